This design comes from an exercise in tuning for small area on the open sky130 flow, not from production work. At most, simulation tests tie the RTL to the original design; equivalence was not proved. Runs are listed by start time; runs that overlapped did not see each other's results, and the first one shown may already differ from the original design. The series may have gaps, and a smaller design here may also do less where the tests do not look. Function not checked in runs 4 to 7, 12, 14 to 16, 18, 19, 24 and 26: the RTL went through the layout flow alone. The clock port is modelled as an ideal driver; clocking choices that lean on that would not hold on a real chip. Power and IR drop assume default switching activity.

## config.mk

```make
export PLATFORM = sky130hd
export DESIGN_NAME = wmr928_fsc
export DESIGN_NICKNAME = wmr928_fsc
export VERILOG_FILES = /design/flow/design.v
export SDC_FILE = /design/flow/constraint.sdc
export NUM_CORES = 4
export LEC_CHECK = 0
export CAP_MARGIN = 20
export CORE_MARGIN = 2
export CORE_UTILIZATION = 40
export SLEW_MARGIN = 20
```

## constraint.sdc

```tcl
create_clock -name core_clock -period 7.0 [get_ports {clk}]
set_input_delay 1.4000 -clock core_clock [delete_from_list [all_inputs] [get_ports {clk}]]
set_output_delay 1.4000 -clock core_clock [all_outputs]
set_load 0.01 [all_outputs]
```

## design.v

```verilog
module wmr928_fsc (
    input  wire         clk,
    input  wire         rst,           
    input  wire         in_valid,
    input  wire [7:0]   in_data,
    input  wire [1:0]   in_fail,       
    output wire         in_ready,
    output wire [2:0]   o_state,
    output wire [1:0]   o_err,
    output wire [7:0]   o_dev,
    output wire [3:0]   o_len,
    output wire [3:0]   o_cnt,
    output wire [7:0]   o_acc,
    output wire [103:0] o_fb,          
    output reg          o_sync,
    output reg          o_frame_ok,
    output reg          o_cksum_fail,
    output reg          o_nop,
    output wire         o_unk_skip,
    output wire         o_fatal,
    output wire         o_low_batt,
    output wire [10:0]  o_wind_dir,
    output wire [14:0]  o_wind_gust_c,
    output wire         o_rain_rate_over,
    output wire         o_rain_total_over,
    output wire         o_rain_yest_over,
    output wire [7:0]   o_minute,
    input  wire [7:0]   bcd_in,
    output wire [7:0]   bcd_out
);
    localparam [2:0] ST_HUNT  = 3'd0;
    localparam [2:0] ST_MARK1 = 3'd1;
    localparam [2:0] ST_CODE  = 3'd2;
    localparam [2:0] ST_DATA  = 3'd3;
    localparam [2:0] ST_HALT  = 3'd4;
    localparam [1:0] ERR_NONE    = 2'd0;
    localparam [1:0] ERR_UNKNOWN = 2'd1;
    localparam [1:0] ERR_CLOSED  = 2'd2;
    localparam [1:0] ERR_ERROR   = 2'd3;
    localparam [7:0] MINUTE_MASK = 8'h7F;
    function [7:0] bcd;
        input [7:0] b;
        begin
            bcd = {4'd0, b[3:0]} + 8'd10 * {4'd0, b[7:4]};
        end
    endfunction
    function [4:0] flen;             
        input [7:0] c;
        begin
            case (c)
                8'd0:    flen = {1'b1, 4'd8};    
                8'd1:    flen = {1'b1, 4'd13};   
                8'd2:    flen = {1'b1, 4'd0};    
                8'd3:    flen = {1'b1, 4'd6};    
                8'd4:    flen = {1'b1, 4'd0};    
                8'd5:    flen = {1'b1, 4'd0};    
                8'd6:    flen = {1'b1, 4'd11};   
                8'd14:   flen = {1'b1, 4'd2};    
                8'd15:   flen = {1'b1, 4'd0};    
                default: flen = {1'b0, 4'd0};    
            endcase
        end
    endfunction
    reg [2:0] st;
    reg [1:0] err;
    reg [7:0] dev;
    reg [3:0] len;
    reg [3:0] cnt;
    reg [7:0] acc;
    reg [7:0] fb [0:12];
    assign in_ready = !rst && (st != ST_HALT);
    wire take_fail = in_ready && (in_fail != 2'b00);
    wire take_byte = in_ready && (in_fail == 2'b00) && in_valid;
    wire [4:0] code_info = flen(in_data);
    wire       code_reg  = code_info[4];
    wire [3:0] code_len  = code_info[3:0];
    wire       last_byte = (cnt == len - 4'd1);
    always @(posedge clk) begin
        if (rst) begin
            st           <= ST_HUNT;
            err          <= ERR_NONE;
            dev          <= 8'd0;
            len          <= 4'd0;
            cnt          <= 4'd0;
            acc          <= 8'd0;
            o_sync       <= 1'b0;
            o_frame_ok   <= 1'b0;
            o_cksum_fail <= 1'b0;
            o_nop        <= 1'b0;
        end else begin
            o_sync       <= 1'b0;
            o_frame_ok   <= 1'b0;
            o_cksum_fail <= 1'b0;
            o_nop        <= 1'b0;
            if (take_fail) begin
                st  <= ST_HALT;
                err <= (in_fail == 2'b01) ? ERR_CLOSED : ERR_ERROR;
            end else if (take_byte) begin
                case (st)
                    ST_HUNT: begin
                        if (in_data == 8'hFF)
                            st <= ST_MARK1;
                    end
                    ST_MARK1: begin
                        if (in_data == 8'hFF) begin
                            st     <= ST_CODE;
                            o_sync <= 1'b1;
                        end else begin
                            st <= ST_HUNT;
                        end
                    end
                    ST_CODE: begin
                        dev <= in_data;
                        if (!code_reg) begin
                            st  <= ST_HALT;
                            err <= ERR_UNKNOWN;
                        end else begin
                            len <= code_len;
                            cnt <= 4'd0;
                            acc <= in_data;
                            if (code_len == 4'd0) begin
                                st    <= ST_HUNT;
                                o_nop <= 1'b1;
                            end else begin
                                st <= ST_DATA;
                            end
                        end
                    end
                    ST_DATA: begin
                        if (last_byte) begin
                            cnt <= 4'd0;
                            st  <= ST_HUNT;
                            if (acc == in_data)
                                o_frame_ok <= 1'b1;
                            else
                                o_cksum_fail <= 1'b1;
                        end else begin
                            cnt <= cnt + 4'd1;
                            acc <= acc + in_data;
                        end
                    end
                    default: ;
                endcase
            end
        end
    end
    always @(posedge clk) begin
        if (!rst && take_byte && st == ST_DATA)
            fb[cnt] <= in_data;
    end
    assign o_state    = st;
    assign o_err      = err;
    assign o_dev      = dev;
    assign o_len      = len;
    assign o_cnt      = cnt;
    assign o_acc      = acc;
    assign o_fatal    = (st == ST_HALT);
    assign o_unk_skip = 1'b0;     
    genvar gi;
    generate
        for (gi = 0; gi < 13; gi = gi + 1) begin : g_fb
            assign o_fb[8*gi +: 8] = fb[gi];
        end
    endgenerate
    assign o_low_batt        = (dev == 8'd14) ? fb[0][7] : fb[0][6];
    assign o_wind_dir        = {3'd0, bcd(fb[1])} + 11'd100 * {3'd0, bcd({4'd0, fb[2][3:0]})};
    assign o_wind_gust_c     = 15'd100 * {7'd0, bcd(fb[3])} + {7'd0, bcd({4'd0, fb[2][7:4]})};
    assign o_rain_rate_over  = fb[0][4];
    assign o_rain_total_over = fb[0][5];
    assign o_rain_yest_over  = fb[0][7];
    assign o_minute          = bcd(fb[0] & MINUTE_MASK);
    assign bcd_out = bcd(bcd_in);
endmodule
```

## run.sh

```bash
#!/bin/bash
# synth_recipe.tcl (not shown) runs the flow's synth.tcl, then flattens the netlist and writes it again
# the make line also repeats each setting of config.mk as NAME=value (left out here)
make -C /OpenROAD-flow-scripts/flow DESIGN_CONFIG=/design/flow/config.mk WORK_HOME=/design/flow/orfs CLKGATE_MAP_FILE= SYNTH_SCRIPT=/design/flow/synth_recipe.tcl finish
```

==> impl_metrics.ini, run 1 <==
[outcome]
status = complete, no violations

[route]
wire_per_inst_um = 17.7
drtAntennaViolNets = 0
drt_iter0_markers = 299
drt_wl_total_mm = 19.3
first_pass_iters = 4
drc = 0
vias = 5652
vias_per_cell = 5.16

[yosys]
synth_area_mm2 = 0.00764
yosys-top-cells-area = edfxtp_1 41%, ha_1 14%, dfxtp_1 8.7%
synthTopCellsByCount = 104 x edfxtp_1, 85 x ha_1, 48 x inv_1
netlist-cell-type-count = 62
synthCells = 637
yosysTopAreaCell = edfxtp_1
ys_ff_latch = 137
synth_edf_count = 104
synth_top_area_share_pct = 40.9
synth_most_common_cell = edfxtp_1
syn_area_per_cell_um2 = 12.0
seq_area_frac_synth_pct = 49.5
async_reset_ff_share_pct = 0
synth-main-ff-cell = edfxtp_1
ys.warnings.count = 1

[pwr]
p_int_mw = 1.41
power_leakage_nw = 4.04
ir_drop_v = 0.000150
p_switching_mw = 0.404
p_sw_share_pct = 22.2
p_per_area_mw_per_mm2 = 173
pwr-share-seq_pct = 48.2
combPwrFrac_pct = 5.7
power_frac_clock_pct = 46.1

[setup_path]
arrival_ns = 5.30
required_ns = 5.60
path_class = flip-flop to primary output
startpoint_type = flip-flop
end_kind = primary output
cp_max_fo = 4

[sta]
whs_ns = 0.493
worst_slew_pin_slew_ns = 0.768
period_needed_ns = 6.70
setup_slack_ns = 0.303
fin_skew_ns = 0.00681
setup_viol = 0
relSlewSlack_pct = 48.7
finalMaxSlewViolations = 0
period_share_pct = 95.7
final.setup.tns_ns = 0
hold_viol_final = 0
max_clock_freq_ghz = 0.149

[grt]
antenna_found_initial = 0
grt_first_pass_wirelength_mm = 30.9
grt-ovfl-total = 0
grt_pass1_vias = 5823
grt_start_max_net_pins = 25
grt_usage_pct = 19.8

[run]
drv_cap = 0

[clock_tree]
cts_tree = built
ctsHtreeMaxLevel = 4
clock-sinks = 137
clock_path_buffers = 2
cts_made_buffers = 17
root_buffer = clkbuf_16
path_clk_slew_ns = 0.06
insertion_delay_ns = 0.42

[floorplan]
num_io_pins = 207
initial_utilization_pct = 40.8
core-area_mm2 = 0.0187
dieArea_mm2 = 0.0202
die_y_um = 142
die_w_um = 142
std_cell_rows = 50

[placed_design]
place_hpwl_mm = 14.5
dp_slack_ns = 0.604
placed_cell_area_mm2 = 0.00989
gp_congestion = 0.852
port_buffers = 203

[finish]
drive_gt1_share_pct = 7.43
finalNetCount = 967
final_core_util_pct = 56.2
fin_area_mm2 = 0.0105
diodes = 0
area_growth_pct = 37.8

[worst_hold_path]
hold_class = flip-flop to flip-flop
==> kinds of logic after synthesis <==
logic type      synth area share, %
compound gates                 8.85
xor+xnor                       6.64
fa+ha+maj                      17.3
buf+inv                        4.32
flops                          49.5
mux                            2.92
other cells                  0.0491
simple gates                   10.4
==> flip-flops by register name (all words and copies together) (netlist names) <==
signal,count
cnt,4
len,4
o_nop,1
o_frame_ok,1
fb,104
acc,8
st,3
o_cksum_fail,1
err,2
dev,8
o_sync,1
==> path summary, 6_finish.rpt <==
path | endpoint | cells after the start | from | slack (ns)
worst max-delay path | o_wind_gust_c[14] | 17 | fb[3][5]$_DFFE_PP_ | 0.30
worst min-delay path | len[3]$_SDFFE_PP0P_ | 2 | len[3]$_SDFFE_PP0P_ | 0.49
worst max register to register | fb[5][4]$_DFFE_PP_ | 5 | st[0]$_SDFFE_PP0P_ | 4.18
worst min register to register | len[3]$_SDFFE_PP0P_ | 2 | len[3]$_SDFFE_PP0P_ | 0.49
==> placed cells by master, fill, tap and decap left out, types with 6 or more instances in the layout <==
master           instances
clkdlybuf4s50_1        203
edfxtp_1               104
ha_1                    84
inv_1                   48
nor2_1                  44
xnor2_1                 37
dfxtp_1                 33
nand2_1                 30
a21oi_1                 26
mux2i_1                 20
nor3_1                  18
clkbuf_16               17
xor2_1                  16
fa_1                    13
buf_4                   13
and2_1                  12
nand3_1                 11
nor2b_1                  9
a21o_1                   9
o21bai_1                 8
o21ai_0                  7
nand2b_1                 6
o21a_1                   6
==> area by class of cell <==
type                            instances  area, um2
Inverter                               48        180
Clock buffer                           19        433
Timing Repair Buffer                  216       2130
Fill cell                            1573       8180
Tap cell                              234        293
Clock inverter                         13        123
Sequential cell                       137       3780
Multi-Input combinational cell        428       3580
==> worst max-delay path, cell delays in order (launching register included) <==
cell and delay [ns]:
edfxtp_1 0.44, ha_1 0.33, ha_1 0.24, fa_1 0.56, nand2_1 0.08, o21bai_1 0.19, mux2i_1 0.20, a22oi_2 0.10
fa_1 0.49, inv_1 0.04, ha_1 0.33, or2_2 0.31, o311a_1 0.16, o31ai_2 0.20, a21bo_2 0.28, nor3_1 0.21
xor2_1 0.16, clkdlybuf4s50_1 0.55
==> power groups by stage <==
stage / combinational (mW) / clock [mW] / sequential (mW)
floorplan: 0.0446 / 0 / 0.893
finish: 0.103 / 0.838 / 0.875
CTS: 0.105 / 0.853 / 0.875
global placement: 0.102 / 0 / 0.892
detailed placement: 0.104 / 0 / 0.892
global route: 0.113 / 0.888 / 0.875
==> per-stage QoR <==
step	std cells	total power [mW]
finish	1095	1.82
global route	1095	1.88
CTS	1092	1.83
detailed placement	1060	0.996
global placement	1060	0.994
floorplan	637	0.938
==> repair_timing <==
| item | 4_1_cts | 5_1_grt |
|---|---|---|
| resized for setup | 0 | 10 |
| setup buffers | 0 | 3 |
| endpoints found under the setup margin | 0 | 3 |
| hold buffers | 0 | 0 |
==> per-layer routing <==
| metal | share of wire (%) | global-route usage, % | up-vias |
|---|---|---|---|
| met5 | 0 | 0 | - |
| met4 | 1.8 | 5.74 | 0 |
| met3 | 5.9 | 5.75 | 28 |
| met2 | 48 | 33.3 | 184 |
| met1 | 44 | 24.9 | 2732 |
| li1 | - | - | 2708 |
==> run 2: changes to the inputs <==
==> design.v (replaced) <==
module wmr928_fsc (
    input  wire         clk,
    input  wire         rst,           
    input  wire         in_valid,
    input  wire [7:0]   in_data,
    input  wire [1:0]   in_fail,       
    output wire         in_ready,
    output wire [2:0]   o_state,
    output wire [1:0]   o_err,
    output wire [7:0]   o_dev,
    output wire [3:0]   o_len,
    output wire [3:0]   o_cnt,
    output wire [7:0]   o_acc,
    output wire [103:0] o_fb,          
    output reg          o_sync,
    output reg          o_frame_ok,
    output reg          o_cksum_fail,
    output reg          o_nop,
    output wire         o_unk_skip,
    output wire         o_fatal,
    output wire         o_low_batt,
    output wire [10:0]  o_wind_dir,
    output wire [14:0]  o_wind_gust_c,
    output wire         o_rain_rate_over,
    output wire         o_rain_total_over,
    output wire         o_rain_yest_over,
    output wire [7:0]   o_minute,
    input  wire [7:0]   bcd_in,
    output wire [7:0]   bcd_out
);
    localparam [1:0] ST_HUNT  = 2'd0;
    localparam [1:0] ST_MARK1 = 2'd1;
    localparam [1:0] ST_CODE  = 2'd2;
    localparam [1:0] ST_DATA  = 2'd3;
    reg [1:0] st;
    reg [1:0] err;
    reg [7:0] dev;
    reg [3:1] len;
    reg [3:0] cnt;
    reg [7:0] acc;
    reg [7:0] fb [0:12];
    wire halted = err[1] | err[0];
    assign in_ready = !rst && !halted;
    wire is_fail   = in_fail[1] | in_fail[0];
    wire take_fail = !halted && is_fail;
    wire take_byte = !halted && !is_fail && in_valid;
    wire       hi_zero  = (in_data[7:4] == 4'd0);
    wire [3:0] c        = in_data[3:0];
    wire       code_ok  = hi_zero && (c[3] ? (c[2] & c[1]) : !(c[2] & c[1] & c[0]));
    reg  [3:1] code_len;             
    always @(*) begin
        case (c)
            4'd0:    code_len = 3'b100;   
            4'd1:    code_len = 3'b110;   
            4'd3:    code_len = 3'b011;   
            4'd6:    code_len = 3'b101;   
            4'd14:   code_len = 3'b001;   
            default: code_len = 3'b000;   
        endcase
    end
    wire code_nop = (code_len == 3'b000);
    wire last_byte = len[3] ? (len[2] ? (cnt[3] & cnt[2])                
                                      : (len[1] ? (cnt[3] & cnt[1])        
                                                : (cnt[2] & cnt[1] & cnt[0])))  
                            : (cnt[0] & (!len[2] | cnt[2]));             
    wire in_code = (st == ST_CODE);
    wire in_data_st = (st == ST_DATA);
    wire [7:0] acc_sum = (in_data_st ? acc : 8'd0) + in_data;
    wire       cks_eq  = (acc == in_data);
    always @(posedge clk) begin
        if (rst) begin
            st           <= ST_HUNT;
            err          <= 2'd0;
            dev          <= 8'd0;
            len          <= 3'd0;
            cnt          <= 4'd0;
            acc          <= 8'd0;
            o_sync       <= 1'b0;
            o_frame_ok   <= 1'b0;
            o_cksum_fail <= 1'b0;
            o_nop        <= 1'b0;
        end else begin
            o_sync       <= take_byte && (st == ST_MARK1) && (in_data == 8'hFF);
            o_nop        <= take_byte && in_code && code_ok && code_nop;
            o_frame_ok   <= take_byte && in_data_st && last_byte && cks_eq;
            o_cksum_fail <= take_byte && in_data_st && last_byte && !cks_eq;
            if (take_fail) begin
                st  <= ST_HUNT;
                err <= {1'b1, in_fail[1]};
            end else if (take_byte) begin
                case (st)
                    ST_HUNT: begin
                        if (in_data == 8'hFF)
                            st <= ST_MARK1;
                    end
                    ST_MARK1: begin
                        if (in_data == 8'hFF)
                            st <= ST_CODE;
                        else
                            st <= ST_HUNT;
                    end
                    ST_CODE: begin
                        dev <= in_data;
                        if (!code_ok) begin
                            st  <= ST_HUNT;
                            err <= 2'd1;
                        end else begin
                            len <= code_len;
                            acc <= acc_sum;
                            st  <= code_nop ? ST_HUNT : ST_DATA;
                        end
                    end
                    ST_DATA: begin
                        if (last_byte) begin
                            cnt <= 4'd0;
                            st  <= ST_HUNT;
                        end else begin
                            cnt <= cnt + 4'd1;
                            acc <= acc_sum;
                        end
                    end
                endcase
            end
        end
    end
    always @(posedge clk) begin
        if (!rst && take_byte && in_data_st)
            fb[cnt] <= in_data;
    end
    assign o_state    = {halted, st};
    assign o_err      = err;
    assign o_dev      = dev;
    assign o_len      = {len, len[3] & (len[2] | len[1])};
    assign o_cnt      = cnt;
    assign o_acc      = acc;
    assign o_fatal    = halted;
    assign o_unk_skip = 1'b0;     
    genvar gi;
    generate
        for (gi = 0; gi < 13; gi = gi + 1) begin : g_fb
            assign o_fb[8*gi +: 8] = fb[gi];
        end
    endgenerate
    wire [7:0] fb0 = fb[0];
    wire [7:0] fb1 = fb[1];
    wire [7:0] fb2 = fb[2];
    wire [7:0] fb3 = fb[3];
    assign o_low_batt        = dev[3] ? fb0[7] : fb0[6];
    assign o_rain_rate_over  = fb0[4];
    assign o_rain_total_over = fb0[5];
    assign o_rain_yest_over  = fb0[7];
    wire bo_1, bo_2, bo_3, bo_4, bo_5, bo_6, bo_7, bo_8, bo_9, bo_10, bo_11, bo_12, bo_13, bo_14, bo_15, bo_16;
    ha_cell bo_u2 (.a(bcd_in[1]), .b(bcd_in[4]), .s(bo_1), .k(bo_2));
    fa_cell bo_u4 (.a(bcd_in[2]), .b(bcd_in[5]), .c(bo_2), .s(bo_3), .k(bo_4));
    fa_cell bo_u6 (.a(bcd_in[3]), .b(bcd_in[6]), .c(bcd_in[4]), .s(bo_5), .k(bo_6));
    ha_cell bo_u8 (.a(bo_4), .b(bo_5), .s(bo_7), .k(bo_8));
    fa_cell bo_u10 (.a(bcd_in[7]), .b(bcd_in[5]), .c(bo_6), .s(bo_9), .k(bo_10));
    ha_cell bo_u12 (.a(bo_8), .b(bo_9), .s(bo_11), .k(bo_12));
    fa_cell bo_u14 (.a(bcd_in[6]), .b(bo_10), .c(bo_12), .s(bo_13), .k(bo_14));
    ha_cell bo_u16 (.a(bcd_in[7]), .b(bo_14), .s(bo_15), .k(bo_16));
    assign bcd_out[0] = bcd_in[0];
    assign bcd_out[1] = bo_1;
    assign bcd_out[2] = bo_3;
    assign bcd_out[3] = bo_7;
    assign bcd_out[4] = bo_11;
    assign bcd_out[5] = bo_13;
    assign bcd_out[6] = bo_15;
    assign bcd_out[7] = bo_16;
    wire mi_1, mi_2, mi_3, mi_4, mi_5, mi_6, mi_7, mi_8, mi_9, mi_10, mi_11, mi_12;
    ha_cell mi_u2 (.a(fb0[1]), .b(fb0[4]), .s(mi_1), .k(mi_2));
    fa_cell mi_u4 (.a(fb0[2]), .b(fb0[5]), .c(mi_2), .s(mi_3), .k(mi_4));
    fa_cell mi_u6 (.a(fb0[3]), .b(fb0[6]), .c(fb0[4]), .s(mi_5), .k(mi_6));
    ha_cell mi_u8 (.a(mi_4), .b(mi_5), .s(mi_7), .k(mi_8));
    fa_cell mi_u10 (.a(fb0[5]), .b(mi_6), .c(mi_8), .s(mi_9), .k(mi_10));
    ha_cell mi_u12 (.a(fb0[6]), .b(mi_10), .s(mi_11), .k(mi_12));
    assign o_minute[0] = fb0[0];
    assign o_minute[1] = mi_1;
    assign o_minute[2] = mi_3;
    assign o_minute[3] = mi_7;
    assign o_minute[4] = mi_9;
    assign o_minute[5] = mi_11;
    assign o_minute[6] = mi_12;
    assign o_minute[7] = 1'b0;
    wire wd_1, wd_2, wd_3, wd_4, wd_5, wd_6, wd_7, wd_8, wd_9, wd_10, wd_11, wd_12, wd_13, wd_14, wd_15, wd_16, wd_17, wd_18, wd_19, wd_20, wd_21, wd_22, wd_23, wd_24, wd_25, wd_26, wd_27, wd_28, wd_29, wd_30, wd_31, wd_32, wd_33, wd_34, wd_35, wd_36, wd_37, wd_38, wd_39, wd_40;
    ha_cell wd_u2 (.a(fb1[1]), .b(fb1[4]), .s(wd_1), .k(wd_2));
    fa_cell wd_u4 (.a(fb1[2]), .b(fb1[5]), .c(fb2[0]), .s(wd_3), .k(wd_4));
    ha_cell wd_u6 (.a(wd_2), .b(wd_3), .s(wd_5), .k(wd_6));
    fa_cell wd_u8 (.a(fb1[3]), .b(fb1[6]), .c(fb1[4]), .s(wd_7), .k(wd_8));
    fa_cell wd_u10 (.a(fb2[1]), .b(wd_4), .c(wd_6), .s(wd_9), .k(wd_10));
    ha_cell wd_u12 (.a(wd_7), .b(wd_9), .s(wd_11), .k(wd_12));
    fa_cell wd_u14 (.a(fb1[7]), .b(fb1[5]), .c(fb2[2]), .s(wd_13), .k(wd_14));
    fa_cell wd_u16 (.a(wd_8), .b(wd_10), .c(wd_12), .s(wd_15), .k(wd_16));
    ha_cell wd_u18 (.a(wd_13), .b(wd_15), .s(wd_17), .k(wd_18));
    fa_cell wd_u20 (.a(fb1[6]), .b(fb2[3]), .c(fb2[0]), .s(wd_19), .k(wd_20));
    fa_cell wd_u22 (.a(wd_14), .b(wd_16), .c(wd_18), .s(wd_21), .k(wd_22));
    ha_cell wd_u24 (.a(wd_19), .b(wd_21), .s(wd_23), .k(wd_24));
    fa_cell wd_u26 (.a(fb1[7]), .b(fb2[1]), .c(fb2[0]), .s(wd_25), .k(wd_26));
    fa_cell wd_u28 (.a(wd_20), .b(wd_22), .c(wd_24), .s(wd_27), .k(wd_28));
    ha_cell wd_u30 (.a(wd_25), .b(wd_27), .s(wd_29), .k(wd_30));
    fa_cell wd_u32 (.a(fb2[2]), .b(fb2[1]), .c(wd_26), .s(wd_31), .k(wd_32));
    fa_cell wd_u34 (.a(wd_28), .b(wd_30), .c(wd_31), .s(wd_33), .k(wd_34));
    fa_cell wd_u36 (.a(fb2[3]), .b(fb2[2]), .c(wd_32), .s(wd_35), .k(wd_36));
    ha_cell wd_u38 (.a(wd_34), .b(wd_35), .s(wd_37), .k(wd_38));
    fa_cell wd_u40 (.a(fb2[3]), .b(wd_36), .c(wd_38), .s(wd_39), .k(wd_40));
    assign o_wind_dir[0] = fb1[0];
    assign o_wind_dir[1] = wd_1;
    assign o_wind_dir[2] = wd_5;
    assign o_wind_dir[3] = wd_11;
    assign o_wind_dir[4] = wd_17;
    assign o_wind_dir[5] = wd_23;
    assign o_wind_dir[6] = wd_29;
    assign o_wind_dir[7] = wd_33;
    assign o_wind_dir[8] = wd_37;
    assign o_wind_dir[9] = wd_39;
    assign o_wind_dir[10] = wd_40;
    wire wg_1, wg_2, wg_3, wg_4, wg_5, wg_6, wg_7, wg_8, wg_9, wg_10, wg_11, wg_12, wg_13, wg_14, wg_15, wg_16, wg_17, wg_18, wg_19, wg_20, wg_21, wg_22, wg_23, wg_24, wg_25, wg_26, wg_27, wg_28, wg_29, wg_30, wg_31, wg_32, wg_33, wg_34, wg_35, wg_36, wg_37, wg_38, wg_39, wg_40, wg_41, wg_42, wg_43, wg_44, wg_45, wg_46, wg_47, wg_48, wg_49, wg_50, wg_51, wg_52, wg_53, wg_54;
    ha_cell wg_u2 (.a(fb3[1]), .b(fb3[4]), .s(wg_1), .k(wg_2));
    fa_cell wg_u4 (.a(fb3[2]), .b(fb3[5]), .c(wg_2), .s(wg_3), .k(wg_4));
    fa_cell wg_u6 (.a(fb3[3]), .b(fb3[6]), .c(fb3[4]), .s(wg_5), .k(wg_6));
    ha_cell wg_u8 (.a(wg_4), .b(wg_5), .s(wg_7), .k(wg_8));
    fa_cell wg_u10 (.a(fb3[7]), .b(fb3[5]), .c(wg_6), .s(wg_9), .k(wg_10));
    ha_cell wg_u12 (.a(wg_8), .b(wg_9), .s(wg_11), .k(wg_12));
    fa_cell wg_u14 (.a(fb3[6]), .b(wg_10), .c(wg_12), .s(wg_13), .k(wg_14));
    ha_cell wg_u16 (.a(fb3[7]), .b(wg_14), .s(wg_15), .k(wg_16));
    ha_cell wg_u18 (.a(fb3[0]), .b(fb2[6]), .s(wg_17), .k(wg_18));
    fa_cell wg_u20 (.a(wg_1), .b(fb2[7]), .c(wg_18), .s(wg_19), .k(wg_20));
    ha_cell wg_u22 (.a(wg_3), .b(wg_20), .s(wg_21), .k(wg_22));
    fa_cell wg_u24 (.a(wg_7), .b(fb3[0]), .c(wg_22), .s(wg_23), .k(wg_24));
    fa_cell wg_u26 (.a(wg_11), .b(wg_1), .c(fb3[0]), .s(wg_25), .k(wg_26));
    ha_cell wg_u28 (.a(wg_24), .b(wg_25), .s(wg_27), .k(wg_28));
    fa_cell wg_u30 (.a(wg_13), .b(wg_3), .c(wg_1), .s(wg_29), .k(wg_30));
    fa_cell wg_u32 (.a(wg_26), .b(wg_28), .c(wg_29), .s(wg_31), .k(wg_32));
    fa_cell wg_u34 (.a(wg_15), .b(wg_7), .c(wg_3), .s(wg_33), .k(wg_34));
    fa_cell wg_u36 (.a(wg_30), .b(wg_32), .c(wg_33), .s(wg_35), .k(wg_36));
    fa_cell wg_u38 (.a(wg_16), .b(wg_11), .c(wg_7), .s(wg_37), .k(wg_38));
    fa_cell wg_u40 (.a(wg_34), .b(wg_36), .c(wg_37), .s(wg_39), .k(wg_40));
    fa_cell wg_u42 (.a(wg_13), .b(wg_11), .c(wg_38), .s(wg_41), .k(wg_42));
    ha_cell wg_u44 (.a(wg_40), .b(wg_41), .s(wg_43), .k(wg_44));
    fa_cell wg_u46 (.a(wg_15), .b(wg_13), .c(wg_42), .s(wg_45), .k(wg_46));
    ha_cell wg_u48 (.a(wg_44), .b(wg_45), .s(wg_47), .k(wg_48));
    fa_cell wg_u50 (.a(wg_16), .b(wg_15), .c(wg_46), .s(wg_49), .k(wg_50));
    ha_cell wg_u52 (.a(wg_48), .b(wg_49), .s(wg_51), .k(wg_52));
    fa_cell wg_u54 (.a(wg_16), .b(wg_50), .c(wg_52), .s(wg_53), .k(wg_54));
    assign o_wind_gust_c[0] = fb2[4];
    assign o_wind_gust_c[1] = fb2[5];
    assign o_wind_gust_c[2] = wg_17;
    assign o_wind_gust_c[3] = wg_19;
    assign o_wind_gust_c[4] = wg_21;
    assign o_wind_gust_c[5] = wg_23;
    assign o_wind_gust_c[6] = wg_27;
    assign o_wind_gust_c[7] = wg_31;
    assign o_wind_gust_c[8] = wg_35;
    assign o_wind_gust_c[9] = wg_39;
    assign o_wind_gust_c[10] = wg_43;
    assign o_wind_gust_c[11] = wg_47;
    assign o_wind_gust_c[12] = wg_51;
    assign o_wind_gust_c[13] = wg_53;
    assign o_wind_gust_c[14] = wg_54;
endmodule
module fa_cell (input a, input b, input c, output s, output k);
    assign s = a ^ b ^ c;
    assign k = (a & b) | (a & c) | (b & c);
endmodule
module ha_cell (input a, input b, output s, output k);
    assign s = a ^ b;
    assign k = a & b;
endmodule
--- a/config.mk
+++ b/config.mk
@@ -10,2 +10,3 @@
 export CORE_UTILIZATION = 40
 export SLEW_MARGIN = 20
+export SYNTH_HIERARCHICAL = 1
==> impl_metrics.ini, run 2 <==
[sta]
setup_viol = 0
period_needed_ns = 6.81
fin_skew_ns = 0.00831
hold_viol_final = 0
worst_slew_pin_slew_ns = 1.01
max_clock_freq_ghz = 0.147
finalMaxSlewViolations = 0
period_share_pct = 97.3
relSlewSlack_pct = 32.6
rsz0062_at_grt = no

[yosys]
yosys-top-cells-area = edfxtp_1 48%, fa_1 12%, dfxtp_1 9.5%
ys.warnings.count = 7
synth_comb_area_leader = adder cells
yosysTopAreaCell = edfxtp_1
seq_area_frac_synth_pct = 57.0
synthTopCellsByCount = 104 x edfxtp_1, 47 x buf_4, 38 x fa_1
synth_top_area_share_pct = 47.6
syn_area_per_cell_um2 = 14.1
synth_edf_count = 104
synthAdderAreaFrac_pct = 18.3
netlist-cell-type-count = 62
ys_ff_latch = 135
synth_mux_area_share_pct = 1.09
async_reset_ff_share_pct = 0
synth_most_common_cell = edfxtp_1
synth_area_mm2 = 0.00657
synth_xor_area_share_pct = 1.33
yosys.area_share.simple_pct = 9.55
synthCells = 465
synth_compound_area_share_pct = 5.93
synth-main-ff-cell = edfxtp_1

[clock_tree]
cts_tree = built
hold_buffers = 0
clock_path_buffers = 2
ctsHtreeMaxLevel = 4
path_clk_slew_ns = 0.05
root_buffer = clkbuf_16
clock-sinks = 135
insertion_delay_ns = 0.41
cts_made_buffers = 17

[floorplan]
core-area_mm2 = 0.0159
std_cell_rows = 46
die_y_um = 132
die_w_um = 132
initial_utilization_pct = 41.2
dieArea_mm2 = 0.0175
num_io_pins = 207

[finish]
fillers = 1308
largest_reg_flops = 104
final_core_util_pct = 57.1
multi_input_area_mm2 = 0.00239
final_common_cell = clkdlybuf4s50_1
reg_top3 = fb: 104 flops, acc: 8 flops, dev: 8 flops
finalNetCount = 735
top_register = fb
area_growth_pct = 38.8
diodes = 0
area.sequential_mm2 = 0.00374
layout_common_cells = 198 x clkdlybuf4s50_1, 104 x edfxtp_1, 35 x fa_1, 35 x ha_1, 31 x dfxtp_1
drive_gt1_share_pct = 9.17

[pwr]
power_frac_clock_pct = 46.5
combPwrFrac_pct = 5.1
ir_drop_v = 0.000119
p_per_area_mw_per_mm2 = 196
pwr-share-seq_pct = 48.4
p_int_mw = 1.42
power_leakage_nw = 3.33
p_switching_mw = 0.365
p_sw_share_pct = 20.4
power_mw = 1.79

[setup_path]
required_ns = 5.60
reg2reg_depth = 4
cp_max_fo = 2
startpoint_type = flip-flop
reg2reg_from = st[1]$_SDFFE_PP0P_
end_kind = primary output
arrival_ns = 5.41
reg2reg_to = fb[6][3]$_DFFE_PP_
r2r_setup_slack_ns = 4.46
path_class = flip-flop to primary output

[placed_design]
place_hpwl_mm = 11.6
gp_congestion = 0.818
port_buffers = 202

[grt]
grt_usage_pct = 19.3
grt_first_pass_wirelength_mm = 25.7
grt_start_max_net_pins = 33
grt-ovfl-total = 0
antenna_found_initial = 0
grt_pass1_vias = 4486

[outcome]
status = complete, no violations

[route]
drt_iter0_markers = 238
drtAntennaViolNets = 0
vias_per_cell = 4.88
wire_per_inst_um = 18.7
vias = 4242
drc = 0
first_pass_iters = 4
drt_wl_total_mm = 16.3

[run]
drv_cap = 0

[worst_hold_path]
hold_class = flip-flop to flip-flop
holdPathStages = 2
hold_end = dev[0]$_SDFFE_PP0P_
min_from = dev[0]$_SDFFE_PP0P_
run 2: cell types whose count changed in the layout (fill, tap and decap cells not counted), moves of 14 or more:
| cell | change |
|---|---|
| inv_1 | -36 |
| nor3_1 | -15 |
| ha_1 | -49 |
| nand2_1 | -16 |
| xor2_1 | -16 |
| nor2_1 | -14 |
| xnor2_1 | -27 |
| mux2i_1 | -14 |
| fa_1 | +22 |
run 2: worst max-delay path: stages (launching register included):
cell and delay, ns:
edfxtp_1 0.43, fa_1 0.47, fa_1 0.45, ha_1 0.23, fa_2 0.61, fa_1 0.43, fa_2 0.36, fa_2 0.38
fa_1 0.40, ha_1 0.21, ha_1 0.20, ha_1 0.20, fa_1 0.35, dlygate4sd2_1 0.30
run 2: cells by family after synthesis:
| family | count (synthesis) |
|---|---|
| other | 1 |
| adders and majority gates | 73 |
| muxes | 7 |
| DFF | 135 |
| and+or+nand+nor | 111 |
| AOI/OAI and AO/OA | 59 |
| buffers and inverters | 69 |
| xor gates and xnor gates | 10 |
run 2: area by class of cell:
| type | count | share of cell area (%) |
|---|---|---|
| Timing Repair Buffer | 213 | 23.0 |
| Clock inverter | 14 | 1.47 |
| Clock buffer | 18 | 4.71 |
| Tap cell | 216 | 2.97 |
| Sequential cell | 135 | 41.1 |
| Inverter | 12 | 0.494 |
| Multi-Input combinational cell | 262 | 26.2 |
run 2: timing repair:
action | CTS | global route
endpoints found under the setup margin | 5 | 3
setup buffers | 5 | 2
pin swaps | 1 | 0
resized for setup | 6 | 3
run 2: power by group through the flow:
stage	clock (mW)	combinational (mW)	sequential (mW)
detailed placement	0	0.0917	0.881
global placement	0	0.0907	0.881
global route	0.892	0.100	0.864
finish	0.832	0.0911	0.864
CTS	0.852	0.0924	0.864
floorplan	0	0.0459	0.881
run 2: stage by stage:
step | cell area [um2] | instances | worst slack [ns] | TNS, ns | hold slack, ns
final | 9110 | 870 | 0.188 | 0 | 0.503
after global routing | 9110 | 870 | 0.00888 | 0 | 0.523
after CTS | 9090 | 868 | 0.0156 | 0 | 0.508
after detailed placement | 8490 | 831 | -0.0192 | -0.0192 | 0.489
after global placement | 8490 | 831 | 0.209 | 0 | 0.470
after floorplan | 6570 | 466 | 0.648 | 0 | 0.511
run 2: per-layer routing:
metal / wire length, um / GRT usage [%]
met1: 7210 / 24.5
met4: 61 / 4.83
met2: 7760 / 31.3
met3: 1290 / 7.23
met5: 0 / 0
run 2: Yosys stat by module, one instance, submodules excluded:
module / copies in the design / cell area, um2 / cells / flops+latches
fa_cell: 37 / 20.0 / 1 / 0
ha_cell: 24 / 12.5 / 1 / 0
wmr928_fsc: 1 / 5520 / 404 / 135
run 2: worst max-delay path by stage:
stage,startpoint,to,depth (start not counted)
finish,fb[3][3]$_DFFE_PP_,o_wind_gust_c[14],13
global route,fb[1][2]$_DFFE_PP_,o_wind_dir[9],14
CTS,fb[3][3]$_DFFE_PP_,o_wind_gust_c[13],13
detailed placement,fb[3][6]$_DFFE_PP_,o_wind_gust_c[13],13
global placement,fb[3][6]$_DFFE_PP_,o_wind_gust_c[13],13
floorplan,fb[3][6]$_DFFE_PP_,o_wind_gust_c[13],13
==> run 3: changes to the inputs <==
==> flow/run.sh (new file) <==
#!/bin/bash
# Standard ORFS layout; only the port buffers use the smallest buffer cell.
set -euo pipefail
bash standard.sh "BUFFER_PORTS_ARGS=-buffer_cell sky130_fd_sc_hd__buf_1" finish > standard.log 2>&1
==> standard.sh (new file) <==
#!/bin/bash
# synth_recipe.tcl (not shown) runs the flow's synth.tcl, then flattens the netlist and writes it again
# the make line also repeats each setting of config.mk as NAME=value (left out here)
make -C /OpenROAD-flow-scripts/flow DESIGN_CONFIG=/design/flow/config.mk WORK_HOME=/design/flow/orfs CLKGATE_MAP_FILE= SYNTH_SCRIPT=/design/flow/synth_recipe.tcl "${@:-finish}"
removed: run.sh
==> impl_metrics.ini, run 3 <==
[finish]
top_register = fb
diodes = 0
fin_cells = 870
area.sequential_mm2 = 0.00374
fin_area_mm2 = 0.00786
largest_reg_flops = 104
final_common_cell = buf_1
reg_top3 = fb: 104 flops, acc: 8 flops, dev: 8 flops
multi_input_area_mm2 = 0.00238
layout_common_cells = 201 x buf_1, 104 x edfxtp_1, 37 x fa_1, 35 x ha_1, 31 x dfxtp_1
fillers = 1449
drive_gt1_share_pct = 8.87
area_growth_pct = 19.8
final_core_util_pct = 49.3
finalNetCount = 735

[pwr]
ir_drop_v = 0.000151
p_sw_share_pct = 20.2
p_int_mw = 1.44
combPwrFrac_pct = 4.1
pwr-share-seq_pct = 48.0
p_per_area_mw_per_mm2 = 229
power_leakage_nw = 2.79
power_frac_clock_pct = 47.9
p_switching_mw = 0.364

[route]
vias_per_cell = 4.91
drc = 0
vias = 4272
drt_iter0_markers = 198
first_pass_iters = 4
drt_wl_total_mm = 15.8
wire_per_inst_um = 18.2
drtAntennaViolNets = 0

[sta]
setup_viol = 0
max_clock_freq_ghz = 0.146
final.setup.tns_ns = 0
period_needed_ns = 6.85
worst_slew_pin_slew_ns = 0.658
finalMaxSlewViolations = 0
relSlewSlack_pct = 55.7
rsz0062_at_grt = no
hold_viol_final = 0
period_share_pct = 97.8
whs_ns = 0.499
fin_skew_ns = 0.0110

[grt]
grt-ovfl-total = 0
grt_pass1_vias = 4443
grt_first_pass_wirelength_mm = 24.8
grt.met1_usage_pct = 23.6
grt_busiest_layer = met2
grt.met3_usage_pct = 5.88
grt_usage_pct = 18.4
use_met2_pct = 30.3
antenna_found_initial = 0
grt_start_max_net_pins = 33

[yosys]
netlist-cell-type-count = 62
yosysTopAreaCell = edfxtp_1
ys_ff_latch = 135
synth-main-ff-cell = edfxtp_1
synth_area_mm2 = 0.00657
synthTopCellsByCount = 104 x edfxtp_1, 47 x buf_4, 38 x fa_1
yosys-top-cells-area = edfxtp_1 48%, fa_1 12%, dfxtp_1 9.5%
synth_edf_count = 104
synthCells = 465
synth_top_area_share_pct = 47.6
seq_area_frac_synth_pct = 57.0
synth_most_common_cell = edfxtp_1
async_reset_ff_share_pct = 0
ys.warnings.count = 7
syn_area_per_cell_um2 = 14.1

[placed_design]
place_hpwl_mm = 11.2
dp.cells = 836
placed_cell_area_mm2 = 0.00727
port_buffers = 202
gp_congestion = 0.886

[clock_tree]
insertion_delay_ns = 0.41
cts_made_buffers = 17
cts_tree = built
clock_path_buffers = 2
root_buffer = clkbuf_16
hold_buffers = 0
path_clk_slew_ns = 0.06
ctsHtreeMaxLevel = 4
clock-sinks = 135

[setup_path]
path_common_cell = fa_1
cp_max_fo = 2
cp_cell_sequence = fa_1 -> fa_1 -> ha_1 -> fa_2 -> fa_1 -> fa_1 -> fa_1 -> fa_1 -> ha_1 -> ha_1 -> ha_1 -> fa_1 -> clkbuf_2
path_class = flip-flop to primary output
cpPeakStageDelay_ns = 0.60
crit_slowest_cell = fa_2
startpoint_type = flip-flop
path_buf_inv = 1
required_ns = 5.60
path_delay_family = adder cells
end_kind = primary output
arrival_ns = 5.45

[worst_hold_path]
hold_class = flip-flop to flip-flop

[floorplan]
die_w_um = 132
num_io_pins = 207
die_y_um = 132
core-area_mm2 = 0.0159
std_cell_rows = 46
initial_utilization_pct = 41.2
dieArea_mm2 = 0.0175

[outcome]
status = complete, no violations

[run]
drv_cap = 0
[run 3: cell counts after synthesis]
Identical to the previous run, type by type.
[run 3: metrics by stage]
stage	setup slack, ns	total power, mW
6_report	0.153	1.80
5_1_grt	0.00889	1.86
4_1_cts	0.0182	1.82
3_5_place_dp	0.408	0.955
3_3_place_gp	0.591	0.953
2_1_floorplan	0.648	0.927
[run 3: cell type report]
type	instances	area share, %
clock buffer	24	6.13
clock inverter	8	1.24
inverter	12	0.573
multi-input combinational	262	30.3
sequential	135	47.6
tap	216	3.44
timing repair buffer	213	10.7
[run 3: logic make-up after synthesis]
| group | count (synthesis) | synth area share (%) |
|---|---|---|
| AO/OA/AOI/OAI | 59 | 5.93 |
| other | 1 | 0.0571 |
| buffers and inverters | 69 | 6.77 |
| adder cells (fa/ha/maj) | 73 | 18.3 |
| multiplexers | 7 | 1.09 |
| flip-flops | 135 | 57.0 |
| XOR/XNOR | 10 | 1.33 |
| AND/OR/NAND/NOR | 111 | 9.55 |
[run 3: layer usage]
metal | up-vias | wire length [um]
li1 | 1988 | -
met1 | 2088 | 6860
met2 | 184 | 7630
met3 | 12 | 1200
met4 | 0 | 131
met5 | - | 0
[run 3: worst paths after layout]
path                       start             endpoint  slack (ns)  cells after the start
max           fb[3][3]$_DFFE_PP_    o_wind_gust_c[13]        0.15                     13
min          dev[0]$_SDFFE_PP0P_  dev[0]$_SDFFE_PP0P_        0.50                      2
max reg2reg   st[1]$_SDFFE_PP0P_   fb[6][0]$_DFFE_PP_        4.45                      4
min reg2reg  dev[0]$_SDFFE_PP0P_  dev[0]$_SDFFE_PP0P_        0.50                      2
[run 3: repair_timing]
item                                    in CTS  in global routing
setup buffers                                1                  1
gates resized for setup                      0                  2
pin swaps                                    0                  1
endpoints found under the setup margin       1                  1
[run 3: modules after synthesis, one instance, submodules excluded]
| module | times used | area (um2) | cells inside | flip-flops and latches |
|---|---|---|---|---|
| fa_cell | 37 | 20.0 | 1 | 0 |
| ha_cell | 24 | 12.5 | 1 | 0 |
| wmr928_fsc | 1 | 5520 | 404 | 135 |
[run 3: worst reg2reg max path: cells and delay by family, from the launching register on]
kind          cells  cell delay, ns
flops             1            0.64
simple gates      4            1.56
[run 3: power groups by stage]
stage	Combinational [mW]	Clock, mW	Sequential [mW]
final	0.0736	0.863	0.864
after global routing	0.0824	0.918	0.863
after detailed placement	0.0746	0	0.880
after floorplan	0.0459	0	0.881
after global placement	0.0724	0	0.880
after CTS	0.0751	0.882	0.864
==> run 4: changes to the inputs <==
--- a/design.v
+++ b/design.v
@@ -13,8 +13,8 @@
     output wire [7:0]   o_acc,
     output wire [103:0] o_fb,          
-    output reg          o_sync,
-    output reg          o_frame_ok,
-    output reg          o_cksum_fail,
-    output reg          o_nop,
+    output wire         o_sync,
+    output wire         o_frame_ok,
+    output wire         o_cksum_fail,
+    output wire         o_nop,
     output wire         o_unk_skip,
     output wire         o_fatal,
@@ -64,25 +64,37 @@
                                                 : (cnt[2] & cnt[1] & cnt[0])))  
                             : (cnt[0] & (!len[2] | cnt[2]));             
-    wire in_code = (st == ST_CODE);
+    wire in_code    = (st == ST_CODE);
     wire in_data_st = (st == ST_DATA);
-    wire [7:0] acc_sum = (in_data_st ? acc : 8'd0) + in_data;
-    wire       cks_eq  = (acc == in_data);
+    wire tb_code    = take_byte && in_code;
+    wire tb_data    = take_byte && in_data_st;
+    wire       nrst  = !rst;
+    wire [7:0] din   = in_data & {8{nrst}};
+    wire [7:0] acc_g = acc & {8{in_data_st & nrst}};
+    wire [7:0] acc_sum;
+    wire       cks_eq = (acc == in_data);
+    wire code_take = tb_code && code_ok;
+    wire acc_en    = code_take || (tb_data && !last_byte);
+    always @(posedge clk) begin
+        if (rst || tb_code)
+            dev <= din;
+        if (rst || code_take)
+            len <= code_len & {3{nrst}};
+        if (rst || acc_en)
+            acc <= acc_sum;
+        if (rst || tb_data)
+            cnt <= (rst || last_byte) ? 4'd0 : cnt + 4'd1;
+    end
+    reg  [1:0] strobe;
+    wire       fend = tb_data && last_byte;
+    wire       ff   = (in_data == 8'hFF);
     always @(posedge clk) begin
         if (rst) begin
-            st           <= ST_HUNT;
-            err          <= 2'd0;
-            dev          <= 8'd0;
-            len          <= 3'd0;
-            cnt          <= 4'd0;
-            acc          <= 8'd0;
-            o_sync       <= 1'b0;
-            o_frame_ok   <= 1'b0;
-            o_cksum_fail <= 1'b0;
-            o_nop        <= 1'b0;
+            st     <= ST_HUNT;
+            err    <= 2'd0;
+            strobe <= 2'b00;
         end else begin
-            o_sync       <= take_byte && (st == ST_MARK1) && (in_data == 8'hFF);
-            o_nop        <= take_byte && in_code && code_ok && code_nop;
-            o_frame_ok   <= take_byte && in_data_st && last_byte && cks_eq;
-            o_cksum_fail <= take_byte && in_data_st && last_byte && !cks_eq;
+            strobe[1] <= fend;
+            strobe[0] <= fend ? cks_eq
+                              : take_byte && (((st == ST_MARK1) && ff) || (code_take && code_nop));
             if (take_fail) begin
                 st  <= ST_HUNT;
@@ -90,40 +102,25 @@
             end else if (take_byte) begin
                 case (st)
-                    ST_HUNT: begin
-                        if (in_data == 8'hFF)
-                            st <= ST_MARK1;
-                    end
-                    ST_MARK1: begin
-                        if (in_data == 8'hFF)
-                            st <= ST_CODE;
-                        else
-                            st <= ST_HUNT;
-                    end
+                    ST_HUNT:  if (ff) st <= ST_MARK1;
+                    ST_MARK1: st <= ff ? ST_CODE : ST_HUNT;
                     ST_CODE: begin
-                        dev <= in_data;
                         if (!code_ok) begin
                             st  <= ST_HUNT;
                             err <= 2'd1;
                         end else begin
-                            len <= code_len;
-                            acc <= acc_sum;
                             st  <= code_nop ? ST_HUNT : ST_DATA;
                         end
                     end
-                    ST_DATA: begin
-                        if (last_byte) begin
-                            cnt <= 4'd0;
-                            st  <= ST_HUNT;
-                        end else begin
-                            cnt <= cnt + 4'd1;
-                            acc <= acc_sum;
-                        end
-                    end
+                    ST_DATA:  if (last_byte) st <= ST_HUNT;
                 endcase
             end
         end
     end
+    assign o_frame_ok   = strobe[1] & strobe[0];
+    assign o_cksum_fail = strobe[1] & !strobe[0];
+    assign o_sync       = !strobe[1] & strobe[0] & st[1];
+    assign o_nop        = !strobe[1] & strobe[0] & !st[1];
     always @(posedge clk) begin
-        if (!rst && take_byte && in_data_st)
+        if (!rst && tb_data)
             fb[cnt] <= in_data;
     end
@@ -257,4 +254,21 @@
     assign o_wind_gust_c[13] = wg_53;
     assign o_wind_gust_c[14] = wg_54;
+    wire ac_1, ac_2, ac_3, ac_4, ac_5, ac_6, ac_7, ac_8, ac_9, ac_10, ac_11, ac_12, ac_13, ac_14, ac_15, ac_16;
+    ha_cell ac_u2 (.a(acc_g[0]), .b(din[0]), .s(ac_1), .k(ac_2));
+    fa_cell ac_u4 (.a(acc_g[1]), .b(din[1]), .c(ac_2), .s(ac_3), .k(ac_4));
+    fa_cell ac_u6 (.a(acc_g[2]), .b(din[2]), .c(ac_4), .s(ac_5), .k(ac_6));
+    fa_cell ac_u8 (.a(acc_g[3]), .b(din[3]), .c(ac_6), .s(ac_7), .k(ac_8));
+    fa_cell ac_u10 (.a(acc_g[4]), .b(din[4]), .c(ac_8), .s(ac_9), .k(ac_10));
+    fa_cell ac_u12 (.a(acc_g[5]), .b(din[5]), .c(ac_10), .s(ac_11), .k(ac_12));
+    fa_cell ac_u14 (.a(acc_g[6]), .b(din[6]), .c(ac_12), .s(ac_13), .k(ac_14));
+    fa_cell ac_u16 (.a(acc_g[7]), .b(din[7]), .c(ac_14), .s(ac_15), .k(ac_16));
+    assign acc_sum[0] = ac_1;
+    assign acc_sum[1] = ac_3;
+    assign acc_sum[2] = ac_5;
+    assign acc_sum[3] = ac_7;
+    assign acc_sum[4] = ac_9;
+    assign acc_sum[5] = ac_11;
+    assign acc_sum[6] = ac_13;
+    assign acc_sum[7] = ac_15;
 endmodule
 module fa_cell (input a, input b, input c, output s, output k);
==> flow/run.sh (replaced) <==
#!/bin/bash
# Standard ORFS layout with the smallest buffer cell on the ports and a
# clock tree of fewer, larger leaf clusters.
set -euo pipefail
bash standard.sh "BUFFER_PORTS_ARGS=-buffer_cell sky130_fd_sc_hd__buf_1" \
  "CTS_ARGS=-sink_clustering_enable -repair_clock_nets -dont_use_dummy_load -buf_list sky130_fd_sc_hd__clkbuf_8 -sink_clustering_size 30" \
  finish > standard.log 2>&1
==> impl_metrics.ini, run 4 <==
[outcome]
status = complete, no violations

[grt]
grt_start_max_net_pins = 24
grt_first_pass_wirelength_mm = 20.9
grt-ovfl-total = 0
grt.met1_usage_pct = 20.5
grt_usage_pct = 16.9
use_met2_pct = 28.8
grt_pass1_vias = 3765
grt.met3_usage_pct = 5.54
antenna_found_initial = 0
grt_busiest_layer = met2

[pwr]
p_per_area_mw_per_mm2 = 197
power_frac_clock_pct = 31.6
pwr-share-seq_pct = 61.8
p_switching_mw = 0.320
p_sw_share_pct = 22.1
combPwrFrac_pct = 6.7
ir_drop_v = 0.0000909
p_int_mw = 1.13
power_leakage_nw = 2.54

[finish]
top_register = fb
fin_area_mm2 = 0.00737
largest_reg_flops = 104
diodes = 0
fin_cells = 784
drive_gt1_share_pct = 7.75
reg_top3 = fb: 104 flops, acc: 8 flops, dev: 8 flops
final_common_cell = buf_1
finalNetCount = 664
fillers = 1479
area_growth_pct = 14.7
layout_common_cells = 201 x buf_1, 127 x edfxtp_1, 41 x fa_1, 29 x ha_1, 23 x and2_1

[yosys]
synth_top_area_share_pct = 59.3
netlist-cell-type-count = 47
ys.warnings.count = 7
yosysTopAreaCell = edfxtp_1
synthTopCellsByCount = 127 x edfxtp_1, 52 x buf_4, 44 x fa_1
ys_ff_latch = 133
synth_area_mm2 = 0.00643
syn_area_per_cell_um2 = 16.4
synthCells = 393
synth_edf_count = 127
synth_most_common_cell = edfxtp_1
yosys-top-cells-area = edfxtp_1 59%, fa_1 14%, buf_4 6.1%
async_reset_ff_share_pct = 0
synth-main-ff-cell = edfxtp_1
seq_area_frac_synth_pct = 61.2

[floorplan]
std_cell_rows = 46
num_io_pins = 207
initial_utilization_pct = 40.8
die_y_um = 131
core-area_mm2 = 0.0158
die_w_um = 131
dieArea_mm2 = 0.0171

[placed_design]
dp.cells = 765
placed_cell_area_mm2 = 0.00711
gp_congestion = 0.792
port_buffers = 202
place_hpwl_mm = 10.3

[clock_tree]
insertion_delay_ns = 0.43
hold_buffers = 0
clock_path_buffers = 2
path_clk_slew_ns = 0.07
root_buffer = clkbuf_8
clock-sinks = 133
cts_tree = built
cts_made_buffers = 17
ctsHtreeMaxLevel = 4

[sta]
setup_viol = 0
period_share_pct = 97.3
rsz0062_at_grt = no
worst_slew_pin_slew_ns = 0.714
max_clock_freq_ghz = 0.147
fin_skew_ns = 0.0153
finalMaxSlewViolations = 0
relSlewSlack_pct = 52.2
final.setup.tns_ns = 0
hold_viol_final = 0
period_needed_ns = 6.81

[setup_path]
cp_cell_sequence = fa_1 -> ha_1 -> fa_1 -> ha_1 -> fa_1 -> ha_1 -> fa_1 -> ha_1 -> fa_1 -> ha_1 -> fa_1 -> ha_1 -> fa_1 -> buf_1
cpPeakStageDelay_ns = 0.49
startpoint_type = flip-flop
cp_max_fo = 4
arrival_ns = 5.41
reg2reg_depth = 11
crit_slowest_cell = edfxtp_1
end_kind = primary output
required_ns = 5.60
path_common_cell = fa_1
path_class = flip-flop to primary output

[route]
first_pass_iters = 4
drt_wl_total_mm = 14.3
wire_per_inst_um = 18.2
drtAntennaViolNets = 0
drc = 0
vias = 3740
drt_iter0_markers = 177
vias_per_cell = 4.77

[worst_hold_path]
holdPathStages = 2
hold_class = flip-flop to flip-flop

[run]
drv_cap = 0
-- run 4: cell types whose count changed in the layout (fill, tap and decap cells not counted), sizes merged, moves of 7 or more --
cell / previous run / this run
a21oi: 20 / 1
and2: 14 / 23
and3: 10 / 2
clkbuf: 25 / 18
dfxtp: 31 / 6
edfxtp: 104 / 127
inv: 12 / 4
nor2: 31 / 15
nor2b: 4 / 11
-- run 4: cells by family (layout without fill, tap and decap cells) --
family / count (synthesis) / after routing / share of synthesized area [%]
AOI/OAI and AO/OA: 20 / 20 / 2.49
xor gates and xnor gates: 10 / 10 / 1.36
adders and majority gates: 73 / 73 / 19.3
buffers and inverters: 60 / 234 / 6.70
DFF: 133 / 133 / 61.2
muxes: 2 / 2 / 0.331
other: 1 / 2 / 0.0583
and+or+nand+nor: 94 / 94 / 8.51
-- run 4: worst max-delay path, delay by kind of cell, from the launching register on --
family	cells	cell delay [ns]
flops	1	0.49
fa+ha+maj	13	4.35
buf+inv	1	0.15
-- run 4: per-layer routing --
| layer | share of wire, % | vias up |
|---|---|---|
| met5 | 0 | - |
| met4 | 1.3 | 0 |
| met3 | 6.4 | 13 |
| li1 | - | 1690 |
| met2 | 51 | 155 |
| met1 | 42 | 1882 |
-- run 4: path summary, 6_finish.rpt --
path                            start                  end  slack [ns]
hold / removal    err[1]$_SDFFE_PP0P_  err[1]$_SDFFE_PP0P_        0.52
setup / recovery   fb[2][0]$_DFFE_PP_        o_wind_dir[9]        0.19
hold reg to reg   err[1]$_SDFFE_PP0P_  err[1]$_SDFFE_PP0P_        0.52
setup reg to reg   st[1]$_SDFFE_PP0P_     acc[7]$_DFFE_PP_        2.76
-- run 4: layout make-up --
class                   count  area (um2)  area share [%]
inverters                   4        15.0           0.204
multi-input cells         201        2070            28.1
well taps                 216         270            3.67
clock buffers              17         234            3.17
flip-flops and latches    133        3930            53.4
repair buffers            213         842            11.4
-- run 4: through the flow --
stage                     util [%]  total power, mW  setup WS [ns]  hold WS [ns]
after floorplan                  -            0.972          0.648         0.516
after global placement        45.1             1.01          0.586         0.490
after detailed placement      45.1             1.01          0.484         0.512
after CTS                     46.6             1.47         0.0351         0.523
after global routing          46.7             1.51        0.00901         0.595
final                         46.7             1.45          0.189         0.523
-- run 4: per-module statistics from Yosys, one instance, submodules excluded --
module      copies in the design  flops+latches  cells inside  area, um2
fa_cell                       44              0             1       20.0
ha_cell                       25              0             1       12.5
wmr928_fsc                     1            133           324       5230
-- run 4: what timing repair did --
action                                  CTS  global route
endpoints found under the setup margin    0             1
resized for setup                         0             4
endpoints found under the hold margin     0             0
setup buffers                             0             2
-- run 4: power by group through the flow --
stage / sequential (mW) / clock [mW] / combinational (mW)
floorplan: 0.911 / 0 / 0.0606
global placement: 0.910 / 0 / 0.0957
detailed placement: 0.911 / 0 / 0.0979
CTS: 0.894 / 0.474 / 0.0989
global route: 0.895 / 0.505 / 0.109
finish: 0.894 / 0.457 / 0.0965
==> run 5: changes to the inputs <==
==> flow/run.sh (replaced) <==
#!/bin/bash
# Standard ORFS layout with the smallest buffer cell on the ports and a
# clock tree of clkbuf_4 cells without dummy loads.
set -euo pipefail
bash standard.sh "BUFFER_PORTS_ARGS=-buffer_cell sky130_fd_sc_hd__buf_1" \
  "CTS_ARGS=-repair_clock_nets -dont_use_dummy_load -buf_list sky130_fd_sc_hd__clkbuf_4" \
  finish > standard.log 2>&1
--- a/config.mk
+++ b/config.mk
@@ -6,7 +6,8 @@
 export NUM_CORES = 4
 export LEC_CHECK = 0
-export CAP_MARGIN = 20
+export ABC_AREA = 1
+export CAP_MARGIN = 0
 export CORE_MARGIN = 2
-export CORE_UTILIZATION = 40
-export SLEW_MARGIN = 20
+export CORE_UTILIZATION = 55
+export SLEW_MARGIN = 0
 export SYNTH_HIERARCHICAL = 1
==> impl_metrics.ini, run 5 <==
[outcome]
status = complete, no violations

[route]
vias = 3842
vias_per_cell = 5.00
drt_iter0_markers = 207
first_pass_iters = 4
drt_wl_total_mm = 12.7
drc = 0
drtAntennaViolNets = 0
wire_per_inst_um = 16.6

[placed_design]
place_hpwl_mm = 9.27
gp_congestion = 0.809
port_buffers = 202

[finish]
top_register = fb
area_growth_pct = 13.6
drive_gt1_share_pct = 8.47
layout_common_cells = 200 x buf_1, 127 x edfxtp_1, 60 x nor2_1, 41 x nand2_1, 41 x fa_1
final_common_cell = buf_1
largest_reg_flops = 104
final_core_util_pct = 63.5
diodes = 0
fillers = 959
reg_top3 = fb: 104 flops, acc: 8 flops, dev: 8 flops
finalNetCount = 722

[floorplan]
die_w_um = 112
dieArea_mm2 = 0.0124
initial_utilization_pct = 55.9
core-area_mm2 = 0.0114
num_io_pins = 207
die_y_um = 112
std_cell_rows = 39

[grt]
grt_usage_pct = 20.6
antenna_found_initial = 0
grt_start_max_net_pins = 20
grt_first_pass_wirelength_mm = 19.5
grt-ovfl-total = 0
grt_pass1_vias = 3685

[sta]
finalMaxSlewViolations = 0
setup_viol = 0
whs_ns = 0.508
worst_slew_pin_slew_ns = 1.03
period_needed_ns = 6.83
hold_viol_final = 0
period_share_pct = 97.6
fin_skew_ns = 0.0357
rsz0062_at_grt = yes
relSlewSlack_pct = 31.2
max_clock_freq_ghz = 0.146

[yosys]
synth_most_common_cell = edfxtp_1
netlist-cell-type-count = 29
synth_edf_count = 127
yosys-top-cells-area = edfxtp_1 60%, fa_1 14%, ha_1 5.7%
yosysTopAreaCell = edfxtp_1
synthTopCellsByCount = 127 x edfxtp_1, 60 x nor2_1, 47 x buf_4
syn_area_per_cell_um2 = 14.5
async_reset_ff_share_pct = 0
ys.warnings.count = 7
ys_ff_latch = 133
synth_area_mm2 = 0.00636
synth_top_area_share_pct = 60.0
synth-main-ff-cell = edfxtp_1
seq_area_frac_synth_pct = 61.9
synthCells = 437

[pwr]
combPwrFrac_pct = 7.5
power_leakage_nw = 2.67
p_per_area_mw_per_mm2 = 181
p_sw_share_pct = 21.9
pwr-share-seq_pct = 68.0
power_frac_clock_pct = 24.5
p_int_mw = 1.02
ir_drop_v = 0.000107
p_switching_mw = 0.287

[setup_path]
required_ns = 5.60
path_buf_inv = 1
cp_cell_sequence = fa_1 -> ha_2 -> fa_1 -> ha_2 -> fa_1 -> ha_1 -> fa_1 -> ha_2 -> fa_1 -> ha_2 -> fa_1 -> ha_2 -> fa_1 -> clkbuf_2
cp_max_fo = 4
arrival_ns = 5.43
path_class = flip-flop to primary output
crit_start = fb[2][0]$_DFFE_PP_
crit_slowest_cell = fa_1
cpPeakStageDelay_ns = 0.54
end_kind = primary output
path_delay_family = adder cells
path_common_cell = fa_1
startpoint_type = flip-flop
reg2reg_from = st[1]$_SDFFE_PP0P_

[clock_tree]
insertion_delay_ns = 0.50
ctsHtreeMaxLevel = 4
hold_buffers = 0
clock-sinks = 133
path_clk_slew_ns = 0.11
cts_made_buffers = 17
clock_path_buffers = 2
root_buffer = clkbuf_4
cts_tree = built

[run]
drv_cap = 0

[worst_hold_path]
min_from = err[1]$_SDFFE_PP0P_
hold_class = flip-flop to flip-flop
[run 5: cells by family (layout without fill, tap and decap cells)]
family / Yosys count / in the layout / share of synthesized area (%)
simple gates: 123 / 123 / 8.19
other cells: 1 / 2 / 0.0590
fa+ha+maj: 73 / 73 / 19.6
flops: 133 / 133 / 61.9
compound gates: 9 / 9 / 0.827
mux: 1 / 1 / 0.177
xor+xnor: 10 / 10 / 1.38
buf+inv: 87 / 275 / 7.91
[run 5: worst paths after layout]
path                            slack, ns  depth (start not counted)                  end
worst min register to register       0.51                          2  err[1]$_SDFFE_PP0P_
worst max-delay path                 0.17                         14        o_wind_dir[9]
worst min-delay path                 0.51                          2  err[1]$_SDFFE_PP0P_
worst max register to register       2.99                         12     acc[7]$_DFFE_PP_
[run 5: cell type report]
| class | count | area (um2) | share of cell area [%] |
|---|---|---|---|
| Sequential cell | 133 | 3930 | 54.5 |
| Multi-Input combinational cell | 218 | 1940 | 26.9 |
| Timing Repair Buffer | 219 | 888 | 12.3 |
| Tap cell | 143 | 179 | 2.48 |
| Inverter | 39 | 146 | 2.03 |
| Clock buffer | 17 | 128 | 1.77 |
[run 5: per-stage QoR]
| step | cell area [um2] | total power, mW | TNS, ns | cells | worst slack (ns) |
|---|---|---|---|---|---|
| 6_report | 7220 | 1.31 | 0 | 769 | 0.170 |
| 5_1_grt | 7220 | 1.37 | -0.0537 | 769 | -0.0477 |
| 4_1_cts | 7140 | 1.33 | 0 | 761 | 0.00454 |
| 3_5_place_dp | 7000 | 1.01 | 0 | 743 | 0.489 |
| 3_3_place_gp | 7000 | 1.01 | 0 | 743 | 0.587 |
| 2_1_floorplan | 6360 | 0.970 | 0 | 438 | 0.648 |
[run 5: metal layers]
metal	track usage [%]	wire (um)	up-vias
li1	-	-	1797
met1	26.2	5210	1892
met2	35.6	6600	140
met3	5.33	803	13
met4	5.68	116	0
met5	0	0	-
[run 5: worst reg2reg max path: stages, from the launching register on]
cell and delay (ns):
dfxtp_1 0.37, nand2_2 0.11, nor2_2 0.04, inv_2 0.20
nor2_1 0.07, ha_1 0.22, fa_1 0.39, fa_1 0.39
fa_1 0.39, fa_1 0.40, fa_1 0.39, fa_1 0.41
fa_1 0.43
[run 5: timing repair]
action,in CTS,in global routing
setup buffers,1,8
pin swaps,0,2
gates resized for setup,1,9
endpoints found under the setup margin,1,3
[run 5: power by group through the flow]
stage          clock network (mW)  registers [mW]  logic [mW]
2_1_floorplan                   0           0.912      0.0573
3_3_place_gp                    0           0.908      0.0974
3_5_place_dp                    0           0.909      0.0993
4_1_cts                     0.336           0.890       0.100
5_1_grt                     0.365           0.892       0.111
6_report                    0.322           0.890      0.0981
[run 5: Yosys stat by module (local to each module, per instance)]
module	flip-flops and latches	cells	cell area (um2)	copies in the design
ha_cell	0	1	12.5	25
fa_cell	0	1	20.0	44
wmr928_fsc	133	368	5160	1
==> run 6: changes to the inputs <==
--- a/config.mk
+++ b/config.mk
@@ -7,7 +7,7 @@
 export LEC_CHECK = 0
 export ABC_AREA = 1
-export CAP_MARGIN = 0
+export CAP_MARGIN = 20
 export CORE_MARGIN = 2
-export CORE_UTILIZATION = 55
-export SLEW_MARGIN = 0
+export CORE_UTILIZATION = 40
+export SLEW_MARGIN = 20
 export SYNTH_HIERARCHICAL = 1
==> impl_metrics.ini, run 6 <==
[outcome]
status = complete, no violations

[setup_path]
path_class = flip-flop to primary output
required_ns = 5.60
end_kind = primary output
cp_max_fo = 2
startpoint_type = flip-flop
arrival_ns = 5.45

[floorplan]
die_y_um = 130
std_cell_rows = 46
initial_utilization_pct = 40.5
num_io_pins = 207
dieArea_mm2 = 0.0169
core-area_mm2 = 0.0157
die_w_um = 130

[yosys]
yosysTopAreaCell = edfxtp_1
synth_top_area_share_pct = 60.0
synth_comb_area_leader = adder cells
ys.warnings.count = 7
netlist-cell-type-count = 29
yosys-top-cells-area = edfxtp_1 60%, fa_1 14%, ha_1 5.7%
synth_compound_area_share_pct = 0.827
synth_edf_count = 127
syn_area_per_cell_um2 = 14.5
synthAdderAreaFrac_pct = 19.6
synthTopCellsByCount = 127 x edfxtp_1, 60 x nor2_1, 47 x buf_4
synth_most_common_cell = edfxtp_1
ys_ff_latch = 133
seq_area_frac_synth_pct = 61.9
synth-main-ff-cell = edfxtp_1
synth_mux_area_share_pct = 0.177
synth_area_mm2 = 0.00636
async_reset_ff_share_pct = 0
synthCells = 437
synth_xor_area_share_pct = 1.38
yosys.area_share.simple_pct = 8.19

[sta]
setup_viol = 0
max_clock_freq_ghz = 0.146
fin_skew_ns = 0.0339
setup_slack_ns = 0.148
final.setup.tns_ns = 0
relSlewSlack_pct = 48.7
whs_ns = 0.525
finalMaxSlewViolations = 0
period_needed_ns = 6.85
period_share_pct = 97.9
worst_slew_pin_slew_ns = 0.767
hold_viol_final = 0

[clock_tree]
hold_buffers = 0
cts_tree = built
clock-sinks = 133
cts_made_buffers = 17
ctsHtreeMaxLevel = 4
root_buffer = clkbuf_4
clock_path_buffers = 2
insertion_delay_ns = 0.53
path_clk_slew_ns = 0.11

[finish]
finalNetCount = 723
largest_reg_flops = 104
area.sequential_mm2 = 0.00393
top_register = fb
drive_gt1_share_pct = 8.61
layout_common_cells = 200 x buf_1, 127 x edfxtp_1, 60 x nor2_1, 41 x nand2_1, 40 x fa_1
fin_area_mm2 = 0.00732
reg_top3 = fb: 104 flops, acc: 8 flops, dev: 8 flops
area_growth_pct = 15.1
final_core_util_pct = 46.6
final_common_cell = buf_1
fillers = 1436
multi_input_area_mm2 = 0.00194
diodes = 0
fin_cells = 843

[route]
drt_wl_total_mm = 14.4
vias = 3810
first_pass_iters = 4
drc = 0
drtAntennaViolNets = 0
vias_per_cell = 4.52
wire_per_inst_um = 17.1
drt_iter0_markers = 193

[placed_design]
dp.cells = 818
place_hpwl_mm = 10.4
dp_slack_ns = 0.478
gp_congestion = 0.874
port_buffers = 202
placed_cell_area_mm2 = 0.00711

[pwr]
power_leakage_nw = 2.67
p_int_mw = 1.02
power_frac_clock_pct = 25.3
ir_drop_v = 0.0000785
power_mw = 1.33
pwr-share-seq_pct = 67.1
p_per_area_mw_per_mm2 = 182
p_switching_mw = 0.305
combPwrFrac_pct = 7.6
p_sw_share_pct = 23.0

[worst_hold_path]
hold_class = flip-flop to flip-flop

[grt]
grt_first_pass_wirelength_mm = 21.2
grt_pass1_vias = 3840
antenna_found_initial = 0
grt_start_max_net_pins = 20
grt-ovfl-total = 0
grt_usage_pct = 17.3

[run]
drv_cap = 0
run 6: cell counts after synthesis:
No cell type changed its count.
run 6: routing by layer:
metal,up-vias,GRT usage [%],part of all wire (%)
li1,1796,-,-
met1,1846,21.9,43
met2,157,28.9,49
met3,11,5.17,6.6
met4,0,5.31,1.2
met5,-,0,0
run 6: worst paths after layout:
| path | cells past startpoint | startpoint | slack [ns] | end |
|---|---|---|---|---|
| worst max-delay path | 14 | fb[2][0]$_DFFE_PP_ | 0.15 | o_wind_dir[9] |
| worst min-delay path | 2 | err[1]$_SDFFE_PP0P_ | 0.53 | err[1]$_SDFFE_PP0P_ |
| worst max register to register | 12 | st[1]$_SDFFE_PP0P_ | 2.91 | acc[7]$_DFFE_PP_ |
| worst min register to register | 2 | err[1]$_SDFFE_PP0P_ | 0.53 | err[1]$_SDFFE_PP0P_ |
run 6: cells by family after synthesis:
family,Yosys count
muxes,1
buffers and inverters,87
DFF,133
AOI/OAI and AO/OA,9
other,1
and+or+nand+nor,123
adders and majority gates,73
xor gates and xnor gates,10
run 6: critical path, stage by stage (launching register included):
cell,delay (ns)
edfxtp_1,0.42
fa_1,0.57
ha_2,0.19
fa_1,0.41
ha_1,0.20
fa_1,0.44
ha_1,0.20
fa_1,0.51
ha_2,0.20
fa_1,0.42
ha_2,0.19
fa_1,0.39
ha_2,0.19
fa_1,0.47
buf_2,0.12
run 6: final cells by class:
class                           count  share of cell area [%]
Sequential cell                   133                    53.8
Multi-Input combinational cell    218                    26.6
Timing Repair Buffer              220                    12.2
Tap cell                          216                    3.69
Inverter                           39                    2.00
Clock buffer                       17                    1.74
run 6: repair_timing:
action | 4_1_cts | 5_1_grt
gates cloned | 0 | 0
setup endpoints to repair | 2 | 2
pin swaps | 1 | 1
setup buffers | 4 | 4
resized for setup | 3 | 7
run 6: power by group through the flow:
| stage | clock (mW) | combinational (mW) | sequential (mW) |
|---|---|---|---|
| after floorplan | 0 | 0.0573 | 0.912 |
| after global placement | 0 | 0.101 | 0.909 |
| after detailed placement | 0 | 0.103 | 0.909 |
| after CTS | 0.353 | 0.104 | 0.891 |
| after global routing | 0.381 | 0.114 | 0.893 |
| final | 0.336 | 0.101 | 0.891 |
run 6: per-module statistics from Yosys (local to each module, per instance):
module / copies in the design / flops+latches / cells inside / area, um2
wmr928_fsc: 1 / 133 / 368 / 5160
fa_cell: 44 / 0 / 1 / 20.0
ha_cell: 25 / 0 / 1 / 12.5
==> run 7: changes to the inputs <==
--- a/design.v
+++ b/design.v
@@ -150,7 +150,7 @@
     ha_cell bo_u2 (.a(bcd_in[1]), .b(bcd_in[4]), .s(bo_1), .k(bo_2));
     fa_cell bo_u4 (.a(bcd_in[2]), .b(bcd_in[5]), .c(bo_2), .s(bo_3), .k(bo_4));
-    fa_cell bo_u6 (.a(bcd_in[3]), .b(bcd_in[6]), .c(bcd_in[4]), .s(bo_5), .k(bo_6));
-    ha_cell bo_u8 (.a(bo_4), .b(bo_5), .s(bo_7), .k(bo_8));
-    fa_cell bo_u10 (.a(bcd_in[7]), .b(bcd_in[5]), .c(bo_6), .s(bo_9), .k(bo_10));
+    fa_cell bo_u6 (.a(bcd_in[3]), .b(bcd_in[4]), .c(bcd_in[6]), .s(bo_5), .k(bo_6));
+    ha_cell bo_u8 (.a(bo_5), .b(bo_4), .s(bo_7), .k(bo_8));
+    fa_cell bo_u10 (.a(bcd_in[5]), .b(bcd_in[7]), .c(bo_6), .s(bo_9), .k(bo_10));
     ha_cell bo_u12 (.a(bo_8), .b(bo_9), .s(bo_11), .k(bo_12));
     fa_cell bo_u14 (.a(bcd_in[6]), .b(bo_10), .c(bo_12), .s(bo_13), .k(bo_14));
@@ -167,6 +167,6 @@
     ha_cell mi_u2 (.a(fb0[1]), .b(fb0[4]), .s(mi_1), .k(mi_2));
     fa_cell mi_u4 (.a(fb0[2]), .b(fb0[5]), .c(mi_2), .s(mi_3), .k(mi_4));
-    fa_cell mi_u6 (.a(fb0[3]), .b(fb0[6]), .c(fb0[4]), .s(mi_5), .k(mi_6));
-    ha_cell mi_u8 (.a(mi_4), .b(mi_5), .s(mi_7), .k(mi_8));
+    fa_cell mi_u6 (.a(fb0[3]), .b(fb0[4]), .c(fb0[6]), .s(mi_5), .k(mi_6));
+    ha_cell mi_u8 (.a(mi_5), .b(mi_4), .s(mi_7), .k(mi_8));
     fa_cell mi_u10 (.a(fb0[5]), .b(mi_6), .c(mi_8), .s(mi_9), .k(mi_10));
     ha_cell mi_u12 (.a(fb0[6]), .b(mi_10), .s(mi_11), .k(mi_12));
@@ -183,20 +183,20 @@
     fa_cell wd_u4 (.a(fb1[2]), .b(fb1[5]), .c(fb2[0]), .s(wd_3), .k(wd_4));
     ha_cell wd_u6 (.a(wd_2), .b(wd_3), .s(wd_5), .k(wd_6));
-    fa_cell wd_u8 (.a(fb1[3]), .b(fb1[6]), .c(fb1[4]), .s(wd_7), .k(wd_8));
-    fa_cell wd_u10 (.a(fb2[1]), .b(wd_4), .c(wd_6), .s(wd_9), .k(wd_10));
-    ha_cell wd_u12 (.a(wd_7), .b(wd_9), .s(wd_11), .k(wd_12));
-    fa_cell wd_u14 (.a(fb1[7]), .b(fb1[5]), .c(fb2[2]), .s(wd_13), .k(wd_14));
-    fa_cell wd_u16 (.a(wd_8), .b(wd_10), .c(wd_12), .s(wd_15), .k(wd_16));
-    ha_cell wd_u18 (.a(wd_13), .b(wd_15), .s(wd_17), .k(wd_18));
-    fa_cell wd_u20 (.a(fb1[6]), .b(fb2[3]), .c(fb2[0]), .s(wd_19), .k(wd_20));
-    fa_cell wd_u22 (.a(wd_14), .b(wd_16), .c(wd_18), .s(wd_21), .k(wd_22));
-    ha_cell wd_u24 (.a(wd_19), .b(wd_21), .s(wd_23), .k(wd_24));
-    fa_cell wd_u26 (.a(fb1[7]), .b(fb2[1]), .c(fb2[0]), .s(wd_25), .k(wd_26));
-    fa_cell wd_u28 (.a(wd_20), .b(wd_22), .c(wd_24), .s(wd_27), .k(wd_28));
-    ha_cell wd_u30 (.a(wd_25), .b(wd_27), .s(wd_29), .k(wd_30));
-    fa_cell wd_u32 (.a(fb2[2]), .b(fb2[1]), .c(wd_26), .s(wd_31), .k(wd_32));
-    fa_cell wd_u34 (.a(wd_28), .b(wd_30), .c(wd_31), .s(wd_33), .k(wd_34));
-    fa_cell wd_u36 (.a(fb2[3]), .b(fb2[2]), .c(wd_32), .s(wd_35), .k(wd_36));
-    ha_cell wd_u38 (.a(wd_34), .b(wd_35), .s(wd_37), .k(wd_38));
+    fa_cell wd_u8 (.a(fb1[3]), .b(fb1[4]), .c(fb1[6]), .s(wd_7), .k(wd_8));
+    fa_cell wd_u10 (.a(fb2[1]), .b(wd_4), .c(wd_7), .s(wd_9), .k(wd_10));
+    ha_cell wd_u12 (.a(wd_6), .b(wd_9), .s(wd_11), .k(wd_12));
+    fa_cell wd_u14 (.a(fb1[5]), .b(fb1[7]), .c(fb2[2]), .s(wd_13), .k(wd_14));
+    fa_cell wd_u16 (.a(wd_8), .b(wd_13), .c(wd_10), .s(wd_15), .k(wd_16));
+    ha_cell wd_u18 (.a(wd_12), .b(wd_15), .s(wd_17), .k(wd_18));
+    fa_cell wd_u20 (.a(fb1[6]), .b(fb2[0]), .c(fb2[3]), .s(wd_19), .k(wd_20));
+    fa_cell wd_u22 (.a(wd_14), .b(wd_19), .c(wd_16), .s(wd_21), .k(wd_22));
+    ha_cell wd_u24 (.a(wd_18), .b(wd_21), .s(wd_23), .k(wd_24));
+    fa_cell wd_u26 (.a(fb1[7]), .b(fb2[0]), .c(fb2[1]), .s(wd_25), .k(wd_26));
+    fa_cell wd_u28 (.a(wd_20), .b(wd_25), .c(wd_22), .s(wd_27), .k(wd_28));
+    ha_cell wd_u30 (.a(wd_24), .b(wd_27), .s(wd_29), .k(wd_30));
+    fa_cell wd_u32 (.a(fb2[1]), .b(fb2[2]), .c(wd_26), .s(wd_31), .k(wd_32));
+    fa_cell wd_u34 (.a(wd_31), .b(wd_28), .c(wd_30), .s(wd_33), .k(wd_34));
+    fa_cell wd_u36 (.a(fb2[2]), .b(fb2[3]), .c(wd_32), .s(wd_35), .k(wd_36));
+    ha_cell wd_u38 (.a(wd_35), .b(wd_34), .s(wd_37), .k(wd_38));
     fa_cell wd_u40 (.a(fb2[3]), .b(wd_36), .c(wd_38), .s(wd_39), .k(wd_40));
     assign o_wind_dir[0] = fb1[0];
@@ -214,28 +214,28 @@
     ha_cell wg_u2 (.a(fb3[1]), .b(fb3[4]), .s(wg_1), .k(wg_2));
     fa_cell wg_u4 (.a(fb3[2]), .b(fb3[5]), .c(wg_2), .s(wg_3), .k(wg_4));
-    fa_cell wg_u6 (.a(fb3[3]), .b(fb3[6]), .c(fb3[4]), .s(wg_5), .k(wg_6));
-    ha_cell wg_u8 (.a(wg_4), .b(wg_5), .s(wg_7), .k(wg_8));
-    fa_cell wg_u10 (.a(fb3[7]), .b(fb3[5]), .c(wg_6), .s(wg_9), .k(wg_10));
+    fa_cell wg_u6 (.a(fb3[3]), .b(fb3[4]), .c(fb3[6]), .s(wg_5), .k(wg_6));
+    ha_cell wg_u8 (.a(wg_5), .b(wg_4), .s(wg_7), .k(wg_8));
+    fa_cell wg_u10 (.a(fb3[5]), .b(fb3[7]), .c(wg_6), .s(wg_9), .k(wg_10));
     ha_cell wg_u12 (.a(wg_8), .b(wg_9), .s(wg_11), .k(wg_12));
     fa_cell wg_u14 (.a(fb3[6]), .b(wg_10), .c(wg_12), .s(wg_13), .k(wg_14));
     ha_cell wg_u16 (.a(fb3[7]), .b(wg_14), .s(wg_15), .k(wg_16));
-    ha_cell wg_u18 (.a(fb3[0]), .b(fb2[6]), .s(wg_17), .k(wg_18));
-    fa_cell wg_u20 (.a(wg_1), .b(fb2[7]), .c(wg_18), .s(wg_19), .k(wg_20));
-    ha_cell wg_u22 (.a(wg_3), .b(wg_20), .s(wg_21), .k(wg_22));
-    fa_cell wg_u24 (.a(wg_7), .b(fb3[0]), .c(wg_22), .s(wg_23), .k(wg_24));
-    fa_cell wg_u26 (.a(wg_11), .b(wg_1), .c(fb3[0]), .s(wg_25), .k(wg_26));
+    ha_cell wg_u18 (.a(fb2[6]), .b(fb3[0]), .s(wg_17), .k(wg_18));
+    fa_cell wg_u20 (.a(fb2[7]), .b(wg_18), .c(wg_1), .s(wg_19), .k(wg_20));
+    ha_cell wg_u22 (.a(wg_20), .b(wg_3), .s(wg_21), .k(wg_22));
+    fa_cell wg_u24 (.a(fb3[0]), .b(wg_22), .c(wg_7), .s(wg_23), .k(wg_24));
+    fa_cell wg_u26 (.a(fb3[0]), .b(wg_1), .c(wg_11), .s(wg_25), .k(wg_26));
     ha_cell wg_u28 (.a(wg_24), .b(wg_25), .s(wg_27), .k(wg_28));
-    fa_cell wg_u30 (.a(wg_13), .b(wg_3), .c(wg_1), .s(wg_29), .k(wg_30));
+    fa_cell wg_u30 (.a(wg_1), .b(wg_3), .c(wg_13), .s(wg_29), .k(wg_30));
     fa_cell wg_u32 (.a(wg_26), .b(wg_28), .c(wg_29), .s(wg_31), .k(wg_32));
-    fa_cell wg_u34 (.a(wg_15), .b(wg_7), .c(wg_3), .s(wg_33), .k(wg_34));
-    fa_cell wg_u36 (.a(wg_30), .b(wg_32), .c(wg_33), .s(wg_35), .k(wg_36));
-    fa_cell wg_u38 (.a(wg_16), .b(wg_11), .c(wg_7), .s(wg_37), .k(wg_38));
-    fa_cell wg_u40 (.a(wg_34), .b(wg_36), .c(wg_37), .s(wg_39), .k(wg_40));
-    fa_cell wg_u42 (.a(wg_13), .b(wg_11), .c(wg_38), .s(wg_41), .k(wg_42));
-    ha_cell wg_u44 (.a(wg_40), .b(wg_41), .s(wg_43), .k(wg_44));
-    fa_cell wg_u46 (.a(wg_15), .b(wg_13), .c(wg_42), .s(wg_45), .k(wg_46));
-    ha_cell wg_u48 (.a(wg_44), .b(wg_45), .s(wg_47), .k(wg_48));
+    fa_cell wg_u34 (.a(wg_3), .b(wg_7), .c(wg_15), .s(wg_33), .k(wg_34));
+    fa_cell wg_u36 (.a(wg_30), .b(wg_33), .c(wg_32), .s(wg_35), .k(wg_36));
+    fa_cell wg_u38 (.a(wg_7), .b(wg_11), .c(wg_16), .s(wg_37), .k(wg_38));
+    fa_cell wg_u40 (.a(wg_34), .b(wg_37), .c(wg_36), .s(wg_39), .k(wg_40));
+    fa_cell wg_u42 (.a(wg_11), .b(wg_13), .c(wg_38), .s(wg_41), .k(wg_42));
+    ha_cell wg_u44 (.a(wg_41), .b(wg_40), .s(wg_43), .k(wg_44));
+    fa_cell wg_u46 (.a(wg_13), .b(wg_15), .c(wg_42), .s(wg_45), .k(wg_46));
+    ha_cell wg_u48 (.a(wg_45), .b(wg_44), .s(wg_47), .k(wg_48));
     fa_cell wg_u50 (.a(wg_16), .b(wg_15), .c(wg_46), .s(wg_49), .k(wg_50));
-    ha_cell wg_u52 (.a(wg_48), .b(wg_49), .s(wg_51), .k(wg_52));
+    ha_cell wg_u52 (.a(wg_49), .b(wg_48), .s(wg_51), .k(wg_52));
     fa_cell wg_u54 (.a(wg_16), .b(wg_50), .c(wg_52), .s(wg_53), .k(wg_54));
     assign o_wind_gust_c[0] = fb2[4];
--- a/config.mk
+++ b/config.mk
@@ -6,5 +6,4 @@
 export NUM_CORES = 4
 export LEC_CHECK = 0
-export ABC_AREA = 1
 export CAP_MARGIN = 20
 export CORE_MARGIN = 2
==> impl_metrics.ini, run 7 <==
[pwr]
p_per_area_mw_per_mm2 = 182
power_mw = 1.32
power_leakage_nw = 2.49
ir_drop_v = 0.0000767

[clock_tree]
hold_buffers = 0
clock-sinks = 133
cts_tree = built
cts_made_buffers = 17
ctsHtreeMaxLevel = 4
insertion_delay_ns = 0.52
root_buffer = clkbuf_4
path_clk_slew_ns = 0.10
clock_path_buffers = 2

[grt]
antenna_found_initial = 0
grt_pass1_vias = 3845
grt_start_max_net_pins = 24
grt_usage_pct = 17.0
grt_first_pass_wirelength_mm = 21.1
grt-ovfl-total = 0

[yosys]
synth_area_mm2 = 0.00643
yosys-top-cells-area = edfxtp_1 59%, fa_1 14%, buf_4 6.1%
synth_top_area_share_pct = 59.3
synth_most_common_cell = edfxtp_1
yosysTopAreaCell = edfxtp_1
async_reset_ff_share_pct = 0
syn_area_per_cell_um2 = 16.4
seq_area_frac_synth_pct = 61.2
netlist-cell-type-count = 47
synthCells = 393
synthTopCellsByCount = 127 x edfxtp_1, 52 x buf_4, 44 x fa_1
ys.warnings.count = 7
ys_ff_latch = 133
synth_edf_count = 127
synth-main-ff-cell = edfxtp_1

[setup_path]
crit_slowest_cell = fa_2
path_common_cell = fa_1
path_delay_family = adder cells
cp_cell_sequence = fa_2 -> fa_1 -> ha_2 -> fa_2 -> fa_1 -> fa_1 -> fa_2 -> fa_1 -> ha_1 -> ha_1 -> ha_1 -> fa_1 -> clkbuf_2
required_ns = 5.60
arrival_ns = 5.38
startpoint_type = flip-flop
cp_max_fo = 3
path_class = flip-flop to primary output
end_kind = primary output
path_buf_inv = 1
cpPeakStageDelay_ns = 0.56

[finish]
largest_reg_flops = 104
multi_input_area_mm2 = 0.00208
fin_cells = 784
final_common_cell = buf_1
layout_common_cells = 201 x buf_1, 127 x edfxtp_1, 41 x fa_1, 28 x ha_1, 23 x and2_1
top_register = fb
drive_gt1_share_pct = 7.92
area.sequential_mm2 = 0.00393
finalNetCount = 664
fillers = 1481
diodes = 0
fin_area_mm2 = 0.00727
reg_top3 = fb: 104 flops, acc: 8 flops, dev: 8 flops
area_growth_pct = 13.1
final_core_util_pct = 46.1

[sta]
rsz0062_at_grt = no
fin_skew_ns = 0.0215
worst_slew_pin_slew_ns = 0.717
period_share_pct = 96.9
finalMaxSlewViolations = 0
setup_slack_ns = 0.219
period_needed_ns = 6.78
max_clock_freq_ghz = 0.147
whs_ns = 0.526
setup_viol = 0
relSlewSlack_pct = 52.0
final.setup.tns_ns = 0
hold_viol_final = 0

[route]
drtAntennaViolNets = 0
wire_per_inst_um = 18.2
vias = 3756
first_pass_iters = 4
drt_iter0_markers = 163
drt_wl_total_mm = 14.3
vias_per_cell = 4.79
drc = 0

[floorplan]
dieArea_mm2 = 0.0171
std_cell_rows = 46
die_y_um = 131
die_w_um = 131
num_io_pins = 207
core-area_mm2 = 0.0158
initial_utilization_pct = 40.8

[placed_design]
placed_cell_area_mm2 = 0.00712
dp_slack_ns = 0.593
gp_congestion = 0.809
port_buffers = 202
dp.cells = 765
place_hpwl_mm = 10.4

[run]
drv_cap = 0

[outcome]
status = complete, no violations

[worst_hold_path]
hold_class = flip-flop to flip-flop
[run 7: repair_timing]
action,CTS,global route
setup buffers,0,2
pin swaps,0,2
gates cloned,0,0
resized for setup,1,4
setup endpoints to repair,1,2
[run 7: power breakdown]
group          internal, mW  switching [mW]  total [mW]
registers             0.881          0.0113       0.892
logic                0.0327          0.0643      0.0970
clock network         0.111           0.224       0.335
total                  1.02           0.299        1.32
[run 7: kinds of logic (layout without fill, tap and decap cells)]
group	Yosys count	after routing	share of synthesized area [%]
DFF	133	133	61.2
adders and majority gates	73	73	19.3
muxes	2	2	0.331
and+or+nand+nor	94	94	8.51
other	1	2	0.0583
xor gates and xnor gates	10	10	1.36
buffers and inverters	60	234	6.70
AOI/OAI and AO/OA	20	20	2.49
[run 7: worst register-to-register path, cell delays in order (launching register included)]
cell and delay (ns):
dfxtp_1 0.42, nand2_1 0.26, nor2_4 0.11, and2_1 0.21
ha_1 0.21, fa_1 0.41, fa_1 0.40, fa_1 0.40
fa_1 0.39, fa_1 0.41, fa_1 0.39, fa_1 0.42
[run 7: area by class of cell]
class	instances	share of cell area (%)
inverter	4	0.207
tap	216	3.72
sequential	133	54.1
multi-input combinational	201	28.6
clock buffer	17	1.76
timing repair buffer	213	11.6
[run 7: per-module statistics from Yosys (local to each module, per instance)]
module / times used / cell area [um2]
wmr928_fsc: 1 / 5230
fa_cell: 44 / 20.0
ha_cell: 25 / 12.5
[run 7: path summary, 6_finish.rpt]
| path | from | cells after the start | slack [ns] | endpoint |
|---|---|---|---|---|
| worst max-delay path | fb[3][4]$_DFFE_PP_ | 13 | 0.22 | o_wind_gust_c[13] |
| worst min-delay path | err[1]$_SDFFE_PP0P_ | 2 | 0.53 | err[1]$_SDFFE_PP0P_ |
| worst max register to register | st[1]$_SDFFE_PP0P_ | 11 | 2.73 | acc[7]$_DFFE_PP_ |
| worst min register to register | err[1]$_SDFFE_PP0P_ | 2 | 0.53 | err[1]$_SDFFE_PP0P_ |
[run 7: metal layers]
layer	track usage, %	wire length, um	up-vias
met1	20.4	6020	1883
met5	0	0	-
met2	29.7	7150	155
li1	-	-	1702
met3	5.37	950	16
met4	4.69	162	0
==> run 8: changes to the inputs <==
--- a/design.v
+++ b/design.v
@@ -211,47 +211,59 @@
     assign o_wind_dir[9] = wd_39;
     assign o_wind_dir[10] = wd_40;
-    wire wg_1, wg_2, wg_3, wg_4, wg_5, wg_6, wg_7, wg_8, wg_9, wg_10, wg_11, wg_12, wg_13, wg_14, wg_15, wg_16, wg_17, wg_18, wg_19, wg_20, wg_21, wg_22, wg_23, wg_24, wg_25, wg_26, wg_27, wg_28, wg_29, wg_30, wg_31, wg_32, wg_33, wg_34, wg_35, wg_36, wg_37, wg_38, wg_39, wg_40, wg_41, wg_42, wg_43, wg_44, wg_45, wg_46, wg_47, wg_48, wg_49, wg_50, wg_51, wg_52, wg_53, wg_54;
-    ha_cell wg_u2 (.a(fb3[1]), .b(fb3[4]), .s(wg_1), .k(wg_2));
-    fa_cell wg_u4 (.a(fb3[2]), .b(fb3[5]), .c(wg_2), .s(wg_3), .k(wg_4));
-    fa_cell wg_u6 (.a(fb3[3]), .b(fb3[4]), .c(fb3[6]), .s(wg_5), .k(wg_6));
-    ha_cell wg_u8 (.a(wg_5), .b(wg_4), .s(wg_7), .k(wg_8));
-    fa_cell wg_u10 (.a(fb3[5]), .b(fb3[7]), .c(wg_6), .s(wg_9), .k(wg_10));
-    ha_cell wg_u12 (.a(wg_8), .b(wg_9), .s(wg_11), .k(wg_12));
-    fa_cell wg_u14 (.a(fb3[6]), .b(wg_10), .c(wg_12), .s(wg_13), .k(wg_14));
-    ha_cell wg_u16 (.a(fb3[7]), .b(wg_14), .s(wg_15), .k(wg_16));
-    ha_cell wg_u18 (.a(fb2[6]), .b(fb3[0]), .s(wg_17), .k(wg_18));
-    fa_cell wg_u20 (.a(fb2[7]), .b(wg_18), .c(wg_1), .s(wg_19), .k(wg_20));
-    ha_cell wg_u22 (.a(wg_20), .b(wg_3), .s(wg_21), .k(wg_22));
-    fa_cell wg_u24 (.a(fb3[0]), .b(wg_22), .c(wg_7), .s(wg_23), .k(wg_24));
-    fa_cell wg_u26 (.a(fb3[0]), .b(wg_1), .c(wg_11), .s(wg_25), .k(wg_26));
-    ha_cell wg_u28 (.a(wg_24), .b(wg_25), .s(wg_27), .k(wg_28));
-    fa_cell wg_u30 (.a(wg_1), .b(wg_3), .c(wg_13), .s(wg_29), .k(wg_30));
-    fa_cell wg_u32 (.a(wg_26), .b(wg_28), .c(wg_29), .s(wg_31), .k(wg_32));
-    fa_cell wg_u34 (.a(wg_3), .b(wg_7), .c(wg_15), .s(wg_33), .k(wg_34));
-    fa_cell wg_u36 (.a(wg_30), .b(wg_33), .c(wg_32), .s(wg_35), .k(wg_36));
-    fa_cell wg_u38 (.a(wg_7), .b(wg_11), .c(wg_16), .s(wg_37), .k(wg_38));
-    fa_cell wg_u40 (.a(wg_34), .b(wg_37), .c(wg_36), .s(wg_39), .k(wg_40));
-    fa_cell wg_u42 (.a(wg_11), .b(wg_13), .c(wg_38), .s(wg_41), .k(wg_42));
-    ha_cell wg_u44 (.a(wg_41), .b(wg_40), .s(wg_43), .k(wg_44));
-    fa_cell wg_u46 (.a(wg_13), .b(wg_15), .c(wg_42), .s(wg_45), .k(wg_46));
-    ha_cell wg_u48 (.a(wg_45), .b(wg_44), .s(wg_47), .k(wg_48));
-    fa_cell wg_u50 (.a(wg_16), .b(wg_15), .c(wg_46), .s(wg_49), .k(wg_50));
-    ha_cell wg_u52 (.a(wg_49), .b(wg_48), .s(wg_51), .k(wg_52));
-    fa_cell wg_u54 (.a(wg_16), .b(wg_50), .c(wg_52), .s(wg_53), .k(wg_54));
+    wire wg_1, wg_2, wg_3, wg_4, wg_5, wg_6, wg_7, wg_8, wg_9, wg_10, wg_11, wg_12, wg_13, wg_14, wg_15, wg_16, wg_17, wg_18, wg_19, wg_20, wg_21, wg_22, wg_23, wg_24, wg_25, wg_26, wg_27, wg_28, wg_29, wg_30, wg_31, wg_32, wg_33, wg_34, wg_35, wg_36, wg_37, wg_38, wg_39, wg_40, wg_41, wg_42, wg_43, wg_44, wg_45, wg_46, wg_47, wg_48, wg_49, wg_50, wg_51, wg_52, wg_53, wg_54, wg_55, wg_56, wg_57, wg_58, wg_59, wg_60;
+    assign wg_1 = ~fb3[4];
+    assign wg_2 = ~fb3[5];
+    assign wg_3 = ~fb3[6];
+    assign wg_4 = ~fb3[7];
+    ha_cell wg_u6 (.a(fb2[6]), .b(fb3[0]), .s(wg_5), .k(wg_6));
+    fa_cell wg_u8 (.a(fb2[7]), .b(fb3[1]), .c(fb3[4]), .s(wg_7), .k(wg_8));
+    ha_cell wg_u10 (.a(wg_6), .b(wg_7), .s(wg_9), .k(wg_10));
+    fa_cell wg_u12 (.a(fb3[2]), .b(fb3[5]), .c(wg_8), .s(wg_11), .k(wg_12));
+    ha_cell wg_u14 (.a(wg_10), .b(wg_11), .s(wg_13), .k(wg_14));
+    assign wg_15 = ~(fb3[0] ^ fb3[3]);
+    assign wg_16 = fb3[0] | fb3[3];
+    fa_cell wg_u18 (.a(fb3[6]), .b(wg_1), .c(wg_15), .s(wg_17), .k(wg_18));
+    fa_cell wg_u20 (.a(wg_12), .b(wg_17), .c(wg_14), .s(wg_19), .k(wg_20));
+    fa_cell wg_u22 (.a(fb3[0]), .b(fb3[1]), .c(fb3[7]), .s(wg_21), .k(wg_22));
+    fa_cell wg_u24 (.a(wg_2), .b(wg_16), .c(wg_21), .s(wg_23), .k(wg_24));
+    fa_cell wg_u26 (.a(wg_18), .b(wg_23), .c(wg_20), .s(wg_25), .k(wg_26));
+    fa_cell wg_u28 (.a(fb3[1]), .b(fb3[2]), .c(wg_3), .s(wg_27), .k(wg_28));
+    fa_cell wg_u30 (.a(wg_22), .b(wg_27), .c(wg_24), .s(wg_29), .k(wg_30));
+    ha_cell wg_u32 (.a(wg_29), .b(wg_26), .s(wg_31), .k(wg_32));
+    fa_cell wg_u34 (.a(fb3[2]), .b(fb3[3]), .c(wg_4), .s(wg_33), .k(wg_34));
+    fa_cell wg_u36 (.a(wg_28), .b(wg_33), .c(wg_30), .s(wg_35), .k(wg_36));
+    ha_cell wg_u38 (.a(wg_35), .b(wg_32), .s(wg_37), .k(wg_38));
+    assign wg_39 = ~(fb3[3] ^ wg_34);
+    assign wg_40 = fb3[3] | wg_34;
+    fa_cell wg_u42 (.a(wg_39), .b(wg_36), .c(wg_38), .s(wg_41), .k(wg_42));
+    assign wg_43 = ~(fb3[4] ^ wg_40);
+    assign wg_44 = fb3[4] | wg_40;
+    ha_cell wg_u46 (.a(wg_43), .b(wg_42), .s(wg_45), .k(wg_46));
+    assign wg_47 = ~(fb3[5] ^ wg_44);
+    assign wg_48 = fb3[5] | wg_44;
+    ha_cell wg_u50 (.a(wg_47), .b(wg_46), .s(wg_49), .k(wg_50));
+    assign wg_51 = ~(fb3[6] ^ wg_48);
+    assign wg_52 = fb3[6] | wg_48;
+    ha_cell wg_u54 (.a(wg_51), .b(wg_50), .s(wg_53), .k(wg_54));
+    assign wg_55 = ~(fb3[7] ^ wg_52);
+    assign wg_56 = fb3[7] | wg_52;
+    ha_cell wg_u58 (.a(wg_55), .b(wg_54), .s(wg_57), .k(wg_58));
+    assign wg_59 = ~(wg_56 ^ wg_58);
+    assign wg_60 = wg_56 | wg_58;
     assign o_wind_gust_c[0] = fb2[4];
     assign o_wind_gust_c[1] = fb2[5];
-    assign o_wind_gust_c[2] = wg_17;
-    assign o_wind_gust_c[3] = wg_19;
-    assign o_wind_gust_c[4] = wg_21;
-    assign o_wind_gust_c[5] = wg_23;
-    assign o_wind_gust_c[6] = wg_27;
+    assign o_wind_gust_c[2] = wg_5;
+    assign o_wind_gust_c[3] = wg_9;
+    assign o_wind_gust_c[4] = wg_13;
+    assign o_wind_gust_c[5] = wg_19;
+    assign o_wind_gust_c[6] = wg_25;
     assign o_wind_gust_c[7] = wg_31;
-    assign o_wind_gust_c[8] = wg_35;
-    assign o_wind_gust_c[9] = wg_39;
-    assign o_wind_gust_c[10] = wg_43;
-    assign o_wind_gust_c[11] = wg_47;
-    assign o_wind_gust_c[12] = wg_51;
-    assign o_wind_gust_c[13] = wg_53;
-    assign o_wind_gust_c[14] = wg_54;
+    assign o_wind_gust_c[8] = wg_37;
+    assign o_wind_gust_c[9] = wg_41;
+    assign o_wind_gust_c[10] = wg_45;
+    assign o_wind_gust_c[11] = wg_49;
+    assign o_wind_gust_c[12] = wg_53;
+    assign o_wind_gust_c[13] = wg_57;
+    assign o_wind_gust_c[14] = wg_59;
     wire ac_1, ac_2, ac_3, ac_4, ac_5, ac_6, ac_7, ac_8, ac_9, ac_10, ac_11, ac_12, ac_13, ac_14, ac_15, ac_16;
     ha_cell ac_u2 (.a(acc_g[0]), .b(din[0]), .s(ac_1), .k(ac_2));
==> impl_metrics.ini, run 8 <==
[sta]
period_share_pct = 86.1
setup_viol = 0
fin_skew_ns = 0.0431
final.setup.tns_ns = 0
hold_viol_final = 0
max_clock_freq_ghz = 0.166
finalMaxSlewViolations = 0
relSlewSlack_pct = 43.2
rsz0062_at_grt = no
setup_slack_ns = 0.974
period_needed_ns = 6.03
worst_slew_pin_slew_ns = 0.848

[grt]
grt_first_pass_wirelength_mm = 20.5
grt.met3_usage_pct = 4.56
use_met2_pct = 27.4
antenna_found_initial = 0
grt_busiest_layer = met2
grt_start_max_net_pins = 22
grt.met1_usage_pct = 20.8
grt-ovfl-total = 0
grt_pass1_vias = 3700
grt_usage_pct = 16.6

[clock_tree]
root_buffer = clkbuf_4
insertion_delay_ns = 0.53
cts_made_buffers = 17
ctsHtreeMaxLevel = 4
path_clk_slew_ns = 0.10
hold_buffers = 0
clock_path_buffers = 2
clock-sinks = 133
cts_tree = built
cts_resized = 0
post_cts_buffers = 0

[yosys]
synthCells = 408
syn_area_per_cell_um2 = 15.7
ys_ff_latch = 133
async_reset_ff_share_pct = 0
synth_edf_count = 127
yosys-top-cells-area = edfxtp_1 60%, fa_1 12%, ha_1 6.6%
yosysTopAreaCell = edfxtp_1
synth_most_common_cell = edfxtp_1
ys.warnings.count = 7
synth-main-ff-cell = edfxtp_1
seq_area_frac_synth_pct = 61.5
synth_top_area_share_pct = 59.6
netlist-cell-type-count = 42
synth_area_mm2 = 0.00640
synthTopCellsByCount = 127 x edfxtp_1, 47 x buf_4, 39 x fa_1

[floorplan]
dieArea_mm2 = 0.0170
die_y_um = 130
core-area_mm2 = 0.0158
die_w_um = 130
num_io_pins = 207
std_cell_rows = 46
initial_utilization_pct = 40.6

[setup_path]
cp_max_fo = 4
crit_cells = 14
path_buf_inv = 1
path_common_cell = ha_1
required_ns = 5.60
reg2reg_depth = 11
cp_cell_sequence = fa_1 -> fa_1 -> ha_1 -> fa_1 -> fa_1 -> ha_1 -> ha_1 -> fa_1 -> ha_1 -> ha_1 -> ha_1 -> ha_1 -> xor2_1 -> buf_1
r2r_setup_slack_ns = 2.79
end_kind = primary output
reg2reg_from = st[1]$_SDFFE_PP0P_
startpoint_type = flip-flop
cpPeakStageDelay_ns = 0.50
crit_slowest_cell = edfxtp_1
arrival_ns = 4.63
reg2reg_to = acc[7]$_DFFE_PP_
path_delay_family = adder cells
crit_start = fb[3][1]$_DFFE_PP_
path_class = flip-flop to primary output
crit_end = o_wind_gust_c[14]

[finish]
diodes = 0
largest_reg_flops = 104
final_common_cell = buf_1
multi_input_area_mm2 = 0.00201
fillers = 1467
top_register = fb
layout_common_cells = 202 x buf_1, 127 x edfxtp_1, 39 x fa_1, 34 x ha_1, 20 x inv_1
drive_gt1_share_pct = 6.53
area.sequential_mm2 = 0.00393
fin_area_mm2 = 0.00724
reg_top3 = fb: 104 flops, acc: 8 flops, dev: 8 flops
final_core_util_pct = 45.9
finalNetCount = 678
area_growth_pct = 13.2

[placed_design]
port_buffers = 202
place_hpwl_mm = 9.94
gp_congestion = 0.863
dp_slack_ns = 1.39
placed_cell_area_mm2 = 0.00711

[run]
drv_cap = 0

[worst_hold_path]
holdPathStages = 2
hold_class = flip-flop to flip-flop

[route]
drc = 0
vias_per_cell = 4.78
drtAntennaViolNets = 0
drt_wl_total_mm = 13.7
vias = 3811
wire_per_inst_um = 17.2
first_pass_iters = 5
drt_iter0_markers = 154

[pwr]
power_frac_clock_pct = 24.9
ir_drop_v = 0.0000964
p_int_mw = 1.03
combPwrFrac_pct = 7.5
p_sw_share_pct = 22.5
power_mw = 1.33
power_leakage_nw = 2.57
p_switching_mw = 0.299
p_per_area_mw_per_mm2 = 183
pwr-share-seq_pct = 67.6

[outcome]
status = complete, no violations
## run 8: worst min path at each step
| stage | from | endpoint | slack [ns] |
|---|---|---|---|
| after floorplan | err[1]$_SDFFE_PP0P_ | err[1]$_SDFFE_PP0P_ | 0.52 |
| after global placement | err[1]$_SDFFE_PP0P_ | err[1]$_SDFFE_PP0P_ | 0.49 |
| after detailed placement | err[1]$_SDFFE_PP0P_ | err[1]$_SDFFE_PP0P_ | 0.49 |
| after CTS | err[1]$_SDFFE_PP0P_ | err[1]$_SDFFE_PP0P_ | 0.51 |
| after global routing | err[1]$_SDFFE_PP0P_ | err[1]$_SDFFE_PP0P_ | 0.54 |
| final | err[1]$_SDFFE_PP0P_ | err[1]$_SDFFE_PP0P_ | 0.51 |
## run 8: per-stage QoR
step           instances  hold WS, ns
3_3_place_gp         781        0.492
6_report             798        0.506
2_1_floorplan        409        0.516
4_1_cts              798        0.509
5_1_grt              798        0.537
3_5_place_dp         781        0.494
## run 8: per-layer routing
metal | vias up | wire length (um) | share of wire, %
met2 | 177 | 6610 | 48
met5 | - | 0 | 0
li1 | 1740 | - | -
met4 | 0 | 253 | 1.8
met1 | 1874 | 5810 | 42
met3 | 20 | 1030 | 7.5
## run 8: area by class of cell
cell class	instances	share of cell area, %
flip-flops and latches	133	54.3
multi-input cells	201	27.7
repair buffers	211	11.4
well taps	216	3.73
clock buffers	17	1.76
inverters	20	1.04
## run 8: power groups by stage
stage / Sequential, mW / Combinational (mW) / Clock (mW)
floorplan: 0.915 / 0.0590 / 0
global placement: 0.914 / 0.0989 / 0
detailed placement: 0.914 / 0.100 / 0
CTS: 0.896 / 0.101 / 0.347
global route: 0.898 / 0.111 / 0.374
finish: 0.897 / 0.0988 / 0.330
## run 8: worst reg2reg max path, cell delays in order, from the launching register on
cell,delay [ns]
dfxtp_1,0.47
nand2_1,0.18
nor2_1,0.11
and2_1,0.23
ha_1,0.21
fa_1,0.38
fa_1,0.39
fa_1,0.39
fa_1,0.40
fa_1,0.39
fa_1,0.38
fa_1,0.43
## run 8: logic make-up after synthesis
group / synth area share, %
xor gates and xnor gates: 1.51
adders and majority gates: 18.9
buffers and inverters: 7.27
muxes: 0.508
other: 0.0586
and+or+nand+nor: 7.90
AOI/OAI and AO/OA: 2.42
DFF: 61.5
## run 8: modules after synthesis, one instance, submodules excluded
| module | cells inside | times used | flops+latches | cell area (um2) |
|---|---|---|---|---|
| fa_cell | 1 | 39 | 0 | 20.0 |
| ha_cell | 1 | 24 | 0 | 12.5 |
| wmr928_fsc | 345 | 1 | 133 | 5320 |
==> run 9: changes to the inputs <==
--- a/flow/run.sh
+++ b/flow/run.sh
@@ -5,3 +5,4 @@
 bash standard.sh "BUFFER_PORTS_ARGS=-buffer_cell sky130_fd_sc_hd__buf_1" \
   "CTS_ARGS=-repair_clock_nets -dont_use_dummy_load -buf_list sky130_fd_sc_hd__clkbuf_4" \
+  "RECOVER_POWER=100" \
   finish > standard.log 2>&1
--- a/config.mk
+++ b/config.mk
@@ -6,7 +6,7 @@
 export NUM_CORES = 4
 export LEC_CHECK = 0
-export CAP_MARGIN = 20
+export CAP_MARGIN = 0
 export CORE_MARGIN = 2
-export CORE_UTILIZATION = 40
-export SLEW_MARGIN = 20
+export CORE_UTILIZATION = 55
+export SLEW_MARGIN = 0
 export SYNTH_HIERARCHICAL = 1
==> impl_metrics.ini, run 9 <==
[finish]
finalNetCount = 677
diodes = 0
final_common_cell = buf_1
fin_area_mm2 = 0.00709
area.sequential_mm2 = 0.00393
area_growth_pct = 10.7
reg_top3 = fb: 104 flops, acc: 8 flops, dev: 8 flops
drive_gt1_share_pct = 4.13
top_register = fb
fillers = 921
multi_input_area_mm2 = 0.00198
layout_common_cells = 201 x buf_1, 127 x edfxtp_1, 39 x fa_1, 34 x ha_1, 20 x inv_1
largest_reg_flops = 104

[clock_tree]
post_cts_buffers = 0
root_buffer = clkbuf_4
cts_resized = 0
cts_tree = built
cts_made_buffers = 17
ctsHtreeMaxLevel = 4
path_clk_slew_ns = 0.09
insertion_delay_ns = 0.50
clock-sinks = 133
hold_buffers = 0
clock_path_buffers = 2

[grt]
grt_pass1_vias = 3726
grt_first_pass_wirelength_mm = 19.8
grt_busiest_layer = met2
grt.met3_usage_pct = 5.06
grt.met1_usage_pct = 27.0
grt_usage_pct = 20.9
use_met2_pct = 35.6
antenna_found_initial = 0
grt-ovfl-total = 0
grt_start_max_net_pins = 22

[yosys]
yosys-top-cells-area = edfxtp_1 60%, fa_1 12%, ha_1 6.6%
yosys.area_share.simple_pct = 7.90
yosysTopAreaCell = edfxtp_1
seq_area_frac_synth_pct = 61.5
netlist-cell-type-count = 42
synthAdderAreaFrac_pct = 18.9
synth_top_area_share_pct = 59.6
synth_edf_count = 127
ys_ff_latch = 133
synthTopCellsByCount = 127 x edfxtp_1, 47 x buf_4, 39 x fa_1
synth_mux_area_share_pct = 0.508
synth_most_common_cell = edfxtp_1
synth-main-ff-cell = edfxtp_1
synth_comb_area_leader = adder cells
synth_xor_area_share_pct = 1.51
synth_area_mm2 = 0.00640
syn_area_per_cell_um2 = 15.7
async_reset_ff_share_pct = 0
synth_compound_area_share_pct = 2.42
synthCells = 408
ys.warnings.count = 7

[sta]
finalMaxSlewViolations = 0
setup_viol = 0
fin_skew_ns = 0.0438
relSlewSlack_pct = 22.0
worst_slew_pin_slew_ns = 1.16
rsz0062_at_grt = no
period_needed_ns = 6.00
max_clock_freq_ghz = 0.167
period_share_pct = 85.7
hold_viol_final = 0
final.setup.tns_ns = 0

[setup_path]
end_kind = primary output
cp_cell_sequence = fa_1 -> fa_1 -> ha_1 -> fa_1 -> fa_1 -> ha_1 -> ha_1 -> fa_1 -> ha_1 -> ha_1 -> ha_1 -> ha_1 -> xor2_1 -> buf_1
startpoint_type = flip-flop
path_buf_inv = 1
required_ns = 5.60
arrival_ns = 4.60
path_common_cell = ha_1
path_delay_family = adder cells
path_class = flip-flop to primary output
cpPeakStageDelay_ns = 0.51
r2r_setup_slack_ns = 2.85
cp_max_fo = 4
crit_slowest_cell = edfxtp_1

[pwr]
p_per_area_mw_per_mm2 = 185
combPwrFrac_pct = 7.2
p_sw_share_pct = 21.8
ir_drop_v = 0.000111
power_leakage_nw = 2.52
pwr-share-seq_pct = 68.3
power_frac_clock_pct = 24.5
p_switching_mw = 0.287
p_int_mw = 1.03

[placed_design]
gp_congestion = 0.825
place_hpwl_mm = 9.41
port_buffers = 202
placed_cell_area_mm2 = 0.00701

[floorplan]
std_cell_rows = 39
die_w_um = 112
core-area_mm2 = 0.0114
initial_utilization_pct = 56.3
dieArea_mm2 = 0.0125
die_y_um = 112
num_io_pins = 207

[route]
vias = 3765
drtAntennaViolNets = 0
drt_wl_total_mm = 12.9
first_pass_iters = 4
wire_per_inst_um = 17.9
drt_iter0_markers = 230
drc = 0
vias_per_cell = 5.20

[worst_hold_path]
hold_class = flip-flop to flip-flop

[run]
drv_cap = 0

[outcome]
status = complete, no violations
run 9: cell counts after synthesis:
Identical to the previous run, type by type.
run 9: metal layers:
layer	vias up	wire, um
li1	1732	-
met1	1885	5320
met2	144	6730
met3	4	816
met4	0	65
met5	-	0
run 9: per-module statistics from Yosys, one instance, submodules excluded:
module | times used | flops+latches | cell area (um2) | cells
fa_cell | 39 | 0 | 20.0 | 1
wmr928_fsc | 1 | 133 | 5320 | 345
ha_cell | 24 | 0 | 12.5 | 1
run 9: final timing paths:
path | start | endpoint | cells after the start
hold / removal | err[1]$_SDFFE_PP0P_ | err[1]$_SDFFE_PP0P_ | 2
setup reg to reg | st[1]$_SDFFE_PP0P_ | acc[7]$_DFFE_PP_ | 11
hold reg to reg | err[1]$_SDFFE_PP0P_ | err[1]$_SDFFE_PP0P_ | 2
setup / recovery | fb[3][1]$_DFFE_PP_ | o_wind_gust_c[14] | 14
run 9: worst min-delay path, cell delays in order (launching register included):
cell and delay, ns:
dfxtp_1 0.33, nor2_1 0.11, nor2_1 0.04
run 9: per-stage QoR:
step / setup WS (ns) / cells / hold WS (ns) / power, mW / utilization, %
3_5_place_dp: 1.36 / 707 / 0.506 / 1.01 / 61.6
2_1_floorplan: 1.61 / 409 / 0.516 / 0.974 / -
6_report: 0.998 / 724 / 0.517 / 1.31 / 62.3
4_1_cts: 0.929 / 724 / 0.526 / 1.33 / 62.8
5_1_grt: 0.761 / 724 / 0.592 / 1.37 / 62.3
3_3_place_gp: 1.47 / 707 / 0.492 / 1.01 / 61.6
run 9: logic make-up (layout without fill, tap and decap cells):
| kind of cell | Yosys count | in the layout |
|---|---|---|
| mux | 3 | 3 |
| compound gates | 20 | 20 |
| other cells | 1 | 2 |
| xor+xnor | 11 | 11 |
| buf+inv | 75 | 247 |
| fa+ha+maj | 73 | 73 |
| flops | 133 | 133 |
| simple gates | 92 | 92 |
run 9: layout make-up:
type                       instances  area share (%)
clock buffer                      17            1.80
inverter                          20            1.06
multi-input combinational        201            28.0
sequential                       133            55.5
tap                              143            2.53
timing repair buffer             210            11.1
run 9: power by group through the flow:
stage / combinational, mW / sequential (mW) / clock, mW
floorplan: 0.0590 / 0.915 / 0
global placement: 0.0967 / 0.914 / 0
detailed placement: 0.0984 / 0.914 / 0
CTS: 0.0991 / 0.896 / 0.334
global route: 0.107 / 0.899 / 0.361
finish: 0.0950 / 0.896 / 0.321
==> run 10: changes to the inputs <==
--- a/config.mk
+++ b/config.mk
@@ -6,7 +6,8 @@
 export NUM_CORES = 4
 export LEC_CHECK = 0
-export CAP_MARGIN = 0
+export ABC_AREA = 1
+export CAP_MARGIN = 20
 export CORE_MARGIN = 2
-export CORE_UTILIZATION = 55
-export SLEW_MARGIN = 0
+export CORE_UTILIZATION = 40
+export SLEW_MARGIN = 20
 export SYNTH_HIERARCHICAL = 1
==> impl_metrics.ini, run 10 <==
[route]
drt_wl_total_mm = 14.1
drc = 0
first_pass_iters = 4
drt_iter0_markers = 223
drtAntennaViolNets = 0
wire_per_inst_um = 16.5
vias_per_cell = 4.58
vias = 3902

[yosys]
ys.warnings.count = 7
synth_most_common_cell = edfxtp_1
netlist-cell-type-count = 29
seq_area_frac_synth_pct = 61.5
synth_comb_area_leader = adder cells
syn_area_per_cell_um2 = 14.0
synth_mux_area_share_pct = 0.176
yosys.area_share.simple_pct = 8.33
yosys-top-cells-area = edfxtp_1 60%, fa_1 12%, ha_1 6.6%
synth_area_mm2 = 0.00640
async_reset_ff_share_pct = 0
synth-main-ff-cell = edfxtp_1
ys_ff_latch = 133
yosysTopAreaCell = edfxtp_1
synth_edf_count = 127
synthCells = 456
synth_top_area_share_pct = 59.6
synthTopCellsByCount = 127 x edfxtp_1, 65 x nor2_1, 49 x inv_1
synth_compound_area_share_pct = 0.880
synth_xor_area_share_pct = 1.51
synthAdderAreaFrac_pct = 18.8

[sta]
worst_slew_pin_slew_ns = 1.18
final.setup.tns_ns = 0
rsz0062_at_grt = no
finalMaxSlewViolations = 0
fin_skew_ns = 0.0224
relSlewSlack_pct = 20.9
hold_viol_final = 0
setup_viol = 0
period_share_pct = 86.8
period_needed_ns = 6.08
max_clock_freq_ghz = 0.165
setup_slack_ns = 0.925
whs_ns = 0.517

[setup_path]
reg2reg_depth = 12
reg2reg_from = st[1]$_SDFFE_PP0P_
path_class = flip-flop to primary output
crit_end = o_wind_gust_c[14]
cp_max_fo = 4
required_ns = 5.60
r2r_setup_slack_ns = 2.88
path_delay_family = adder cells
cp_cell_sequence = fa_1 -> fa_1 -> ha_1 -> fa_1 -> fa_1 -> ha_1 -> ha_1 -> fa_1 -> ha_1 -> ha_1 -> ha_1 -> ha_1 -> xor2_1 -> buf_1
path_buf_inv = 1
arrival_ns = 4.68
reg2reg_to = acc[7]$_DFFE_PP_
crit_start = fb[3][1]$_DFFE_PP_
startpoint_type = flip-flop
path_common_cell = ha_1
cpPeakStageDelay_ns = 0.52
end_kind = primary output
crit_cells = 14
crit_slowest_cell = edfxtp_1

[clock_tree]
cts_resized = 0
clock_path_buffers = 2
insertion_delay_ns = 0.52
cts_tree = built
cts_made_buffers = 17
root_buffer = clkbuf_4
post_cts_buffers = 0
ctsHtreeMaxLevel = 4
path_clk_slew_ns = 0.09
hold_buffers = 0
clock-sinks = 133

[grt]
grt_first_pass_wirelength_mm = 20.5
grt_start_max_net_pins = 18
grt-ovfl-total = 0
grt_pass1_vias = 3848
grt_usage_pct = 16.7
antenna_found_initial = 0

[floorplan]
num_io_pins = 207
std_cell_rows = 46
initial_utilization_pct = 40.6
dieArea_mm2 = 0.0170
die_w_um = 130
core-area_mm2 = 0.0158
die_y_um = 130

[finish]
top_register = fb
drive_gt1_share_pct = 3.62
diodes = 0
layout_common_cells = 202 x buf_1, 127 x edfxtp_1, 67 x nor2_1, 52 x inv_1
reg_top3 = fb: 104 flops, acc: 8 flops, dev: 8 flops
area_growth_pct = 12.7
finalNetCount = 732
largest_reg_flops = 104
fin_cells = 852
final_common_cell = buf_1

[outcome]
status = complete, no violations

[placed_design]
port_buffers = 202
dp_slack_ns = 1.44
place_hpwl_mm = 10.3
gp_congestion = 0.843
dp.cells = 835

[run]
drv_cap = 0

[pwr]
ir_drop_v = 0.0000965
p_per_area_mw_per_mm2 = 183
power_leakage_nw = 2.67

[worst_hold_path]
hold_class = flip-flop to flip-flop
holdPathStages = 2
-- run 10: layout make-up --
type | instances | area (um2)
Clock buffer | 17 | 128
Inverter | 53 | 199
Sequential cell | 133 | 3930
Timing Repair Buffer | 211 | 792
Tap cell | 216 | 270
Fill cell | 1492 | 8550
Multi-Input combinational cell | 222 | 1890
-- run 10: kinds of logic (layout without fill, tap and decap cells) --
| family | Yosys count | count (layout) |
|---|---|---|
| AO/OA/AOI/OAI | 9 | 9 |
| other | 1 | 2 |
| buffers and inverters | 102 | 281 |
| adder cells (fa/ha/maj) | 73 | 73 |
| flip-flops | 133 | 133 |
| multiplexers | 1 | 1 |
| AND/OR/NAND/NOR | 126 | 126 |
| XOR/XNOR | 11 | 11 |
-- run 10: worst min path at each step --
stage / endpoint / slack, ns / start
2_1_floorplan: err[1]$_SDFFE_PP0P_ / 0.53 / err[1]$_SDFFE_PP0P_
3_3_place_gp: err[1]$_SDFFE_PP0P_ / 0.51 / err[1]$_SDFFE_PP0P_
3_5_place_dp: err[1]$_SDFFE_PP0P_ / 0.51 / err[1]$_SDFFE_PP0P_
4_1_cts: err[1]$_SDFFE_PP0P_ / 0.52 / err[1]$_SDFFE_PP0P_
5_1_grt: err[1]$_SDFFE_PP0P_ / 0.54 / err[1]$_SDFFE_PP0P_
6_report: err[1]$_SDFFE_PP0P_ / 0.52 / err[1]$_SDFFE_PP0P_
-- run 10: metal layers --
metal / share of wire, % / up-vias / GRT usage, %
li1: - / 1825 / -
met1: 42 / 1883 / 20.9
met2: 48 / 170 / 27.4
met3: 7.2 / 24 / 5.01
met4: 2.2 / 0 / 7.07
met5: 0 / - / 0
-- run 10: per-stage QoR --
step	util, %	instance area [um2]	total power [mW]
3_5_place_dp	45.3	7140	1.01
6_report	45.8	7220	1.32
5_1_grt	45.8	7220	1.38
4_1_cts	46.1	7270	1.34
3_3_place_gp	45.3	7140	1.01
2_1_floorplan	-	6400	0.972
-- run 10: report_power, final --
group / internal (mW) / switching, mW
logic: 0.0290 / 0.0701
registers: 0.882 / 0.00949
clock network: 0.111 / 0.220
-- run 10: worst reg2reg max path: stages, from the launching register on --
cell	delay [ns]
dfxtp_1	0.36
nand2_1	0.10
nor2_1	0.04
inv_1	0.29
nor2_1	0.08
ha_1	0.22
fa_1	0.39
fa_1	0.40
fa_1	0.40
fa_1	0.39
fa_1	0.39
fa_1	0.39
fa_1	0.43
-- run 10: per-module statistics from Yosys (local to each module, per instance) --
module      copies in the design  cells  flops+latches  area [um2]
fa_cell                       39      1              0        20.0
ha_cell                       24      1              0        12.5
wmr928_fsc                     1    393            133        5320
==> run 11: changes to the inputs <==
==> flow/run.sh (replaced) <==
#!/bin/bash
# Standard ORFS layout with the smallest buffer cell on the ports (buf_4 on
# high-fanout inputs), a clock tree of clkbuf_4 cells without dummy loads,
# and power (area) recovery on paths with positive slack.
set -euo pipefail
here=$(pwd)
bash standard.sh "BUFFER_PORTS_ARGS=-buffer_cell sky130_fd_sc_hd__buf_1" \
  "POST_GLOBAL_PLACE_TCL=$here/flow/post_gp.tcl" \
  "CTS_ARGS=-repair_clock_nets -dont_use_dummy_load -buf_list sky130_fd_sc_hd__clkbuf_4" \
  "RECOVER_POWER=100" \
  finish > standard.log 2>&1
==> flow/post_gp.tcl (new file) <==
# Upsize the input port buffers that drive many loads, so that the resizer
# does not have to add a second buffer behind them.
foreach inst [get_cells input*] {
  set out [get_pins -of_objects $inst -filter "direction == output"]
  set net [get_nets -of_objects $out]
  set nload [expr {[llength [get_pins -of_objects $net]] - 1}]
  if { $nload > 8 } {
    puts "post_gp: [get_full_name $inst] drives $nload loads, using buf_4"
    replace_cell $inst sky130_fd_sc_hd__buf_4
  }
}
--- a/config.mk
+++ b/config.mk
@@ -6,5 +6,4 @@
 export NUM_CORES = 4
 export LEC_CHECK = 0
-export ABC_AREA = 1
 export CAP_MARGIN = 20
 export CORE_MARGIN = 2
==> impl_metrics.ini, run 11 <==
[finish]
fin_area_mm2 = 0.00718
area_growth_pct = 12.2
layout_common_cells = 201 x buf_1, 127 x edfxtp_1, 39 x fa_1, 34 x ha_1, 20 x inv_1
fillers = 1460
diodes = 0
final_core_util_pct = 45.5
final_common_cell = buf_1
top_register = fb
reg_top3 = fb: 104 flops, acc: 8 flops, dev: 8 flops
finalNetCount = 678
drive_gt1_share_pct = 3.95
largest_reg_flops = 104

[outcome]
status = complete, no violations

[floorplan]
die_w_um = 130
initial_utilization_pct = 40.6
core-area_mm2 = 0.0158
die_y_um = 130
dieArea_mm2 = 0.0170
std_cell_rows = 46
num_io_pins = 207

[setup_path]
required_ns = 5.60
crit_slowest_cell = edfxtp_1
r2r_setup_slack_ns = 2.84
cp_cell_sequence = fa_1 -> fa_1 -> ha_1 -> fa_1 -> fa_1 -> ha_1 -> ha_1 -> fa_1 -> ha_1 -> ha_1 -> ha_1 -> ha_1 -> xor2_1 -> buf_1
cp_max_fo = 4
path_class = flip-flop to primary output
startpoint_type = flip-flop
path_common_cell = ha_1
arrival_ns = 4.63
path_delay_family = adder cells
path_buf_inv = 1
cpPeakStageDelay_ns = 0.51
end_kind = primary output

[yosys]
async_reset_ff_share_pct = 0
synth_most_common_cell = edfxtp_1
netlist-cell-type-count = 42
yosysTopAreaCell = edfxtp_1
synthTopCellsByCount = 127 x edfxtp_1, 47 x buf_4, 39 x fa_1
ys.warnings.count = 7
seq_area_frac_synth_pct = 61.5
syn_area_per_cell_um2 = 15.7
synthCells = 408
ys_ff_latch = 133
synth_area_mm2 = 0.00640
yosys-top-cells-area = edfxtp_1 60%, fa_1 12%, ha_1 6.6%
synth-main-ff-cell = edfxtp_1
synth_top_area_share_pct = 59.6
synth_edf_count = 127

[clock_tree]
cts_resized = 0
insertion_delay_ns = 0.52
clock_path_buffers = 2
post_cts_buffers = 0
hold_buffers = 0
cts_made_buffers = 17
cts_tree = built
root_buffer = clkbuf_4
clock-sinks = 133
path_clk_slew_ns = 0.10
ctsHtreeMaxLevel = 4

[pwr]
power_leakage_nw = 2.52
pwr-share-seq_pct = 68.0
combPwrFrac_pct = 7.3
p_per_area_mw_per_mm2 = 184
power_frac_clock_pct = 24.7
p_int_mw = 1.03
p_switching_mw = 0.294
p_sw_share_pct = 22.3
ir_drop_v = 0.0000801

[sta]
relSlewSlack_pct = 18.7
period_share_pct = 86.1
rsz0062_at_grt = no
max_clock_freq_ghz = 0.166
period_needed_ns = 6.03
setup_slack_ns = 0.973
worst_slew_pin_slew_ns = 1.22
finalMaxSlewViolations = 0
hold_viol_final = 0
fin_skew_ns = 0.0396
setup_viol = 0
final.setup.tns_ns = 0

[route]
drc = 0
drt_iter0_markers = 179
vias_per_cell = 4.79
wire_per_inst_um = 17.2
vias = 3820
drtAntennaViolNets = 0
first_pass_iters = 6
drt_wl_total_mm = 13.7

[placed_design]
place_hpwl_mm = 9.99
placed_cell_area_mm2 = 0.00712
port_buffers = 202
dp_slack_ns = 1.49

[grt]
antenna_found_initial = 0
grt_pass1_vias = 3802
grt-ovfl-total = 0
grt_start_max_net_pins = 22
grt_first_pass_wirelength_mm = 20.6
grt_usage_pct = 16.6

[run]
drv_cap = 0

[worst_hold_path]
hold_class = flip-flop to flip-flop
## run 11: cell count changes after synthesis, moves of 4 or more
cell     previous run  this run
buf_2               0         5
inv_2               4         0
and2_1              1        11
and3_1              0        12
nor2_1             65        17
inv_1              49        20
nand3_1             8         4
nand2_1            38        16
nor2b_1             0        12
## run 11: worst paths after layout
check / end / from / cells after the start
worst min register to register: err[1]$_SDFFE_PP0P_ / err[1]$_SDFFE_PP0P_ / 2
worst min-delay path: err[1]$_SDFFE_PP0P_ / err[1]$_SDFFE_PP0P_ / 2
worst max-delay path: o_wind_gust_c[14] / fb[3][1]$_DFFE_PP_ / 14
worst max register to register: acc[7]$_DFFE_PP_ / st[1]$_SDFFE_PP0P_ / 11
## run 11: Yosys stat by module (local to each module, per instance)
module      cell area [um2]  cells inside  copies in the design  flops+latches
ha_cell                12.5             1                    24              0
fa_cell                20.0             1                    39              0
wmr928_fsc             5320           345                     1            133
## run 11: kinds of logic after synthesis
kind of cell | share of synthesized area [%]
buf+inv | 7.27
simple gates | 7.90
compound gates | 2.42
flops | 61.5
xor+xnor | 1.51
fa+ha+maj | 18.9
mux | 0.508
other cells | 0.0586
## run 11: area by class of cell
| cell class | instances | area [um2] | share of cell area [%] |
|---|---|---|---|
| Multi-Input combinational cell | 201 | 1980 | 27.6 |
| Timing Repair Buffer | 211 | 792 | 11.0 |
| Inverter | 20 | 75.1 | 1.05 |
| Clock buffer | 17 | 128 | 1.78 |
| Sequential cell | 133 | 3930 | 54.8 |
| Tap cell | 216 | 270 | 3.77 |
## run 11: metrics by stage
stage          hold WS, ns  power (mW)  instances
2_1_floorplan        0.516       0.974        409
3_3_place_gp         0.492        1.01        781
3_5_place_dp         0.491        1.01        781
4_1_cts              0.509        1.34        798
5_1_grt              0.550        1.38        798
6_report             0.507        1.32        798
## run 11: power groups by stage
stage | Clock (mW) | Sequential (mW) | Combinational, mW
after floorplan | 0 | 0.915 | 0.0590
after global placement | 0 | 0.914 | 0.0989
after detailed placement | 0 | 0.914 | 0.100
after CTS | 0.343 | 0.896 | 0.102
after global routing | 0.372 | 0.899 | 0.110
final | 0.326 | 0.897 | 0.0967
## run 11: worst min-delay path, cell delays in order (launching register included)
cell and delay [ns]:
dfxtp_1 0.34, nor2_1 0.10, nor2_1 0.04
## run 11: per-layer routing
layer	wire length, um	track usage, %
met1	6000	20.8
met2	6690	27.5
met3	820	4.72
met4	221	6.26
met5	0	0
==> run 12: changes to the inputs <==
--- a/design.v
+++ b/design.v
@@ -121,8 +121,15 @@
     assign o_sync       = !strobe[1] & strobe[0] & st[1];
     assign o_nop        = !strobe[1] & strobe[0] & !st[1];
-    always @(posedge clk) begin
-        if (!rst && tb_data)
-            fb[cnt] <= in_data;
-    end
+    wire fb_we = !rst && tb_data;
+    genvar wi;
+    generate
+        for (wi = 0; wi < 13; wi = wi + 1) begin : g_fbw
+            wire sel = (wi == 12) ? (cnt[3] & cnt[2]) : (cnt == wi);
+            always @(posedge clk) begin
+                if (fb_we && sel)
+                    fb[wi] <= in_data;
+            end
+        end
+    endgenerate
     assign o_state    = {halted, st};
     assign o_err      = err;
==> flow/run.sh (replaced) <==
#!/bin/bash
# Standard ORFS layout with the smallest buffer cell on the ports and a
# clock tree of clkbuf_4 cells without dummy loads.
set -euo pipefail
bash standard.sh "BUFFER_PORTS_ARGS=-buffer_cell sky130_fd_sc_hd__buf_1" \
  "CTS_ARGS=-repair_clock_nets -dont_use_dummy_load -buf_list sky130_fd_sc_hd__clkbuf_4" \
  "RECOVER_POWER=100" \
  finish > standard.log 2>&1
removed: flow/post_gp.tcl
==> impl_metrics.ini, run 12 <==
[outcome]
status = complete, no violations

[route]
wire_per_inst_um = 17.7
vias = 3855
vias_per_cell = 4.82
drc = 0
drt_wl_total_mm = 14.1
drtAntennaViolNets = 0
drt_iter0_markers = 220
first_pass_iters = 4

[finish]
diodes = 0
drive_gt1_share_pct = 4.11
fin_cells = 800
top_register = fb
finalNetCount = 680
final_common_cell = buf_1
layout_common_cells = 201 x buf_1, 127 x edfxtp_1, 39 x fa_1, 34 x ha_1, 20 x inv_1
largest_reg_flops = 104
area_growth_pct = 12.6
fin_area_mm2 = 0.00723
reg_top3 = fb: 104 flops, acc: 8 flops, dev: 8 flops

[floorplan]
num_io_pins = 207
die_y_um = 131
dieArea_mm2 = 0.0171
core-area_mm2 = 0.0158
std_cell_rows = 46
die_w_um = 131
initial_utilization_pct = 40.7

[pwr]
ir_drop_v = 0.000105
p_per_area_mw_per_mm2 = 182
power_leakage_nw = 2.52

[sta]
finalMaxSlewViolations = 0
period_share_pct = 85.9
rsz0062_at_grt = no
whs_ns = 0.521
final.setup.tns_ns = 0
period_needed_ns = 6.01
hold_viol_final = 0
fin_skew_ns = 0.0302
worst_slew_pin_slew_ns = 1.24
setup_viol = 0
max_clock_freq_ghz = 0.166
relSlewSlack_pct = 17.1

[clock_tree]
cts_resized = 0
cts_tree = built
clock_path_buffers = 2
clock-sinks = 133
path_clk_slew_ns = 0.09
hold_buffers = 0
insertion_delay_ns = 0.50
root_buffer = clkbuf_4
post_cts_buffers = 0
cts_made_buffers = 17
ctsHtreeMaxLevel = 4

[yosys]
ys.warnings.count = 8
synthCells = 410
synth_edf_count = 127
synth_top_area_share_pct = 59.4
synthTopCellsByCount = 127 x edfxtp_1, 47 x buf_4, 39 x fa_1
async_reset_ff_share_pct = 0
ys_ff_latch = 133
synth_area_mm2 = 0.00642
netlist-cell-type-count = 50
syn_area_per_cell_um2 = 15.7
seq_area_frac_synth_pct = 61.3
synth-main-ff-cell = edfxtp_1
synth_most_common_cell = edfxtp_1
yosys-top-cells-area = edfxtp_1 59%, fa_1 12%, ha_1 6.6%
yosysTopAreaCell = edfxtp_1

[grt]
grt_first_pass_wirelength_mm = 20.7
grt_usage_pct = 16.5
grt_pass1_vias = 3912
grt-ovfl-total = 0
grt.met1_usage_pct = 20.8
grt.met3_usage_pct = 4.28
grt_start_max_net_pins = 25
antenna_found_initial = 0
grt_busiest_layer = met2
use_met2_pct = 28.0

[placed_design]
dp.cells = 782
placed_cell_area_mm2 = 0.00714
place_hpwl_mm = 10.2
port_buffers = 202
gp_congestion = 0.833

[worst_hold_path]
holdPathStages = 2
hold_class = flip-flop to flip-flop
min_from = err[1]$_SDFFE_PP0P_
hold_end = err[1]$_SDFFE_PP0P_

[setup_path]
path_delay_family = adder cells
reg2reg_from = st[1]$_SDFFE_PP0P_
reg2reg_to = acc[7]$_DFFE_PP_
reg2reg_depth = 11
cp_cell_sequence = fa_1 -> fa_1 -> ha_1 -> fa_1 -> fa_1 -> ha_1 -> ha_1 -> fa_1 -> ha_1 -> ha_1 -> ha_1 -> ha_1 -> xor2_1 -> buf_1
cpPeakStageDelay_ns = 0.51
required_ns = 5.60
path_class = flip-flop to primary output
crit_slowest_cell = edfxtp_1
startpoint_type = flip-flop
r2r_setup_slack_ns = 2.75
end_kind = primary output
path_common_cell = ha_1
arrival_ns = 4.61
path_buf_inv = 1
cp_max_fo = 4

[run]
drv_cap = 0
run 12: layout make-up:
class,instances,area (um2)
fill,1466,8540
sequential,133,3930
multi-input combinational,201,2020
timing repair buffer,213,800
tap,216,270
clock buffer,17,128
inverter,20,75.1
run 12: logic make-up after synthesis:
family / after synthesis / synth area share (%)
multiplexers: 2 / 0.351
AO/OA/AOI/OAI: 24 / 2.49
XOR/XNOR: 11 / 1.50
buffers and inverters: 77 / 7.29
other: 1 / 0.0584
adder cells (fa/ha/maj): 73 / 18.8
AND/OR/NAND/NOR: 89 / 8.28
flip-flops: 133 / 61.3
run 12: worst max path at each step:
stage | start | endpoint | slack (ns) | depth (start not counted)
final | fb[3][1]$_DFFE_PP_ | o_wind_gust_c[14] | 0.99 | 14
after global routing | fb[3][1]$_DFFE_PP_ | o_wind_gust_c[14] | 0.76 | 14
after CTS | fb[3][1]$_DFFE_PP_ | o_wind_gust_c[14] | 0.90 | 14
after detailed placement | fb[3][1]$_DFFE_PP_ | o_wind_gust_c[14] | 1.44 | 14
after global placement | fb[3][1]$_DFFE_PP_ | o_wind_gust_c[14] | 1.53 | 14
after floorplan | fb[3][1]$_DFFE_PP_ | o_wind_gust_c[14] | 1.61 | 14
run 12: metal layers:
metal | part of all wire (%) | wire length (um)
met1 | 43 | 6040
met2 | 49 | 6870
met5 | 0 | 0
met3 | 7.3 | 1030
met4 | 1.3 | 185
run 12: worst reg2reg max path, delay by kind of cell (launching register included):
kind,cells,cell delay (ns)
flip-flops,1,0.42
adder cells (fa/ha/maj),8,3.02
AND/OR/NAND/NOR,3,0.58
run 12: metrics by stage:
| step | setup WS [ns] | util [%] | total power, mW |
|---|---|---|---|
| floorplan | 1.61 | - | 0.964 |
| global placement | 1.53 | 45.3 | 0.999 |
| detailed placement | 1.44 | 45.3 | 1.00 |
| CTS | 0.896 | 46.1 | 1.33 |
| global route | 0.762 | 45.9 | 1.37 |
| finish | 0.988 | 45.9 | 1.31 |
run 12: power by group:
group          total [mW]  switching [mW]  internal, mW
logic              0.0894          0.0613        0.0280
registers           0.891          0.0103         0.881
clock network       0.333           0.222         0.111
run 12: Yosys stat by module, one instance, submodules excluded:
module,cells,flops+latches,cell area [um2]
fa_cell,1,0,20.0
wmr928_fsc,347,133,5340
ha_cell,1,0,12.5
==> run 13: changes to the inputs <==
--- a/design.v
+++ b/design.v
@@ -121,15 +121,8 @@
     assign o_sync       = !strobe[1] & strobe[0] & st[1];
     assign o_nop        = !strobe[1] & strobe[0] & !st[1];
-    wire fb_we = !rst && tb_data;
-    genvar wi;
-    generate
-        for (wi = 0; wi < 13; wi = wi + 1) begin : g_fbw
-            wire sel = (wi == 12) ? (cnt[3] & cnt[2]) : (cnt == wi);
-            always @(posedge clk) begin
-                if (fb_we && sel)
-                    fb[wi] <= in_data;
-            end
-        end
-    endgenerate
+    always @(posedge clk) begin
+        if (!rst && tb_data)
+            fb[cnt] <= in_data;
+    end
     assign o_state    = {halted, st};
     assign o_err      = err;
==> impl_metrics.ini, run 13 <==
[run]
drv_cap = 0

[yosys]
synth_area_mm2 = 0.00640
synth_top_area_share_pct = 59.6
synthCells = 408
synth_edf_count = 127
synth_most_common_cell = edfxtp_1
ys.warnings.count = 7
yosys-top-cells-area = edfxtp_1 60%, fa_1 12%, ha_1 6.6%
synth-main-ff-cell = edfxtp_1
async_reset_ff_share_pct = 0
ys_ff_latch = 133
seq_area_frac_synth_pct = 61.5
syn_area_per_cell_um2 = 15.7
yosysTopAreaCell = edfxtp_1
netlist-cell-type-count = 42
synthTopCellsByCount = 127 x edfxtp_1, 47 x buf_4, 39 x fa_1

[worst_hold_path]
hold_class = flip-flop to flip-flop

[route]
first_pass_iters = 4
vias_per_cell = 4.78
drt_iter0_markers = 187
drtAntennaViolNets = 0
drt_wl_total_mm = 13.8
wire_per_inst_um = 17.3
vias = 3811
drc = 0

[sta]
whs_ns = 0.507
setup_viol = 0
hold_viol_final = 0
relSlewSlack_pct = 19.6
worst_slew_pin_slew_ns = 1.21
rsz0062_at_grt = no
max_clock_freq_ghz = 0.166
final.setup.tns_ns = 0
fin_skew_ns = 0.0427
period_share_pct = 86.1
period_needed_ns = 6.03
setup_slack_ns = 0.970
finalMaxSlewViolations = 0

[finish]
diodes = 0
final_common_cell = buf_1
fin_area_mm2 = 0.00718
final_core_util_pct = 45.5
finalNetCount = 678
top_register = fb
fin_cells = 798
largest_reg_flops = 104
area_growth_pct = 12.2
reg_top3 = fb: 104 flops, acc: 8 flops, dev: 8 flops
drive_gt1_share_pct = 4.12
layout_common_cells = 201 x buf_1, 127 x edfxtp_1, 39 x fa_1, 34 x ha_1, 20 x inv_1

[floorplan]
dieArea_mm2 = 0.0170
die_w_um = 130
num_io_pins = 207
die_y_um = 130
std_cell_rows = 46
core-area_mm2 = 0.0158
initial_utilization_pct = 40.6

[placed_design]
dp.cells = 781
gp_congestion = 0.863
place_hpwl_mm = 9.94
dp_slack_ns = 1.39
port_buffers = 202
placed_cell_area_mm2 = 0.00711

[grt]
grt_first_pass_wirelength_mm = 20.5
grt-ovfl-total = 0
grt_start_max_net_pins = 22
antenna_found_initial = 0
grt_usage_pct = 16.6
grt_pass1_vias = 3700

[pwr]
ir_drop_v = 0.0000964
power_mw = 1.33
power_leakage_nw = 2.53
p_per_area_mw_per_mm2 = 185

[setup_path]
cp_max_fo = 4
required_ns = 5.60
startpoint_type = flip-flop
arrival_ns = 4.63
path_class = flip-flop to primary output
end_kind = primary output

[clock_tree]
cts_tree = built
cts_made_buffers = 17
insertion_delay_ns = 0.54
clock-sinks = 133
path_clk_slew_ns = 0.10
root_buffer = clkbuf_4
ctsHtreeMaxLevel = 4
clock_path_buffers = 2
cts_resized = 0
hold_buffers = 0
post_cts_buffers = 0

[outcome]
status = complete, no violations
run 13: cell types whose count changed after synthesis, moves of 3 or more:
| cell | before | now |
|---|---|---|
| and2_1 | 22 | 11 |
| a21oi_1 | 5 | 1 |
| xnor2_1 | 2 | 8 |
| o211ai_1 | 0 | 3 |
| and3_1 | 1 | 12 |
| nand4_1 | 2 | 5 |
| nand2_1 | 7 | 16 |
| clkbuf_1 | 7 | 2 |
| xor2_1 | 9 | 3 |
| nor4_1 | 5 | 1 |
| buf_2 | 2 | 5 |
run 13: area by class of cell:
| class | count | area, um2 |
|---|---|---|
| Tap cell | 216 | 270 |
| Fill cell | 1477 | 8590 |
| Sequential cell | 133 | 3930 |
| Timing Repair Buffer | 211 | 792 |
| Inverter | 20 | 75.1 |
| Clock buffer | 17 | 128 |
| Multi-Input combinational cell | 201 | 1980 |
run 13: cells by family after synthesis:
group	after synthesis	synth area share, %
flip-flops	133	61.5
AND/OR/NAND/NOR	92	7.90
buffers and inverters	75	7.27
adder cells (fa/ha/maj)	73	18.9
AO/OA/AOI/OAI	20	2.42
XOR/XNOR	11	1.51
multiplexers	3	0.508
other	1	0.0586
run 13: final timing paths:
path / slack, ns / depth (start not counted) / endpoint / start
max reg2reg: 2.81 / 11 / acc[7]$_DFFE_PP_ / st[1]$_SDFFE_PP0P_
min reg2reg: 0.51 / 2 / err[1]$_SDFFE_PP0P_ / err[1]$_SDFFE_PP0P_
max: 0.97 / 14 / o_wind_gust_c[14] / fb[3][1]$_DFFE_PP_
min: 0.51 / 2 / err[1]$_SDFFE_PP0P_ / err[1]$_SDFFE_PP0P_
run 13: per-module statistics from Yosys (local to each module, per instance):
| module | cells inside | flops+latches | area, um2 |
|---|---|---|---|
| wmr928_fsc | 345 | 133 | 5320 |
| fa_cell | 1 | 0 | 20.0 |
| ha_cell | 1 | 0 | 12.5 |
run 13: metal layers:
| metal | vias up | global-route usage (%) | part of all wire, % |
|---|---|---|---|
| met3 | 23 | 4.56 | 7.5 |
| met5 | - | 0 | 0 |
| met2 | 177 | 27.4 | 48 |
| li1 | 1737 | - | - |
| met1 | 1874 | 20.8 | 43 |
| met4 | 0 | 6.88 | 1.8 |
run 13: power by group:
group | internal (mW) | total, mW | switching (mW) | leakage, nW
logic | 0.0311 | 0.0967 | 0.0656 | 1.24
registers | 0.884 | 0.897 | 0.0133 | 1.21
clock network | 0.111 | 0.331 | 0.221 | 0.0782
total | 1.03 | 1.33 | 0.300 | 2.53
run 13: critical path, stage by stage (launching register included):
cell      delay, ns
edfxtp_1       0.50
fa_1           0.45
fa_1           0.44
ha_1           0.20
fa_1           0.38
fa_1           0.37
ha_1           0.19
ha_1           0.18
fa_1           0.38
ha_1           0.19
ha_1           0.18
ha_1           0.18
ha_1           0.19
xor2_1         0.12
buf_1          0.16
==> run 14: changes to the inputs <==
==> design.v: back to that of run 7 <==
==> impl_metrics.ini, run 14 <==
[outcome]
status = complete, no violations

[clock_tree]
hold_buffers = 0
clock-sinks = 133
root_buffer = clkbuf_4
cts_tree = built
insertion_delay_ns = 0.52
clock_path_buffers = 2
ctsHtreeMaxLevel = 4
cts_made_buffers = 17
path_clk_slew_ns = 0.10

[setup_path]
required_ns = 5.60
arrival_ns = 5.36
crit_slowest_cell = fa_2
cp_cell_sequence = fa_2 -> fa_1 -> ha_2 -> fa_2 -> fa_1 -> fa_1 -> fa_2 -> fa_1 -> ha_1 -> ha_1 -> ha_1 -> fa_1 -> clkbuf_2
path_class = flip-flop to primary output
startpoint_type = flip-flop
cpPeakStageDelay_ns = 0.56
end_kind = primary output
r2r_setup_slack_ns = 2.75
cp_max_fo = 3
path_common_cell = fa_1

[floorplan]
std_cell_rows = 46
die_y_um = 131
core-area_mm2 = 0.0158
dieArea_mm2 = 0.0171
die_w_um = 131
initial_utilization_pct = 40.8
num_io_pins = 207

[finish]
final_core_util_pct = 45.7
finalNetCount = 664
diodes = 0
top_register = fb
drive_gt1_share_pct = 5.46
area_growth_pct = 12.1
reg_top3 = fb: 104 flops, acc: 8 flops, dev: 8 flops
final_common_cell = buf_1
layout_common_cells = 199 x buf_1, 127 x edfxtp_1, 41 x fa_1, 28 x ha_1, 18 x clkbuf_4
fillers = 1488
largest_reg_flops = 104

[pwr]
power_leakage_nw = 2.44
ir_drop_v = 0.0000765
p_per_area_mw_per_mm2 = 183

[placed_design]
port_buffers = 202
dp_slack_ns = 0.593
place_hpwl_mm = 10.4
gp_congestion = 0.809

[yosys]
syn_area_per_cell_um2 = 16.4
yosys-top-cells-area = edfxtp_1 59%, fa_1 14%, buf_4 6.1%
async_reset_ff_share_pct = 0
synthCells = 393
synth-main-ff-cell = edfxtp_1
netlist-cell-type-count = 47
synth_area_mm2 = 0.00643
synth_most_common_cell = edfxtp_1
ys.warnings.count = 7
seq_area_frac_synth_pct = 61.2
synth_edf_count = 127
synthTopCellsByCount = 127 x edfxtp_1, 52 x buf_4, 44 x fa_1
synth_top_area_share_pct = 59.3
ys_ff_latch = 133
yosysTopAreaCell = edfxtp_1

[route]
drtAntennaViolNets = 0
drt_iter0_markers = 187
vias_per_cell = 4.78
drc = 0
drt_wl_total_mm = 14.4
wire_per_inst_um = 18.3
first_pass_iters = 4
vias = 3751

[sta]
max_clock_freq_ghz = 0.148
worst_slew_pin_slew_ns = 1.27
period_share_pct = 96.6
fin_skew_ns = 0.0214
setup_viol = 0
rsz0062_at_grt = no
relSlewSlack_pct = 15.6
setup_slack_ns = 0.235
finalMaxSlewViolations = 0
period_needed_ns = 6.76
hold_viol_final = 0
final.setup.tns_ns = 0

[grt]
grt-ovfl-total = 0
grt_pass1_vias = 3845
grt_usage_pct = 17.0
antenna_found_initial = 0
grt_first_pass_wirelength_mm = 21.1
grt_start_max_net_pins = 24

[worst_hold_path]
hold_class = flip-flop to flip-flop

[run]
drv_cap = 0
## run 14: cell count changes after synthesis, sizes merged, moves of 5 or more
cell	change
and2	+12
and3	-11
fa	+5
ha	-5
inv	-16
## run 14: through the flow
stage                     cells  hold slack, ns  instance area (um2)  power (mW)
after floorplan             394           0.516                 6430       0.972
after global placement      764           0.484                 7100        1.01
after detailed placement    765           0.512                 7120        1.01
after CTS                   782           0.530                 7250        1.34
after global routing        784           0.567                 7210        1.38
final                       784           0.524                 7210        1.32
## run 14: worst paths after layout
check | startpoint | to | depth (start not counted)
setup / recovery | fb[3][4]$_DFFE_PP_ | o_wind_gust_c[13] | 13
hold / removal | err[1]$_SDFFE_PP0P_ | err[1]$_SDFFE_PP0P_ | 2
setup reg to reg | st[1]$_SDFFE_PP0P_ | acc[7]$_DFFE_PP_ | 11
hold reg to reg | err[1]$_SDFFE_PP0P_ | err[1]$_SDFFE_PP0P_ | 2
## run 14: power breakdown
part           switching, mW  internal, mW  total [mW]
Clock                  0.224         0.111       0.335
Sequential            0.0112         0.881       0.893
Combinational         0.0643        0.0302      0.0945
## run 14: cell families (layout without fill, tap and decap cells)
| group | Yosys count | in the layout | share of synthesized area, % |
|---|---|---|---|
| XOR/XNOR | 10 | 10 | 1.36 |
| other | 1 | 2 | 0.0583 |
| adder cells (fa/ha/maj) | 73 | 73 | 19.3 |
| buffers and inverters | 60 | 234 | 6.70 |
| AND/OR/NAND/NOR | 94 | 94 | 8.51 |
| flip-flops | 133 | 133 | 61.2 |
| AO/OA/AOI/OAI | 20 | 20 | 2.49 |
| multiplexers | 2 | 2 | 0.331 |
## run 14: repair_timing
action / in CTS / in global routing
pin swaps: 0 / 2
gates resized for setup: 1 / 4
endpoints found under the setup margin: 1 / 2
setup buffers: 0 / 2
## run 14: area by class of cell
type                       instances  area (um2)  share of cell area (%)
multi-input combinational        201        2050                    28.5
timing repair buffer             213         808                    11.2
sequential                       133        3930                    54.6
clock buffer                      17         128                    1.77
inverter                           4        15.0                   0.208
tap                              216         270                    3.75
## run 14: worst max-delay path, delay by kind of cell (launching register included)
kind / cells / cell delay (ns)
fa+ha+maj: 12 / 4.26
flops: 1 / 0.46
buf+inv: 1 / 0.13
## run 14: metal layers
| layer | part of all wire (%) | wire (um) | track usage (%) |
|---|---|---|---|
| met5 | 0 | 0 | 0 |
| met4 | 1.2 | 171 | 4.69 |
| met3 | 6.3 | 902 | 5.37 |
| met2 | 50 | 7150 | 29.7 |
| met1 | 43 | 6130 | 20.4 |
## run 14: per-module statistics from Yosys, one instance, submodules excluded
module,times used,flops+latches,cells
fa_cell,44,0,1
wmr928_fsc,1,133,324
ha_cell,25,0,1
==> run 15: changes to the inputs <==
--- a/design.v
+++ b/design.v
@@ -178,5 +178,5 @@
     assign o_minute[5] = mi_11;
     assign o_minute[6] = mi_12;
-    assign o_minute[7] = 1'b0;
+    assign o_minute[7] = dev[7];
     wire wd_1, wd_2, wd_3, wd_4, wd_5, wd_6, wd_7, wd_8, wd_9, wd_10, wd_11, wd_12, wd_13, wd_14, wd_15, wd_16, wd_17, wd_18, wd_19, wd_20, wd_21, wd_22, wd_23, wd_24, wd_25, wd_26, wd_27, wd_28, wd_29, wd_30, wd_31, wd_32, wd_33, wd_34, wd_35, wd_36, wd_37, wd_38, wd_39, wd_40;
     ha_cell wd_u2 (.a(fb1[1]), .b(fb1[4]), .s(wd_1), .k(wd_2));
@@ -211,47 +211,59 @@
     assign o_wind_dir[9] = wd_39;
     assign o_wind_dir[10] = wd_40;
-    wire wg_1, wg_2, wg_3, wg_4, wg_5, wg_6, wg_7, wg_8, wg_9, wg_10, wg_11, wg_12, wg_13, wg_14, wg_15, wg_16, wg_17, wg_18, wg_19, wg_20, wg_21, wg_22, wg_23, wg_24, wg_25, wg_26, wg_27, wg_28, wg_29, wg_30, wg_31, wg_32, wg_33, wg_34, wg_35, wg_36, wg_37, wg_38, wg_39, wg_40, wg_41, wg_42, wg_43, wg_44, wg_45, wg_46, wg_47, wg_48, wg_49, wg_50, wg_51, wg_52, wg_53, wg_54;
-    ha_cell wg_u2 (.a(fb3[1]), .b(fb3[4]), .s(wg_1), .k(wg_2));
-    fa_cell wg_u4 (.a(fb3[2]), .b(fb3[5]), .c(wg_2), .s(wg_3), .k(wg_4));
-    fa_cell wg_u6 (.a(fb3[3]), .b(fb3[4]), .c(fb3[6]), .s(wg_5), .k(wg_6));
-    ha_cell wg_u8 (.a(wg_5), .b(wg_4), .s(wg_7), .k(wg_8));
-    fa_cell wg_u10 (.a(fb3[5]), .b(fb3[7]), .c(wg_6), .s(wg_9), .k(wg_10));
-    ha_cell wg_u12 (.a(wg_8), .b(wg_9), .s(wg_11), .k(wg_12));
-    fa_cell wg_u14 (.a(fb3[6]), .b(wg_10), .c(wg_12), .s(wg_13), .k(wg_14));
-    ha_cell wg_u16 (.a(fb3[7]), .b(wg_14), .s(wg_15), .k(wg_16));
-    ha_cell wg_u18 (.a(fb2[6]), .b(fb3[0]), .s(wg_17), .k(wg_18));
-    fa_cell wg_u20 (.a(fb2[7]), .b(wg_18), .c(wg_1), .s(wg_19), .k(wg_20));
-    ha_cell wg_u22 (.a(wg_20), .b(wg_3), .s(wg_21), .k(wg_22));
-    fa_cell wg_u24 (.a(fb3[0]), .b(wg_22), .c(wg_7), .s(wg_23), .k(wg_24));
-    fa_cell wg_u26 (.a(fb3[0]), .b(wg_1), .c(wg_11), .s(wg_25), .k(wg_26));
-    ha_cell wg_u28 (.a(wg_24), .b(wg_25), .s(wg_27), .k(wg_28));
-    fa_cell wg_u30 (.a(wg_1), .b(wg_3), .c(wg_13), .s(wg_29), .k(wg_30));
-    fa_cell wg_u32 (.a(wg_26), .b(wg_28), .c(wg_29), .s(wg_31), .k(wg_32));
-    fa_cell wg_u34 (.a(wg_3), .b(wg_7), .c(wg_15), .s(wg_33), .k(wg_34));
-    fa_cell wg_u36 (.a(wg_30), .b(wg_33), .c(wg_32), .s(wg_35), .k(wg_36));
-    fa_cell wg_u38 (.a(wg_7), .b(wg_11), .c(wg_16), .s(wg_37), .k(wg_38));
-    fa_cell wg_u40 (.a(wg_34), .b(wg_37), .c(wg_36), .s(wg_39), .k(wg_40));
-    fa_cell wg_u42 (.a(wg_11), .b(wg_13), .c(wg_38), .s(wg_41), .k(wg_42));
-    ha_cell wg_u44 (.a(wg_41), .b(wg_40), .s(wg_43), .k(wg_44));
-    fa_cell wg_u46 (.a(wg_13), .b(wg_15), .c(wg_42), .s(wg_45), .k(wg_46));
-    ha_cell wg_u48 (.a(wg_45), .b(wg_44), .s(wg_47), .k(wg_48));
-    fa_cell wg_u50 (.a(wg_16), .b(wg_15), .c(wg_46), .s(wg_49), .k(wg_50));
-    ha_cell wg_u52 (.a(wg_49), .b(wg_48), .s(wg_51), .k(wg_52));
-    fa_cell wg_u54 (.a(wg_16), .b(wg_50), .c(wg_52), .s(wg_53), .k(wg_54));
+    wire wg_1, wg_2, wg_3, wg_4, wg_5, wg_6, wg_7, wg_8, wg_9, wg_10, wg_11, wg_12, wg_13, wg_14, wg_15, wg_16, wg_17, wg_18, wg_19, wg_20, wg_21, wg_22, wg_23, wg_24, wg_25, wg_26, wg_27, wg_28, wg_29, wg_30, wg_31, wg_32, wg_33, wg_34, wg_35, wg_36, wg_37, wg_38, wg_39, wg_40, wg_41, wg_42, wg_43, wg_44, wg_45, wg_46, wg_47, wg_48, wg_49, wg_50, wg_51, wg_52, wg_53, wg_54, wg_55, wg_56, wg_57, wg_58, wg_59, wg_60;
+    assign wg_1 = ~fb3[4];
+    assign wg_2 = ~fb3[5];
+    assign wg_3 = ~fb3[6];
+    assign wg_4 = ~fb3[7];
+    ha_cell wg_u6 (.a(fb2[6]), .b(fb3[0]), .s(wg_5), .k(wg_6));
+    fa_cell wg_u8 (.a(fb2[7]), .b(fb3[1]), .c(fb3[4]), .s(wg_7), .k(wg_8));
+    ha_cell wg_u10 (.a(wg_6), .b(wg_7), .s(wg_9), .k(wg_10));
+    fa_cell wg_u12 (.a(fb3[2]), .b(fb3[5]), .c(wg_8), .s(wg_11), .k(wg_12));
+    ha_cell wg_u14 (.a(wg_10), .b(wg_11), .s(wg_13), .k(wg_14));
+    assign wg_15 = ~(fb3[0] ^ fb3[3]);
+    assign wg_16 = fb3[0] | fb3[3];
+    fa_cell wg_u18 (.a(fb3[6]), .b(wg_1), .c(wg_15), .s(wg_17), .k(wg_18));
+    fa_cell wg_u20 (.a(wg_12), .b(wg_17), .c(wg_14), .s(wg_19), .k(wg_20));
+    fa_cell wg_u22 (.a(fb3[0]), .b(fb3[1]), .c(fb3[7]), .s(wg_21), .k(wg_22));
+    fa_cell wg_u24 (.a(wg_2), .b(wg_16), .c(wg_21), .s(wg_23), .k(wg_24));
+    fa_cell wg_u26 (.a(wg_18), .b(wg_23), .c(wg_20), .s(wg_25), .k(wg_26));
+    fa_cell wg_u28 (.a(fb3[1]), .b(fb3[2]), .c(wg_3), .s(wg_27), .k(wg_28));
+    fa_cell wg_u30 (.a(wg_22), .b(wg_27), .c(wg_24), .s(wg_29), .k(wg_30));
+    ha_cell wg_u32 (.a(wg_29), .b(wg_26), .s(wg_31), .k(wg_32));
+    fa_cell wg_u34 (.a(fb3[2]), .b(fb3[3]), .c(wg_4), .s(wg_33), .k(wg_34));
+    fa_cell wg_u36 (.a(wg_28), .b(wg_33), .c(wg_30), .s(wg_35), .k(wg_36));
+    ha_cell wg_u38 (.a(wg_35), .b(wg_32), .s(wg_37), .k(wg_38));
+    assign wg_39 = ~(fb3[3] ^ wg_34);
+    assign wg_40 = fb3[3] | wg_34;
+    fa_cell wg_u42 (.a(wg_39), .b(wg_36), .c(wg_38), .s(wg_41), .k(wg_42));
+    assign wg_43 = ~(fb3[4] ^ wg_40);
+    assign wg_44 = fb3[4] | wg_40;
+    ha_cell wg_u46 (.a(wg_43), .b(wg_42), .s(wg_45), .k(wg_46));
+    assign wg_47 = ~(fb3[5] ^ wg_44);
+    assign wg_48 = fb3[5] | wg_44;
+    ha_cell wg_u50 (.a(wg_47), .b(wg_46), .s(wg_49), .k(wg_50));
+    assign wg_51 = ~(fb3[6] ^ wg_48);
+    assign wg_52 = fb3[6] | wg_48;
+    ha_cell wg_u54 (.a(wg_51), .b(wg_50), .s(wg_53), .k(wg_54));
+    assign wg_55 = ~(fb3[7] ^ wg_52);
+    assign wg_56 = fb3[7] | wg_52;
+    ha_cell wg_u58 (.a(wg_55), .b(wg_54), .s(wg_57), .k(wg_58));
+    assign wg_59 = ~(wg_56 ^ wg_58);
+    assign wg_60 = wg_56 | wg_58;
     assign o_wind_gust_c[0] = fb2[4];
     assign o_wind_gust_c[1] = fb2[5];
-    assign o_wind_gust_c[2] = wg_17;
-    assign o_wind_gust_c[3] = wg_19;
-    assign o_wind_gust_c[4] = wg_21;
-    assign o_wind_gust_c[5] = wg_23;
-    assign o_wind_gust_c[6] = wg_27;
+    assign o_wind_gust_c[2] = wg_5;
+    assign o_wind_gust_c[3] = wg_9;
+    assign o_wind_gust_c[4] = wg_13;
+    assign o_wind_gust_c[5] = wg_19;
+    assign o_wind_gust_c[6] = wg_25;
     assign o_wind_gust_c[7] = wg_31;
-    assign o_wind_gust_c[8] = wg_35;
-    assign o_wind_gust_c[9] = wg_39;
-    assign o_wind_gust_c[10] = wg_43;
-    assign o_wind_gust_c[11] = wg_47;
-    assign o_wind_gust_c[12] = wg_51;
-    assign o_wind_gust_c[13] = wg_53;
-    assign o_wind_gust_c[14] = wg_54;
+    assign o_wind_gust_c[8] = wg_37;
+    assign o_wind_gust_c[9] = wg_41;
+    assign o_wind_gust_c[10] = wg_45;
+    assign o_wind_gust_c[11] = wg_49;
+    assign o_wind_gust_c[12] = wg_53;
+    assign o_wind_gust_c[13] = wg_57;
+    assign o_wind_gust_c[14] = wg_59;
     wire ac_1, ac_2, ac_3, ac_4, ac_5, ac_6, ac_7, ac_8, ac_9, ac_10, ac_11, ac_12, ac_13, ac_14, ac_15, ac_16;
     ha_cell ac_u2 (.a(acc_g[0]), .b(din[0]), .s(ac_1), .k(ac_2));
==> impl_metrics.ini, run 15 <==
[setup_path]
cp_max_fo = 4
reg2reg_to = acc[7]$_DFFE_PP_
required_ns = 5.60
path_common_cell = ha_1
startpoint_type = flip-flop
path_class = flip-flop to primary output
crit_slowest_cell = edfxtp_1
end_kind = primary output
cp_cell_sequence = fa_1 -> fa_1 -> ha_1 -> fa_1 -> fa_1 -> ha_1 -> ha_1 -> fa_1 -> ha_1 -> ha_1 -> ha_1 -> ha_1 -> xor2_1 -> buf_1
cpPeakStageDelay_ns = 0.50
reg2reg_from = st[1]$_SDFFE_PP0P_
path_buf_inv = 1
path_delay_family = adder cells
arrival_ns = 4.65
r2r_setup_slack_ns = 2.83
reg2reg_depth = 11

[sta]
period_share_pct = 86.5
setup_viol = 0
period_needed_ns = 6.05
worst_slew_pin_slew_ns = 1.18
max_clock_freq_ghz = 0.165
hold_viol_final = 0
rsz0062_at_grt = no
fin_skew_ns = 0.0294
finalMaxSlewViolations = 0
relSlewSlack_pct = 21.5
final.setup.tns_ns = 0

[floorplan]
die_y_um = 130
std_cell_rows = 46
die_w_um = 130
core-area_mm2 = 0.0158
dieArea_mm2 = 0.0170
num_io_pins = 207
initial_utilization_pct = 40.6

[yosys]
synthCells = 408
synth_top_area_share_pct = 59.6
yosys-top-cells-area = edfxtp_1 60%, fa_1 12%, ha_1 6.6%
ys.warnings.count = 7
async_reset_ff_share_pct = 0
synth_edf_count = 127
synth_area_mm2 = 0.00640
netlist-cell-type-count = 42
synth-main-ff-cell = edfxtp_1
synth_most_common_cell = edfxtp_1
yosysTopAreaCell = edfxtp_1
synthTopCellsByCount = 127 x edfxtp_1, 47 x buf_4, 39 x fa_1
syn_area_per_cell_um2 = 15.7
ys_ff_latch = 133
seq_area_frac_synth_pct = 61.5

[placed_design]
port_buffers = 203
gp_congestion = 0.878
place_hpwl_mm = 10.1

[run]
drv_cap = 0

[outcome]
status = complete, no violations

[worst_hold_path]
holdPathStages = 2
hold_class = flip-flop to flip-flop
hold_end = err[1]$_SDFFE_PP0P_
min_from = err[1]$_SDFFE_PP0P_

[clock_tree]
path_clk_slew_ns = 0.09
root_buffer = clkbuf_4
post_cts_buffers = 0
cts_resized = 0
cts_tree = built
hold_buffers = 0
insertion_delay_ns = 0.52
ctsHtreeMaxLevel = 4
cts_made_buffers = 17
clock_path_buffers = 2
clock-sinks = 133

[route]
drt_wl_total_mm = 14.0
drt_iter0_markers = 202
wire_per_inst_um = 17.5
first_pass_iters = 5
vias = 3810
drtAntennaViolNets = 0
vias_per_cell = 4.77
drc = 0

[finish]
final_core_util_pct = 45.5
fillers = 1431
largest_reg_flops = 104
top_register = fb
area_growth_pct = 12.2
final_common_cell = buf_1
layout_common_cells = 202 x buf_1, 127 x edfxtp_1, 39 x fa_1, 34 x ha_1, 20 x inv_1
finalNetCount = 678
reg_top3 = fb: 104 flops, acc: 8 flops, dev: 8 flops
diodes = 0
drive_gt1_share_pct = 4.30

[grt]
grt-ovfl-total = 0
grt_start_max_net_pins = 22
grt_usage_pct = 16.5
grt_pass1_vias = 3836
antenna_found_initial = 0
grt_first_pass_wirelength_mm = 20.6

[pwr]
p_per_area_mw_per_mm2 = 185
ir_drop_v = 0.0000836
power_leakage_nw = 2.52
==> run 15: stage by stage <==
step / setup WS (ns) / hold slack (ns) / cells / power (mW) / area [um2]
after global routing: 0.682 / 0.584 / 798 / 1.39 / 7180
after floorplan: 1.61 / 0.516 / 408 / 0.974 / 6400
after detailed placement: 1.38 / 0.497 / 781 / 1.02 / 7110
after global placement: 1.52 / 0.494 / 781 / 1.01 / 7110
final: 0.947 / 0.507 / 798 / 1.33 / 7180
after CTS: 0.836 / 0.511 / 798 / 1.35 / 7240
==> run 15: worst max path at each step <==
stage	cells after the start	endpoint	start
after floorplan	14	o_wind_gust_c[14]	fb[3][1]$_DFFE_PP_
after global placement	11	acc[7]$_DFFE_PP_	rst
after detailed placement	11	acc[7]$_DFFE_PP_	rst
after CTS	14	o_wind_gust_c[14]	fb[3][1]$_DFFE_PP_
after global routing	14	o_wind_gust_c[14]	fb[3][1]$_DFFE_PP_
final	14	o_wind_gust_c[14]	fb[3][1]$_DFFE_PP_
==> run 15: worst register-to-register path, cell delays in order (launching register included) <==
cell and delay, ns:
dfxtp_1 0.45, nand2_1 0.16, nor2_1 0.11, and2_0 0.22, ha_1 0.20, fa_1 0.39, fa_1 0.39, fa_1 0.39
fa_1 0.40, fa_1 0.40, fa_1 0.39, fa_1 0.43
==> run 15: logic make-up (layout without fill, tap and decap cells) <==
logic type | count (synthesis) | after routing | synth area share, %
and+or+nand+nor | 92 | 92 | 7.90
DFF | 133 | 133 | 61.5
buffers and inverters | 75 | 249 | 7.27
adders and majority gates | 73 | 73 | 18.9
AOI/OAI and AO/OA | 20 | 20 | 2.42
muxes | 3 | 3 | 0.508
other | 1 | 1 | 0.0586
xor gates and xnor gates | 11 | 11 | 1.51
==> run 15: cell type report <==
class | instances | area, um2 | area share (%)
sequential | 133 | 3930 | 54.8
multi-input combinational | 200 | 1980 | 27.6
timing repair buffer | 212 | 796 | 11.1
tap | 216 | 270 | 3.76
clock buffer | 17 | 128 | 1.78
inverter | 20 | 75.1 | 1.05
==> run 15: modules after synthesis (local to each module, per instance) <==
module      area (um2)  cells inside  flip-flops and latches  times used
wmr928_fsc        5320           345                     133           1
fa_cell           20.0             1                       0          39
ha_cell           12.5             1                       0          24
==> run 15: power breakdown <==
group | leakage (nW) | switching, mW | total, mW | internal, mW
registers | 1.21 | 0.0132 | 0.897 | 0.884
logic | 1.24 | 0.0664 | 0.0976 | 0.0313
clock network | 0.0782 | 0.223 | 0.334 | 0.111
total | 2.52 | 0.302 | 1.33 | 1.03
==> run 15: per-layer routing <==
layer	global-route usage [%]	wire, um	up-vias
li1	-	-	1731
met1	21.2	6200	1906
met2	27.3	6740	163
met3	4.56	859	10
met4	5.51	161	0
met5	0	0	-
==> run 16: changes to the inputs <==
--- a/design.v
+++ b/design.v
@@ -70,5 +70,5 @@
     wire       nrst  = !rst;
     wire [7:0] din   = in_data & {8{nrst}};
-    wire [7:0] acc_g = acc & {8{in_data_st & nrst}};
+    wire [7:0] acc_g = acc & {8{st[0] & nrst}};
     wire [7:0] acc_sum;
     wire       cks_eq = (acc == in_data);
@@ -178,5 +178,5 @@
     assign o_minute[5] = mi_11;
     assign o_minute[6] = mi_12;
-    assign o_minute[7] = dev[7];
+    assign o_minute[7] = 1'b0;
     wire wd_1, wd_2, wd_3, wd_4, wd_5, wd_6, wd_7, wd_8, wd_9, wd_10, wd_11, wd_12, wd_13, wd_14, wd_15, wd_16, wd_17, wd_18, wd_19, wd_20, wd_21, wd_22, wd_23, wd_24, wd_25, wd_26, wd_27, wd_28, wd_29, wd_30, wd_31, wd_32, wd_33, wd_34, wd_35, wd_36, wd_37, wd_38, wd_39, wd_40;
     ha_cell wd_u2 (.a(fb1[1]), .b(fb1[4]), .s(wd_1), .k(wd_2));
==> impl_metrics.ini, run 16 <==
[yosys]
synth_most_common_cell = edfxtp_1
synth-main-ff-cell = edfxtp_1
synth_top_area_share_pct = 59.3
ys_ff_latch = 133
yosysTopAreaCell = edfxtp_1
synth_area_mm2 = 0.00643
ys.warnings.count = 7
yosys-top-cells-area = edfxtp_1 59%, fa_1 12%, ha_1 6.6%
async_reset_ff_share_pct = 0
synthTopCellsByCount = 127 x edfxtp_1, 48 x buf_4, 39 x fa_1
seq_area_frac_synth_pct = 61.2
syn_area_per_cell_um2 = 15.8
netlist-cell-type-count = 50
synth_edf_count = 127
synthCells = 408

[route]
vias_per_cell = 4.81
first_pass_iters = 4
wire_per_inst_um = 18.0
vias = 3837
drt_iter0_markers = 222
drt_wl_total_mm = 14.3
drc = 0
drtAntennaViolNets = 0

[sta]
relSlewSlack_pct = -14.7
finalMaxSlewViolations = 27
setup_viol = 0
hold_viol_final = 0
final.setup.tns_ns = 0
max_clock_freq_ghz = 0.165
whs_ns = 0.533
period_needed_ns = 6.06
rsz0062_at_grt = no
period_share_pct = 86.6
worst_slew_pin_slew_ns = 1.70
fin_skew_ns = 0.0278

[worst_hold_path]
min_from = err[1]$_SDFFE_PP0P_
holdPathStages = 2
hold_class = flip-flop to flip-flop
hold_end = err[1]$_SDFFE_PP0P_

[floorplan]
dieArea_mm2 = 0.0171
die_w_um = 131
num_io_pins = 207
std_cell_rows = 46
die_y_um = 131
initial_utilization_pct = 40.8
core-area_mm2 = 0.0158

[setup_path]
r2r_setup_slack_ns = 2.87
path_delay_family = adder cells
cp_max_fo = 4
reg2reg_from = st[0]$_SDFFE_PP0P_
path_common_cell = ha_1
end_kind = primary output
cpPeakStageDelay_ns = 0.51
path_class = flip-flop to primary output
required_ns = 5.60
reg2reg_depth = 10
crit_slowest_cell = edfxtp_1
path_buf_inv = 1
cp_cell_sequence = fa_1 -> fa_1 -> ha_1 -> fa_1 -> fa_1 -> ha_1 -> ha_1 -> fa_1 -> ha_1 -> ha_1 -> ha_1 -> ha_1 -> xor2_1 -> buf_1
arrival_ns = 4.66
startpoint_type = flip-flop
reg2reg_to = acc[7]$_DFFE_PP_

[finish]
drive_gt1_share_pct = 3.44
largest_reg_flops = 104
final_common_cell = buf_1
fin_area_mm2 = 0.00719
area_growth_pct = 11.8
finalNetCount = 678
layout_common_cells = 198 x buf_1, 127 x edfxtp_1, 39 x fa_1, 34 x ha_1, 20 x inv_1
reg_top3 = fb: 104 flops, acc: 8 flops, dev: 8 flops
diodes = 0
top_register = fb

[clock_tree]
ctsHtreeMaxLevel = 4
hold_buffers = 0
cts_tree = built
path_clk_slew_ns = 0.10
post_cts_buffers = 0
root_buffer = clkbuf_4
cts_resized = 0
insertion_delay_ns = 0.52
clock-sinks = 133
clock_path_buffers = 2
cts_made_buffers = 17

[grt]
grt_usage_pct = 16.8
grt-ovfl-total = 0
antenna_found_initial = 0
grt_first_pass_wirelength_mm = 20.9
grt_pass1_vias = 3835
grt_start_max_net_pins = 24

[placed_design]
gp_congestion = 0.874
port_buffers = 202
placed_cell_area_mm2 = 0.00715
place_hpwl_mm = 10.6

[pwr]
p_per_area_mw_per_mm2 = 184
power_leakage_nw = 2.49
ir_drop_v = 0.0000812

[outcome]
status = finished with violations
so.violations = max-capacitance violations, max-slew violations

[run]
drv_cap = 3
## run 16: routing by layer
layer | share of wire (%) | routed length (um) | vias to the layer above | GRT usage, %
met5 | 0 | 0 | - | 0
met4 | 0.91 | 130 | 0 | 4.94
met1 | 43 | 6220 | 1924 | 21.1
met3 | 6.9 | 995 | 11 | 5.17
li1 | - | - | 1738 | -
met2 | 49 | 7000 | 164 | 28.1
## run 16: metrics by stage
stage                     util (%)  instances  power, mW  setup slack, ns
final                         45.6        798       1.32            0.938
after global routing          45.6        798       1.38            0.683
after CTS                     46.1        798       1.34            0.873
after detailed placement      45.3        781       1.01             1.32
after global placement        45.2        780       1.01             1.51
after floorplan                  -        409      0.971             1.61
## run 16: area by class of cell
| type | instances | area (um2) |
|---|---|---|
| Tap cell | 216 | 270 |
| Fill cell | 1471 | 8580 |
| Multi-Input combinational cell | 201 | 1990 |
| Timing Repair Buffer | 210 | 788 |
| Sequential cell | 133 | 3930 |
| Clock buffer | 17 | 128 |
| Inverter | 21 | 78.8 |
## run 16: per-module statistics from Yosys (local to each module, per instance)
module | area, um2 | cells | copies in the design | flip-flops and latches
ha_cell | 12.5 | 1 | 24 | 0
fa_cell | 20.0 | 1 | 39 | 0
wmr928_fsc | 5350 | 345 | 1 | 133
## run 16: kinds of logic after synthesis
group                      count (synthesis)  synth area share, %
DFF                                      133                 61.2
and+or+nand+nor                           91                 8.39
buffers and inverters                     75                 7.38
muxes                                      3                0.487
adders and majority gates                 73                 18.8
xor gates and xnor gates                  11                 1.50
other                                      1               0.0583
AOI/OAI and AO/OA                         21                 2.22
## run 16: worst register-to-register path, delay by kind of cell, from the launching register on
kind,cells,cell delay (ns)
fa+ha+maj,8,3.03
flops,1,0.41
simple gates,2,0.47
## run 16: how the worst max path moves through the flow
stage / start / to / slack [ns] / cells after the start
floorplan: fb[3][1]$_DFFE_PP_ / o_wind_gust_c[14] / 1.61 / 14
global placement: rst / acc[7]$_DFFE_PP_ / 1.51 / 11
detailed placement: rst / acc[7]$_DFFE_PP_ / 1.32 / 11
CTS: fb[3][1]$_DFFE_PP_ / o_wind_gust_c[14] / 0.87 / 14
global route: fb[3][1]$_DFFE_PP_ / o_wind_gust_c[14] / 0.68 / 14
finish: fb[3][1]$_DFFE_PP_ / o_wind_gust_c[14] / 0.94 / 14
## run 16: power by group
| group | internal (mW) | switching, mW |
|---|---|---|
| registers | 0.882 | 0.0121 |
| logic | 0.0286 | 0.0641 |
| clock network | 0.111 | 0.223 |
| total | 1.02 | 0.299 |
==> run 17: changes to the inputs <==
--- a/design.v
+++ b/design.v
@@ -70,5 +70,5 @@
     wire       nrst  = !rst;
     wire [7:0] din   = in_data & {8{nrst}};
-    wire [7:0] acc_g = acc & {8{st[0] & nrst}};
+    wire [7:0] acc_g = acc & {8{in_data_st & nrst}};
     wire [7:0] acc_sum;
     wire       cks_eq = (acc == in_data);
==> flow/run.sh (replaced) <==
#!/bin/bash
# Standard ORFS layout with: the smallest buffer cell on the ports; a clock
# tree of clkbuf_4 cells without dummy loads (clkbuf_8 where the sink slew
# is high); power (area) recovery on paths with positive slack, followed by
# a design repair so no slew or capacitance violation is left.
set -euo pipefail
here=$(pwd)
bash standard.sh "BUFFER_PORTS_ARGS=-buffer_cell sky130_fd_sc_hd__buf_1" \
  "CTS_ARGS=-repair_clock_nets -dont_use_dummy_load -buf_list sky130_fd_sc_hd__clkbuf_4" \
  "POST_CTS_TCL=$here/flow/post_cts.tcl" \
  "RECOVER_POWER=100" \
  "POST_GLOBAL_ROUTE_TCL=$here/flow/post_grt.tcl" \
  finish > standard.log 2>&1
==> flow/post_cts.tcl (new file) <==
# Upsize clock buffers whose estimated sink slew is high, so the slew at the
# flip-flop clock pins stays well inside the limit after routing.
estimate_parasitics -placement
set upsized 0
foreach inst [get_cells -hierarchical *] {
  set ref [get_property $inst ref_name]
  if { $ref != "sky130_fd_sc_hd__clkbuf_4" } { continue }
  set out [get_pins -of_objects $inst -filter "direction == output"]
  set worst 0.0
  foreach p [get_pins -of_objects [get_nets -of_objects $out] -filter "direction == input"] {
    set s [get_property $p slew_max]
    if { $s > $worst } { set worst $s }
  }
  if { $worst > 0.090 } {
    replace_cell $inst sky130_fd_sc_hd__clkbuf_8
    incr upsized
  }
}
puts "post_cts: upsized $upsized clock buffers"
if { $upsized > 0 } {
  detailed_placement
  estimate_parasitics -placement
}
==> flow/post_grt.tcl (new file) <==
# Power recovery runs after the last design repair of global routing; repair
# any slew or capacitance violations it left before detailed routing.
global_route -start_incremental
estimate_parasitics -global_routing
repair_design -slew_margin 20 -cap_margin 20
detailed_placement
global_route -end_incremental
estimate_parasitics -global_routing
==> impl_metrics.ini, run 17 <==
[worst_hold_path]
hold_class = flip-flop to flip-flop
min_from = err[1]$_SDFFE_PP0P_

[floorplan]
num_io_pins = 207
initial_utilization_pct = 40.6
die_y_um = 130
core-area_mm2 = 0.0158
dieArea_mm2 = 0.0170
die_w_um = 130
std_cell_rows = 46

[yosys]
yosys-top-cells-area = edfxtp_1 60%, fa_1 12%, ha_1 6.6%
ys.warnings.count = 7
yosysTopAreaCell = edfxtp_1
synth_edf_count = 127
seq_area_frac_synth_pct = 61.5
netlist-cell-type-count = 42
synth_top_area_share_pct = 59.6
synth-main-ff-cell = edfxtp_1
async_reset_ff_share_pct = 0
synthCells = 408
syn_area_per_cell_um2 = 15.7
synthTopCellsByCount = 127 x edfxtp_1, 47 x buf_4, 39 x fa_1
synth_most_common_cell = edfxtp_1
synth_area_mm2 = 0.00640
ys_ff_latch = 133

[setup_path]
reg2reg_from = st[1]$_SDFFE_PP0P_
startpoint_type = flip-flop
path_class = flip-flop to primary output
crit_start = fb[3][1]$_DFFE_PP_
required_ns = 5.60
cp_max_fo = 4
end_kind = primary output
arrival_ns = 4.54

[route]
drtAntennaViolNets = 0
wire_per_inst_um = 17.2
first_pass_iters = 4
drc = 0
drt_iter0_markers = 207
vias = 3792
vias_per_cell = 4.75
drt_wl_total_mm = 13.7

[placed_design]
gp_congestion = 0.863
place_hpwl_mm = 9.94
dp.cells = 781
port_buffers = 202

[sta]
period_needed_ns = 5.94
relSlewSlack_pct = 22.5
whs_ns = 0.502
final.setup.tns_ns = 0
finalMaxSlewViolations = 0
period_share_pct = 84.9
setup_viol = 0
max_clock_freq_ghz = 0.168
worst_slew_pin_slew_ns = 1.16
fin_skew_ns = 0.0216
hold_viol_final = 0

[finish]
largest_reg_flops = 104
top_register = fb
layout_common_cells = 201 x buf_1, 127 x edfxtp_1, 39 x fa_1, 34 x ha_1, 20 x inv_1
diodes = 0
area.sequential_mm2 = 0.00393
fillers = 1459
drive_gt1_share_pct = 5.50
final_common_cell = buf_1
reg_top3 = fb: 104 flops, acc: 8 flops, dev: 8 flops
fin_cells = 798
multi_input_area_mm2 = 0.00199
finalNetCount = 678
area_growth_pct = 13.1

[grt]
grt-ovfl-total = 0
grt_pass1_vias = 3703
grt_start_max_net_pins = 22
antenna_found_initial = 0
grt_first_pass_wirelength_mm = 20.5
grt_usage_pct = 16.6

[pwr]
ir_drop_v = 0.0000965
p_per_area_mw_per_mm2 = 190
power_leakage_nw = 2.57

[clock_tree]
insertion_delay_ns = 0.42
clock-sinks = 133
path_clk_slew_ns = 0.09
cts_tree = built

[outcome]
status = complete, no violations

[run]
drv_cap = 0
-- run 17: critical path, cell delays in order (launching register included) --
cell and delay, ns:
edfxtp_1 0.51, fa_1 0.45, fa_1 0.44, ha_1 0.20
fa_1 0.38, fa_1 0.37, ha_1 0.19, ha_1 0.18
fa_1 0.38, ha_1 0.19, ha_1 0.18, ha_1 0.18
ha_1 0.19, xor2_1 0.12, buf_1 0.16
-- run 17: metrics by stage --
step	cell area, um2	power, mW	worst slack [ns]	util [%]
floorplan	6400	0.974	1.61	-
global placement	7110	1.01	1.46	45.1
detailed placement	7110	1.01	1.39	45.1
finish	7240	1.38	1.06	45.9
-- run 17: worst paths after layout --
path,end,slack (ns),cells past startpoint
worst min-delay path,err[1]$_SDFFE_PP0P_,0.50,2
worst max register to register,acc[7]$_DFFE_PP_,2.82,11
worst max-delay path,o_wind_gust_c[14],1.06,14
worst min register to register,err[1]$_SDFFE_PP0P_,0.50,2
-- run 17: layer usage --
layer | global-route usage [%] | share of wire, %
met1 | 20.8 | 42
met2 | 27.5 | 48
met3 | 4.56 | 7.9
met4 | 7.07 | 1.9
met5 | 0 | 0
-- run 17: per-module statistics from Yosys (local to each module, per instance) --
module	flip-flops and latches	cells inside	area (um2)
ha_cell	0	1	12.5
fa_cell	0	1	20.0
wmr928_fsc	133	345	5320
-- run 17: cell families (layout without fill, tap and decap cells) --
group,count (synthesis),in the layout,synth area share (%)
flip-flops,133,133,61.5
AND/OR/NAND/NOR,92,92,7.90
buffers and inverters,75,248,7.27
adder cells (fa/ha/maj),73,73,18.9
AO/OA/AOI/OAI,20,20,2.42
XOR/XNOR,11,11,1.51
multiplexers,3,3,0.508
other,1,2,0.0586
-- run 17: cell type report --
class | count | area share [%]
clock buffers | 17 | 2.37
well taps | 216 | 3.73
repair buffers | 211 | 11.1
flip-flops and latches | 133 | 54.3
inverters | 20 | 1.04
multi-input cells | 201 | 27.5
-- run 17: power breakdown --
part / switching (mW) / internal (mW) / leakage [nW] / total, mW
Combinational: 0.0653 / 0.0315 / 1.26 / 0.0968
Clock: 0.227 / 0.155 / 0.0963 / 0.382
Sequential: 0.0133 / 0.884 / 1.21 / 0.897
Total: 0.306 / 1.07 / 2.57 / 1.38
==> run 18: changes to the inputs <==
--- a/design.v
+++ b/design.v
@@ -70,5 +70,5 @@
     wire       nrst  = !rst;
     wire [7:0] din   = in_data & {8{nrst}};
-    wire [7:0] acc_g = acc & {8{in_data_st & nrst}};
+    wire [7:0] acc_g = acc & {8{st[0] & nrst}};
     wire [7:0] acc_sum;
     wire       cks_eq = (acc == in_data);
==> impl_metrics.ini, run 18 <==
[sta]
final.setup.tns_ns = 0
setup_viol = 0
period_share_pct = 84.7
finalMaxSlewViolations = 0
max_clock_freq_ghz = 0.169
period_needed_ns = 5.93
hold_viol_final = 0
relSlewSlack_pct = 26.7
worst_slew_pin_slew_ns = 1.10
fin_skew_ns = 0.0337

[worst_hold_path]
hold_class = flip-flop to flip-flop

[grt]
grt_start_max_net_pins = 24
grt_usage_pct = 16.8
grt_pass1_vias = 3836
grt-ovfl-total = 0
grt_first_pass_wirelength_mm = 20.9
antenna_found_initial = 0

[route]
wire_per_inst_um = 18.0
drt_wl_total_mm = 14.4
drtAntennaViolNets = 0
vias = 3852
drc = 0
drt_iter0_markers = 211
first_pass_iters = 4
vias_per_cell = 4.81

[clock_tree]
cts_tree = built
clock-sinks = 133
insertion_delay_ns = 0.42
path_clk_slew_ns = 0.09

[outcome]
status = complete, no violations

[setup_path]
cp_cell_sequence = fa_1 -> fa_1 -> ha_1 -> fa_1 -> fa_1 -> ha_1 -> ha_1 -> fa_1 -> ha_1 -> ha_1 -> ha_1 -> ha_1 -> xor2_1 -> buf_1
cp_max_fo = 4
path_common_cell = ha_1
cpPeakStageDelay_ns = 0.50
path_buf_inv = 1
required_ns = 5.60
end_kind = primary output
crit_slowest_cell = edfxtp_1
path_delay_family = adder cells
startpoint_type = flip-flop
arrival_ns = 4.53
path_class = flip-flop to primary output

[pwr]
ir_drop_v = 0.0000871
power_leakage_nw = 2.55
power_mw = 1.38
p_per_area_mw_per_mm2 = 189

[yosys]
yosysTopAreaCell = edfxtp_1
syn_area_per_cell_um2 = 15.8
synth_edf_count = 127
synth-main-ff-cell = edfxtp_1
seq_area_frac_synth_pct = 61.2
synth_top_area_share_pct = 59.3
synthTopCellsByCount = 127 x edfxtp_1, 48 x buf_4, 39 x fa_1
ys.warnings.count = 7
synth_most_common_cell = edfxtp_1
yosys-top-cells-area = edfxtp_1 59%, fa_1 12%, ha_1 6.6%
ys_ff_latch = 133
synth_area_mm2 = 0.00643
netlist-cell-type-count = 50
synthCells = 408
async_reset_ff_share_pct = 0

[finish]
drive_gt1_share_pct = 5.47
top_register = fb
diodes = 0
layout_common_cells = 198 x buf_1, 127 x edfxtp_1, 39 x fa_1, 34 x ha_1, 20 x inv_1
largest_reg_flops = 104
finalNetCount = 681
final_common_cell = buf_1
area_growth_pct = 13.3
reg_top3 = fb: 104 flops, acc: 8 flops, dev: 8 flops

[floorplan]
core-area_mm2 = 0.0158
die_y_um = 131
num_io_pins = 207
die_w_um = 131
initial_utilization_pct = 40.8
dieArea_mm2 = 0.0171
std_cell_rows = 46

[run]
drv_cap = 0

[placed_design]
port_buffers = 202
gp_congestion = 0.874
place_hpwl_mm = 10.6
==> run 18: changes by cell type after synthesis, sizes merged, moves of 2 or more <==
cell,before,now
xnor2,8,6
o211ai,3,1
nor3,5,8
clkbuf,3,1
nor4,2,6
o21bai,0,2
xor2,3,5
o21ai,7,4
nand2,17,10
a21o,0,2
and2,11,16
and3,13,2
a22oi,2,0
==> run 18: report_power, final <==
| group | internal [mW] | switching (mW) | total [mW] |
|---|---|---|---|
| combinational | 0.0290 | 0.0646 | 0.0937 |
| sequential | 0.882 | 0.0125 | 0.894 |
| clock | 0.161 | 0.230 | 0.391 |
| total | 1.07 | 0.307 | 1.38 |
==> run 18: kinds of logic after synthesis <==
group	count (synthesis)	synth area share [%]
flops	133	61.2
simple gates	91	8.39
buf+inv	75	7.38
fa+ha+maj	73	18.8
compound gates	21	2.22
xor+xnor	11	1.50
mux	3	0.487
other cells	1	0.0583
==> run 18: metrics by stage <==
step / worst slack [ns] / std cells / util (%) / hold slack, ns / instance area (um2)
after floorplan: 1.61 / 409 / - / 0.527 / 6430
after global placement: 1.51 / 780 / 45.2 / 0.511 / 7140
after detailed placement: 1.32 / 781 / 45.3 / 0.527 / 7150
final: 1.07 / 801 / 46.2 / 0.533 / 7280
==> run 18: worst min-delay path, cell delays in order (launching register included) <==
cell     delay [ns]
dfxtp_1        0.35
nor2_1         0.11
nor2_1         0.04
==> run 18: path summary, 6_finish.rpt <==
check / startpoint / endpoint / slack, ns / depth (start not counted)
max: fb[3][1]$_DFFE_PP_ / o_wind_gust_c[14] / 1.07 / 14
min: err[1]$_SDFFE_PP0P_ / err[1]$_SDFFE_PP0P_ / 0.53 / 2
max reg2reg: st[0]$_SDFFE_PP0P_ / acc[7]$_DFFE_PP_ / 2.83 / 10
min reg2reg: err[1]$_SDFFE_PP0P_ / err[1]$_SDFFE_PP0P_ / 0.53 / 2
==> run 18: metal layers <==
metal  track usage, %  up-vias  share of wire [%]  wire length, um
met5                0        -                  0                0
met1             21.1     1941                 43             6200
li1                 -     1746                  -                -
met3             5.29       11                6.8              982
met2             28.2      154                 49             7050
met4             4.94        0                1.0              149
==> run 18: area by class of cell <==
cell class	count	area (um2)
Sequential cell	133	3930
Fill cell	1458	8490
Timing Repair Buffer	213	810
Multi-Input combinational cell	201	2010
Clock buffer	17	178
Tap cell	216	270
Inverter	21	78.8
==> run 18: modules after synthesis, one instance, submodules excluded <==
module | cells | flip-flops and latches | times used | cell area (um2)
fa_cell | 1 | 0 | 39 | 20.0
ha_cell | 1 | 0 | 24 | 12.5
wmr928_fsc | 345 | 133 | 1 | 5350
==> run 19: changes to the inputs <==
--- a/design.v
+++ b/design.v
@@ -70,5 +70,5 @@
     wire       nrst  = !rst;
     wire [7:0] din   = in_data & {8{nrst}};
-    wire [7:0] acc_g = acc & {8{st[0] & nrst}};
+    wire [7:0] acc_g = acc & {8{in_data_st & nrst}};
     wire [7:0] acc_sum;
     wire       cks_eq = (acc == in_data);
@@ -178,5 +178,5 @@
     assign o_minute[5] = mi_11;
     assign o_minute[6] = mi_12;
-    assign o_minute[7] = 1'b0;
+    assign o_minute[7] = dev[7];
     wire wd_1, wd_2, wd_3, wd_4, wd_5, wd_6, wd_7, wd_8, wd_9, wd_10, wd_11, wd_12, wd_13, wd_14, wd_15, wd_16, wd_17, wd_18, wd_19, wd_20, wd_21, wd_22, wd_23, wd_24, wd_25, wd_26, wd_27, wd_28, wd_29, wd_30, wd_31, wd_32, wd_33, wd_34, wd_35, wd_36, wd_37, wd_38, wd_39, wd_40;
     ha_cell wd_u2 (.a(fb1[1]), .b(fb1[4]), .s(wd_1), .k(wd_2));
@@ -221,6 +221,6 @@
     fa_cell wg_u12 (.a(fb3[2]), .b(fb3[5]), .c(wg_8), .s(wg_11), .k(wg_12));
     ha_cell wg_u14 (.a(wg_10), .b(wg_11), .s(wg_13), .k(wg_14));
-    assign wg_15 = ~(fb3[0] ^ fb3[3]);
-    assign wg_16 = fb3[0] | fb3[3];
+    xnor_cell wg_x16 (.a(fb3[0]), .b(fb3[3]), .y(wg_15));
+    or_cell wg_o16 (.a(fb3[0]), .b(fb3[3]), .y(wg_16));
     fa_cell wg_u18 (.a(fb3[6]), .b(wg_1), .c(wg_15), .s(wg_17), .k(wg_18));
     fa_cell wg_u20 (.a(wg_12), .b(wg_17), .c(wg_14), .s(wg_19), .k(wg_20));
@@ -234,21 +234,21 @@
     fa_cell wg_u36 (.a(wg_28), .b(wg_33), .c(wg_30), .s(wg_35), .k(wg_36));
     ha_cell wg_u38 (.a(wg_35), .b(wg_32), .s(wg_37), .k(wg_38));
-    assign wg_39 = ~(fb3[3] ^ wg_34);
-    assign wg_40 = fb3[3] | wg_34;
+    xnor_cell wg_x40 (.a(fb3[3]), .b(wg_34), .y(wg_39));
+    or_cell wg_o40 (.a(fb3[3]), .b(wg_34), .y(wg_40));
     fa_cell wg_u42 (.a(wg_39), .b(wg_36), .c(wg_38), .s(wg_41), .k(wg_42));
-    assign wg_43 = ~(fb3[4] ^ wg_40);
-    assign wg_44 = fb3[4] | wg_40;
+    xnor_cell wg_x44 (.a(fb3[4]), .b(wg_40), .y(wg_43));
+    or_cell wg_o44 (.a(fb3[4]), .b(wg_40), .y(wg_44));
     ha_cell wg_u46 (.a(wg_43), .b(wg_42), .s(wg_45), .k(wg_46));
-    assign wg_47 = ~(fb3[5] ^ wg_44);
-    assign wg_48 = fb3[5] | wg_44;
+    xnor_cell wg_x48 (.a(fb3[5]), .b(wg_44), .y(wg_47));
+    or_cell wg_o48 (.a(fb3[5]), .b(wg_44), .y(wg_48));
     ha_cell wg_u50 (.a(wg_47), .b(wg_46), .s(wg_49), .k(wg_50));
-    assign wg_51 = ~(fb3[6] ^ wg_48);
-    assign wg_52 = fb3[6] | wg_48;
+    xnor_cell wg_x52 (.a(fb3[6]), .b(wg_48), .y(wg_51));
+    or_cell wg_o52 (.a(fb3[6]), .b(wg_48), .y(wg_52));
     ha_cell wg_u54 (.a(wg_51), .b(wg_50), .s(wg_53), .k(wg_54));
-    assign wg_55 = ~(fb3[7] ^ wg_52);
-    assign wg_56 = fb3[7] | wg_52;
+    xnor_cell wg_x56 (.a(fb3[7]), .b(wg_52), .y(wg_55));
+    or_cell wg_o56 (.a(fb3[7]), .b(wg_52), .y(wg_56));
     ha_cell wg_u58 (.a(wg_55), .b(wg_54), .s(wg_57), .k(wg_58));
-    assign wg_59 = ~(wg_56 ^ wg_58);
-    assign wg_60 = wg_56 | wg_58;
+    xnor_cell wg_x60 (.a(wg_56), .b(wg_58), .y(wg_59));
+    or_cell wg_o60 (.a(wg_56), .b(wg_58), .y(wg_60));
     assign o_wind_gust_c[0] = fb2[4];
     assign o_wind_gust_c[1] = fb2[5];
@@ -292,2 +292,8 @@
     assign k = a & b;
 endmodule
+module xnor_cell (input a, input b, output y);
+    assign y = ~(a ^ b);
+endmodule
+module or_cell (input a, input b, output y);
+    assign y = a | b;
+endmodule
==> flow/run.sh (replaced) <==
#!/bin/bash
# Standard ORFS layout with the smallest buffer cell on the ports and a
# clock tree of clkbuf_4 cells without dummy loads.
set -euo pipefail
bash standard.sh "BUFFER_PORTS_ARGS=-buffer_cell sky130_fd_sc_hd__buf_1" \
  "CTS_ARGS=-repair_clock_nets -dont_use_dummy_load -buf_list sky130_fd_sc_hd__clkbuf_4" \
  "RECOVER_POWER=100" \
  finish > standard.log 2>&1
--- a/config.mk
+++ b/config.mk
@@ -6,7 +6,7 @@
 export NUM_CORES = 4
 export LEC_CHECK = 0
-export CAP_MARGIN = 20
+export CAP_MARGIN = 0
 export CORE_MARGIN = 2
-export CORE_UTILIZATION = 40
-export SLEW_MARGIN = 20
+export CORE_UTILIZATION = 55
+export SLEW_MARGIN = 0
 export SYNTH_HIERARCHICAL = 1
removed: flow/post_cts.tcl
removed: flow/post_grt.tcl
==> impl_metrics.ini, run 19 <==
[finish]
top_register = fb
fin_area_mm2 = 0.00712
largest_reg_flops = 104
area_growth_pct = 10.3
drive_gt1_share_pct = 3.63
final_core_util_pct = 62.3
finalNetCount = 668
diodes = 0
reg_top3 = fb: 104 flops, acc: 8 flops, dev: 8 flops
final_common_cell = buf_1
layout_common_cells = 202 x buf_1, 127 x edfxtp_1, 39 x fa_1, 28 x ha_1

[yosys]
synthTopCellsByCount = 127 x edfxtp_1, 50 x buf_4, 39 x fa_1
ys_ff_latch = 133
synth_top_area_share_pct = 59.1
syn_area_per_cell_um2 = 15.9
synth_edf_count = 127
synth_most_common_cell = edfxtp_1
netlist-cell-type-count = 47
seq_area_frac_synth_pct = 61.0
yosys-top-cells-area = edfxtp_1 59%, fa_1 12%, buf_4 5.8%
synth-main-ff-cell = edfxtp_1
async_reset_ff_share_pct = 0
yosysTopAreaCell = edfxtp_1
ys.warnings.count = 7
synth_area_mm2 = 0.00645
synthCells = 406

[setup_path]
r2r_setup_slack_ns = 2.81
crit_start = fb[3][1]$_DFFE_PP_
cp_max_fo = 4
arrival_ns = 4.67
reg2reg_depth = 10
path_class = flip-flop to primary output
startpoint_type = flip-flop
required_ns = 5.60
crit_end = o_wind_gust_c[14]
reg2reg_from = st[1]$_SDFFE_PP0P_
reg2reg_to = acc[7]$_DFFE_PP_
end_kind = primary output

[pwr]
p_per_area_mw_per_mm2 = 185
p_sw_share_pct = 22.2
power_leakage_nw = 2.43
combPwrFrac_pct = 7.4
ir_drop_v = 0.000116
p_switching_mw = 0.293
p_int_mw = 1.03
pwr-share-seq_pct = 68.0
power_frac_clock_pct = 24.7
power_mw = 1.32

[sta]
hold_viol_final = 0
final.setup.tns_ns = 0
period_share_pct = 86.7
period_needed_ns = 6.07
finalMaxSlewViolations = 9
rsz0062_at_grt = no
worst_slew_pin_slew_ns = 1.61
setup_viol = 0
max_clock_freq_ghz = 0.165
fin_skew_ns = 0.0278
relSlewSlack_pct = -8.24

[floorplan]
dieArea_mm2 = 0.0126
die_w_um = 112
initial_utilization_pct = 56.5
core-area_mm2 = 0.0114
std_cell_rows = 39
die_y_um = 112
num_io_pins = 207

[worst_hold_path]
hold_class = flip-flop to flip-flop
min_from = err[1]$_SDFFE_PP0P_

[clock_tree]
cts_tree = built
clock-sinks = 133
clock_path_buffers = 2
insertion_delay_ns = 0.50
root_buffer = clkbuf_4
cts_resized = 0
path_clk_slew_ns = 0.07
post_cts_buffers = 0
hold_buffers = 0
cts_made_buffers = 17
ctsHtreeMaxLevel = 4

[placed_design]
place_hpwl_mm = 9.66
gp_congestion = 0.871
port_buffers = 203
placed_cell_area_mm2 = 0.00705

[route]
first_pass_iters = 4
drtAntennaViolNets = 0
drc = 0
wire_per_inst_um = 18.8
vias = 3855
drt_wl_total_mm = 13.5
drt_iter0_markers = 211
vias_per_cell = 5.35

[grt]
antenna_found_initial = 0
grt_first_pass_wirelength_mm = 21.0
grt_pass1_vias = 3866
grt_usage_pct = 22.1
grt_start_max_net_pins = 25
grt-ovfl-total = 0

[outcome]
status = finished with violations
so.violations = max-capacitance violations, max-slew violations

[run]
drv_cap = 1
==> run 19: cell types whose count changed after synthesis, moves of 5 or more <==
cell     change
ha_1         -6
inv_1        -8
xor2_1       -5
or2_1        +5
xnor2_1     +11
and2_1       +7
==> run 19: power groups by stage <==
stage | sequential, mW | clock (mW) | combinational [mW]
CTS | 0.895 | 0.337 | 0.102
global route | 0.898 | 0.370 | 0.108
global placement | 0.913 | 0 | 0.100
floorplan | 0.916 | 0 | 0.0610
finish | 0.896 | 0.325 | 0.0974
detailed placement | 0.913 | 0 | 0.102
==> run 19: cells by family (layout without fill, tap and decap cells) <==
logic type / after synthesis / in the layout / synth area share, %
compound gates: 23 / 23 / 2.72
xor+xnor: 17 / 17 / 2.31
fa+ha+maj: 67 / 67 / 17.5
buf+inv: 69 / 241 / 7.14
flops: 133 / 133 / 61.0
mux: 2 / 2 / 0.407
other cells: 1 / 1 / 0.0581
simple gates: 94 / 94 / 8.85
==> run 19: through the flow <==
| step | hold slack, ns | worst slack (ns) | std cells |
|---|---|---|---|
| after floorplan | 0.539 | 1.60 | 406 |
| after global placement | 0.518 | 1.27 | 704 |
| after detailed placement | 0.524 | 1.15 | 704 |
| after CTS | 0.538 | 0.870 | 721 |
| after global routing | 0.600 | 0.723 | 721 |
| final | 0.538 | 0.934 | 721 |
==> run 19: worst max-delay path, stage by stage, from the launching register on <==
cell and delay (ns):
edfxtp_1 0.49, fa_1 0.46, fa_1 0.45, ha_1 0.20, fa_1 0.39, fa_1 0.39
ha_1 0.19, ha_1 0.19, fa_1 0.37, ha_1 0.19, ha_1 0.19, ha_1 0.18
ha_1 0.18, xnor2_1 0.16, buf_1 0.16
==> run 19: layout make-up <==
cell class,count,area (um2)
well taps,143,179
clock buffers,17,128
multi-input cells,204,2040
inverters,12,45.0
repair buffers,212,796
fillers,910,4300
flip-flops and latches,133,3930
==> run 19: per-layer routing <==
metal / wire, um / global-route usage (%) / up-vias
met2: 6780 / 36.5 / 169
met1: 5580 / 29.0 / 1918
met5: 0 / 0 / -
met4: 227 / 8.13 / 0
li1: - / - / 1748
met3: 939 / 5.08 / 20
==> run 19: worst min-delay path by stage <==
stage                     depth (start not counted)  slack [ns]                  end
after floorplan                                   2        0.54  err[1]$_SDFFE_PP0P_
after global placement                            2        0.52  err[1]$_SDFFE_PP0P_
after detailed placement                          2        0.52  err[1]$_SDFFE_PP0P_
after CTS                                         2        0.54  err[1]$_SDFFE_PP0P_
after global routing                              2        0.60  err[1]$_SDFFE_PP0P_
final                                             2        0.54  err[1]$_SDFFE_PP0P_
==> run 19: Yosys stat by module (local to each module, per instance) <==
| module | times used | cells |
|---|---|---|
| wmr928_fsc | 1 | 330 |
| fa_cell | 39 | 1 |
| ha_cell | 24 | 1 |
| xnor_cell | 7 | 1 |
| or_cell | 6 | 1 |
==> run 20: changes to the inputs <==
==> design.v: back to that of run 8 <==
--- a/config.mk
+++ b/config.mk
@@ -8,5 +8,6 @@
 export CAP_MARGIN = 0
 export CORE_MARGIN = 2
-export CORE_UTILIZATION = 55
+export CORE_UTILIZATION = 40
+export GPL_ROUTABILITY_DRIVEN = 0
 export SLEW_MARGIN = 0
 export SYNTH_HIERARCHICAL = 1
==> impl_metrics.ini, run 20 <==
[pwr]
power_leakage_nw = 2.53
p_per_area_mw_per_mm2 = 184
ir_drop_v = 0.0000748
power_mw = 1.32

[sta]
period_needed_ns = 6.03
relSlewSlack_pct = 18.6
finalMaxSlewViolations = 0
fin_skew_ns = 0.0434
rsz0062_at_grt = no
period_share_pct = 86.2
setup_viol = 0
hold_viol_final = 0
max_clock_freq_ghz = 0.166
worst_slew_pin_slew_ns = 1.22
final.setup.tns_ns = 0

[finish]
largest_reg_flops = 104
multi_input_area_mm2 = 0.00198
reg_top3 = fb: 104 flops, acc: 8 flops, dev: 8 flops
diodes = 0
drive_gt1_share_pct = 4.12
layout_common_cells = 201 x buf_1, 127 x edfxtp_1, 39 x fa_1, 34 x ha_1, 20 x inv_1
fillers = 1457
finalNetCount = 678
area_growth_pct = 12.2
area.sequential_mm2 = 0.00393
top_register = fb
final_common_cell = buf_1

[floorplan]
dieArea_mm2 = 0.0170
die_w_um = 130
die_y_um = 130
initial_utilization_pct = 40.6
num_io_pins = 207
std_cell_rows = 46
core-area_mm2 = 0.0158

[setup_path]
required_ns = 5.60
arrival_ns = 4.63
r2r_setup_slack_ns = 2.83
reg2reg_depth = 11
crit_slowest_cell = edfxtp_1
cp_cell_sequence = fa_1 -> fa_1 -> ha_1 -> fa_1 -> fa_1 -> ha_1 -> ha_1 -> fa_1 -> ha_1 -> ha_1 -> ha_1 -> ha_1 -> xor2_1 -> buf_1
reg2reg_to = acc[7]$_DFFE_PP_
path_class = flip-flop to primary output
cpPeakStageDelay_ns = 0.51
cp_max_fo = 4
reg2reg_from = st[1]$_SDFFE_PP0P_
startpoint_type = flip-flop
path_common_cell = ha_1
end_kind = primary output

[yosys]
yosys-top-cells-area = edfxtp_1 60%, fa_1 12%, ha_1 6.6%
ys_ff_latch = 133
ys.warnings.count = 7
yosysTopAreaCell = edfxtp_1
synth_top_area_share_pct = 59.6
synthTopCellsByCount = 127 x edfxtp_1, 47 x buf_4, 39 x fa_1
async_reset_ff_share_pct = 0
seq_area_frac_synth_pct = 61.5
synth_edf_count = 127
syn_area_per_cell_um2 = 15.7
synth_most_common_cell = edfxtp_1
synth_area_mm2 = 0.00640
netlist-cell-type-count = 42
synthCells = 408
synth-main-ff-cell = edfxtp_1

[placed_design]
place_hpwl_mm = 10.0
port_buffers = 202

[route]
vias_per_cell = 4.79
vias = 3822
drt_iter0_markers = 134
wire_per_inst_um = 17.3
first_pass_iters = 4
drc = 0
drtAntennaViolNets = 0
drt_wl_total_mm = 13.8

[run]
drv_cap = 0

[grt]
grt_start_max_net_pins = 22
grt_pass1_vias = 3773
antenna_found_initial = 0
grt_first_pass_wirelength_mm = 20.5
grt-ovfl-total = 0
grt_usage_pct = 16.6

[clock_tree]
cts_tree = built
clock-sinks = 133
insertion_delay_ns = 0.54
clock_path_buffers = 2
root_buffer = clkbuf_4
cts_made_buffers = 17
hold_buffers = 0
ctsHtreeMaxLevel = 4
cts_resized = 0
post_cts_buffers = 0
path_clk_slew_ns = 0.10

[worst_hold_path]
hold_end = err[1]$_SDFFE_PP0P_
hold_class = flip-flop to flip-flop
holdPathStages = 2
min_from = err[1]$_SDFFE_PP0P_

[outcome]
status = complete, no violations
==> run 20: cell count changes after synthesis, moves of 5 or more <==
cell     change
xnor2_1      -9
ha_1         +6
inv_1        +8
and3_1       +9
and2_1      -12
or2_1        -6
nor2_1       +5
nand2_1      +7
==> run 20: cells by family (layout without fill, tap and decap cells) <==
group,count (synthesis),in the layout,share of synthesized area (%)
AO/OA/AOI/OAI,20,20,2.42
XOR/XNOR,11,11,1.51
adder cells (fa/ha/maj),73,73,18.9
buffers and inverters,75,248,7.27
flip-flops,133,133,61.5
multiplexers,3,3,0.508
other,1,2,0.0586
AND/OR/NAND/NOR,92,92,7.90
==> run 20: power breakdown <==
part           internal [mW]  leakage (nW)  switching, mW
combinational         0.0311          1.24         0.0654
clock                  0.111        0.0782          0.219
sequential             0.884          1.21         0.0134
==> run 20: layer usage <==
metal,share of wire [%],vias to the layer above,routed length (um),GRT usage [%]
met5,0,-,0,0
met4,1.7,0,238,6.32
met3,5.6,18,773,4.32
met2,49,147,6710,27.6
met1,44,1923,6080,21.1
li1,-,1734,-,-
==> run 20: worst max-delay path: cells and delay by family (launching register included) <==
| family | cells | cell delay [ns] |
|---|---|---|
| buffers and inverters | 1 | 0.16 |
| adders and majority gates | 12 | 3.33 |
| xor gates and xnor gates | 1 | 0.12 |
| DFF | 1 | 0.51 |
==> run 20: cell type report <==
type | instances | share of cell area (%)
Multi-Input combinational cell | 201 | 27.6
Timing Repair Buffer | 211 | 11.0
Sequential cell | 133 | 54.8
Clock buffer | 17 | 1.78
Tap cell | 216 | 3.76
Inverter | 20 | 1.05
==> run 20: how the worst max path moves through the flow <==
| stage | cells past startpoint | from | end |
|---|---|---|---|
| 5_1_grt | 14 | fb[3][1]$_DFFE_PP_ | o_wind_gust_c[14] |
| 3_5_place_dp | 11 | rst | acc[7]$_DFFE_PP_ |
| 6_report | 14 | fb[3][1]$_DFFE_PP_ | o_wind_gust_c[14] |
| 4_1_cts | 14 | fb[3][1]$_DFFE_PP_ | o_wind_gust_c[14] |
| 2_1_floorplan | 14 | fb[3][1]$_DFFE_PP_ | o_wind_gust_c[14] |
| 3_3_place_gp | 11 | rst | acc[7]$_DFFE_PP_ |
==> run 20: stage by stage <==
step           util, %  area (um2)  worst slack, ns  instances  hold slack [ns]
2_1_floorplan        -        6400             1.61        409            0.516
6_report          45.5        7180            0.968        798            0.513
3_5_place_dp      45.1        7110             1.39        781            0.495
3_3_place_gp      45.1        7110             1.46        781            0.492
4_1_cts           45.9        7240            0.875        798            0.515
5_1_grt           45.5        7180            0.713        798            0.566
==> run 20: per-module statistics from Yosys (local to each module, per instance) <==
module / cells / cell area, um2 / copies in the design
wmr928_fsc: 345 / 5320 / 1
fa_cell: 1 / 20.0 / 39
ha_cell: 1 / 12.5 / 24
==> run 21: changes to the inputs <==
--- a/config.mk
+++ b/config.mk
@@ -8,6 +8,6 @@
 export CAP_MARGIN = 0
 export CORE_MARGIN = 2
-export CORE_UTILIZATION = 40
-export GPL_ROUTABILITY_DRIVEN = 0
+export CORE_UTILIZATION = 65
+export PLACE_DENSITY = 0.75
 export SLEW_MARGIN = 0
 export SYNTH_HIERARCHICAL = 1
==> impl_metrics.ini, run 21 <==
[clock_tree]
ctsHtreeMaxLevel = 4
root_buffer = clkbuf_4
clock_path_buffers = 2
cts_resized = 0
insertion_delay_ns = 0.49
cts_made_buffers = 17
path_clk_slew_ns = 0.10
post_cts_buffers = 0
clock-sinks = 133
cts_tree = built
hold_buffers = 0

[finish]
area_growth_pct = 10.5
fillers = 691
layout_common_cells = 200 x buf_1, 127 x edfxtp_1, 39 x fa_1, 34 x ha_1, 20 x inv_1
fin_area_mm2 = 0.00707
largest_reg_flops = 104
finalNetCount = 677
drive_gt1_share_pct = 4.13
final_common_cell = buf_1
final_core_util_pct = 73.0
diodes = 0
top_register = fb
reg_top3 = fb: 104 flops, acc: 8 flops, dev: 8 flops

[sta]
period_share_pct = 86.4
rsz0062_at_grt = no
setup_viol = 0
hold_viol_final = 0
period_needed_ns = 6.04
fin_skew_ns = 0.0358
final.setup.tns_ns = 0
max_clock_freq_ghz = 0.165
finalMaxSlewViolations = 0
whs_ns = 0.522
worst_slew_pin_slew_ns = 1.11
relSlewSlack_pct = 25.8

[setup_path]
startpoint_type = flip-flop
arrival_ns = 4.64
required_ns = 5.60
reg2reg_depth = 11
cp_cell_sequence = fa_1 -> fa_1 -> ha_1 -> fa_1 -> fa_1 -> ha_1 -> ha_1 -> fa_1 -> ha_1 -> ha_1 -> ha_1 -> ha_1 -> xor2_1 -> buf_1
crit_slowest_cell = edfxtp_1
cpPeakStageDelay_ns = 0.51
end_kind = primary output
cp_max_fo = 4
path_common_cell = ha_1
path_class = flip-flop to primary output

[grt]
grt_usage_pct = 23.9
antenna_found_initial = 0
grt_start_max_net_pins = 22
grt-ovfl-total = 0
grt_pass1_vias = 3572
grt_first_pass_wirelength_mm = 18.3

[yosys]
synth_mux_area_share_pct = 0.508
synthTopCellsByCount = 127 x edfxtp_1, 47 x buf_4, 39 x fa_1
synth_xor_area_share_pct = 1.51
synthCells = 408
synth_compound_area_share_pct = 2.42
synth_edf_count = 127
synth_top_area_share_pct = 59.6
async_reset_ff_share_pct = 0
synth-main-ff-cell = edfxtp_1
synth_comb_area_leader = adder cells
synth_area_mm2 = 0.00640
yosys-top-cells-area = edfxtp_1 60%, fa_1 12%, ha_1 6.6%
synthAdderAreaFrac_pct = 18.9
yosysTopAreaCell = edfxtp_1
netlist-cell-type-count = 42
yosys.area_share.simple_pct = 7.90
seq_area_frac_synth_pct = 61.5
synth_most_common_cell = edfxtp_1
ys_ff_latch = 133
syn_area_per_cell_um2 = 15.7
ys.warnings.count = 7

[worst_hold_path]
hold_class = flip-flop to flip-flop
holdPathStages = 2

[floorplan]
initial_utilization_pct = 66.1
die_w_um = 103
num_io_pins = 207
core-area_mm2 = 0.00968
std_cell_rows = 36
die_y_um = 103
dieArea_mm2 = 0.0107

[run]
drv_cap = 0

[route]
vias_per_cell = 5.25
top_layer_used = met4
met1_length_mm = 4.80
met3WireLength_um = 827
drc = 0
drtAntennaViolNets = 0
wl_met2_mm = 6.71
drt_wl_total_mm = 12.5
wire_per_inst_um = 17.5
first_pass_iters = 6
drt_iter0_markers = 165
vias = 3750

[pwr]
p_switching_mw = 0.286
p_per_area_mw_per_mm2 = 185
power_frac_clock_pct = 24.5
ir_drop_v = 0.0000987
pwr-share-seq_pct = 68.3
power_mw = 1.31
power_leakage_nw = 2.52
combPwrFrac_pct = 7.3
p_int_mw = 1.03
p_sw_share_pct = 21.8

[placed_design]
gp_congestion = 0.859
placed_cell_area_mm2 = 0.00700
port_buffers = 202
place_hpwl_mm = 9.23

[outcome]
status = complete, no violations
## run 21: worst max-delay path: cells and delay by family, from the launching register on
| kind | cells | cell delay (ns) |
|---|---|---|
| adder cells (fa/ha/maj) | 12 | 3.35 |
| flip-flops | 1 | 0.51 |
| buffers and inverters | 1 | 0.16 |
| XOR/XNOR | 1 | 0.12 |
## run 21: logic make-up after synthesis
family / Yosys count
compound gates: 20
xor+xnor: 11
fa+ha+maj: 73
buf+inv: 75
flops: 133
mux: 3
other cells: 1
simple gates: 92
## run 21: final cells by class
class	instances	area [um2]	share of cell area, %
sequential	133	3930	55.6
multi-input combinational	201	1980	28.0
timing repair buffer	210	788	11.1
tap	133	166	2.35
clock buffer	17	128	1.80
inverter	20	75.1	1.06
## run 21: path summary, 6_finish.rpt
kind,endpoint,start,slack [ns]
worst min register to register,err[1]$_SDFFE_PP0P_,err[1]$_SDFFE_PP0P_,0.52
worst max-delay path,o_wind_gust_c[14],fb[3][1]$_DFFE_PP_,0.96
worst max register to register,acc[7]$_DFFE_PP_,st[1]$_SDFFE_PP0P_,2.81
worst min-delay path,err[1]$_SDFFE_PP0P_,err[1]$_SDFFE_PP0P_,0.52
## run 21: power by group through the flow
| stage | Combinational, mW | Sequential [mW] | Clock, mW |
|---|---|---|---|
| after floorplan | 0.0590 | 0.915 | 0 |
| after global placement | 0.0961 | 0.912 | 0 |
| after detailed placement | 0.0978 | 0.913 | 0 |
| after CTS | 0.0987 | 0.895 | 0.331 |
| after global routing | 0.106 | 0.897 | 0.360 |
| final | 0.0954 | 0.895 | 0.321 |
## run 21: per-layer routing
| layer | vias to the layer above | global-route usage [%] |
|---|---|---|
| li1 | 1739 | - |
| met1 | 1840 | 28.5 |
| met2 | 159 | 41.7 |
| met3 | 12 | 7.06 |
| met4 | 0 | 8.40 |
| met5 | - | 0 |
## run 21: modules after synthesis, one instance, submodules excluded
module      area (um2)  times used
wmr928_fsc        5320           1
fa_cell           20.0          39
ha_cell           12.5          24
## run 21: stage by stage
step,cells,setup slack [ns]
5_1_grt,714,0.681
4_1_cts,714,0.882
2_1_floorplan,409,1.61
6_report,714,0.955
3_5_place_dp,697,1.40
3_3_place_gp,697,1.52
==> run 22: changes to the inputs <==
--- a/design.v
+++ b/design.v
@@ -41,5 +41,5 @@
     reg [7:0] fb [0:12];
     wire halted = err[1] | err[0];
-    assign in_ready = !rst && !halted;
+    assign in_ready = !rst && !(halted && (st == 2'd0));
     wire is_fail   = in_fail[1] | in_fail[0];
     wire take_fail = !halted && is_fail;
--- a/config.mk
+++ b/config.mk
@@ -6,8 +6,7 @@
 export NUM_CORES = 4
 export LEC_CHECK = 0
-export CAP_MARGIN = 0
+export CAP_MARGIN = 20
 export CORE_MARGIN = 2
-export CORE_UTILIZATION = 65
-export PLACE_DENSITY = 0.75
-export SLEW_MARGIN = 0
+export CORE_UTILIZATION = 40
+export SLEW_MARGIN = 20
 export SYNTH_HIERARCHICAL = 1
==> impl_metrics.ini, run 22 <==
[yosys]
async_reset_ff_share_pct = 0
synth_area_mm2 = 0.00642
syn_area_per_cell_um2 = 15.6
netlist-cell-type-count = 45
synth_most_common_cell = edfxtp_1
yosysTopAreaCell = edfxtp_1
synth_top_area_share_pct = 59.4
synthCells = 411
ys.warnings.count = 7
seq_area_frac_synth_pct = 61.2
synth_edf_count = 127
ys_ff_latch = 133
synth-main-ff-cell = edfxtp_1
yosys-top-cells-area = edfxtp_1 59%, fa_1 12%, ha_1 6.6%
synthTopCellsByCount = 127 x edfxtp_1, 47 x buf_4, 39 x fa_1

[clock_tree]
ctsHtreeMaxLevel = 4
insertion_delay_ns = 0.52
clock-sinks = 133
path_clk_slew_ns = 0.09
cts_resized = 0
post_cts_buffers = 0
hold_buffers = 0
clock_path_buffers = 2
root_buffer = clkbuf_4
cts_made_buffers = 17
cts_tree = built

[sta]
finalMaxSlewViolations = 0
hold_viol_final = 0
period_needed_ns = 6.06
fin_skew_ns = 0.0437
period_share_pct = 86.5
whs_ns = 0.523
worst_slew_pin_slew_ns = 1.20
relSlewSlack_pct = 20.3
final.setup.tns_ns = 0
rsz0062_at_grt = no
setup_slack_ns = 0.942
setup_viol = 0
max_clock_freq_ghz = 0.165

[setup_path]
path_buf_inv = 1
startpoint_type = flip-flop
path_common_cell = ha_1
path_delay_family = adder cells
arrival_ns = 4.66
cp_max_fo = 4
path_class = flip-flop to primary output
cpPeakStageDelay_ns = 0.51
end_kind = primary output
crit_slowest_cell = edfxtp_1
required_ns = 5.60
cp_cell_sequence = fa_1 -> fa_1 -> ha_1 -> fa_1 -> fa_1 -> ha_1 -> ha_1 -> fa_1 -> ha_1 -> ha_1 -> ha_1 -> ha_1 -> xor2_1 -> buf_1

[grt]
grt_usage_pct = 16.9
grt_start_max_net_pins = 24
grt_first_pass_wirelength_mm = 21.0
antenna_found_initial = 0
grt_pass1_vias = 3794
grt-ovfl-total = 0

[pwr]
power_frac_clock_pct = 25.1
power_mw = 1.32
p_int_mw = 1.02
combPwrFrac_pct = 7.1
power_leakage_nw = 2.55
p_switching_mw = 0.300
pwr-share-seq_pct = 67.8
ir_drop_v = 0.0000762
p_per_area_mw_per_mm2 = 184
p_sw_share_pct = 22.7

[run]
drv_cap = 0

[finish]
finalNetCount = 681
area_growth_pct = 11.9
fin_area_mm2 = 0.00719
fillers = 1507
diodes = 0
largest_reg_flops = 104
final_common_cell = buf_1
top_register = fb
layout_common_cells = 200 x buf_1, 127 x edfxtp_1, 39 x fa_1, 34 x ha_1, 24 x nor2_1
drive_gt1_share_pct = 3.42
reg_top3 = fb: 104 flops, acc: 8 flops, dev: 8 flops

[floorplan]
die_w_um = 131
core-area_mm2 = 0.0158
initial_utilization_pct = 40.7
num_io_pins = 207
dieArea_mm2 = 0.0171
std_cell_rows = 46
die_y_um = 131

[placed_design]
port_buffers = 202
dp_slack_ns = 1.24
gp_congestion = 0.868
placed_cell_area_mm2 = 0.00711
place_hpwl_mm = 10.3

[route]
drc = 0
vias_per_cell = 4.78
drt_iter0_markers = 178
vias = 3825
drt_wl_total_mm = 14.3
wire_per_inst_um = 17.8
first_pass_iters = 4
drtAntennaViolNets = 0

[outcome]
status = complete, no violations

[worst_hold_path]
hold_class = flip-flop to flip-flop
==> run 22: changes by cell type after synthesis, moves of 3 or more <==
cell / delta
nand2_1: -7
or2_2: +3
and3b_1: +4
xor2_1: +7
nor2_1: +7
buf_2: -5
nand4_1: -3
and2_1: +7
nor2b_1: -3
clkbuf_1: +3
and3_1: -8
xnor2_1: -7
==> run 22: logic make-up after synthesis <==
kind of cell | after synthesis | synth area share [%]
xor gates and xnor gates | 11 | 1.50
and+or+nand+nor | 98 | 8.57
buffers and inverters | 74 | 7.48
adders and majority gates | 73 | 18.8
AOI/OAI and AO/OA | 19 | 2.05
muxes | 2 | 0.331
DFF | 133 | 61.2
other | 1 | 0.0584
==> run 22: layer usage <==
| layer | vias up | track usage, % | wire, um |
|---|---|---|---|
| li1 | 1745 | - | - |
| met1 | 1908 | 21.4 | 6040 |
| met2 | 161 | 28.5 | 7210 |
| met3 | 11 | 4.68 | 898 |
| met4 | 0 | 5.26 | 126 |
| met5 | - | 0 | 0 |
==> run 22: modules after synthesis, one instance, submodules excluded <==
module,copies in the design,cells inside,area (um2),flops+latches
ha_cell,24,1,12.5,0
wmr928_fsc,1,348,5340,133
fa_cell,39,1,20.0,0
==> run 22: power groups by stage <==
stage | logic (mW) | clock network [mW] | registers (mW)
finish | 0.0944 | 0.333 | 0.897
global placement | 0.0967 | 0 | 0.915
detailed placement | 0.0986 | 0 | 0.915
floorplan | 0.0599 | 0 | 0.915
CTS | 0.0992 | 0.355 | 0.897
global route | 0.107 | 0.387 | 0.900
==> run 22: worst reg2reg max path: stages, from the launching register on <==
cell and delay, ns:
dfxtp_1 0.41, nand2_1 0.23, nor2_1 0.15, and2_0 0.23, ha_1 0.22, fa_1 0.38, fa_1 0.39, fa_1 0.39
fa_1 0.39, fa_1 0.40, fa_1 0.39, fa_1 0.43
==> run 22: layout make-up <==
class	instances	area, um2	area share [%]
sequential	133	3930	54.7
multi-input combinational	205	1990	27.7
clock buffer	17	128	1.78
tap	216	270	3.76
timing repair buffer	211	792	11.0
inverter	19	71.3	0.992
==> run 22: path summary, 6_finish.rpt <==
check / startpoint / to / slack (ns) / depth (start not counted)
worst max register to register: st[1]$_SDFFE_PP0P_ / acc[7]$_DFFE_PP_ / 2.74 / 11
worst max-delay path: fb[3][1]$_DFFE_PP_ / o_wind_gust_c[14] / 0.94 / 14
worst min-delay path: err[1]$_SDFFE_PP0P_ / err[1]$_SDFFE_PP0P_ / 0.52 / 2
worst min register to register: err[1]$_SDFFE_PP0P_ / err[1]$_SDFFE_PP0P_ / 0.52 / 2
==> run 22: per-stage QoR <==
stage | instances | util (%)
5_1_grt | 801 | 45.6
2_1_floorplan | 412 | -
3_3_place_gp | 784 | 45.1
3_5_place_dp | 784 | 45.1
4_1_cts | 801 | 45.9
6_report | 801 | 45.6
==> run 23: changes to the inputs <==
--- a/config.mk
+++ b/config.mk
@@ -6,7 +6,7 @@
 export NUM_CORES = 4
 export LEC_CHECK = 0
-export CAP_MARGIN = 20
+export CAP_MARGIN = 0
 export CORE_MARGIN = 2
-export CORE_UTILIZATION = 40
-export SLEW_MARGIN = 20
+export CORE_UTILIZATION = 55
+export SLEW_MARGIN = 0
 export SYNTH_HIERARCHICAL = 1
==> impl_metrics.ini, run 23 <==
[sta]
final.setup.tns_ns = 0
relSlewSlack_pct = 22.3
hold_viol_final = 0
setup_slack_ns = 0.936
finalMaxSlewViolations = 0
rsz0062_at_grt = no
fin_skew_ns = 0.0351
worst_slew_pin_slew_ns = 1.16
setup_viol = 0
max_clock_freq_ghz = 0.165
period_needed_ns = 6.06
period_share_pct = 86.6

[route]
first_pass_iters = 5
vias = 3732
drt_iter0_markers = 148
drc = 0
wire_per_inst_um = 17.9
vias_per_cell = 5.13
drt_wl_total_mm = 13.0
drtAntennaViolNets = 0

[finish]
drive_gt1_share_pct = 3.42
diodes = 0
layout_common_cells = 201 x buf_1, 127 x edfxtp_1, 39 x fa_1, 34 x ha_1, 24 x nor2_1
top_register = fb
area_growth_pct = 10.4
reg_top3 = fb: 104 flops, acc: 8 flops, dev: 8 flops
largest_reg_flops = 104
final_common_cell = buf_1
finalNetCount = 680

[clock_tree]
hold_buffers = 0
post_cts_buffers = 0
ctsHtreeMaxLevel = 4
root_buffer = clkbuf_4
path_clk_slew_ns = 0.10
cts_made_buffers = 17
cts_resized = 0
cts_tree = built
clock_path_buffers = 2
insertion_delay_ns = 0.50
clock-sinks = 133

[run]
drv_cap = 0

[setup_path]
cp_max_fo = 4
startpoint_type = flip-flop
path_class = flip-flop to primary output
arrival_ns = 4.66
end_kind = primary output
required_ns = 5.60

[outcome]
status = complete, no violations

[yosys]
yosys-top-cells-area = edfxtp_1 59%, fa_1 12%, ha_1 6.6%
synth_edf_count = 127
seq_area_frac_synth_pct = 61.2
ys.warnings.count = 7
yosysTopAreaCell = edfxtp_1
synth_top_area_share_pct = 59.4
syn_area_per_cell_um2 = 15.6
ys_ff_latch = 133
async_reset_ff_share_pct = 0
synthCells = 411
netlist-cell-type-count = 45
synth-main-ff-cell = edfxtp_1
synth_area_mm2 = 0.00642
synthTopCellsByCount = 127 x edfxtp_1, 47 x buf_4, 39 x fa_1
synth_most_common_cell = edfxtp_1

[floorplan]
die_w_um = 112
die_y_um = 112
dieArea_mm2 = 0.0126
num_io_pins = 207
initial_utilization_pct = 56.3
core-area_mm2 = 0.0114
std_cell_rows = 39

[grt]
grt_first_pass_wirelength_mm = 20.2
grt_start_max_net_pins = 24
grt_usage_pct = 21.4
antenna_found_initial = 0
grt-ovfl-total = 0
grt_pass1_vias = 3732

[worst_hold_path]
hold_class = flip-flop to flip-flop

[placed_design]
port_buffers = 202
gp_congestion = 0.778
dp_slack_ns = 1.43
place_hpwl_mm = 9.34

[pwr]
ir_drop_v = 0.000100
p_per_area_mw_per_mm2 = 186
power_leakage_nw = 2.55
## run 23: cell counts after synthesis
Identical to the previous run, type by type.
## run 23: area by class of cell
class | count | area (um2)
Clock buffer | 17 | 128
Inverter | 19 | 71.3
Multi-Input combinational cell | 205 | 1990
Timing Repair Buffer | 210 | 788
Sequential cell | 133 | 3930
Tap cell | 143 | 179
Fill cell | 969 | 4320
## run 23: cells by family after synthesis
family                   count (synthesis)  synth area share, %
multiplexers                             2                0.331
flip-flops                             133                 61.2
adder cells (fa/ha/maj)                 73                 18.8
AND/OR/NAND/NOR                         98                 8.57
other                                    1               0.0584
XOR/XNOR                                11                 1.50
buffers and inverters                   74                 7.48
AO/OA/AOI/OAI                           19                 2.05
## run 23: Yosys stat by module, one instance, submodules excluded
| module | flip-flops and latches | cells | times used |
|---|---|---|---|
| fa_cell | 0 | 1 | 39 |
| ha_cell | 0 | 1 | 24 |
| wmr928_fsc | 133 | 348 | 1 |
## run 23: stage by stage
step | cell area, um2 | cells | utilization [%] | power, mW | hold WS [ns]
3_3_place_gp | 7020 | 710 | 61.4 | 1.01 | 0.484
2_1_floorplan | 6430 | 412 | - | 0.975 | 0.516
4_1_cts | 7140 | 727 | 62.6 | 1.34 | 0.508
5_1_grt | 7090 | 727 | 62.1 | 1.37 | 0.557
6_report | 7090 | 727 | 62.1 | 1.32 | 0.509
3_5_place_dp | 7020 | 710 | 61.4 | 1.01 | 0.491
## run 23: routing by layer
layer  GRT usage [%]  share of wire, %  wire length [um]  vias up
met4            5.53              0.41                53        0
li1                -                 -                 -     1738
met2            37.1                54              6960      132
met1            26.6                41              5270     1858
met3            6.26               5.4               695        4
met5               0                 0                 0        -
## run 23: final timing paths
check	slack, ns	from	end	depth (start not counted)
min	0.51	err[1]$_SDFFE_PP0P_	err[1]$_SDFFE_PP0P_	2
max	0.94	fb[3][1]$_DFFE_PP_	o_wind_gust_c[14]	14
min reg2reg	0.51	err[1]$_SDFFE_PP0P_	err[1]$_SDFFE_PP0P_	2
max reg2reg	2.71	st[1]$_SDFFE_PP0P_	acc[7]$_DFFE_PP_	11
## run 23: critical path: stages, from the launching register on
cell and delay [ns]:
edfxtp_1 0.51, fa_1 0.45, fa_1 0.45, ha_1 0.20, fa_1 0.39, fa_1 0.38, ha_1 0.19, ha_1 0.19
fa_1 0.36, ha_1 0.19, ha_1 0.19, ha_1 0.18, ha_1 0.18, xor2_1 0.12, buf_1 0.17
## run 23: power by group
part           leakage (nW)  switching [mW]  internal (mW)
Sequential             1.21          0.0127          0.884
Combinational          1.26          0.0628         0.0298
Clock                0.0782           0.219          0.111
==> run 24: changes to the inputs <==
--- a/design.v
+++ b/design.v
@@ -178,5 +178,5 @@
     assign o_minute[5] = mi_11;
     assign o_minute[6] = mi_12;
-    assign o_minute[7] = 1'b0;
+    assign o_minute[7] = dev[7];
     wire wd_1, wd_2, wd_3, wd_4, wd_5, wd_6, wd_7, wd_8, wd_9, wd_10, wd_11, wd_12, wd_13, wd_14, wd_15, wd_16, wd_17, wd_18, wd_19, wd_20, wd_21, wd_22, wd_23, wd_24, wd_25, wd_26, wd_27, wd_28, wd_29, wd_30, wd_31, wd_32, wd_33, wd_34, wd_35, wd_36, wd_37, wd_38, wd_39, wd_40;
     ha_cell wd_u2 (.a(fb1[1]), .b(fb1[4]), .s(wd_1), .k(wd_2));
--- a/config.mk
+++ b/config.mk
@@ -6,7 +6,7 @@
 export NUM_CORES = 4
 export LEC_CHECK = 0
-export CAP_MARGIN = 0
+export CAP_MARGIN = 20
 export CORE_MARGIN = 2
-export CORE_UTILIZATION = 55
-export SLEW_MARGIN = 0
+export CORE_UTILIZATION = 40
+export SLEW_MARGIN = 20
 export SYNTH_HIERARCHICAL = 1
==> impl_metrics.ini, run 24 <==
[outcome]
status = complete, no violations

[sta]
finalMaxSlewViolations = 0
hold_viol_final = 0
setup_viol = 0
max_clock_freq_ghz = 0.166
fin_skew_ns = 0.0293
rsz0062_at_grt = no
final.setup.tns_ns = 0
period_needed_ns = 6.02
period_share_pct = 86.0
relSlewSlack_pct = 17.2
worst_slew_pin_slew_ns = 1.24

[finish]
drive_gt1_share_pct = 3.42
diodes = 0
reg_top3 = fb: 104 flops, acc: 8 flops, dev: 8 flops
top_register = fb
largest_reg_flops = 104
final_common_cell = buf_1
finalNetCount = 681
layout_common_cells = 201 x buf_1, 127 x edfxtp_1, 39 x fa_1, 34 x ha_1, 24 x nor2_1
fin_area_mm2 = 0.00719
area_growth_pct = 11.9

[setup_path]
crit_start = fb[3][1]$_DFFE_PP_
cp_max_fo = 4
path_class = flip-flop to primary output
end_kind = primary output
r2r_setup_slack_ns = 2.68
startpoint_type = flip-flop
required_ns = 5.60
reg2reg_from = st[1]$_SDFFE_PP0P_
arrival_ns = 4.62

[yosys]
seq_area_frac_synth_pct = 61.2
netlist-cell-type-count = 45
ys_ff_latch = 133
syn_area_per_cell_um2 = 15.6
synth_edf_count = 127
yosysTopAreaCell = edfxtp_1
yosys-top-cells-area = edfxtp_1 59%, fa_1 12%, ha_1 6.6%
synth-main-ff-cell = edfxtp_1
synth_top_area_share_pct = 59.4
synth_area_mm2 = 0.00642
ys.warnings.count = 7
synth_most_common_cell = edfxtp_1
synthTopCellsByCount = 127 x edfxtp_1, 47 x buf_4, 39 x fa_1
synthCells = 411
async_reset_ff_share_pct = 0

[clock_tree]
hold_buffers = 0
cts_resized = 0
clock_path_buffers = 2
post_cts_buffers = 0
insertion_delay_ns = 0.54
cts_tree = built
cts_made_buffers = 17
clock-sinks = 133
root_buffer = clkbuf_4
path_clk_slew_ns = 0.08
ctsHtreeMaxLevel = 4

[placed_design]
place_hpwl_mm = 10.3
placed_cell_area_mm2 = 0.00711
port_buffers = 203
gp_congestion = 0.846

[run]
drv_cap = 0

[pwr]
ir_drop_v = 0.0000994
power_leakage_nw = 2.55
p_per_area_mw_per_mm2 = 185

[floorplan]
core-area_mm2 = 0.0158
dieArea_mm2 = 0.0171
die_y_um = 131
die_w_um = 131
num_io_pins = 207
initial_utilization_pct = 40.7
std_cell_rows = 46

[route]
wl_met2_mm = 7.05
top_layer_used = met4
vias = 3823
met1_length_mm = 5.92
drtAntennaViolNets = 0
met3WireLength_um = 856
drc = 0
drt_iter0_markers = 99
drt_wl_total_mm = 14.1
first_pass_iters = 4
vias_per_cell = 4.77
wire_per_inst_um = 17.5

[grt]
antenna_found_initial = 0
grt_usage_pct = 16.9
grt_start_max_net_pins = 24
grt_first_pass_wirelength_mm = 21.0
grt_pass1_vias = 3917
grt-ovfl-total = 0

[worst_hold_path]
hold_class = flip-flop to flip-flop
min_from = err[1]$_SDFFE_PP0P_
==> run 24: per-layer routing <==
layer | vias up | GRT usage, %
li1 | 1744 | -
met4 | 0 | 6.38
met1 | 1891 | 20.5
met2 | 166 | 28.6
met5 | - | 0
met3 | 22 | 4.97
==> run 24: kinds of logic after synthesis <==
kind of cell    after synthesis  share of synthesized area [%]
simple gates                 98                           8.57
fa+ha+maj                    73                           18.8
flops                       133                           61.2
buf+inv                      74                           7.48
compound gates               19                           2.05
other cells                   1                         0.0584
mux                           2                          0.331
xor+xnor                     11                           1.50
==> run 24: critical path, stage by stage, from the launching register on <==
cell and delay (ns):
edfxtp_1 0.50, fa_1 0.46, fa_1 0.44, ha_1 0.20, fa_1 0.37, fa_1 0.37
ha_1 0.19, ha_1 0.19, fa_1 0.36, ha_1 0.19, ha_1 0.18, ha_1 0.18
ha_1 0.18, xor2_1 0.13, buf_1 0.16
==> run 24: layout make-up <==
cell class / instances / area, um2
inverter: 19 / 71.3
timing repair buffer: 212 / 796
clock buffer: 17 / 128
fill: 1506 / 8580
sequential: 133 / 3930
multi-input combinational: 204 / 1990
tap: 216 / 270
==> run 24: where the power goes <==
part           switching, mW  internal, mW  total, mW
sequential            0.0140         0.884      0.898
combinational         0.0645        0.0302     0.0946
clock                  0.227         0.111      0.337
total                  0.305          1.02       1.33
==> run 24: worst paths after layout <==
check                                            to  cells past startpoint
worst max-delay path              o_wind_gust_c[14]                     14
worst min register to register  err[1]$_SDFFE_PP0P_                      2
worst max register to register     acc[7]$_DFFE_PP_                     11
worst min-delay path            err[1]$_SDFFE_PP0P_                      2
==> run 24: modules after synthesis (local to each module, per instance) <==
module | copies in the design | cells | cell area [um2] | flops+latches
wmr928_fsc | 1 | 348 | 5340 | 133
fa_cell | 39 | 1 | 20.0 | 0
ha_cell | 24 | 1 | 12.5 | 0
==> run 24: through the flow <==
stage          setup slack, ns  util, %  hold WS (ns)  cells  total power [mW]
2_1_floorplan             1.61        -         0.516    411             0.975
3_3_place_gp              1.44     45.1         0.485    784              1.01
3_5_place_dp              1.29     45.1         0.523    784              1.01
4_1_cts                  0.875     45.9         0.539    801              1.35
5_1_grt                  0.662     45.6         0.572    801              1.39
6_report                 0.981     45.6         0.534    801              1.33
==> run 25: changes to the inputs <==
--- a/design.v
+++ b/design.v
@@ -41,5 +41,6 @@
     reg [7:0] fb [0:12];
     wire halted = err[1] | err[0];
-    assign in_ready = !rst && !(halted && (st == 2'd0));
+    wire fatal = halted && (st == 2'd0);
+    assign in_ready = !rst && !fatal;
     wire is_fail   = in_fail[1] | in_fail[0];
     wire take_fail = !halted && is_fail;
@@ -131,5 +132,5 @@
     assign o_cnt      = cnt;
     assign o_acc      = acc;
-    assign o_fatal    = halted;
+    assign o_fatal    = fatal;
     assign o_unk_skip = 1'b0;     
     genvar gi;
@@ -178,5 +179,5 @@
     assign o_minute[5] = mi_11;
     assign o_minute[6] = mi_12;
-    assign o_minute[7] = dev[7];
+    assign o_minute[7] = 1'b0;
     wire wd_1, wd_2, wd_3, wd_4, wd_5, wd_6, wd_7, wd_8, wd_9, wd_10, wd_11, wd_12, wd_13, wd_14, wd_15, wd_16, wd_17, wd_18, wd_19, wd_20, wd_21, wd_22, wd_23, wd_24, wd_25, wd_26, wd_27, wd_28, wd_29, wd_30, wd_31, wd_32, wd_33, wd_34, wd_35, wd_36, wd_37, wd_38, wd_39, wd_40;
     ha_cell wd_u2 (.a(fb1[1]), .b(fb1[4]), .s(wd_1), .k(wd_2));
==> impl_metrics.ini, run 25 <==
[outcome]
status = complete, no violations

[grt]
grt_usage_pct = 16.6
grt_pass1_vias = 3743
grt_first_pass_wirelength_mm = 20.6
grt-ovfl-total = 0
antenna_found_initial = 0
grt_start_max_net_pins = 24

[sta]
rsz0062_at_grt = no
worst_slew_pin_slew_ns = 1.29
setup_viol = 0
whs_ns = 0.510
hold_viol_final = 0
fin_skew_ns = 0.0291
max_clock_freq_ghz = 0.166
period_needed_ns = 6.01
relSlewSlack_pct = 13.7
finalMaxSlewViolations = 0
final.setup.tns_ns = 0
period_share_pct = 85.9

[placed_design]
place_hpwl_mm = 10.1
port_buffers = 202
dp.cells = 784
gp_congestion = 0.839

[run]
drv_cap = 0

[yosys]
synthTopCellsByCount = 127 x edfxtp_1, 48 x buf_4, 39 x fa_1
synthAdderAreaFrac_pct = 18.8
seq_area_frac_synth_pct = 61.2
syn_area_per_cell_um2 = 15.5
async_reset_ff_share_pct = 0
synth_xor_area_share_pct = 1.50
yosysTopAreaCell = edfxtp_1
synth_compound_area_share_pct = 1.85
synth_mux_area_share_pct = 0.331
synthCells = 414
synth_most_common_cell = edfxtp_1
yosys-top-cells-area = edfxtp_1 59%, fa_1 12%, ha_1 6.6%
netlist-cell-type-count = 45
synth_edf_count = 127
synth_top_area_share_pct = 59.3
ys.warnings.count = 7
synth_comb_area_leader = adder cells
ys_ff_latch = 133
synth_area_mm2 = 0.00643
yosys.area_share.simple_pct = 8.92
synth-main-ff-cell = edfxtp_1

[setup_path]
end_kind = primary output
cp_max_fo = 4
path_class = flip-flop to primary output
arrival_ns = 4.61
required_ns = 5.60
r2r_setup_slack_ns = 2.71
reg2reg_from = st[1]$_SDFFE_PP0P_
reg2reg_to = acc[7]$_DFFE_PP_
reg2reg_depth = 11
startpoint_type = flip-flop

[clock_tree]
hold_buffers = 0
ctsHtreeMaxLevel = 4
clock-sinks = 133
post_cts_buffers = 0
insertion_delay_ns = 0.53
clock_path_buffers = 2
cts_tree = built
cts_resized = 0
path_clk_slew_ns = 0.10
root_buffer = clkbuf_4
cts_made_buffers = 17

[pwr]
ir_drop_v = 0.0000851
p_per_area_mw_per_mm2 = 185
power_leakage_nw = 2.54

[route]
drc = 0
vias_per_cell = 4.75
wire_per_inst_um = 17.6
drt_wl_total_mm = 14.1
vias = 3806
drtAntennaViolNets = 0
drt_iter0_markers = 223
first_pass_iters = 4

[floorplan]
die_w_um = 131
die_y_um = 131
std_cell_rows = 46
core-area_mm2 = 0.0158
dieArea_mm2 = 0.0171
initial_utilization_pct = 40.8
num_io_pins = 207

[finish]
area_growth_pct = 11.8
top_register = fb
fin_cells = 801
finalNetCount = 681
final_common_cell = buf_1
reg_top3 = fb: 104 flops, acc: 8 flops, dev: 8 flops
largest_reg_flops = 104
drive_gt1_share_pct = 3.59
fillers = 1473
layout_common_cells = 199 x buf_1, 127 x edfxtp_1, 39 x fa_1, 34 x ha_1, 27 x nor2_1
diodes = 0

[worst_hold_path]
hold_end = err[1]$_SDFFE_PP0P_
holdPathStages = 2
hold_class = flip-flop to flip-flop
min_from = err[1]$_SDFFE_PP0P_
==> run 25: area by class of cell <==
type | count | area [um2] | area share (%)
Tap cell | 216 | 270 | 3.76
Clock buffer | 17 | 128 | 1.78
Inverter | 18 | 67.6 | 0.940
Multi-Input combinational cell | 208 | 2000 | 27.9
Timing Repair Buffer | 209 | 785 | 10.9
Sequential cell | 133 | 3930 | 54.7
==> run 25: per-layer routing <==
layer  global-route usage, %  vias up  routed length [um]
met5                       0        -                   0
met4                    6.20        0                 218
met3                    4.48       16                 919
met2                    27.2      159                6780
met1                    21.4     1884                6190
li1                        -     1747                   -
==> run 25: critical path, stage by stage, from the launching register on <==
cell and delay (ns):
edfxtp_1 0.51, fa_1 0.44, fa_1 0.44, ha_1 0.21, fa_1 0.38, fa_1 0.37, ha_1 0.19, ha_1 0.19
fa_1 0.37, ha_1 0.19, ha_1 0.18, ha_1 0.18, ha_1 0.18, xor2_1 0.13, buf_1 0.16
==> run 25: worst max-delay path by stage <==
stage                             startpoint                end  slack, ns  cells past startpoint
final                     fb[3][1]$_DFFE_PP_  o_wind_gust_c[14]       0.99                     14
after global routing      fb[3][1]$_DFFE_PP_  o_wind_gust_c[14]       0.70                     14
after CTS                 fb[3][1]$_DFFE_PP_  o_wind_gust_c[14]       0.90                     14
after detailed placement                 rst   acc[7]$_DFFE_PP_       1.22                     11
after global placement                   rst   acc[7]$_DFFE_PP_       1.37                     11
after floorplan           fb[3][1]$_DFFE_PP_  o_wind_gust_c[14]       1.61                     14
==> run 25: Yosys stat by module, one instance, submodules excluded <==
module      copies in the design  cells  cell area (um2)  flops+latches
ha_cell                       24      1             12.5              0
fa_cell                       39      1             20.0              0
wmr928_fsc                     1    351             5350            133
==> run 25: logic make-up after synthesis <==
kind of cell | Yosys count
and+or+nand+nor | 103
muxes | 2
AOI/OAI and AO/OA | 17
DFF | 133
other | 1
adders and majority gates | 73
xor gates and xnor gates | 11
buffers and inverters | 74
==> run 25: per-stage QoR <==
step                      instance area (um2)  util (%)  setup slack [ns]  total power, mW
after global routing                     7190      45.6             0.697             1.39
after CTS                                7230      45.9             0.897             1.35
after detailed placement                 7110      45.1              1.22             1.01
final                                    7190      45.6             0.988             1.33
after floorplan                          6430         -              1.61            0.975
after global placement                   7110      45.1              1.37             1.01
==> run 25: where the power goes <==
group / internal, mW / total [mW] / switching [mW]
clock: 0.111 / 0.338 / 0.227
combinational: 0.0303 / 0.0963 / 0.0660
sequential: 0.884 / 0.897 / 0.0137
==> run 26: changes to the inputs <==
--- a/design.v
+++ b/design.v
@@ -33,6 +33,6 @@
     localparam [1:0] ST_CODE  = 2'd2;
     localparam [1:0] ST_DATA  = 2'd3;
-    reg [1:0] st;
-    reg [1:0] err;
+    reg       hlt;
+    reg [1:0] st;        
     reg [7:0] dev;
     reg [3:1] len;
@@ -40,7 +40,6 @@
     reg [7:0] acc;
     reg [7:0] fb [0:12];
-    wire halted = err[1] | err[0];
-    wire fatal = halted && (st == 2'd0);
-    assign in_ready = !rst && !fatal;
+    wire halted = hlt;
+    assign in_ready = !rst && !hlt;
     wire is_fail   = in_fail[1] | in_fail[0];
     wire take_fail = !halted && is_fail;
@@ -91,6 +90,6 @@
     always @(posedge clk) begin
         if (rst) begin
+            hlt    <= 1'b0;
             st     <= ST_HUNT;
-            err    <= 2'd0;
             strobe <= 2'b00;
         end else begin
@@ -99,6 +98,6 @@
                               : take_byte && (((st == ST_MARK1) && ff) || (code_take && code_nop));
             if (take_fail) begin
-                st  <= ST_HUNT;
-                err <= {1'b1, in_fail[1]};
+                hlt <= 1'b1;
+                st  <= {1'b1, in_fail[1]};       
             end else if (take_byte) begin
                 case (st)
@@ -107,6 +106,6 @@
                     ST_CODE: begin
                         if (!code_ok) begin
-                            st  <= ST_HUNT;
-                            err <= 2'd1;
+                            hlt <= 1'b1;
+                            st  <= 2'd1;         
                         end else begin
                             st  <= code_nop ? ST_HUNT : ST_DATA;
@@ -126,11 +125,11 @@
             fb[cnt] <= in_data;
     end
-    assign o_state    = {halted, st};
-    assign o_err      = err;
+    assign o_state    = {hlt, st & {2{!hlt}}};
+    assign o_err      = st & {2{hlt}};
     assign o_dev      = dev;
     assign o_len      = {len, len[3] & (len[2] | len[1])};
     assign o_cnt      = cnt;
     assign o_acc      = acc;
-    assign o_fatal    = fatal;
+    assign o_fatal    = hlt;
     assign o_unk_skip = 1'b0;     
     genvar gi;
==> impl_metrics.ini, run 26 <==
[setup_path]
cpPeakStageDelay_ns = 0.50
arrival_ns = 4.65
cp_max_fo = 4
crit_cells = 14
startpoint_type = flip-flop
end_kind = primary output
path_delay_family = adder cells
reg2reg_to = acc[7]$_DFFE_PP_
path_class = flip-flop to primary output
crit_start = fb[3][1]$_DFFE_PP_
path_common_cell = ha_1
path_buf_inv = 1
crit_end = o_wind_gust_c[14]
reg2reg_depth = 11
required_ns = 5.60
reg2reg_from = st[1]$_SDFFE_PP0P_
r2r_setup_slack_ns = 2.70
cp_cell_sequence = fa_1 -> fa_1 -> ha_1 -> fa_1 -> fa_1 -> ha_1 -> ha_1 -> fa_1 -> ha_1 -> ha_1 -> ha_1 -> ha_1 -> xor2_1 -> buf_1
crit_slowest_cell = edfxtp_1

[yosys]
ys_ff_latch = 132
yosys-top-cells-area = edfxtp_1 60%, fa_1 12%, ha_1 6.6%
syn_area_per_cell_um2 = 15.5
synth_most_common_cell = edfxtp_1
netlist-cell-type-count = 42
synthTopCellsByCount = 127 x edfxtp_1, 47 x buf_4, 39 x fa_1
synth_area_mm2 = 0.00640
synth_edf_count = 127
yosysTopAreaCell = edfxtp_1
seq_area_frac_synth_pct = 61.2
ys.warnings.count = 7
synth-main-ff-cell = edfxtp_1
async_reset_ff_share_pct = 0
synth_top_area_share_pct = 59.6
synthCells = 413

[floorplan]
die_w_um = 130
std_cell_rows = 46
dieArea_mm2 = 0.0170
die_y_um = 130
initial_utilization_pct = 40.6
num_io_pins = 207
core-area_mm2 = 0.0158

[finish]
diodes = 0
fillers = 1466
largest_reg_flops = 104
drive_gt1_share_pct = 3.43
top_register = fb
layout_common_cells = 200 x buf_1, 127 x edfxtp_1, 39 x fa_1, 34 x ha_1, 19 x nor2_1
area_growth_pct = 12.4
fin_area_mm2 = 0.00719
finalNetCount = 679
final_core_util_pct = 45.6
final_common_cell = buf_1
reg_top3 = fb: 104 flops, acc: 8 flops, dev: 8 flops

[run]
drv_cap = 0

[clock_tree]
cts_made_buffers = 17
clock_path_buffers = 2
post_cts_buffers = 0
path_clk_slew_ns = 0.11
ctsHtreeMaxLevel = 4
root_buffer = clkbuf_4
hold_buffers = 0
cts_resized = 0
cts_tree = built
insertion_delay_ns = 0.54
clock-sinks = 132

[sta]
period_needed_ns = 6.05
max_clock_freq_ghz = 0.165
final.setup.tns_ns = 0
finalMaxSlewViolations = 0
hold_viol_final = 0
rsz0062_at_grt = no
relSlewSlack_pct = 23.3
setup_viol = 0
period_share_pct = 86.4
worst_slew_pin_slew_ns = 1.15
fin_skew_ns = 0.0371

[route]
drt_iter0_markers = 191
drc = 0
wire_per_inst_um = 17.4
first_pass_iters = 5
vias_per_cell = 4.72
drt_wl_total_mm = 13.9
vias = 3774
drtAntennaViolNets = 0

[grt]
grt_usage_pct = 16.4
grt_pass1_vias = 3724
antenna_found_initial = 0
grt-ovfl-total = 0
grt_start_max_net_pins = 24
grt_first_pass_wirelength_mm = 20.3

[pwr]
power_mw = 1.33
p_per_area_mw_per_mm2 = 185
power_leakage_nw = 2.52
ir_drop_v = 0.0000799

[worst_hold_path]
hold_class = flip-flop to flip-flop

[outcome]
status = complete, no violations

[placed_design]
placed_cell_area_mm2 = 0.00710
port_buffers = 202
gp_congestion = 0.831
place_hpwl_mm = 10.1
run 26: changes by cell type after synthesis, sizes merged, moves of 3 or more:
| cell | delta |
|---|---|
| or2 | -3 |
| and3b | -3 |
| a211oi | +3 |
| buf | -3 |
| nor2 | -8 |
| xnor2 | +4 |
| nand2b | +3 |
| clkbuf | +4 |
| nor2b | +6 |
| xor2 | -4 |
run 26: layer usage:
metal / vias up / track usage, % / share of wire (%)
li1: 1738 / - / -
met1: 1851 / 21.4 / 43
met2: 170 / 25.8 / 47
met3: 15 / 4.89 / 7.8
met4: 0 / 6.63 / 1.5
met5: - / 0 / 0
run 26: final cells by class:
class	instances	area (um2)	area share, %
Tap cell	216	270	3.76
Multi-Input combinational cell	207	2030	28.2
Timing Repair Buffer	209	785	10.9
Clock buffer	17	128	1.77
Sequential cell	132	3910	54.4
Inverter	18	67.6	0.940
run 26: kinds of logic after synthesis:
family          count (synthesis)  share of synthesized area [%]
other cells                     1                         0.0586
fa+ha+maj                      73                           18.8
flops                         132                           61.2
buf+inv                        75                           7.16
compound gates                 18                           2.03
xor+xnor                       11                           1.51
simple gates                   99                           8.60
mux                             4                          0.645
run 26: stage by stage:
step                      hold WS, ns  instances  setup WS (ns)
after floorplan                 0.624        414           1.61
after global placement          0.588        782           1.39
after detailed placement        0.602        782           1.16
after CTS                       0.620        799          0.879
after global routing            0.653        799          0.679
final                           0.618        799          0.954
run 26: worst min path at each step:
stage / start / endpoint / slack (ns) / cells past startpoint
floorplan: st[0]$_SDFFE_PP0P_ / st[0]$_SDFFE_PP0P_ / 0.62 / 3
global placement: st[0]$_SDFFE_PP0P_ / st[0]$_SDFFE_PP0P_ / 0.59 / 2
detailed placement: st[0]$_SDFFE_PP0P_ / st[0]$_SDFFE_PP0P_ / 0.60 / 2
CTS: st[0]$_SDFFE_PP0P_ / st[0]$_SDFFE_PP0P_ / 0.62 / 2
global route: st[0]$_SDFFE_PP0P_ / st[0]$_SDFFE_PP0P_ / 0.65 / 2
finish: st[0]$_SDFFE_PP0P_ / st[0]$_SDFFE_PP0P_ / 0.62 / 2
run 26: modules after synthesis (local to each module, per instance):
module	copies in the design	cells	flops+latches
wmr928_fsc	1	350	132
fa_cell	39	1	0
ha_cell	24	1	0
run 26: worst reg2reg max path, cell delays in order (launching register included):
cell and delay, ns:
dfxtp_1 0.43, nand2_1 0.22, nor2_1 0.15, and2_0 0.24
ha_1 0.21, fa_1 0.38, fa_1 0.41, fa_1 0.39
fa_1 0.40, fa_1 0.39, fa_1 0.39, fa_1 0.44
run 26: power by group:
group | internal, mW | total [mW] | leakage, nW | switching (mW)
Combinational | 0.0344 | 0.101 | 1.23 | 0.0666
Sequential | 0.878 | 0.894 | 1.21 | 0.0164
Clock | 0.111 | 0.335 | 0.0782 | 0.224

[re-timing with driven ports]
In the flow no input, the clock included, has a driving cell. The finished layouts below were timed again as built, in two steps.
Step 1 sets driving cells, clkbuf_16 on the clock port and buf_2 on the other inputs (assumed; they add their load-dependent delay and slew).
Step 2, shift: input delay + t, output delay - t, t = (earliest + latest rising clock arrival at the registers) / 2. This alone moves slack from input paths to output paths.
Three values: ideal, step 1, step 2; two values: the first two.
| run | t (ns) | slack for setup (ns) | hold WS [ns] | cell pins on the clock port's net |
|---|---|---|---|---|
| run 1 | 0.457 | 0.303 / 0.261 / 0.718 | 0.493 / 0.493 / 0.493 | 1 |
| run 2 | 0.442 | 0.188 / 0.148 / 0.590 | 0.503 / 0.503 / 0.503 | 1 |
| run 3 | 0.439 | 0.153 / 0.114 / 0.553 | 0.499 / 0.499 / 0.499 | 1 |
| run 4 | 0.461 | 0.189 / 0.153 / 0.614 | 0.523 / 0.523 / 0.523 | 1 |
| run 5 | 0.508 | 0.170 / 0.141 / 0.649 | 0.508 / 0.508 / 0.508 | 1 |
| run 6 | 0.548 | 0.148 / 0.115 / 0.663 | 0.525 / 0.525 / 0.525 | 1 |
| run 7 | 0.540 | 0.219 / 0.187 / 0.728 | 0.526 / 0.526 / 0.526 | 1 |
| run 8 | 0.542 | 0.974 / 0.942 / 1.382 | 0.506 / 0.506 / 0.506 | 1 |
| run 9 | 0.500 | 0.998 / 0.968 / 1.390 | 0.517 / 0.517 / 0.517 | 1 |
| run 10 | 0.542 | 0.925 / 0.891 / 1.172 | 0.517 / 0.517 / 0.517 | 1 |
| run 11 | 0.528 | 0.973 / 0.941 / 1.399 | 0.507 / 0.507 / 0.507 | 1 |
| run 12 | 0.509 | 0.988 / 0.956 / 0.950 | 0.521 / 0.521 / 0.521 | 1 |
| run 13 | 0.546 | 0.970 / 0.938 / 1.364 | 0.507 / 0.507 / 0.507 | 1 |
| run 14 | 0.537 | 0.235 / 0.204 / 0.741 | 0.524 / 0.524 / 0.524 | 1 |
| run 15 | 0.534 | 0.947 / 0.913 / 1.377 | 0.507 / 0.507 / 0.507 | 1 |
| run 16 | 0.531 | 0.938 / 0.906 / 1.308 | 0.533 / 0.533 / 0.533 | 1 |
| run 17 | 0.446 | 1.059 / 1.025 / 1.342 | 0.502 / 0.502 / 0.502 | 1 |
| run 18 | 0.442 | 1.068 / 1.035 / 1.276 | 0.533 / 0.533 / 0.533 | 1 |
| run 19 | 0.514 | 0.934 / 0.906 / 1.151 | 0.538 / 0.538 / 0.538 | 1 |
| run 20 | 0.547 | 0.968 / 0.936 / 1.360 | 0.513 / 0.513 / 0.513 | 1 |
| run 21 | 0.504 | 0.955 / 0.923 / 1.378 | 0.522 / 0.522 / 0.522 | 1 |
| run 22 | 0.529 | 0.942 / 0.910 / 1.271 | 0.523 / 0.523 / 0.523 | 1 |
| run 23 | 0.518 | 0.936 / 0.903 / 1.120 | 0.509 / 0.509 / 0.509 | 1 |
| run 24 | 0.560 | 0.981 / 0.948 / 1.268 | 0.534 / 0.534 / 0.534 | 1 |
| run 25 | 0.542 | 0.988 / 0.957 / 1.240 | 0.510 / 0.510 / 0.510 | 1 |
| run 26 | 0.552 | 0.954 / 0.921 / 1.193 | 0.618 / 0.618 / 0.618 | 1 |
The setup slack of run 12, which loses most, moves by -0.032 ns with the drivers and by -0.038 ns with both steps.
